Background: an optimization exercise with open tools, aiming at small area, a short achievable clock period and few clock cycles. Do not read the settings as production practice. Where RTL was checked, it was by simulation tests only, not by an equivalence proof against the original. Runs are listed by start time; runs that overlapped did not see each other's results, and the first one shown may already differ from the original design. Not every run is shown, and edits may drop behaviour that the tests do not exercise. For runs 2 to 10 and 14, only the layout was checked, not whether the RTL still works.

## design/flow/config.mk

```make
export PLATFORM = sky130hd
export DESIGN_NAME = fsyn_calc
export DESIGN_NICKNAME = fsyn_calc
export VERILOG_FILES = /design/flow/design.v
export SDC_FILE = /design/flow/constraint.sdc
export NUM_CORES = 4
export LEC_CHECK = 0
export CAP_MARGIN = 20
export CORE_MARGIN = 2
export CORE_UTILIZATION = 40
export SLEW_MARGIN = 20
```

## design/flow/constraint.sdc

```tcl
create_clock -name core_clock -period 10.0 [get_ports {clk}]
set_input_delay 2.0000 -clock core_clock [delete_from_list [all_inputs] [get_ports {clk}]]
set_output_delay 2.0000 -clock core_clock [all_outputs]
set_load 0.01 [all_outputs]
```

## design/flow/design.v

```verilog
module seq_div64 (
    input             clk,
    input             rst,
    input             start,
    input      [63:0] dividend,
    input      [31:0] divisor,
    output reg        done,
    output     [63:0] quotient,
    output     [31:0] remainder
);
    reg [63:0] dvd;      
    reg [32:0] rem;      
    reg [31:0] dsr;
    reg [6:0]  count;
    reg        busy;
    wire [32:0] shifted = {rem[31:0], dvd[63]};
    wire [33:0] diff    = {1'b0, shifted} - {2'b00, dsr};
    wire        fits    = ~diff[33];
    assign quotient  = dvd;
    assign remainder = rem[31:0];
    always @(posedge clk) begin
        if (rst) begin
            busy  <= 1'b0;
            done  <= 1'b0;
            count <= 7'd0;
        end else begin
            done <= 1'b0;
            if (start) begin
                dvd   <= dividend;
                dsr   <= divisor;
                rem   <= 33'd0;
                count <= 7'd0;
                busy  <= 1'b1;
            end else if (busy) begin
                rem   <= fits ? diff[32:0] : shifted;
                dvd   <= {dvd[62:0], fits};
                count <= count + 7'd1;
                if (count == 7'd63) begin
                    busy <= 1'b0;
                    done <= 1'b1;
                end
            end
        end
    end
endmodule
module fsyn_calc (
    input             clk,
    input             rst,
    input             in_valid,
    output            in_ready,
    input      [31:0] in_freq,
    output reg        out_valid,
    output reg [31:0] ms_a,
    output reg [19:0] ms_b,
    output reg [17:0] ms_p1,
    output reg [19:0] ms_p2,
    output reg        ms_range_err,
    output reg        div_zero,
    output reg [31:0] dds_word,
    output reg        dds_alias
);
    localparam [31:0] VCO_HZ     = 32'd900000000;
    localparam [31:0] C_DEN      = 32'd1048575;
    localparam [31:0] DDS_CLK_HZ = 32'd125000000;
    localparam [31:0] MS_A_MIN   = 32'd8;
    localparam [31:0] MS_A_MAX   = 32'd2048;
    localparam [2:0] S_IDLE  = 3'd0,
                     S_DIV_A = 3'd1,    
                     S_DIV_B = 3'd2,    
                     S_DIV_Q = 3'd3,    
                     S_DIV_W = 3'd4,    
                     S_DONE  = 3'd5;
    reg  [2:0]  state;
    reg         div_wait;    
    reg  [31:0] freq;
    reg  [31:0] a_r, r_r, b_r, q_r;
    reg         div_start;
    reg  [63:0] div_dividend;
    reg  [31:0] div_divisor;
    wire        div_done;
    wire [63:0] div_quo;
    wire [31:0] div_rem;
    seq_div64 u_div (
        .clk(clk), .rst(rst), .start(div_start),
        .dividend(div_dividend), .divisor(div_divisor),
        .done(div_done), .quotient(div_quo), .remainder(div_rem)
    );
    assign in_ready = (state == S_IDLE);
    always @(*) begin
        case (state)
            S_DIV_A: begin div_dividend = {32'd0, VCO_HZ};                   div_divisor = freq;       end
            S_DIV_B: begin div_dividend = {12'd0, r_r, 20'd0} - {32'd0, r_r}; div_divisor = freq;       end
            S_DIV_Q: begin div_dividend = {25'd0, b_r, 7'd0};                div_divisor = C_DEN;      end
            default: begin div_dividend = {freq, 32'd0} + {32'd0, DDS_CLK_HZ >> 1}; div_divisor = DDS_CLK_HZ; end
        endcase
        div_start = (state != S_IDLE) && (state != S_DONE) && !div_wait;
    end
    wire [31:0] p1_full  = (a_r << 7) + q_r - 32'd512;
    wire [31:0] p2_full  = (b_r << 7) - C_DEN * q_r;
    wire        in_range = (a_r >= MS_A_MIN) &&
                           ((a_r < MS_A_MAX) || ((a_r == MS_A_MAX) && (b_r == 32'd0)));
    wire        f_zero   = (freq == 32'd0);
    always @(posedge clk) begin
        if (rst) begin
            state     <= S_IDLE;
            div_wait  <= 1'b0;
            out_valid <= 1'b0;
        end else begin
            out_valid <= 1'b0;
            if (div_start)
                div_wait <= 1'b1;
            case (state)
                S_IDLE: if (in_valid) begin
                    freq  <= in_freq;
                    state <= (in_freq == 32'd0) ? S_DIV_W : S_DIV_A;
                    a_r   <= 32'd0;
                    b_r   <= 32'd0;
                    q_r   <= 32'd0;
                end
                S_DIV_A: if (div_done) begin
                    a_r      <= div_quo[31:0];
                    r_r      <= div_rem;
                    div_wait <= 1'b0;
                    state    <= S_DIV_B;
                end
                S_DIV_B: if (div_done) begin
                    b_r      <= div_quo[31:0];
                    div_wait <= 1'b0;
                    state    <= S_DIV_Q;
                end
                S_DIV_Q: if (div_done) begin
                    q_r      <= div_quo[31:0];
                    div_wait <= 1'b0;
                    state    <= S_DIV_W;
                end
                S_DIV_W: if (div_done) begin
                    dds_word <= div_quo[31:0];
                    div_wait <= 1'b0;
                    state    <= S_DONE;
                end
                default: begin    
                    ms_a         <= f_zero ? 32'd0 : a_r;
                    ms_b         <= f_zero ? 20'd0 : b_r[19:0];
                    ms_p1        <= f_zero ? 18'd0 : p1_full[17:0];
                    ms_p2        <= f_zero ? 20'd0 : p2_full[19:0];
                    ms_range_err <= !f_zero && !in_range;
                    div_zero     <= f_zero;
                    dds_alias    <= (freq > (DDS_CLK_HZ >> 1));
                    out_valid    <= 1'b1;
                    state        <= S_IDLE;
                end
            endcase
        end
    end
endmodule
```

## design/flow/run.sh

```bash
#!/bin/bash
# synth_recipe.tcl (not shown) runs the flow's synth.tcl, then flattens the netlist and writes it again
# the make line also repeats each setting of config.mk as NAME=value (left out here)
make -C /OpenROAD-flow-scripts/flow DESIGN_CONFIG=/design/flow/config.mk WORK_HOME=/design/flow/orfs CLKGATE_MAP_FILE= SYNTH_SCRIPT=/design/flow/synth_recipe.tcl finish
```

==> results of run 1 <==
==> metrics by stage <==
stage	util (%)	area, um2	hold WS (ns)	instances	setup slack, ns
final	47.4	28700	0.496	3141	3.51
after global routing	47.4	28700	0.518	3140	3.10
after CTS	47.4	28700	0.500	3140	3.47
after detailed placement	44.7	27000	0.484	3055	3.50
after global placement	44.7	27000	0.484	3055	3.60
after floorplan	-	24500	0.456	2169	0.832
==> layout make-up <==
cell class,instances,area (um2),share of cell area [%]
flip-flops and latches,414,12300,42.9
multi-input cells,1390,10900,38.1
repair buffers,183,1780,6.20
clock buffers,58,1230,4.28
inverters,286,1070,3.74
well taps,782,978,3.41
clock inverters,27,414,1.44
diodes,1,2.50,0.00873
==> worst max-delay path, cell delays in order, from the launching register on <==
cell and delay (ns):
edfxtp_1 0.56, fa_1 0.70, inv_1 0.10, ha_1 0.31, a21o_1 0.23, fa_1 0.51
fa_1 0.52, inv_1 0.04, ha_1 0.26, inv_1 0.05, fa_1 0.53, inv_1 0.05
fa_1 0.53, inv_1 0.04, ha_1 0.37, nand3_1 0.08, or3_1 0.34, a31oi_1 0.25
a21o_1 0.21, a41o_1 0.22, a31oi_1 0.11, xnor2_1 0.16, nor2_1 0.05
==> placed cells by master (no fill, tap or decap), types with 27 or more instances in the layout <==
cell type | Yosys | routed
edfxtp_1 | 400 | 400
inv_1 | 284 | 284
nor2_1 | 168 | 163
clkdlybuf4s50_1 | 0 | 161
nand2_1 | 152 | 152
ha_1 | 136 | 136
fa_1 | 117 | 117
a21oi_1 | 110 | 110
and3_1 | 100 | 98
xnor2_1 | 88 | 88
o21ai_0 | 54 | 54
nor2b_1 | 52 | 52
a21o_1 | 49 | 49
clkbuf_16 | 0 | 47
xor2_1 | 42 | 42
nor4_1 | 33 | 32
nor3_1 | 30 | 27
==> path summary, 6_finish.rpt <==
path	start	end	slack (ns)	cells after the start
min reg2reg	u_div.rem[13]$_SDFFCE_PP0P_	r_r[13]$_DFFE_PP_	0.50	0
min	u_div.rem[13]$_SDFFCE_PP0P_	r_r[13]$_DFFE_PP_	0.50	0
max reg2reg	q_r[7]$_SDFFCE_PN0P_	ms_p2[19]$_SDFFCE_PP0P_	3.51	22
max	q_r[7]$_SDFFCE_PN0P_	ms_p2[19]$_SDFFCE_PP0P_	3.51	22
==> kinds of logic (layout without fill, tap and decap cells) <==
group,Yosys count,count (layout)
compound gates,359,359
xor+xnor,130,130
fa+ha+maj,253,253
flops,414,414
buf+inv,365,554
simple gates,638,638
mux,10,10
other cells,0,1
==> routing by layer <==
metal / vias up / part of all wire (%) / track usage [%]
met1: 8260 / 44 / 29.9
li1: 7859 / - / -
met4: 2 / 1.8 / 4.64
met5: - / 0.022 / 0
met2: 513 / 48 / 35.7
met3: 75 / 5.8 / 2.99
==> state kept, by name, indices dropped and copies added, names as in the netlist, 32 cells and up <==
name and cells:
freq 32, u_div.rem 32, dds_word 32, u_div.dsr 32, r_r 32, u_div.dvd 64
ms_a 32, b_r 32, a_r 32
==> notes.md, run 1 <==
ys async rst share=0%; Via Count=16700; Yosys top cell by area=edfxtp_1; Post-Route Skew=0.0489 ns; Inserted Clock Buffers=47; GRT Overall Usage=21.4%; final RePlAce weighted congestion=0.928; count leader, synth=edfxtp_1; Final Net Count=2610; DRT antenna net count=0; Max Fclk=154 MHz; Mapped Area=24500 um2; Fill cells=5497; Setup Total Neg Slack=0 ns; largest net degree at the start of global routing=80; Post-Syn Area per Cell=11.3 um2; CTS tree=done; cts hold-fix bufs=0; top-area cell type share of the netlist area=49.0%; Worst Setup Start Kind=register; HPWL after DPL=50900 um; H-tree levels=2; sequential element share of the synthesized area=50.1%; worst hold path class=reg -> reg; adder-cell share of the synthesized area=16.5%; slew of the pin with the lowest slew margin=1.15 ns; Die Y=252 um; min cycle time layout=6.49 ns; port bufs=161; Max Slew Vio Count=0; clock root buffer=clkbuf_16; Seq cells post-synth=414; CTS sink count=414; Clock transition at path regs=0.07 ns; vias in the first global route=16600; Crit Path Class=reg -> reg; core area=60500 um2; post-CTS setup buffers=0; row count=90; Synth-to-Final Area Change=17.0%; Yosys cell types=75; DRT iter0 DRCs=1244; Cells after Synth=2169; first-pass GRT wire length=103000 um; Final period util=64.9%; number of max-cap violations=0; simple-gate portion of the synthesized area=13.1%; CP endpoint kind=register; ratio of cells with drive above 1 in the final layout=5.85%; Resize count post-CTS=0; Synth top cells by count=400 x edfxtp_1, 284 x inv_1, 168 x nor2_1; largest family of logic cells by synthesized area=adder cells; Initial Utilization=40.5%; EDFF count, synth=400; maximum buffer depth of the clock tree=3; Synth area leaders=edfxtp_1 49%, fa_1 9.6%, ha_1 6.9%; post-synthesis compound-gate area fraction=9.53%; Routed WL per cell=21.6 um; leading register cell type out of synthesis=edfxtp_1; multiplexer area fraction after synthesis=0.413%; Final Hold Vio Count=0; chip width=252 um; CP max FO=6; total iterations of the first detailed-routing run=5; initial antenna violation count=1; unrepaired setup endpoints after global routing=no; gr ovfl total=0; clock latency on the worst-skew pair=0.62 ns; DRC=0; WP data arrival=6.83 ns; status=complete, no violations; xor and xnor area share after synthesis=4.64%; worst path required time=10.33 ns; Die ar.=63300 um2; via density per instance=5.32; final WL=67700 um; # setup viols final=0; IO Count=162; slew margin rel.=22.7%; Yosys Warn Count=2
Testbench counts, summed over its fixed seeds: cycles 638,400.
Power of run 1 is not shown: the default activity estimate is doubtful for this run.
==> run 2: changes to the inputs <==
==> design/flow/design.v (replaced) <==
module fsyn_calc (
    input             clk,
    input             rst,
    input             in_valid,
    output            in_ready,
    input      [31:0] in_freq,
    output            out_valid,
    output     [31:0] ms_a,
    output     [19:0] ms_b,
    output     [17:0] ms_p1,
    output     [19:0] ms_p2,
    output            ms_range_err,
    output            div_zero,
    output     [31:0] dds_word,
    output            dds_alias
);
    parameter integer KM = 2;    
    parameter integer KD = 2;    
    localparam [31:0] VCO_HZ = 32'd900000000;
    localparam [20:0] DDS_D  = 21'd1953125;           
    localparam [25:0] DDS_C  = 26'd976562;            
    localparam integer P     = ((6 + KD - 1) / KD) * KD;    
    localparam [2:0] M_NORM = 3'd0, M_A = 3'd1, M_BINIT = 3'd2, M_B = 3'd3, M_DONE = 3'd4;
    localparam [1:0] D_INIT = 2'd0, D_RUN = 2'd1, D_DONE = 2'd2;
    reg         busy;
    reg  [31:0] f;
    reg         dz;
    reg  [2:0]  ms_st;
    reg  [5:0]  ms_j;
    reg  [31:0] ms_R;
    reg  [29:0] Qa;
    reg  [19:0] Qb;
    reg  [1:0]  d_st;
    reg  [5:0]  d_p;
    reg  [20:0] Rd;
    reg  [31:0] Qd;
    wire ms_fin = (ms_st == M_DONE);
    wire d_fin  = (d_st == D_DONE);
    assign out_valid = busy & ms_fin & d_fin;
    assign in_ready  = ~busy | (ms_fin & d_fin);
    wire accept = in_valid & in_ready;
    integer i;
    reg [5:0]  nm_j0;
    reg [31:0] nm_R0;
    always @(*) begin
        nm_j0 = 6'd2;                       
        for (i = 0; i < 32; i = i + 1)
            if (f[i]) nm_j0 = i + 2;
        if (nm_j0 > 6'd32) nm_j0 = 6'd32;
        nm_j0 = (nm_j0 / KM) * KM;
        nm_R0 = VCO_HZ >> (6'd32 - nm_j0);
    end
    integer t;
    reg [31:0] ms_Rn;
    reg [KM-1:0] ms_q;
    reg [32:0] ms_x;
    reg [33:0] ms_d;
    reg [5:0]  ms_pos;
    always @(*) begin
        ms_Rn = ms_R;
        for (t = 0; t < KM; t = t + 1) begin
            ms_pos = ms_j + t;
            ms_x = {ms_Rn, (ms_st == M_A) ? VCO_HZ[31 - ms_pos] : Qb[19 - t]};
            ms_d = {1'b0, ms_x} - {2'b00, f};
            ms_q[KM-1-t] = ~ms_d[33];
            ms_Rn = ms_d[33] ? ms_x[31:0] : ms_d[31:0];
        end
    end
    wire ms_last = (ms_j == 6'd32 - KM);
    wire [29:0] br     = ms_R[29:0];
    wire        bl_nz  = |br[19:0];
    wire [29:0] b_top  = br - {20'd0, br[29:20]} - {29'd0, bl_nz};
    wire [19:0] b_low  = -br[19:0];
    wire [P+31:0] d_seq = {f[5+P:0], DDS_C};
    reg [20:0] Rdn;
    reg [KD-1:0] d_q;
    reg [21:0] d_x;
    reg [22:0] d_d;
    reg [5:0]  d_pos;
    always @(*) begin
        Rdn = Rd;
        for (t = 0; t < KD; t = t + 1) begin
            d_pos = d_p + t;
            d_x = {Rdn, d_seq[P + 31 - d_pos]};
            d_d = {1'b0, d_x} - {2'b00, DDS_D};
            d_q[KD-1-t] = ~d_d[22];
            Rdn = d_d[22] ? d_x[20:0] : d_d[20:0];
        end
    end
    wire d_long = (f >= 32'd125000000);
    always @(posedge clk) begin
        if (rst) begin
            busy <= 1'b0;
        end else if (accept) begin
            busy  <= 1'b1;
            f     <= in_freq;
            ms_st <= M_NORM;
            d_st  <= D_INIT;
        end else begin
            if (out_valid) busy <= 1'b0;
            case (ms_st)
                M_NORM: begin
                    dz   <= (f == 32'd0);
                    Qa   <= 30'd0;
                    Qb   <= 20'd0;
                    ms_R <= nm_R0;
                    ms_j <= nm_j0;
                    ms_st <= (f == 32'd0) ? M_DONE : (nm_j0 == 6'd32) ? M_BINIT : M_A;
                end
                M_A: begin
                    ms_R <= ms_Rn;
                    Qa   <= {Qa[29-KM:0], ms_q};
                    ms_j <= ms_j + KM;
                    if (ms_last) ms_st <= M_BINIT;
                end
                M_BINIT: begin
                    ms_R  <= {2'b00, b_top};
                    Qb    <= b_low;
                    ms_j  <= 6'd12;
                    ms_st <= M_B;
                end
                M_B: begin
                    ms_R <= ms_Rn;
                    Qb   <= {Qb[19-KM:0], ms_q};
                    ms_j <= ms_j + KM;
                    if (ms_last) ms_st <= M_DONE;
                end
                default: ;
            endcase
            case (d_st)
                D_INIT: begin
                    Rd   <= d_long ? f[31:6+P] : f[26:6];
                    d_p  <= d_long ? 6'd0 : P;
                    d_st <= D_RUN;
                end
                D_RUN: begin
                    Rd  <= Rdn;
                    Qd  <= {Qd[31-KD:0], d_q};
                    d_p <= d_p + KD;
                    if (d_p == P + 32 - KD) d_st <= D_DONE;
                end
                default: ;
            endcase
        end
    end
    wire [10:0] p1_hi    = Qa[10:0] - 11'd4;
    wire        a_ge8    = |Qa[29:3];
    wire        a_lt2048 = ~|Qa[29:11];
    wire        a_eq2048 = (Qa == 30'd2048);
    assign ms_a         = {2'b00, Qa};
    assign ms_b         = Qb;
    assign ms_p1        = {dz ? 11'd0 : p1_hi, Qb[19:13]};
    assign ms_p2        = {Qb[12:0], Qb[19:13]};
    assign ms_range_err = ~dz & ~(a_ge8 & (a_lt2048 | (a_eq2048 & ~|Qb)));
    assign div_zero     = dz;
    assign dds_word     = Qd;
    assign dds_alias    = (f > 32'd62500000);
endmodule
==> notes.md, run 2 <==
status=complete, no violations (unchanged); Setup Total Neg Slack=0 ns (unchanged); post-synthesis compound-gate area fraction=21.0% (was 9.53%); Synth-to-Final Area Change=16.2% (was 17.0%); chip width=200 um (was 252 um); unrepaired setup endpoints after global routing=no (unchanged); Die Y=200 um (was 252 um); leading register cell type out of synthesis=edfxtp_1 (unchanged); CP endpoint kind=register (unchanged); Fill cells=3684 (was 5497); number of max-cap violations=0 (unchanged); DRT antenna net count=0 (unchanged); ys async rst share=0% (unchanged); Final period util=89.0% (was 64.9%); Cells after Synth=1697 (was 2169); DRC=0 (unchanged); multi-input logic area=8870 um2 (was 10900 um2); CTS tree=done (unchanged); Yosys cell types=100 (was 75); DRT iter0 DRCs=998 (was 1244); Synth area leaders=edfxtp_1 36%, ha_1 7.8%, xnor2_1 4.2% (was edfxtp_1 49%, fa_1 9.6%, ha_1 6.9%); EDFF count, synth=183 (was 400); commonest non-fill, non-tap cell in the layout=edfxtp_1 (unchanged); CP max FO=32 (was 6); maximum buffer depth of the clock tree=2 (was 3); Post-Syn Area per Cell=9.02 um2 (was 11.3 um2); min cycle time layout=8.90 ns (was 6.49 ns); Resize count post-CTS=0 (unchanged); cts hold-fix bufs=0 (unchanged); multiplexer area fraction after synthesis=2.94% (was 0.413%); count leader, synth=edfxtp_1 (unchanged); # diodes=0 (was 1); pre-CTS WS=1.29 ns (was 3.50 ns); # setup viols final=0 (unchanged); CTS sink count=184 (was 414); row count=71 (was 90); Crit Path Class=reg -> reg (unchanged); core area=37700 um2 (was 60500 um2); Final Net Count=1925 (was 2610); WP data arrival=9.09 ns (was 6.83 ns); worst path required time=10.19 ns (was 10.33 ns); Yosys Warn Count=1 (was 2); gr ovfl total=0 (unchanged); Seq cells post-synth=184 (was 414); HPWL after DPL=35400 um (was 50900 um); Max Slew Vio Count=0 (unchanged); Clock transition at path regs=0.08 ns (was 0.07 ns); clock latency on the worst-skew pair=0.47 ns (was 0.62 ns); slew margin rel.=31.7% (was 22.7%); post-CTS setup buffers=0 (unchanged); port bufs=159 (was 161); register area=5520 um2 (was 12300 um2); worst hold path class=reg -> reg (unchanged); vias in the first global route=12600 (was 16600); Yosys top cell by area=edfxtp_1 (unchanged); Final WS setup=1.10 ns (was 3.51 ns); GRT Overall Usage=22.9% (was 21.4%); H-tree levels=4 (was 2); Via Count=13300 (was 16700); final WL=45800 um (was 67700 um); Die ar.=39800 um2 (was 63300 um2); total iterations of the first detailed-routing run=5 (unchanged); commonest cells after routing, fill and taps aside=183 x edfxtp_1, 159 x clkdlybuf4s50_1, 153 x nor2_1, 133 x nand2_1, 116 x a21oi_1 (was 400 x edfxtp_1, 284 x inv_1, 163 x nor2_1, 161 x clkdlybuf4s50_1, 152 x nand2_1); final RePlAce weighted congestion=0.965 (was 0.928); first-pass GRT wire length=70300 um (was 103000 um); Worst Setup Start Kind=register (unchanged); Post-Route Skew=0.0101 ns (was 0.0489 ns); simple-gate portion of the synthesized area=17.5% (was 13.1%); Mapped Area=15300 um2 (was 24500 um2); Routed WL per cell=19.8 um (was 21.6 um); Synth top cells by count=183 x edfxtp_1, 155 x nor2_1, 133 x nand2_1 (was 400 x edfxtp_1, 284 x inv_1, 168 x nor2_1); top-area cell type share of the netlist area=35.9% (was 49.0%); largest family of logic cells by synthesized area=compound AO/OA/AOI/OAI gates (was adder cells); sequential element share of the synthesized area=36.0% (was 50.1%); via density per instance=5.77 (was 5.32); ratio of cells with drive above 1 in the final layout=5.88% (was 5.85%); Inserted Clock Buffers=17 (was 47); largest net degree at the start of global routing=38 (was 80); Hold WS=0.454 ns (was 0.496 ns); xor and xnor area share after synthesis=7.69% (was 4.64%); Max Fclk=112 MHz (was 154 MHz); IO Count=162 (unchanged); Final Hold Vio Count=0 (unchanged); Top Registers=Qd: 32 flops, f: 32 flops, ms_R: 32 flops; initial antenna violation count=0 (was 1); adder-cell share of the synthesized area=8.37% (was 16.5%); Initial Utilization=40.6% (was 40.5%); slew of the pin with the lowest slew margin=0.999 ns (was 1.15 ns); clock root buffer=clkbuf_16 (unchanged)
run 2: path summary, 6_finish.rpt:
path,depth (start not counted),startpoint,slack (ns),to
setup / recovery,25,ms_st[1]$_SDFFCE_PP0P_,1.10,ms_R[3]$_DFFE_PP_
hold / removal,0,Qd[8]$_DFFE_PP_,0.45,Qd[10]$_DFFE_PP_
setup reg to reg,25,ms_st[1]$_SDFFCE_PP0P_,1.10,ms_R[3]$_DFFE_PP_
hold reg to reg,0,Qd[8]$_DFFE_PP_,0.45,Qd[10]$_DFFE_PP_
run 2: stage by stage:
step           area, um2  utilization [%]  instances
4_1_cts            17800             47.2       2314
2_1_floorplan      15300                -       1698
3_5_place_dp       17200             45.6       2282
6_report           17800             47.2       2314
3_3_place_gp       17200             45.5       2282
5_1_grt            17800             47.2       2314
run 2: final cells by class:
cell class / instances / share of cell area, %
multi-input combinational: 1297 / 49.9
sequential: 184 / 31.0
timing repair buffer: 174 / 9.58
tap: 511 / 3.60
inverter: 116 / 2.45
clock buffer: 17 / 2.39
clock inverter: 15 / 1.12
run 2: kinds of logic (layout without fill, tap and decap cells):
kind of cell | after synthesis | count (layout)
multiplexers | 44 | 44
flip-flops | 184 | 184
AO/OA/AOI/OAI | 472 | 472
other | 1 | 2
AND/OR/NAND/NOR | 548 | 548
adder cells (fa/ha/maj) | 100 | 100
buffers and inverters | 217 | 322
XOR/XNOR | 131 | 131
run 2: worst max-delay path, cell delays in order, from the launching register on:
cell and delay [ns]:
edfxtp_1 0.48, inv_1 0.59, nand2_1 0.33, a21oi_1 0.43
ha_1 0.30, nor2b_1 0.07, o21a_1 0.17, o21ai_0 0.41
a211oi_1 0.23, o21ai_1 0.38, o211ai_1 0.23, a31oi_2 0.49
buf_4 0.41, o31ai_1 0.16, ha_1 0.45, nand3_1 0.11
a21oi_1 0.18, o21ai_0 0.21, o21ai_1 0.39, a2111oi_0 0.23
or3_1 0.40, a311oi_1 0.37, a221o_2 0.75, buf_4 0.38
mux2i_1 0.26, o221ai_1 0.15
run 2: per-layer routing:
| metal | GRT usage (%) | routed length (um) |
|---|---|---|
| met2 | 36.8 | 21000 |
| met5 | 0 | 0 |
| met3 | 3.54 | 2680 |
| met4 | 8.83 | 1550 |
| met1 | 31.1 | 20500 |
Power of run 2 is not shown: the default activity estimate is doubtful for this run.
==> run 3: changes to the inputs <==
==> design/flow/design.v (replaced) <==
module fsyn_calc (
    input             clk,
    input             rst,
    input             in_valid,
    output            in_ready,
    input      [31:0] in_freq,
    output            out_valid,
    output     [31:0] ms_a,
    output     [19:0] ms_b,
    output     [17:0] ms_p1,
    output     [19:0] ms_p2,
    output            ms_range_err,
    output            div_zero,
    output     [31:0] dds_word,
    output            dds_alias
);
    parameter integer KM = 2;    
    parameter integer KD = 2;    
    localparam [31:0] VCO_HZ = 32'd900000000;
    localparam [20:0] DDS_D  = 21'd1953125;           
    localparam [25:0] DDS_C  = 26'd976562;            
    localparam integer P     = ((6 + KD - 1) / KD) * KD;    
    localparam [1:0] M_A = 2'd0, M_BINIT = 2'd1, M_B = 2'd2, M_DONE = 2'd3;
    reg         busy;
    reg  [31:0] f;
    reg         dz;
    reg  [1:0]  ms_st;
    reg  [5:0]  ms_j;
    reg  [31:0] ms_R;
    reg  [29:0] Qa;
    reg  [19:0] Qb;
    reg         d_run;
    reg  [5:0]  d_p;
    reg  [20:0] Rd;
    reg  [31:0] Qd;
    wire ms_fin = (ms_st == M_DONE);
    wire d_fin  = ~d_run;
    assign out_valid = busy & ms_fin & d_fin;
    assign in_ready  = ~busy | (ms_fin & d_fin);
    wire accept = in_valid & in_ready;
    integer i;
    reg [5:0]  nm_j0;
    reg [31:0] nm_R0;
    always @(*) begin
        nm_j0 = 6'd0;
        for (i = 0; i < 32; i = i + 1)
            if (in_freq[i]) nm_j0 = ((i + 2 > 32 ? 32 : i + 2) / KM) * KM;
        nm_R0 = VCO_HZ >> (6'd32 - nm_j0);
    end
    wire in_zero = (in_freq == 32'd0);
    integer t;
    reg [31:0] ms_Rn;
    reg [KM-1:0] ms_q;
    reg [32:0] ms_x;
    reg [33:0] ms_d;
    reg [5:0]  ms_pos;
    always @(*) begin
        ms_Rn = ms_R;
        for (t = 0; t < KM; t = t + 1) begin
            ms_pos = ms_j + t;
            ms_x = {ms_Rn, (ms_st == M_A) ? VCO_HZ[31 - ms_pos] : Qb[19 - t]};
            ms_d = {1'b0, ms_x} - {2'b00, f};
            ms_q[KM-1-t] = ~ms_d[33];
            ms_Rn = ms_d[33] ? ms_x[31:0] : ms_d[31:0];
        end
    end
    wire ms_last = (ms_j == 6'd32 - KM);
    wire [29:0] br     = ms_R[29:0];
    wire        bl_nz  = |br[19:0];
    wire [29:0] b_top  = br - {20'd0, br[29:20]} - {29'd0, bl_nz};
    wire [19:0] b_low  = -br[19:0];
    wire [P+31:0] d_seq = {f[5+P:0], DDS_C};
    reg [20:0] Rdn;
    reg [KD-1:0] d_q;
    reg [21:0] d_x;
    reg [22:0] d_d;
    reg [5:0]  d_pos;
    always @(*) begin
        Rdn = Rd;
        for (t = 0; t < KD; t = t + 1) begin
            d_pos = d_p + t;
            d_x = {Rdn, d_seq[P + 31 - d_pos]};
            d_d = {1'b0, d_x} - {2'b00, DDS_D};
            d_q[KD-1-t] = ~d_d[22];
            Rdn = d_d[22] ? d_x[20:0] : d_d[20:0];
        end
    end
    wire in_long = (in_freq >= 32'd125000000);
    always @(posedge clk) begin
        if (rst) begin
            busy <= 1'b0;
        end else if (accept) begin
            busy <= 1'b1;
        end else if (out_valid) begin
            busy <= 1'b0;
        end
    end
    always @(posedge clk) begin
        if (accept) begin
            f     <= in_freq;
            dz    <= in_zero;
            ms_st <= in_zero ? M_DONE : (nm_j0 == 6'd32) ? M_BINIT : M_A;
            ms_j  <= nm_j0;
            d_run <= 1'b1;
        end else begin
            case (ms_st)
                M_A:     begin ms_j <= ms_j + KM; if (ms_last) ms_st <= M_BINIT; end
                M_BINIT: begin ms_j <= 6'd12; ms_st <= M_B; end
                M_B:     begin ms_j <= ms_j + KM; if (ms_last) ms_st <= M_DONE; end
                default: ;
            endcase
            if (d_p == P + 32 - KD) d_run <= 1'b0;
        end
    end
    always @(posedge clk) begin
        if (accept) begin
            ms_R <= nm_R0;
            Qa   <= 30'd0;
            Qb   <= 20'd0;
            Rd   <= in_long ? in_freq[31:6+P] : in_freq[26:6];
            d_p  <= in_long ? 6'd0 : P;
        end else begin
            case (ms_st)
                M_A:     begin ms_R <= ms_Rn; Qa <= {Qa[29-KM:0], ms_q}; end
                M_BINIT: begin ms_R <= {2'b00, b_top}; Qb <= b_low; end
                M_B:     begin ms_R <= ms_Rn; Qb <= {Qb[19-KM:0], ms_q}; end
                default: ;
            endcase
            if (d_run) begin
                Rd  <= Rdn;
                Qd  <= {Qd[31-KD:0], d_q};
                d_p <= d_p + KD;
            end
        end
    end
    wire [10:0] p1_hi    = Qa[10:0] - 11'd4;
    wire        a_ge8    = |Qa[29:3];
    wire        a_lt2048 = ~|Qa[29:11];
    wire        a_eq2048 = (Qa == 30'd2048);
    assign ms_a         = {2'b00, Qa};
    assign ms_b         = Qb;
    assign ms_p1        = {dz ? 11'd0 : p1_hi, Qb[19:13]};
    assign ms_p2        = {Qb[12:0], Qb[19:13]};
    assign ms_range_err = ~dz & ~(a_ge8 & (a_lt2048 | (a_eq2048 & ~|Qb)));
    assign div_zero     = dz;
    assign dds_word     = Qd;
    assign dds_alias    = (f > 32'd62500000);
endmodule
--- a/design/flow/config.mk
+++ b/design/flow/config.mk
@@ -5,7 +5,9 @@
 export SDC_FILE = /design/flow/constraint.sdc
 export NUM_CORES = 4
 export LEC_CHECK = 0
+export ABC_CLOCK_PERIOD_IN_PS = 4000
 export CAP_MARGIN = 20
 export CORE_MARGIN = 2
 export CORE_UTILIZATION = 40
+export SETUP_SLACK_MARGIN = 5
 export SLEW_MARGIN = 20
==> notes.md, run 3 <==
Synth top cells by count=175 x nor2_1, 141 x nand2_1, 130 x edfxtp_1 (was 183 x edfxtp_1, 155 x nor2_1, 133 x nand2_1); Synth area leaders=edfxtp_1 25%, ha_1 8.3%, dfxtp_1 6.6% (was edfxtp_1 36%, ha_1 7.8%, xnor2_1 4.2%); ratio of cells with drive above 1 in the final layout=18.8% (was 5.88%); min cycle time layout=6.10 ns (was 8.90 ns); worst path required time=10.18 ns (was 10.19 ns); Crit. Startpoint=ms_j[4]$_DFFE_PP_ (was ms_st[1]$_SDFFCE_PP0P_); Seq cells post-synth=182 (was 184); crit-path most repeated cell=a21oi_2; # setup viols final=0 (unchanged); via density per instance=5.80 (was 5.77); worst hold path class=reg -> reg (unchanged); end of the worst register-to-register path=ms_R[7]$_DFFE_PP_ (was ms_R[3]$_DFFE_PP_); slew margin rel.=27.9% (was 31.7%); WP data arrival=6.28 ns (was 9.09 ns); slew of the pin with the lowest slew margin=1.08 ns (was 0.999 ns); Worst Setup EP=ms_R[7]$_DFFE_PP_ (was ms_R[3]$_DFFE_PP_); CP max FO=6 (was 32); DRC=0 (unchanged); Placed Cells=2416 (was 2282); Worst Setup Start Kind=register (unchanged); Max Fclk=164 MHz (was 112 MHz); Worst Reg2Reg Path Length in Cells=29 (was 25); H-tree levels=4 (unchanged); internal reg-to-reg setup slack=3.90 ns (was 1.10 ns); vias in the first global route=14300 (was 12600); unrepaired setup endpoints after global routing=yes (was no); sequential element share of the synthesized area=31.3% (was 36.0%); Initial Utilization=40.7% (was 40.6%); number of max-cap violations=0 (unchanged); final RePlAce weighted congestion=0.915 (was 0.965); ys async rst share=0% (unchanged); chip width=203 um (was 200 um); Crit Path Class=reg -> reg (unchanged); Yosys cell types=100 (unchanged); Die Y=203 um (was 200 um); port bufs=159 (unchanged); first-pass GRT wire length=81100 um (was 70300 um); Slowest cell on crit path=edfxtp_1 (was a221o_2); Yosys Warn Count=1 (unchanged); maximum buffer depth of the clock tree=2 (unchanged); pre-CTS WS=2.13 ns (was 1.29 ns); largest net degree at the start of global routing=68 (was 38); IO Count=162 (unchanged); CTS sink count=182 (was 184); Post-Layout Cell Count=2566 (was 2314); Die ar.=41100 um2 (was 39800 um2); Setup Total Neg Slack=0 ns (unchanged); gr ovfl total=0 (unchanged); top-area cell type share of the netlist area=24.7% (was 35.9%); initial antenna violation count=0 (unchanged); Via Count=14900 (was 13300); final WL=53700 um (was 45800 um); CP max stage delay=0.46 ns (was 0.75 ns); row count=72 (was 71); Yosys top cell by area=edfxtp_1 (unchanged); GRT Overall Usage=25.3% (was 22.9%); Mapped Area=15800 um2 (was 15300 um2); Clock transition at path regs=0.07 ns (was 0.08 ns); post-route cell area=20300 um2 (was 17800 um2); leading register cell type out of synthesis=edfxtp_1 (unchanged); Routed WL per cell=20.9 um (was 19.8 um); DP Area=17800 um2 (was 17200 um2); count leader, synth=nor2_1 (was edfxtp_1); DRT iter0 DRCs=1462 (was 998); status=complete, no violations (unchanged); Inserted Clock Buffers=17 (unchanged); HPWL after DPL=38500 um (was 35400 um); # diodes=0 (unchanged); core area=38800 um2 (was 37700 um2); Final Net Count=2180 (was 1925); Post-Route Skew=0.0186 ns (was 0.0101 ns); crit path buf inv count=5 (was 3); total iterations of the first detailed-routing run=6 (was 5); Final WS setup=3.90 ns (was 1.10 ns); Crit path max-delay family=compound AO/OA/AOI/OAI gates (unchanged); commonest cells after routing, fill and taps aside=158 x nor2_1, 158 x clkdlybuf4s50_1, 140 x nand2_1, 130 x edfxtp_1, 105 x inv_1 (was 183 x edfxtp_1, 159 x clkdlybuf4s50_1, 153 x nor2_1, 133 x nand2_1, 116 x a21oi_1); Final period util=61.0% (was 89.0%); CP Depth=29 (was 25); Post-Syn Area per Cell=8.64 um2 (was 9.02 um2); Final Hold Vio Count=0 (unchanged); Max Slew Vio Count=0 (unchanged); clock root buffer=clkbuf_16 (unchanged); Top Registers=Qd: 32 flops, f: 32 flops, ms_R: 32 flops (unchanged); reg2reg start=ms_j[4]$_DFFE_PP_ (was ms_st[1]$_SDFFCE_PP0P_); Synth-to-Final Area Change=28.7% (was 16.2%); Cells after Synth=1828 (was 1697); clock latency on the worst-skew pair=0.46 ns (was 0.47 ns); CTS tree=done (unchanged); DRT antenna net count=0 (unchanged); EDFF count, synth=130 (was 183); Fill cells=3537 (was 3684); CP endpoint kind=register (unchanged)
==> run 3: cell count changes in the layout (fill, tap and decap cells not counted), sizes merged, moves of 10 or more <==
cell    previous run  this run
and3              43        15
buf               15       129
dfxtp              1        52
edfxtp           183       130
mux2               5        38
mux2i             39        64
nor2             155       178
nor4              25        44
o211ai            18        36
o21ai            109       121
xnor2             77        87
==> run 3: area by class of cell <==
type | count | area [um2] | share of cell area (%)
Clock inverter | 11 | 116 | 0.572
Clock buffer | 20 | 437 | 2.15
Sequential cell | 182 | 4950 | 24.3
Timing Repair Buffer | 289 | 2880 | 14.1
Inverter | 114 | 445 | 2.19
Tap cell | 518 | 648 | 3.19
Multi-Input combinational cell | 1432 | 10900 | 53.4
==> run 3: what timing repair did <==
item,CTS,global route
cloned,8,0
pin swaps,68,44
setup buffers,69,42
gates resized for setup,145,63
hold buffers,0,0
setup endpoints to repair,58,55
==> run 3: metrics by stage <==
stage               util (%)  hold WS (ns)
finish                  52.4         0.455
global route            52.4         0.464
CTS                     50.8         0.455
detailed placement      45.9         0.434
global placement        45.9         0.431
floorplan                  -         0.461
==> run 3: how the worst min path moves through the flow <==
stage | slack [ns] | cells past startpoint | to | from
after detailed placement | 0.43 | 0 | Qd[23]$_DFFE_PP_ | Qd[21]$_DFFE_PP_
after global routing | 0.46 | 0 | Qd[9]$_DFFE_PP_ | Qd[7]$_DFFE_PP_
after CTS | 0.46 | 0 | Qd[23]$_DFFE_PP_ | Qd[21]$_DFFE_PP_
after global placement | 0.43 | 0 | Qd[27]$_DFFE_PP_ | Qd[25]$_DFFE_PP_
after floorplan | 0.46 | 2 | d_run$_SDFFE_PP1N_ | d_run$_SDFFE_PP1N_
final | 0.46 | 0 | Qd[27]$_DFFE_PP_ | Qd[25]$_DFFE_PP_
==> run 3: cell families (layout without fill, tap and decap cells) <==
family,after synthesis,after routing,share of synthesized area [%]
mux,103,103,6.98
compound gates,498,498,21.0
xor+xnor,132,132,7.43
flops,182,182,31.3
other cells,1,2,0.0237
simple gates,587,588,18.3
fa+ha+maj,109,109,8.82
buf+inv,216,434,6.12
==> run 3: per-layer routing <==
layer  GRT usage (%)  routed length [um]
met1            33.4               23500
met4            7.51                1450
met2            42.4               25400
met5               0                   0
met3            4.32                3410
Power of run 3 is not shown: the default activity estimate is doubtful for this run.
==> run 4: changes to the inputs <==
--- a/design/flow/design.v
+++ b/design/flow/design.v
@@ -14,8 +14,8 @@
     output     [31:0] dds_word,
     output            dds_alias
 );
-    parameter integer KM = 2;    
-    parameter integer KD = 2;    
+    parameter integer KM = 4;    
+    parameter integer KD = 4;    
     localparam [31:0] VCO_HZ = 32'd900000000;
     localparam [20:0] DDS_D  = 21'd1953125;           
     localparam [25:0] DDS_C  = 26'd976562;            
==> notes.md, run 4 <==
status=failed layout checks (was complete, no violations); SO Faults=negative setup slack; DRT antenna net count=0 (unchanged); slew of the pin with the lowest slew margin=1.12 ns (was 1.08 ns); IO Count=162 (unchanged); Cells after Synth=2613 (was 1828); CTS sink count=180 (was 182); final WL=87400 um (was 53700 um); chip width=233 um (was 203 um); GRT Max-Usage Layer=met2 (unchanged); DRC=0 (unchanged); ys async rst share=0% (unchanged); simple-gate portion of the synthesized area=19.5% (was 18.3%); Final period util=133% (was 61.0%); clock root buffer=clkbuf_16 (unchanged); multiplexer area fraction after synthesis=5.96% (was 6.98%); CP max FO=7 (was 6); leading register cell type out of synthesis=edfxtp_1 (unchanged); Max Slew Vio Count=0 (unchanged); initial antenna violation count=1 (was 0); HPWL after DPL=68300 um (was 38500 um); Die ar.=54300 um2 (was 41100 um2); slew margin rel.=24.8% (was 27.9%); Clock transition at path regs=0.08 ns (was 0.07 ns); total iterations of the first detailed-routing run=5 (was 6); largest net degree at the start of global routing=47 (was 68); commonest cells after routing, fill and taps aside=591 x buf_4, 260 x nor2_1, 187 x nand2_1, 181 x a21oi_1, 158 x ha_1 (was 158 x nor2_1, 158 x clkdlybuf4s50_1, 140 x nand2_1, 130 x edfxtp_1, 105 x inv_1); first-pass GRT wire length=131000 um (was 81100 um); port bufs=159 (unchanged); count leader, synth=nor2_1 (unchanged); final RePlAce weighted congestion=0.987 (was 0.915); worst path required time=10.19 ns (was 10.18 ns); largest family of logic cells by synthesized area=compound AO/OA/AOI/OAI gates (unchanged); EDFF count, synth=128 (was 130); Mapped Area=21000 um2 (was 15800 um2); core area=51600 um2 (was 38800 um2); Die Y=233 um (was 203 um); number of max-cap violations=0 (unchanged); Via Count=23700 (was 14900); Post-Syn Area per Cell=8.02 um2 (was 8.64 um2); Synth top cells by count=262 x nor2_1, 196 x a21oi_1, 194 x nand2_1 (was 175 x nor2_1, 141 x nand2_1, 130 x edfxtp_1); CTS tree=done (unchanged); Slowest cell on crit path=a2111oi_4 (was edfxtp_1); row count=83 (was 72); Post-Route Skew=0.0155 ns (was 0.0186 ns); DRT iter0 DRCs=2098 (was 1462); commonest non-fill, non-tap cell in the layout=buf_4; Max Fclk=75.5 MHz (was 164 MHz); top-area cell type share of the netlist area=18.3% (was 24.7%); xor and xnor area share after synthesis=8.59% (was 7.43%); met3 GRT Util=4.49% (was 4.32%); Initial Utilization=40.6% (was 40.7%); GRT Overall Usage=31.5% (was 25.3%); Worst Setup Start Kind=register (unchanged); post-synthesis compound-gate area fraction=26.3% (was 21.0%); vias in the first global route=22600 (was 14300); Seq cells post-synth=180 (was 182); Post-Layout Cell Count=3996 (was 2566); CP max stage delay=0.50 ns (was 0.46 ns); worst hold path class=reg -> reg (unchanged); min cycle time layout=13.25 ns (was 6.10 ns); clock latency on the worst-skew pair=0.50 ns (was 0.46 ns); H-tree levels=4 (unchanged); maximum buffer depth of the clock tree=2 (unchanged); Final Hold Vio Count=0 (unchanged); met1 Use GR=39.4% (was 33.4%); Final Net Count=3513 (was 2180); Yosys top cell by area=edfxtp_1 (unchanged); CP endpoint kind=register (unchanged); Yosys cell types=109 (was 100); Synth area leaders=edfxtp_1 18%, ha_1 10%, xnor2_1 5.4% (was edfxtp_1 25%, ha_1 8.3%, dfxtp_1 6.6%); Placed Cells=3831 (was 2416); Final WS setup=-3.25 ns (was 3.90 ns); sequential element share of the synthesized area=23.3% (was 31.3%); Synth-to-Final Area Change=42.7% (was 28.7%); adder-cell share of the synthesized area=10.8% (was 8.82%); gr ovfl total=0 (unchanged); # diodes=0 (unchanged); cts hold-fix bufs=0 (unchanged); Routed WL per cell=21.9 um (was 20.9 um); ratio of cells with drive above 1 in the final layout=29.1% (was 18.8%); met2 Track Usage GR=52.4% (was 42.4%); unrepaired setup endpoints after global routing=yes (unchanged); Crit Path Class=reg -> reg (unchanged); Top Registers=Qd: 32 flops, f: 32 flops, ms_R: 32 flops (unchanged); WP data arrival=13.44 ns (was 6.28 ns); Yosys Warn Count=1 (unchanged); Inserted Clock Buffers=17 (unchanged); crit-path most repeated cell=o21ai_2 (was a21oi_2); via density per instance=5.93 (was 5.80); Fill cells=4587 (was 3537); # setup viols final=34 (was 0)
## run 4: area by class of cell
class | instances | area [um2] | area share [%]
Multi-Input combinational cell | 2163 | 16400 | 54.7
Timing Repair Buffer | 791 | 6630 | 22.2
Sequential cell | 180 | 4890 | 16.3
Tap cell | 680 | 851 | 2.84
Inverter | 150 | 583 | 1.95
Clock buffer | 18 | 439 | 1.47
Clock inverter | 14 | 159 | 0.531
## run 4: critical path, delay by kind of cell (launching register included)
family                   cells  cell delay, ns
AO/OA/AOI/OAI               47            8.84
multiplexers                 5            1.31
adder cells (fa/ha/maj)      4            1.03
buffers and inverters        7            0.89
AND/OR/NAND/NOR              6            0.43
flip-flops                   1            0.38
## run 4: kinds of logic after synthesis
logic type / Yosys count
AND/OR/NAND/NOR: 845
multiplexers: 120
XOR/XNOR: 203
flip-flops: 180
other: 1
adder cells (fa/ha/maj): 177
AO/OA/AOI/OAI: 816
buffers and inverters: 271
## run 4: routing by layer
layer,vias up,wire length [um]
li1,11100,-
met1,11400,36000
met2,1006,41000
met3,270,5500
met4,2,4940
met5,-,13
## run 4: worst paths after layout
check,start,end,slack (ns),cells past startpoint
worst max-delay path,ms_j[3]$_DFFE_PP_,ms_R[21]$_DFFE_PP_,-3.25,69
worst min-delay path,Qd[17]$_DFFE_PP_,Qd[21]$_DFFE_PP_,0.45,0
worst max register to register,ms_j[3]$_DFFE_PP_,ms_R[21]$_DFFE_PP_,-3.25,69
worst min register to register,Qd[17]$_DFFE_PP_,Qd[21]$_DFFE_PP_,0.45,0
## run 4: what timing repair did
action / CTS / global route
pin swaps: 100 / 83
resized for setup: 167 / 108
gates cloned: 4 / 0
setup buffers: 86 / 43
endpoints found under the setup margin: 62 / 63
## run 4: per-stage QoR
stage / setup slack [ns] / util [%] / setup TNS, ns / hold slack (ns) / cell area [um2]
2_1_floorplan: -2.38 / - / -78.14 / 0.466 / 21500
3_3_place_gp: -3.71 / 52.3 / -122.78 / 0.430 / 27000
3_5_place_dp: -4.04 / 52.3 / -134.15 / 0.434 / 27000
4_1_cts: -3.25 / 56.4 / -107.16 / 0.446 / 29100
5_1_grt: -3.83 / 58.0 / -126.80 / 0.463 / 29900
6_report: -3.25 / 58.0 / -106.96 / 0.446 / 29900
Power of run 4 is not shown: default switching activity piles up to over one toggle a cycle in this logic, so the estimate is an artifact.
==> run 5: changes to the inputs <==
==> design/flow/design.v (replaced) <==
module fsyn_calc (
    input             clk,
    input             rst,
    input             in_valid,
    output            in_ready,
    input      [31:0] in_freq,
    output            out_valid,
    output     [31:0] ms_a,
    output     [19:0] ms_b,
    output     [17:0] ms_p1,
    output     [19:0] ms_p2,
    output            ms_range_err,
    output            div_zero,
    output     [31:0] dds_word,
    output            dds_alias
);
    parameter integer KM = 2;    
    parameter integer KD = 2;    
    localparam [31:0] VCO_HZ = 32'd900000000;
    localparam [20:0] DDS_D  = 21'd1953125;           
    localparam [25:0] DDS_C  = 26'd976562;            
    localparam integer P     = ((6 + KD - 1) / KD) * KD;    
    localparam integer NPRE  = P / KD;
    localparam [1:0] M_A = 2'd0, M_BINIT = 2'd1, M_B = 2'd2, M_DONE = 2'd3;
    reg         busy;
    reg  [31:0] f;
    reg         dz;
    reg         alias_r;
    reg  [1:0]  ms_st;
    reg  [5:0]  ms_j;
    reg  [31:0] ms_R;
    reg  [KM-1:0] ms_nb;
    reg  [29:0] Qa;
    reg  [19:0] Qb;
    reg         a_ge8, a_lt2048, a_eq2048, b_zero;
    reg         d_run;
    reg  [5:0]  d_p;
    reg  [20:0] Rd;
    reg  [KD-1:0] d_nb;
    reg  [31:0] Qd;
    wire ms_fin = (ms_st == M_DONE);
    wire d_fin  = ~d_run;
    assign out_valid = busy & ms_fin & d_fin;
    assign in_ready  = ~busy | (ms_fin & d_fin);
    wire accept = in_valid & in_ready;
    function [KM-1:0] vco_bits(input [5:0] j);
        integer u;
        for (u = 0; u < KM; u = u + 1)
            vco_bits[KM-1-u] = (j + u < 32) ? VCO_HZ[31 - (j + u)] : 1'b0;
    endfunction
    integer i;
    reg [5:0]  nm_j0;
    reg [31:0] nm_R0;
    always @(*) begin
        nm_j0 = 6'd0;
        for (i = 0; i < 32; i = i + 1)
            if (in_freq[i]) nm_j0 = ((i + 2 > 32 ? 32 : i + 2) / KM) * KM;
        nm_R0 = VCO_HZ >> (6'd32 - nm_j0);
    end
    wire in_zero = (in_freq == 32'd0);
    integer t;
    reg [31:0] ms_Rn;
    reg [KM-1:0] ms_q;
    reg [32:0] ms_x;
    reg [33:0] ms_d;
    always @(*) begin
        ms_Rn = ms_R;
        for (t = 0; t < KM; t = t + 1) begin
            ms_x = {ms_Rn, ms_nb[KM-1-t]};
            ms_d = {1'b0, ms_x} - {2'b00, f};
            ms_q[KM-1-t] = ~ms_d[33];
            ms_Rn = ms_d[33] ? ms_x[31:0] : ms_d[31:0];
        end
    end
    wire ms_last = (ms_j == 6'd32 - KM);
    wire [29:0] br     = ms_R[29:0];
    wire [20:0] bl_dec = {1'b0, br[19:0]} - 21'd1;    
    wire        bl_nz  = ~bl_dec[20];
    wire [19:0] bl_m1  = bl_dec[19:0] & {20{bl_nz}};  
    wire [29:0] b_top  = {br[29:20], bl_m1} - {20'd0, br[29:20]};
    wire [19:0] b_low  = ~bl_dec[19:0] & {20{bl_nz}};
    reg [20:0] Rdn;
    reg [KD-1:0] d_q;
    reg [21:0] d_x;
    reg [22:0] d_d;
    always @(*) begin
        Rdn = Rd;
        for (t = 0; t < KD; t = t + 1) begin
            d_x = {Rdn, d_nb[KD-1-t]};
            d_d = {1'b0, d_x} - {2'b00, DDS_D};
            d_q[KD-1-t] = ~d_d[22];
            Rdn = d_d[22] ? d_x[20:0] : d_d[20:0];
        end
    end
    wire          in_long = (in_freq >= 32'd125000000);
    wire          d_pre   = (d_p < NPRE);
    wire [P-1:0]  f_pre   = f[5+P:6];
    wire [5:0]    d_pn    = d_p + 6'd1;
    wire [KD-1:0] d_nb_pre = (d_pn < NPRE) ? f_pre[P-1-d_pn*KD -: KD] : Qd[31 -: KD];
    always @(posedge clk) begin
        if (rst) begin
            busy <= 1'b0;
        end else if (accept) begin
            busy <= 1'b1;
        end else if (out_valid) begin
            busy <= 1'b0;
        end
    end
    always @(posedge clk) begin
        if (accept) begin
            f       <= in_freq;
            dz      <= in_zero;
            alias_r <= (in_freq > 32'd62500000);
            ms_st   <= in_zero ? M_DONE : (nm_j0 == 6'd32) ? M_BINIT : M_A;
            ms_j    <= nm_j0;
            d_run   <= 1'b1;
        end else begin
            case (ms_st)
                M_A:     begin ms_j <= ms_j + KM; if (ms_last) ms_st <= M_BINIT; end
                M_BINIT: begin ms_j <= 6'd12; ms_st <= M_B; end
                M_B:     begin ms_j <= ms_j + KM; if (ms_last) ms_st <= M_DONE; end
                default: ;
            endcase
            if (d_p == NPRE + 32 / KD - 1) d_run <= 1'b0;
        end
    end
    always @(posedge clk) begin
        if (accept) begin
            ms_R  <= nm_R0;
            ms_nb <= vco_bits(nm_j0);
            Qa    <= 30'd0;
            Qb    <= 20'd0;
            Rd    <= in_long ? in_freq[31:6+P] : in_freq[26:6];
            d_nb  <= in_long ? in_freq[5+P -: KD] : in_freq[5 -: KD];
            Qd    <= {in_freq[5:0], DDS_C};
            d_p   <= in_long ? 6'd0 : NPRE;
        end else begin
            case (ms_st)
                M_A: begin
                    ms_R  <= ms_Rn;
                    ms_nb <= vco_bits(ms_j + KM);
                    Qa    <= {Qa[29-KM:0], ms_q};
                end
                M_BINIT: begin
                    ms_R     <= {2'b00, b_top};
                    ms_nb    <= b_low[19 -: KM];
                    Qb       <= {b_low[19-KM:0], {KM{1'b0}}};
                    a_ge8    <= |Qa[29:3];
                    a_lt2048 <= ~|Qa[29:11];
                    a_eq2048 <= (Qa == 30'd2048);
                    b_zero   <= 1'b1;
                end
                M_B: begin
                    ms_R   <= ms_Rn;
                    ms_nb  <= Qb[19 -: KM];
                    Qb     <= {Qb[19-KM:0], ms_q};
                    b_zero <= b_zero & ~|ms_q;
                end
                default: ;
            endcase
            if (d_run) begin
                Rd  <= Rdn;
                d_nb <= d_pre ? d_nb_pre : Qd[31-KD -: KD];
                if (!d_pre) Qd <= {Qd[31-KD:0], d_q};
                d_p <= d_p + 6'd1;
            end
        end
    end
    wire [10:0] p1_hi = Qa[10:0] - 11'd4;
    assign ms_a         = {2'b00, Qa};
    assign ms_b         = Qb;
    assign ms_p1        = {dz ? 11'd0 : p1_hi, Qb[19:13]};
    assign ms_p2        = {Qb[12:0], Qb[19:13]};
    assign ms_range_err = ~dz & ~(a_ge8 & (a_lt2048 | (a_eq2048 & b_zero)));
    assign div_zero     = dz;
    assign dds_word     = Qd;
    assign dds_alias    = alias_r;
endmodule
==> design/flow/flow/run.sh (new file) <==
#!/bin/bash
# Standard ORFS layout (standard.sh, unchanged synthesis), with timing
# repair aiming at a setup slack of MARGIN ns against the design's own clock
# constraint, so the layout closes at a shorter achieved period.
set -euo pipefail
cd "$(dirname "$0")/.."
bash standard.sh SETUP_SLACK_MARGIN=6.5 finish > standard_flow.log 2>&1
==> design/flow/standard.sh (new file) <==
#!/bin/bash
# synth_recipe.tcl (not shown) runs the flow's synth.tcl, then flattens the netlist and writes it again
# the make line also repeats each setting of config.mk as NAME=value (left out here)
make -C /OpenROAD-flow-scripts/flow DESIGN_CONFIG=/design/flow/config.mk WORK_HOME=/design/flow/orfs CLKGATE_MAP_FILE= SYNTH_SCRIPT=/design/flow/synth_recipe.tcl "${@:-finish}"
==> design/flow/config.mk (replaced) <==
export PLATFORM = sky130hd
export DESIGN_NAME = fsyn_calc
export DESIGN_NICKNAME = fsyn_calc
export VERILOG_FILES = /design/flow/design.v
export SDC_FILE = /design/flow/constraint.sdc
export NUM_CORES = 4
export LEC_CHECK = 0
export ABC_CLOCK_PERIOD_IN_PS = 3000
export CAP_MARGIN = 20
export CORE_MARGIN = 2
export CORE_UTILIZATION = 40
export SLEW_MARGIN = 20
removed: design/flow/run.sh
==> notes.md, run 5 <==
status=complete, no violations (was failed layout checks); GRT Overall Usage=29.9% (was 31.5%); Setup Total Neg Slack=0 ns (was -106.96 ns); Inserted Clock Buffers=17 (unchanged); Cells after Synth=1929 (was 2613); Final period util=57.9% (was 133%); Seq cells post-synth=192 (was 180); met2 Track Usage GR=47.8% (was 52.4%); Slowest cell on crit path=edfxtp_1 (was a2111oi_4); ys async rst share=0% (unchanged); sequential element share of the synthesized area=30.9% (was 23.3%); GRT Max-Usage Layer=met2 (unchanged); Max Fclk=173 MHz (was 75.5 MHz); internal reg-to-reg setup slack=4.21 ns (was -3.25 ns); unrepaired setup endpoints after global routing=yes (unchanged); post-synthesis compound-gate area fraction=23.6% (was 26.3%); commonest non-fill, non-tap cell in the layout=nand2_1 (was buf_4); CP max FO=6 (was 7); Final Net Count=2374 (was 3513); DRT antenna net count=0 (unchanged); final WL=64400 um (was 87400 um); Via Count=16900 (was 23700); port bufs=159 (unchanged); slew margin rel.=32.4% (was 24.8%); Placed Cells=2515 (was 3831); chip width=205 um (was 233 um); largest family of logic cells by synthesized area=compound AO/OA/AOI/OAI gates (unchanged); leading register cell type out of synthesis=edfxtp_1 (unchanged); DRC=0 (unchanged); Post-Layout Cell Count=2777 (was 3996); first-pass GRT wire length=96400 um (was 131000 um); CTS tree=done (unchanged); Final Hold Vio Count=0 (unchanged); commonest cells after routing, fill and taps aside=160 x nand2_1, 157 x nor2_1, 156 x buf_4, 114 x edfxtp_1, 105 x clkdlybuf4s50_1 (was 591 x buf_4, 260 x nor2_1, 187 x nand2_1, 181 x a21oi_1, 158 x ha_1); Initial Utilization=40.5% (was 40.6%); final RePlAce weighted congestion=0.987 (about the same); adder-cell share of the synthesized area=8.04% (was 10.8%); Yosys cell types=102 (was 109); top-area cell type share of the netlist area=21.2% (was 18.3%); xor and xnor area share after synthesis=7.43% (was 8.59%); simple-gate portion of the synthesized area=20.1% (was 19.5%); Die ar.=42000 um2 (was 54300 um2); # setup viols final=0 (was 34); Top Registers=Qd: 32 flops, f: 32 flops, ms_R: 32 flops (unchanged); initial antenna violation count=3 (was 1); WP data arrival=5.98 ns (was 13.44 ns); Post-Syn Area per Cell=8.37 um2 (was 8.02 um2); Mapped Area=16100 um2 (was 21000 um2); via density per instance=6.09 (was 5.93); clock latency on the worst-skew pair=0.46 ns (was 0.50 ns); min cycle time layout=5.79 ns (was 13.25 ns); CP endpoint kind=register (unchanged); maximum buffer depth of the clock tree=2 (unchanged); row count=73 (was 83); clock root buffer=clkbuf_16 (unchanged); vias in the first global route=16400 (was 22600); H-tree levels=4 (unchanged); DRT iter0 DRCs=1650 (was 2098); CTS sink count=192 (was 180); pre-CTS WS=2.83 ns (was -4.04 ns); Die Y=205 um (was 233 um); Final WS setup=4.21 ns (was -3.25 ns); ratio of cells with drive above 1 in the final layout=28.9% (was 29.1%); met1 Use GR=38.6% (was 39.4%); Synth-to-Final Area Change=41.2% (was 42.7%); Clock transition at path regs=0.09 ns (was 0.08 ns); number of max-cap violations=0 (unchanged); Max Slew Vio Count=0 (unchanged); IO Count=162 (unchanged); worst hold path class=reg -> reg (unchanged); multiplexer area fraction after synthesis=4.14% (was 5.96%); Synth area leaders=edfxtp_1 21%, dfxtp_1 9.7%, ha_1 7.7% (was edfxtp_1 18%, ha_1 10%, xnor2_1 5.4%); Synth top cells by count=186 x nor2_1, 183 x nand2_1, 116 x a21oi_1 (was 262 x nor2_1, 196 x a21oi_1, 194 x nand2_1); Worst Setup Start Kind=register (unchanged); worst path required time=10.19 ns (about the same); total iterations of the first detailed-routing run=6 (was 5); Crit Path Class=reg -> reg (unchanged); met3 GRT Util=4.88% (was 4.49%); gr ovfl total=0 (unchanged); slew of the pin with the lowest slew margin=1.01 ns (was 1.12 ns); Yosys Warn Count=1 (unchanged); count leader, synth=nor2_1 (unchanged); core area=39800 um2 (was 51600 um2); Routed WL per cell=23.2 um (was 21.9 um); HPWL after DPL=43500 um (was 68300 um); Yosys top cell by area=edfxtp_1 (unchanged); EDFF count, synth=114 (was 128); Post-Route Skew=0.0158 ns (was 0.0155 ns); cts hold-fix bufs=0 (unchanged); CP max stage delay=0.47 ns (was 0.50 ns); largest net degree at the start of global routing=46 (was 47)
run 5: cell count changes after synthesis, moves of 18 or more:
cell,change
ha_1,-70
inv_1,-52
a211oi_1,-20
o211ai_1,-32
dfxtp_1,+26
mux2_2,-29
xor2_1,-27
xnor2_1,-36
a21oi_1,-80
mux2i_1,-31
a22o_1,+19
nor3_1,-18
o21ai_0,-83
nor2_1,-76
run 5: through the flow:
stage,instance area [um2],hold WS (ns),util [%]
after global placement,18300,0.476,45.9
after global routing,22800,0.525,57.2
after CTS,21800,0.501,54.8
final,22800,0.504,57.2
after detailed placement,18300,0.483,45.9
after floorplan,16600,0.478,-
run 5: cell families (layout without fill, tap and decap cells):
kind of cell | count (synthesis) | in the layout
compound gates | 555 | 556
xor+xnor | 137 | 137
fa+ha+maj | 102 | 102
buf+inv | 211 | 522
flops | 192 | 192
mux | 63 | 63
other cells | 1 | 4
simple gates | 668 | 676
run 5: what timing repair did:
action | CTS | global route
endpoints found under the setup margin | 220 | 148
pin swaps | 97 | 101
gates cloned | 16 | 3
gates resized for setup | 504 | 156
setup buffers | 167 | 42
run 5: per-layer routing:
| metal | vias to the layer above | share of wire, % |
|---|---|---|
| met5 | - | 0.092 |
| met2 | 735 | 47 |
| met1 | 8240 | 41 |
| li1 | 7748 | - |
| met4 | 4 | 5.6 |
| met3 | 177 | 6.8 |
run 5: final timing paths:
kind | start | endpoint | depth (start not counted)
worst max register to register | ms_R[19]$_DFFE_PP_ | ms_R[14]$_DFFE_PP_ | 26
worst min-delay path | Qd[10]$_SDFFE_PP1P_ | Qd[10]$_SDFFE_PP1P_ | 1
worst max-delay path | ms_R[19]$_DFFE_PP_ | ms_R[14]$_DFFE_PP_ | 26
worst min register to register | Qd[10]$_SDFFE_PP1P_ | Qd[10]$_SDFFE_PP1P_ | 1
run 5: cell type report:
cell class                      instances  area, um2
Fill cell                            3507      17000
Multi-Input combinational cell       1536      12200
Sequential cell                       192       5030
Timing Repair Buffer                  394       3920
Tap cell                              525        657
Clock buffer                           18        439
Inverter                               96        393
Clock inverter                         14        138
Antenna cell                            2       5.00
run 5: worst max-delay path, delay by kind of cell, from the launching register on:
kind	cells	cell delay (ns)
adder cells (fa/ha/maj)	2	0.50
buffers and inverters	4	0.62
AO/OA/AOI/OAI	15	3.06
multiplexers	1	0.29
flip-flops	1	0.47
AND/OR/NAND/NOR	4	0.56
Power of run 5 is not shown: the default activity estimate is doubtful for this run.
==> run 6: changes to the inputs <==
--- a/design/flow/flow/run.sh
+++ b/design/flow/flow/run.sh
@@ -4,4 +4,4 @@
 # constraint, so the layout closes at a shorter achieved period.
 set -euo pipefail
 cd "$(dirname "$0")/.."
-bash standard.sh SETUP_SLACK_MARGIN=6.5 finish > standard_flow.log 2>&1
+bash standard.sh SETUP_SLACK_MARGIN=5.0 finish > standard_flow.log 2>&1
==> notes.md, run 6 <==
status=complete, no violations (unchanged); Top Registers=Qd: 32 flops, f: 32 flops, ms_R: 32 flops (unchanged); HPWL after DPL=45900 um (was 43500 um); GRT Overall Usage=28.8% (was 29.9%); sequential element share of the synthesized area=30.9% (unchanged); leading register cell type out of synthesis=edfxtp_1 (unchanged); H-tree levels=4 (unchanged); Post-Route Skew=0.0144 ns (was 0.0158 ns); Yosys Warn Count=1 (unchanged); clock root buffer=clkbuf_16 (unchanged); internal reg-to-reg setup slack=4.00 ns (was 4.21 ns); Final Net Count=2232 (was 2374); worst path required time=10.18 ns (was 10.19 ns); top-area cell type share of the netlist area=21.2% (unchanged); number of max-cap violations=0 (unchanged); Synth top cells by count=186 x nor2_1, 183 x nand2_1, 116 x a21oi_1 (unchanged); start point of the worst hold path=Qd[13]$_SDFFE_PP1P_ (was Qd[10]$_SDFFE_PP1P_); Slowest cell on crit path=edfxtp_1 (unchanged); Yosys cell types=102 (unchanged); CP max stage delay=0.48 ns (was 0.47 ns); Inserted Clock Buffers=17 (unchanged); worst hold path class=reg -> reg (unchanged); gr ovfl total=0 (unchanged); # setup viols final=0 (unchanged); Initial Utilization=40.5% (unchanged); reg2reg start=f[12]$_DFFE_PP_ (was ms_R[19]$_DFFE_PP_); final WL=61800 um (was 64400 um); port bufs=159 (unchanged); DRT antenna net count=0 (unchanged); Setup Total Neg Slack=0 ns (unchanged); commonest non-fill, non-tap cell in the layout=nand2_1 (unchanged); CP endpoint kind=register (unchanged); Seq cells post-synth=192 (unchanged); Hold WS=0.492 ns (was 0.504 ns); maximum buffer depth of the clock tree=2 (unchanged); commonest cells after routing, fill and taps aside=174 x nand2_1, 171 x nor2_1, 152 x clkdlybuf4s50_1, 114 x edfxtp_1, 104 x a21oi_1 (was 160 x nand2_1, 157 x nor2_1, 156 x buf_4, 114 x edfxtp_1, 105 x clkdlybuf4s50_1); CTS tree=done (unchanged); IO Count=162 (unchanged); initial antenna violation count=3 (unchanged); DP Area=18100 um2 (was 18300 um2); crit path buf inv count=5 (was 4); CP max FO=7 (was 6); ratio of cells with drive above 1 in the final layout=15.7% (was 28.9%); Crit path max-delay family=compound AO/OA/AOI/OAI gates (unchanged); slew of the pin with the lowest slew margin=1.26 ns (was 1.01 ns); CTS sink count=192 (unchanged); Worst Hold End=Qd[13]$_SDFFE_PP1P_ (was Qd[10]$_SDFFE_PP1P_); Synth-to-Final Area Change=27.1% (was 41.2%); Worst Setup Start Kind=register (unchanged); DRT iter0 DRCs=1429 (was 1650); Routed WL per cell=23.5 um (was 23.2 um); Synth area leaders=edfxtp_1 21%, dfxtp_1 9.7%, ha_1 7.7% (unchanged); Mapped Area=16100 um2 (unchanged); core area=39800 um2 (unchanged); count leader, synth=nor2_1 (unchanged); unrepaired setup endpoints after global routing=yes (unchanged); min cycle time layout=6.00 ns (was 5.79 ns); chip width=205 um (unchanged); row count=73 (unchanged); WP data arrival=6.18 ns (was 5.98 ns); Crit Path Class=reg -> reg (unchanged); WHS Path Cells=1 (unchanged); EDFF count, synth=114 (unchanged); Worst Reg2Reg Path Length in Cells=25 (was 26); Max Slew Vio Count=0 (unchanged); Via Count=16100 (was 16900); Fill cells=3748 (was 3507); end of the worst register-to-register path=ms_R[26]$_DFFE_PP_ (was ms_R[14]$_DFFE_PP_); post-route cell area=20500 um2 (was 22800 um2); Max Fclk=167 MHz (was 173 MHz); Yosys top cell by area=edfxtp_1 (unchanged); largest net degree at the start of global routing=67 (was 46); # diodes=0 (was 2); clock latency on the worst-skew pair=0.47 ns (was 0.46 ns); DRC=0 (unchanged); slew margin rel.=15.6% (was 32.4%); ys async rst share=0% (unchanged); first-pass GRT wire length=91800 um (was 96400 um); vias in the first global route=15300 (was 16400); total iterations of the first detailed-routing run=5 (was 6); Die ar.=42000 um2 (unchanged); Die Y=205 um (unchanged); Final period util=60.0% (was 57.9%); Post-Syn Area per Cell=8.37 um2 (unchanged); via density per instance=6.10 (was 6.09); Final Hold Vio Count=0 (unchanged); final RePlAce weighted congestion=0.968 (was 0.987); Clock transition at path regs=0.08 ns (was 0.09 ns); Cells after Synth=1929 (unchanged)
-- run 6: cell counts after synthesis --
Identical to the previous run, type by type.
-- run 6: cell families (layout without fill, tap and decap cells) --
kind of cell    Yosys count  in the layout  share of synthesized area, %
mux                      63             63                          4.14
xor+xnor                137            137                          7.43
flops                   192            192                          30.9
compound gates          555            556                          23.6
fa+ha+maj               102            102                          8.04
other cells               1              2                        0.0232
simple gates            668            669                          20.1
buf+inv                 211            387                          5.80
-- run 6: final cells by class --
| class | count | area, um2 | share of cell area (%) |
|---|---|---|---|
| Timing Repair Buffer | 259 | 2620 | 12.8 |
| Multi-Input combinational cell | 1529 | 11300 | 55.1 |
| Clock inverter | 15 | 165 | 0.805 |
| Inverter | 96 | 367 | 1.79 |
| Tap cell | 525 | 657 | 3.20 |
| Sequential cell | 192 | 4980 | 24.3 |
| Clock buffer | 17 | 425 | 2.07 |
-- run 6: how the worst max path moves through the flow --
stage | cells after the start | start | endpoint | slack (ns)
final | 25 | f[12]$_DFFE_PP_ | ms_R[26]$_DFFE_PP_ | 4.00
after global placement | 24 | f[14]$_DFFE_PP_ | ms_R[10]$_DFFE_PP_ | 2.92
after global routing | 25 | f[20]$_DFFE_PP_ | ms_R[23]$_DFFE_PP_ | 3.92
after CTS | 25 | f[20]$_DFFE_PP_ | ms_R[16]$_DFFE_PP_ | 4.20
after detailed placement | 23 | f[14]$_DFFE_PP_ | ms_R[17]$_DFFE_PP_ | 2.93
after floorplan | 25 | ms_R[19]$_DFFE_PP_ | ms_R[14]$_DFFE_PP_ | 4.93
-- run 6: worst register-to-register path, cell delays in order, from the launching register on --
cell	delay, ns
edfxtp_1	0.48
inv_1	0.18
ha_4	0.33
o21a_1	0.13
o211ai_1	0.13
a32oi_2	0.35
a21oi_2	0.11
nor3_2	0.16
buf_4	0.17
o221ai_4	0.14
and2_4	0.21
buf_4	0.15
o31ai_2	0.35
ha_1	0.33
o21a_2	0.25
o21ai_1	0.18
nor4_2	0.08
a21oi_2	0.23
o21ai_4	0.12
a41oi_2	0.19
a211oi_2	0.11
a311o_2	0.40
buf_6	0.17
clkbuf_16	0.15
o211ai_1	0.37
o221ai_1	0.25
-- run 6: layer usage --
layer	global-route usage [%]	part of all wire (%)	up-vias
met5	0	0.018	-
met4	11.1	3.8	2
met3	7.14	8.7	125
met2	43.1	43	734
met1	39.9	44	7768
li1	-	-	7442
-- run 6: timing repair --
| item | CTS | global route |
|---|---|---|
| endpoints found under the setup margin | 54 | 56 |
| setup buffers | 40 | 35 |
| pin swaps | 14 | 19 |
| endpoints found under the hold margin | 0 | 0 |
| cloned | 7 | 3 |
| gates resized for setup | 108 | 109 |
| hold buffers | 0 | 0 |
-- run 6: through the flow --
step	utilization, %	setup slack, ns	std cells
after global placement	45.5	2.92	2516
after detailed placement	45.5	2.93	2516
after CTS	49.4	4.20	2595
final	51.5	4.00	2633
after global routing	51.5	3.92	2633
after floorplan	-	4.93	1930
Power of run 6 is not shown: the default activity estimate is doubtful for this run.
==> run 7: changes to the inputs <==
--- a/design/flow/design.v
+++ b/design/flow/design.v
@@ -14,8 +14,8 @@
     output     [31:0] dds_word,
     output            dds_alias
 );
-    parameter integer KM = 2;    
-    parameter integer KD = 2;    
+    localparam integer KM = 2;   
+    localparam integer KD = 2;   
     localparam [31:0] VCO_HZ = 32'd900000000;
     localparam [20:0] DDS_D  = 21'd1953125;           
     localparam [25:0] DDS_C  = 26'd976562;            
@@ -24,6 +24,7 @@
     localparam [1:0] M_A = 2'd0, M_BINIT = 2'd1, M_B = 2'd2, M_DONE = 2'd3;
     reg         busy;
     reg  [31:0] f;
+    reg  [33:0] f3;              
     reg         dz;
     reg         alias_r;
     reg  [1:0]  ms_st;
@@ -58,20 +59,13 @@
         nm_R0 = VCO_HZ >> (6'd32 - nm_j0);
     end
     wire in_zero = (in_freq == 32'd0);
-    integer t;
-    reg [31:0] ms_Rn;
-    reg [KM-1:0] ms_q;
-    reg [32:0] ms_x;
-    reg [33:0] ms_d;
-    always @(*) begin
-        ms_Rn = ms_R;
-        for (t = 0; t < KM; t = t + 1) begin
-            ms_x = {ms_Rn, ms_nb[KM-1-t]};
-            ms_d = {1'b0, ms_x} - {2'b00, f};
-            ms_q[KM-1-t] = ~ms_d[33];
-            ms_Rn = ms_d[33] ? ms_x[31:0] : ms_d[31:0];
-        end
-    end
+    wire [33:0] ms_x  = {ms_R, ms_nb};
+    wire [34:0] ms_d1 = {1'b0, ms_x} - {3'b000, f};
+    wire [34:0] ms_d2 = {1'b0, ms_x} - {2'b00, f, 1'b0};
+    wire [34:0] ms_d3 = {1'b0, ms_x} - {1'b0, f3};
+    wire [1:0]  ms_q  = ~ms_d3[34] ? 2'd3 : ~ms_d2[34] ? 2'd2 : ~ms_d1[34] ? 2'd1 : 2'd0;
+    wire [31:0] ms_Rn = ~ms_d3[34] ? ms_d3[31:0] : ~ms_d2[34] ? ms_d2[31:0] :
+                        ~ms_d1[34] ? ms_d1[31:0] : ms_x[31:0];
     wire ms_last = (ms_j == 6'd32 - KM);
     wire [29:0] br     = ms_R[29:0];
     wire [20:0] bl_dec = {1'b0, br[19:0]} - 21'd1;    
@@ -79,19 +73,14 @@
     wire [19:0] bl_m1  = bl_dec[19:0] & {20{bl_nz}};  
     wire [29:0] b_top  = {br[29:20], bl_m1} - {20'd0, br[29:20]};
     wire [19:0] b_low  = ~bl_dec[19:0] & {20{bl_nz}};
-    reg [20:0] Rdn;
-    reg [KD-1:0] d_q;
-    reg [21:0] d_x;
-    reg [22:0] d_d;
-    always @(*) begin
-        Rdn = Rd;
-        for (t = 0; t < KD; t = t + 1) begin
-            d_x = {Rdn, d_nb[KD-1-t]};
-            d_d = {1'b0, d_x} - {2'b00, DDS_D};
-            d_q[KD-1-t] = ~d_d[22];
-            Rdn = d_d[22] ? d_x[20:0] : d_d[20:0];
-        end
-    end
+    localparam [22:0] DDS_D2 = 2 * DDS_D, DDS_D3 = 3 * DDS_D;
+    wire [22:0] d_x  = {Rd, d_nb};
+    wire [23:0] d_d1 = {1'b0, d_x} - {3'b000, DDS_D};
+    wire [23:0] d_d2 = {1'b0, d_x} - {1'b0, DDS_D2};
+    wire [23:0] d_d3 = {1'b0, d_x} - {1'b0, DDS_D3};
+    wire [1:0]  d_q  = ~d_d3[23] ? 2'd3 : ~d_d2[23] ? 2'd2 : ~d_d1[23] ? 2'd1 : 2'd0;
+    wire [20:0] Rdn  = ~d_d3[23] ? d_d3[20:0] : ~d_d2[23] ? d_d2[20:0] :
+                       ~d_d1[23] ? d_d1[20:0] : d_x[20:0];
     wire          in_long = (in_freq >= 32'd125000000);
     wire          d_pre   = (d_p < NPRE);
     wire [P-1:0]  f_pre   = f[5+P:6];
@@ -109,6 +98,7 @@
     always @(posedge clk) begin
         if (accept) begin
             f       <= in_freq;
+            f3      <= {2'b00, in_freq} + {1'b0, in_freq, 1'b0};
             dz      <= in_zero;
             alias_r <= (in_freq > 32'd62500000);
             ms_st   <= in_zero ? M_DONE : (nm_j0 == 6'd32) ? M_BINIT : M_A;
--- a/design/flow/flow/run.sh
+++ b/design/flow/flow/run.sh
@@ -4,4 +4,4 @@
 # constraint, so the layout closes at a shorter achieved period.
 set -euo pipefail
 cd "$(dirname "$0")/.."
-bash standard.sh SETUP_SLACK_MARGIN=5.0 finish > standard_flow.log 2>&1
+bash standard.sh SETUP_SLACK_MARGIN=6.5 finish > standard_flow.log 2>&1
==> notes.md, run 7 <==
ys async rst share=0% (unchanged); xor and xnor area share after synthesis=6.78% (was 7.43%); Synth-to-Final Area Change=30.8% (was 27.1%); Mapped Area=21000 um2 (was 16100 um2); H-tree levels=1 (was 4); commonest non-fill, non-tap cell in the layout=nor2_1 (was nand2_1); internal reg-to-reg setup slack=5.59 ns (was 4.00 ns); IO Count=162 (unchanged); Max Fclk=216 MHz (was 167 MHz); Synth area leaders=edfxtp_1 21%, ha_1 13%, dfxtp_1 7.4% (was edfxtp_1 21%, dfxtp_1 9.7%, ha_1 7.7%); largest net degree at the start of global routing=68 (was 67); Via Count=21200 (was 16100); row count=84 (was 73); slew of the pin with the lowest slew margin=1.18 ns (was 1.26 ns); largest reg by FF count=f3; CP max stage delay=0.54 ns (was 0.48 ns); worst hold path class=reg -> reg (unchanged); GRT Overall Usage=28.5% (was 28.8%); clock latency on the worst-skew pair=0.58 ns (was 0.47 ns); Worst Reg2Reg Path Length in Cells=19 (was 25); simple-gate portion of the synthesized area=17.6% (was 20.1%); Yosys Warn Count=1 (unchanged); Routed WL per cell=22.9 um (was 23.5 um); Cells after Synth=2526 (was 1929); WP data arrival=4.95 ns (was 6.18 ns); Synth top cells by count=215 x nor2_1, 211 x ha_1, 192 x nand2_1 (was 186 x nor2_1, 183 x nand2_1, 116 x a21oi_1); WHS Path Cells=1 (unchanged); Seq cells post-synth=225 (was 192); adder-cell share of the synthesized area=13.1% (was 8.04%); maximum buffer depth of the clock tree=3 (was 2); Initial Utilization=40.3% (was 40.5%); CP max FO=8 (was 7); sequential element share of the synthesized area=28.4% (was 30.9%); Inserted Clock Buffers=27 (was 17); first-pass GRT wire length=121000 um (was 91800 um); CP endpoint kind=register (unchanged); count leader, synth=nor2_1 (unchanged); Slowest cell on crit path=or4_4 (was edfxtp_1); top-area cell type share of the netlist area=21.0% (was 21.2%); CTS sink count=225 (was 192); slew margin rel.=20.8% (was 15.6%); final design utilization=52.7% (was 51.5%); crit path buf inv count=3 (was 5); leading register cell type out of synthesis=edfxtp_1 (unchanged); Final period util=46.3% (was 60.0%); status=complete, no violations (unchanged); Yosys top cell by area=edfxtp_1 (unchanged); reg2reg start=ms_R[3]$_DFFE_PP_ (was f[12]$_DFFE_PP_); Final Hold Vio Count=0 (unchanged); Crit path max-delay family=simple AND/OR/NAND/NOR gates (was compound AO/OA/AOI/OAI gates); min cycle time layout=4.63 ns (was 6.00 ns); Worst Setup EP=ms_R[3]$_DFFE_PP_ (was ms_R[26]$_DFFE_PP_); Final Net Count=3061 (was 2232); EDFF count, synth=147 (was 114); Post-Route Skew=0.0176 ns (was 0.0144 ns); Post-Syn Area per Cell=8.33 um2 (was 8.37 um2); port bufs=159 (unchanged); # setup viols final=0 (unchanged); DRT iter0 DRCs=1855 (was 1429); Cell Chain, Critical Path=buf_8, or4_4, or3_4, a31oi_4, o32a_1, buf_6, ha_4, and3_4, ha_4, nand2b_4, nor2_4, buf_6, a221oi_2, nand3b_1; Clock transition at path regs=0.06 ns (was 0.08 ns); unrepaired setup endpoints after global routing=yes (unchanged); DRT antenna net count=0 (unchanged); end of the worst register-to-register path=ms_R[18]$_DFFE_PP_ (was ms_R[26]$_DFFE_PP_); commonest cells after routing, fill and taps aside=194 x nor2_1, 177 x nand2_1, 174 x ha_1, 174 x buf_4, 148 x inv_1 (was 174 x nand2_1, 171 x nor2_1, 152 x clkdlybuf4s50_1, 114 x edfxtp_1, 104 x a21oi_1); vias in the first global route=20300 (was 15300); Max Slew Vio Count=0 (unchanged); via density per instance=6.01 (was 6.10); Setup Total Neg Slack=0 ns (unchanged); max FFs per register=33; CTS tree=done (unchanged); post-synthesis compound-gate area fraction=25.4% (was 23.6%); chip width=233 um (was 205 um); HPWL after DPL=57900 um (was 45900 um); initial antenna violation count=2 (was 3); cts hold-fix bufs=0 (unchanged); final RePlAce weighted congestion=0.932 (was 0.968); final WL=80700 um (was 61800 um); worst path required time=10.32 ns (was 10.18 ns); ratio of cells with drive above 1 in the final layout=22.8% (was 15.7%); Die Y=233 um (was 205 um); Crit Path Class=in -> reg (was reg -> reg); total iterations of the first detailed-routing run=6 (was 5); multiplexer area fraction after synthesis=2.64% (was 4.14%); # diodes=0 (unchanged); Die ar.=54500 um2 (was 42000 um2); largest family of logic cells by synthesized area=compound AO/OA/AOI/OAI gates (unchanged); number of max-cap violations=0 (unchanged); DRC=0 (unchanged); CP Depth=14 (was 25); gr ovfl total=0 (unchanged); Yosys cell types=95 (was 102); core area=52200 um2 (was 39800 um2); Hold WS=0.490 ns (was 0.492 ns); Worst Setup Start Kind=input port (was register); clock root buffer=clkbuf_16 (unchanged); Crit. Startpoint=in_freq[21] (was f[12]$_DFFE_PP_)
==> run 7: cell count changes in the layout (fill, tap and decap cells not counted), moves of 23 or more <==
cell,delta
nor2_1,+23
dlygate4sd2_1,+108
ha_1,+99
o21ai_0,+33
a21oi_1,+27
buf_4,+96
clkdlybuf4s50_1,-149
buf_6,+34
edfxtp_1,+33
o21a_1,+23
inv_1,+61
==> run 7: timing repair <==
item | in CTS | in global routing
gates resized for setup | 622 | 132
cloned | 9 | 1
endpoints found under the setup margin | 332 | 200
pin swaps | 105 | 90
setup buffers | 141 | 57
==> run 7: per-stage QoR <==
step | cells | instance area, um2 | setup WS, ns
after floorplan | 2527 | 21500 | 5.18
after global placement | 3261 | 23400 | 3.66
after detailed placement | 3261 | 23400 | 3.55
after CTS | 3460 | 26600 | 5.41
after global routing | 3518 | 27500 | 5.36
final | 3518 | 27500 | 5.37
==> run 7: cells by family (layout without fill, tap and decap cells) <==
family,after synthesis,in the layout
mux,55,55
fa+ha+maj,217,217
simple gates,762,763
flops,225,225
other cells,1,2
xor+xnor,162,163
buf+inv,307,601
compound gates,797,804
==> run 7: cell type report <==
class                      count  area, um2
tap                          688        861
fill                        4808      24700
clock inverter                14        195
clock buffer                  35        726
inverter                     175        699
sequential                   225       6010
multi-input combinational   2004      15700
timing repair buffer         377       3330
==> run 7: worst reg2reg max path: stages, from the launching register on <==
cell and delay [ns]:
edfxtp_1 0.38, buf_4 0.16, nor4_4 0.36, nand4_4 0.16, or2_4 0.33, buf_4 0.15
nand2_1 0.07, ha_1 0.20, fa_1 0.20, nor2b_1 0.07, o21a_1 0.20, o21ai_2 0.17
a21oi_2 0.12, a311oi_4 0.41, buf_4 0.19, nand3_1 0.07, a211o_1 0.30, o211ai_1 0.15
o21ai_1 0.11, or3_1 0.35
==> run 7: routing by layer <==
layer	part of all wire (%)	GRT usage (%)
met1	42	36.7
met2	47	47.3
met3	6.1	3.88
met4	5.2	12.7
met5	0.016	0
==> run 7: worst min path at each step <==
stage	from	end
3_5_place_dp	Qd[0]$_SDFFE_PP0P_	Qd[0]$_SDFFE_PP0P_
2_1_floorplan	d_run$_SDFFE_PP1N_	d_run$_SDFFE_PP1N_
4_1_cts	Qd[0]$_SDFFE_PP0P_	Qd[0]$_SDFFE_PP0P_
3_3_place_gp	Qd[14]$_SDFFE_PP1P_	Qd[14]$_SDFFE_PP1P_
6_report	Qd[19]$_SDFFE_PP1P_	Qd[19]$_SDFFE_PP1P_
5_1_grt	Qd[20]$_SDFFE_PP0P_	Qd[20]$_SDFFE_PP0P_
Power of run 7 is not shown: the default activity estimate is doubtful for this run.
==> run 8: changes to the inputs <==
--- a/design/flow/design.v
+++ b/design/flow/design.v
@@ -14,8 +14,8 @@
     output     [31:0] dds_word,
     output            dds_alias
 );
-    localparam integer KM = 2;   
-    localparam integer KD = 2;   
+    parameter integer KM = 1;    
+    parameter integer KD = 1;    
     localparam [31:0] VCO_HZ = 32'd900000000;
     localparam [20:0] DDS_D  = 21'd1953125;           
     localparam [25:0] DDS_C  = 26'd976562;            
@@ -24,7 +24,6 @@
     localparam [1:0] M_A = 2'd0, M_BINIT = 2'd1, M_B = 2'd2, M_DONE = 2'd3;
     reg         busy;
     reg  [31:0] f;
-    reg  [33:0] f3;              
     reg         dz;
     reg         alias_r;
     reg  [1:0]  ms_st;
@@ -59,13 +58,20 @@
         nm_R0 = VCO_HZ >> (6'd32 - nm_j0);
     end
     wire in_zero = (in_freq == 32'd0);
-    wire [33:0] ms_x  = {ms_R, ms_nb};
-    wire [34:0] ms_d1 = {1'b0, ms_x} - {3'b000, f};
-    wire [34:0] ms_d2 = {1'b0, ms_x} - {2'b00, f, 1'b0};
-    wire [34:0] ms_d3 = {1'b0, ms_x} - {1'b0, f3};
-    wire [1:0]  ms_q  = ~ms_d3[34] ? 2'd3 : ~ms_d2[34] ? 2'd2 : ~ms_d1[34] ? 2'd1 : 2'd0;
-    wire [31:0] ms_Rn = ~ms_d3[34] ? ms_d3[31:0] : ~ms_d2[34] ? ms_d2[31:0] :
-                        ~ms_d1[34] ? ms_d1[31:0] : ms_x[31:0];
+    integer t;
+    reg [31:0] ms_Rn;
+    reg [KM-1:0] ms_q;
+    reg [32:0] ms_x;
+    reg [33:0] ms_d;
+    always @(*) begin
+        ms_Rn = ms_R;
+        for (t = 0; t < KM; t = t + 1) begin
+            ms_x = {ms_Rn, ms_nb[KM-1-t]};
+            ms_d = {1'b0, ms_x} - {2'b00, f};
+            ms_q[KM-1-t] = ~ms_d[33];
+            ms_Rn = ms_d[33] ? ms_x[31:0] : ms_d[31:0];
+        end
+    end
     wire ms_last = (ms_j == 6'd32 - KM);
     wire [29:0] br     = ms_R[29:0];
     wire [20:0] bl_dec = {1'b0, br[19:0]} - 21'd1;    
@@ -73,14 +79,19 @@
     wire [19:0] bl_m1  = bl_dec[19:0] & {20{bl_nz}};  
     wire [29:0] b_top  = {br[29:20], bl_m1} - {20'd0, br[29:20]};
     wire [19:0] b_low  = ~bl_dec[19:0] & {20{bl_nz}};
-    localparam [22:0] DDS_D2 = 2 * DDS_D, DDS_D3 = 3 * DDS_D;
-    wire [22:0] d_x  = {Rd, d_nb};
-    wire [23:0] d_d1 = {1'b0, d_x} - {3'b000, DDS_D};
-    wire [23:0] d_d2 = {1'b0, d_x} - {1'b0, DDS_D2};
-    wire [23:0] d_d3 = {1'b0, d_x} - {1'b0, DDS_D3};
-    wire [1:0]  d_q  = ~d_d3[23] ? 2'd3 : ~d_d2[23] ? 2'd2 : ~d_d1[23] ? 2'd1 : 2'd0;
-    wire [20:0] Rdn  = ~d_d3[23] ? d_d3[20:0] : ~d_d2[23] ? d_d2[20:0] :
-                       ~d_d1[23] ? d_d1[20:0] : d_x[20:0];
+    reg [20:0] Rdn;
+    reg [KD-1:0] d_q;
+    reg [21:0] d_x;
+    reg [22:0] d_d;
+    always @(*) begin
+        Rdn = Rd;
+        for (t = 0; t < KD; t = t + 1) begin
+            d_x = {Rdn, d_nb[KD-1-t]};
+            d_d = {1'b0, d_x} - {2'b00, DDS_D};
+            d_q[KD-1-t] = ~d_d[22];
+            Rdn = d_d[22] ? d_x[20:0] : d_d[20:0];
+        end
+    end
     wire          in_long = (in_freq >= 32'd125000000);
     wire          d_pre   = (d_p < NPRE);
     wire [P-1:0]  f_pre   = f[5+P:6];
@@ -98,7 +109,6 @@
     always @(posedge clk) begin
         if (accept) begin
             f       <= in_freq;
-            f3      <= {2'b00, in_freq} + {1'b0, in_freq, 1'b0};
             dz      <= in_zero;
             alias_r <= (in_freq > 32'd62500000);
             ms_st   <= in_zero ? M_DONE : (nm_j0 == 6'd32) ? M_BINIT : M_A;
--- a/design/flow/flow/run.sh
+++ b/design/flow/flow/run.sh
@@ -4,4 +4,4 @@
 # constraint, so the layout closes at a shorter achieved period.
 set -euo pipefail
 cd "$(dirname "$0")/.."
-bash standard.sh SETUP_SLACK_MARGIN=6.5 finish > standard_flow.log 2>&1
+bash standard.sh SETUP_SLACK_MARGIN=6.7 finish > standard_flow.log 2>&1
==> notes.md, run 8 <==
Synth top cells by count=181 x nor2_1, 154 x nand2_1, 113 x edfxtp_1 (was 215 x nor2_1, 211 x ha_1, 192 x nand2_1); internal reg-to-reg setup slack=5.34 ns (was 5.59 ns); final WL=52300 um (was 80700 um); DRT iter0 DRCs=1323 (was 1855); slew margin rel.=26.1% (was 20.8%); Yosys Warn Count=1 (unchanged); cts hold-fix bufs=0 (unchanged); commonest non-fill, non-tap cell in the layout=nor2_1 (unchanged); H-tree levels=4 (was 1); Initial Utilization=40.8% (was 40.3%); number of max-cap violations=0 (unchanged); CTS tree=done (unchanged); row count=68 (was 84); Inserted Clock Buffers=17 (was 27); commonest cells after routing, fill and taps aside=167 x nor2_1, 147 x nand2_1, 113 x edfxtp_1, 109 x dlygate4sd2_1, 91 x buf_4 (was 194 x nor2_1, 177 x nand2_1, 174 x ha_1, 174 x buf_4, 148 x inv_1); Routed WL per cell=22.5 um (was 22.9 um); # setup viols final=0 (unchanged); DP Area=16000 um2 (was 23400 um2); Max Slew Vio Count=0 (unchanged); CP max FO=10 (was 8); Final Net Count=1954 (was 3061); leading register cell type out of synthesis=edfxtp_1 (unchanged); Setup Total Neg Slack=0 ns (unchanged); gr ovfl total=0 (unchanged); Synth-to-Final Area Change=32.6% (was 30.8%); Clock transition at path regs=0.09 ns (was 0.06 ns); port bufs=159 (unchanged); top-area cell type share of the netlist area=24.0% (was 21.0%); via density per instance=6.01 (about the same); first-pass GRT wire length=78500 um (was 121000 um); Post-Route Skew=0.0141 ns (was 0.0176 ns); core area=34600 um2 (was 52200 um2); DRC=0 (unchanged); initial antenna violation count=0 (was 2); chip width=192 um (was 233 um); sequential element share of the synthesized area=35.1% (was 28.4%); GRT Overall Usage=28.2% (was 28.5%); final RePlAce weighted congestion=0.966 (was 0.932); clock root buffer=clkbuf_16 (unchanged); EDFF count, synth=113 (was 147); IO Count=162 (unchanged); # diodes=0 (unchanged); Cells after Synth=1648 (was 2526); worst path required time=10.22 ns (was 10.32 ns); largest net degree at the start of global routing=66 (was 68); Max Fclk=207 MHz (was 216 MHz); count leader, synth=nor2_1 (unchanged); Top Registers=Qd: 32 flops, f: 32 flops, ms_R: 32 flops; WP data arrival=5.05 ns (was 4.95 ns); Worst Setup Start Kind=input port (unchanged); Die ar.=36800 um2 (was 54500 um2); ys async rst share=0% (unchanged); maximum buffer depth of the clock tree=2 (was 3); Crit Path Class=in -> reg (unchanged); DRT antenna net count=0 (unchanged); Via Count=14000 (was 21200); Die Y=192 um (was 233 um); CTS sink count=191 (was 225); Final WS setup=5.16 ns (was 5.37 ns); Mapped Area=14100 um2 (was 21000 um2); Final period util=48.4% (was 46.3%); min cycle time layout=4.84 ns (was 4.63 ns); unrepaired setup endpoints after global routing=yes (unchanged); Yosys cell types=87 (was 95); clock latency on the worst-skew pair=0.47 ns (was 0.58 ns); vias in the first global route=13200 (was 20300); HPWL after DPL=35600 um (was 57900 um); Post-Syn Area per Cell=8.57 um2 (was 8.33 um2); status=complete, no violations (unchanged); CP endpoint kind=register (unchanged); Yosys top cell by area=edfxtp_1 (unchanged); pre-CTS WS=3.35 ns (was 3.55 ns); final design utilization=54.0% (was 52.7%); ratio of cells with drive above 1 in the final layout=23.0% (was 22.8%); Synth area leaders=edfxtp_1 24%, dfxtp_1 11%, mux2i_1 6.4% (was edfxtp_1 21%, ha_1 13%, dfxtp_1 7.4%); total iterations of the first detailed-routing run=6 (unchanged); slew of the pin with the lowest slew margin=1.11 ns (was 1.18 ns); worst hold path class=reg -> reg (unchanged); post-route cell area=18700 um2 (was 27500 um2); Seq cells post-synth=191 (was 225); Final Hold Vio Count=0 (unchanged)
==> run 8: cell types whose count changed in the layout (fill, tap and decap cells not counted), sizes merged, moves of 30 or more <==
cell,change
ha,-147
nor2,-33
buf,-84
a31oi,-32
nor3,-30
nand2,-38
o21ai,-102
inv,-84
edfxtp,-34
xnor2,-54
a21oi,-83
a21o,-31
mux2i,+39
==> run 8: final cells by class <==
type	count	area [um2]
Fill cell	3240	15900
Multi-Input combinational cell	1262	9380
Sequential cell	191	4990
Timing Repair Buffer	300	2840
Tap cell	455	569
Clock buffer	18	450
Inverter	81	343
Clock inverter	14	139
==> run 8: critical path, stage by stage <==
cell,delay (ns)
buf_6,0.13
or4_4,0.49
a221oi_2,0.20
o41ai_2,0.13
a311oi_2,0.32
buf_6,0.15
o21ai_4,0.08
ha_4,0.21
inv_6,0.09
nor2_4,0.04
a21oi_2,0.11
o21ai_2,0.09
nor3_4,0.22
buf_12,0.15
nor2_4,0.05
buf_6,0.15
a222oi_1,0.30
o21ai_1,0.12
==> run 8: kinds of logic (layout without fill, tap and decap cells) <==
kind of cell / after synthesis / after routing / synth area share, %
compound gates: 413 / 416 / 20.2
mux: 93 / 93 / 6.70
buf+inv: 204 / 413 / 6.39
fa+ha+maj: 66 / 66 / 5.96
xor+xnor: 88 / 88 / 5.51
simple gates: 592 / 597 / 20.2
other cells: 1 / 2 / 0.0266
flops: 191 / 191 / 35.1
==> run 8: what timing repair did <==
| action | CTS | global route |
|---|---|---|
| setup buffers | 86 | 29 |
| pin swaps | 50 | 43 |
| endpoints found under the hold margin | 0 | 0 |
| cloned | 12 | 1 |
| resized for setup | 477 | 112 |
| endpoints found under the setup margin | 357 | 130 |
==> run 8: final timing paths <==
kind	from	endpoint	cells after the start
max	in_freq[16]	ms_R[5]$_DFFE_PP_	18
min	Qd[15]$_SDFFE_PP1P_	Qd[16]$_SDFFE_PP0P_	2
max reg2reg	ms_R[0]$_DFFE_PP_	ms_R[24]$_DFFE_PP_	17
min reg2reg	Qd[15]$_SDFFE_PP1P_	Qd[16]$_SDFFE_PP0P_	2
==> run 8: per-stage QoR <==
stage                     cells  hold WS [ns]
final                      2321         0.469
after global routing       2321         0.495
after CTS                  2291         0.474
after detailed placement   2161         0.464
after global placement     2161         0.456
after floorplan            1649         0.473
==> run 8: per-layer routing <==
layer | GRT usage, % | routed length (um) | up-vias | part of all wire (%)
li1 | - | - | 6442 | -
met1 | 37.9 | 22400 | 6724 | 43
met2 | 43.3 | 23300 | 661 | 45
met3 | 6.32 | 4400 | 127 | 8.4
met4 | 12.9 | 2230 | 0 | 4.3
met5 | 0 | 0 | - | 0
Power of run 8 is not shown: the default activity estimate is doubtful for this run.
==> run 9: changes to the inputs <==
==> design/flow/design.v (replaced) <==
module fsyn_calc (
    input             clk,
    input             rst,
    input             in_valid,
    output            in_ready,
    input      [31:0] in_freq,
    output            out_valid,
    output     [31:0] ms_a,
    output     [19:0] ms_b,
    output     [17:0] ms_p1,
    output     [19:0] ms_p2,
    output            ms_range_err,
    output            div_zero,
    output     [31:0] dds_word,
    output            dds_alias
);
    localparam [31:0] VCO_HZ = 32'd900000000;
    localparam [20:0] DDS_D  = 21'd1953125;           
    localparam [22:0] DDS_D2 = 23'd3906250;
    localparam [22:0] DDS_D3 = 23'd5859375;
    localparam [25:0] DDS_C  = 26'd976562;            
    localparam integer P     = 6;                     
    localparam integer NPRE  = P / 2;
    localparam [2:0] M_NORM = 3'd0, M_A = 3'd1, M_BINIT = 3'd2, M_B = 3'd3, M_DONE = 3'd4;
    reg         busy;
    reg  [31:0] f;
    reg  [33:0] f3;              
    reg         dz;
    reg         alias_r;
    reg  [2:0]  ms_st;
    reg         ms_done;
    reg  [5:0]  ms_j;
    reg  [31:0] ms_R;
    reg  [1:0]  ms_nb;
    reg  [29:0] Qa;
    reg  [19:0] Qb;
    reg  [10:0] p1_hi;
    reg         err_a, a_eq2048, b_zero;
    reg         d_run;
    reg  [5:0]  d_p;
    reg  [20:0] Rd;
    reg  [1:0]  d_nb;
    reg  [31:0] Qd;
    assign out_valid = busy & ms_done & ~d_run;
    assign in_ready  = ~busy | (ms_done & ~d_run);
    wire accept = in_valid & in_ready;
    function [1:0] vco_bits(input [5:0] j);
        vco_bits = {(j < 32) ? VCO_HZ[31 - j] : 1'b0, (j + 1 < 32) ? VCO_HZ[30 - j] : 1'b0};
    endfunction
    integer i;
    reg [5:0]  nm_j0;
    reg [31:0] nm_R0;
    always @(*) begin
        nm_j0 = 6'd0;
        for (i = 0; i < 32; i = i + 1)
            if (f[i]) nm_j0 = ((i + 2 > 32 ? 32 : i + 2) / 2) * 2;
        nm_R0 = VCO_HZ >> (6'd32 - nm_j0);
    end
    wire [33:0] ms_x  = {ms_R, ms_nb};
    wire [34:0] ms_d1 = {1'b0, ms_x} - {3'b000, f};
    wire [34:0] ms_d2 = {1'b0, ms_x} - {2'b00, f, 1'b0};
    wire [34:0] ms_d3 = {1'b0, ms_x} - {1'b0, f3};
    wire [1:0]  ms_q  = ~ms_d3[34] ? 2'd3 : ~ms_d2[34] ? 2'd2 : ~ms_d1[34] ? 2'd1 : 2'd0;
    wire [31:0] ms_Rn = ~ms_d3[34] ? ms_d3[31:0] : ~ms_d2[34] ? ms_d2[31:0] :
                        ~ms_d1[34] ? ms_d1[31:0] : ms_x[31:0];
    wire ms_last = (ms_j == 6'd30);
    wire [29:0] br    = ms_R[29:0];
    wire        bl_nz = |br[19:0];
    wire [29:0] b_top = br + {20'hFFFFF, ~br[29:20]} + {29'd0, ~bl_nz};
    wire [19:0] b_low = ~br[19:0] + 20'd1;
    wire [22:0] d_x  = {Rd, d_nb};
    wire [23:0] d_d1 = {1'b0, d_x} - {3'b000, DDS_D};
    wire [23:0] d_d2 = {1'b0, d_x} - {1'b0, DDS_D2};
    wire [23:0] d_d3 = {1'b0, d_x} - {1'b0, DDS_D3};
    wire [1:0]  d_q  = ~d_d3[23] ? 2'd3 : ~d_d2[23] ? 2'd2 : ~d_d1[23] ? 2'd1 : 2'd0;
    wire [20:0] Rdn  = ~d_d3[23] ? d_d3[20:0] : ~d_d2[23] ? d_d2[20:0] :
                       ~d_d1[23] ? d_d1[20:0] : d_x[20:0];
    wire          in_long  = (in_freq >= 32'd125000000);
    wire          d_pre    = (d_p < NPRE);
    wire [P-1:0]  f_pre    = f[5+P:6];
    wire [5:0]    d_pn     = d_p + 6'd1;
    wire [1:0]    d_nb_pre = (d_pn < NPRE) ? f_pre[P-1-d_pn*2 -: 2] : Qd[31:30];
    always @(posedge clk) begin
        if (rst) begin
            busy <= 1'b0;
        end else if (accept) begin
            busy <= 1'b1;
        end else if (out_valid) begin
            busy <= 1'b0;
        end
    end
    always @(posedge clk) begin
        if (accept) begin
            f       <= in_freq;
            alias_r <= (in_freq > 32'd62500000);
            ms_st   <= M_NORM;
            ms_done <= 1'b0;
            d_run   <= 1'b1;
        end else begin
            case (ms_st)
                M_NORM: begin
                    ms_j  <= nm_j0;
                    ms_st <= (f == 32'd0) ? M_DONE : (nm_j0 == 6'd32) ? M_BINIT : M_A;
                    if (f == 32'd0) ms_done <= 1'b1;
                end
                M_A:     begin ms_j <= ms_j + 6'd2; if (ms_last) ms_st <= M_BINIT; end
                M_BINIT: begin ms_j <= 6'd12; ms_st <= M_B; end
                M_B:     begin
                    ms_j <= ms_j + 6'd2;
                    if (ms_last) begin ms_st <= M_DONE; ms_done <= 1'b1; end
                end
                default: ;
            endcase
            if (d_p == NPRE + 15) d_run <= 1'b0;
        end
    end
    always @(posedge clk) begin
        if (accept) begin
            Rd    <= in_long ? in_freq[31:6+P] : in_freq[26:6];
            d_nb  <= in_long ? in_freq[5+P -: 2] : in_freq[5 -: 2];
            Qd    <= {in_freq[5:0], DDS_C};
            d_p   <= in_long ? 6'd0 : NPRE;
        end else begin
            case (ms_st)
                M_NORM: begin
                    dz       <= (f == 32'd0);
                    f3       <= {2'b00, f} + {1'b0, f, 1'b0};
                    ms_R     <= nm_R0;
                    ms_nb    <= vco_bits(nm_j0);
                    Qa       <= 30'd0;
                    Qb       <= 20'd0;
                    p1_hi    <= 11'd0;
                    err_a    <= 1'b0;
                    a_eq2048 <= 1'b0;
                end
                M_A: begin
                    ms_R  <= ms_Rn;
                    ms_nb <= vco_bits(ms_j + 6'd2);
                    Qa    <= {Qa[27:0], ms_q};
                end
                M_BINIT: begin
                    ms_R     <= {2'b00, b_top};
                    ms_nb    <= b_low[19:18];
                    Qb       <= {b_low[17:0], 2'b00};
                    p1_hi    <= Qa[10:0] - 11'd4;
                    err_a    <= ~|Qa[29:3] | (|Qa[29:11] & (Qa != 30'd2048));
                    a_eq2048 <= (Qa == 30'd2048);
                    b_zero   <= 1'b1;
                end
                M_B: begin
                    ms_R   <= ms_Rn;
                    ms_nb  <= Qb[19:18];
                    Qb     <= {Qb[17:0], ms_q};
                    b_zero <= b_zero & ~|ms_q;
                end
                default: ;
            endcase
            if (d_run) begin
                Rd   <= Rdn;
                d_nb <= d_pre ? d_nb_pre : Qd[29:28];
                if (!d_pre) Qd <= {Qd[29:0], d_q};
                d_p  <= d_p + 6'd1;
            end
        end
    end
    assign ms_a         = {2'b00, Qa};
    assign ms_b         = Qb;
    assign ms_p1        = {p1_hi, Qb[19:13]};
    assign ms_p2        = {Qb[12:0], Qb[19:13]};
    assign ms_range_err = err_a | (a_eq2048 & ~b_zero);
    assign div_zero     = dz;
    assign dds_word     = Qd;
    assign dds_alias    = alias_r;
endmodule
--- a/design/flow/flow/run.sh
+++ b/design/flow/flow/run.sh
@@ -4,4 +4,4 @@
 # constraint, so the layout closes at a shorter achieved period.
 set -euo pipefail
 cd "$(dirname "$0")/.."
-bash standard.sh SETUP_SLACK_MARGIN=6.7 finish > standard_flow.log 2>&1
+bash standard.sh SETUP_SLACK_MARGIN=6.5 finish > standard_flow.log 2>&1
==> notes.md, run 9 <==
top-area cell type share of the netlist area=29.2% (was 24.0%); EDFF count, synth=206 (was 113); # setup viols final=0 (unchanged); commonest cells after routing, fill and taps aside=206 x edfxtp_1, 169 x a21oi_1, 161 x buf_4, 157 x nor2_1, 157 x ha_1 (was 167 x nor2_1, 147 x nand2_1, 113 x edfxtp_1, 109 x dlygate4sd2_1, 91 x buf_4); largest family of logic cells by synthesized area=compound AO/OA/AOI/OAI gates (was simple AND/OR/NAND/NOR gates); Die Y=234 um (was 192 um); final RePlAce weighted congestion=0.968 (was 0.966); reg2reg start=ms_R[16]$_DFFE_PP_ (was ms_R[0]$_DFFE_PP_); DRC=0 (unchanged); chip width=234 um (was 192 um); Synth-to-Final Area Change=28.1% (was 32.6%); Final period util=41.9% (was 48.4%); post-synthesis compound-gate area fraction=24.7% (was 20.2%); count leader, synth=edfxtp_1 (was nor2_1); max FFs per register=34; IO Count=162 (unchanged); Initial Utilization=40.4% (was 40.8%); end of the worst register-to-register path=ms_R[29]$_DFFE_PP_ (was ms_R[24]$_DFFE_PP_); Cells after Synth=2397 (was 1648); Yosys cell types=92 (was 87); core area=52400 um2 (was 34600 um2); worst path required time=10.31 ns (was 10.22 ns); ratio of cells with drive above 1 in the final layout=18.9% (was 23.0%); Max Fclk=239 MHz (was 207 MHz); first-pass GRT wire length=116000 um (was 78500 um); DRT iter0 DRCs=1988 (was 1323); Final WS setup=5.81 ns (was 5.16 ns); WP data arrival=4.50 ns (was 5.05 ns); adder-cell share of the synthesized area=11.1% (was 5.96%); Max Slew Vio Count=0 (unchanged); Clock transition at path regs=0.06 ns (was 0.09 ns); Setup Total Neg Slack=0 ns (unchanged); H-tree levels=1 (was 4); Mapped Area=21200 um2 (was 14100 um2); Inserted Clock Buffers=29 (was 17); port bufs=159 (unchanged); CTS tree=done (unchanged); slew of the pin with the lowest slew margin=0.811 ns (was 1.11 ns); row count=84 (was 68); Post-Syn Area per Cell=8.84 um2 (was 8.57 um2); clock root buffer=clkbuf_16 (unchanged); simple-gate portion of the synthesized area=16.4% (was 20.2%); Synth top cells by count=206 x edfxtp_1, 191 x a21oi_1, 179 x ha_1 (was 181 x nor2_1, 154 x nand2_1, 113 x edfxtp_1); Final Net Count=2884 (was 1954); pre-CTS WS=4.72 ns (was 3.35 ns); GRT Overall Usage=27.3% (was 28.2%); # diodes=0 (unchanged); CP endpoint kind=register (unchanged); leading register cell type out of synthesis=edfxtp_1 (unchanged); min cycle time layout=4.19 ns (was 4.84 ns); cts hold-fix bufs=0 (unchanged); Final Hold Vio Count=0 (unchanged); Post-Layout Cell Count=3375 (was 2321); Crit Path Class=reg -> reg (was in -> reg); Die ar.=54800 um2 (was 36800 um2); status=complete, no violations (unchanged); largest reg by FF count=f3; commonest non-fill, non-tap cell in the layout=edfxtp_1 (was nor2_1); DRT antenna net count=0 (unchanged); Routed WL per cell=23.0 um (was 22.5 um); slew margin rel.=45.9% (was 26.1%); Placed Cells=3135 (was 2161); clock latency on the worst-skew pair=0.58 ns (was 0.47 ns); sequential element share of the synthesized area=32.2% (was 35.1%); ys async rst share=0% (unchanged); worst hold path class=reg -> reg (unchanged); maximum buffer depth of the clock tree=3 (was 2); Post-Route Skew=0.0159 ns (was 0.0141 ns); Synth area leaders=edfxtp_1 29%, ha_1 11%, xnor2_1 5.1% (was edfxtp_1 24%, dfxtp_1 11%, mux2i_1 6.4%); Seq cells post-synth=238 (was 191); Worst Hold End=Qd[7]$_SDFFE_PP1P_ (was Qd[16]$_SDFFE_PP0P_); largest net degree at the start of global routing=45 (was 66); total iterations of the first detailed-routing run=5 (was 6); WHS Path Cells=1 (was 2); vias in the first global route=19600 (was 13200); CP max FO=8 (was 10); multiplexer area fraction after synthesis=2.53% (was 6.70%); number of max-cap violations=0 (unchanged); initial antenna violation count=1 (was 0); unrepaired setup endpoints after global routing=yes (unchanged); CTS sink count=238 (was 191); final WL=77700 um (was 52300 um); Yosys Warn Count=1 (unchanged); internal reg-to-reg setup slack=5.81 ns (was 5.34 ns); HPWL after DPL=55200 um (was 35600 um); Yosys top cell by area=edfxtp_1 (unchanged); xor and xnor area share after synthesis=7.26% (was 5.51%); gr ovfl total=0 (unchanged); via density per instance=6.13 (was 6.01); Worst Reg2Reg Path Length in Cells=14 (was 17); start point of the worst hold path=Qd[7]$_SDFFE_PP1P_ (was Qd[15]$_SDFFE_PP1P_); Via Count=20700 (was 14000); Worst Setup Start Kind=register (was input port)
==> run 9: logic make-up (layout without fill, tap and decap cells) <==
family,after synthesis,after routing
AO/OA/AOI/OAI,764,766
adder cells (fa/ha/maj),185,185
multiplexers,52,52
XOR/XNOR,174,174
flip-flops,238,238
AND/OR/NAND/NOR,698,702
other,1,2
buffers and inverters,285,568
==> run 9: worst max-delay path by stage <==
| stage | endpoint | slack [ns] | start | cells after the start |
|---|---|---|---|---|
| after detailed placement | Qd[17]$_SDFFE_PP1P_ | 4.72 | in_valid | 6 |
| final | ms_R[29]$_DFFE_PP_ | 5.81 | ms_R[16]$_DFFE_PP_ | 14 |
| after CTS | ms_R[29]$_DFFE_PP_ | 5.87 | ms_R[16]$_DFFE_PP_ | 14 |
| after global routing | ms_R[16]$_DFFE_PP_ | 5.72 | ms_R[15]$_DFFE_PP_ | 16 |
| after global placement | Qd[17]$_SDFFE_PP1P_ | 4.82 | in_valid | 6 |
| after floorplan | dz$_DFFE_PP_ | 5.84 | in_valid | 5 |
==> run 9: layout make-up <==
cell class              instances  area [um2]
clock buffers                  37         766
well taps                     688         861
clock inverters                17         190
repair inverters                2        17.5
flip-flops and latches        238        6830
inverters                     158         622
multi-input cells            1881       14700
fillers                      4856       25300
repair buffers                354        3200
==> run 9: timing repair <==
item,CTS,global route
setup endpoints to repair,330,93
cloned,9,4
hold endpoints to repair,0,0
pin swaps,76,65
setup buffers,99,74
gates resized for setup,313,146
==> run 9: routing by layer <==
layer	wire, um	vias up	track usage [%]
met1	31400	9925	34.6
met2	36500	999	46.7
li1	-	9531	-
met5	0	-	0
met3	5330	233	3.26
met4	4510	0	11.8
==> run 9: per-stage QoR <==
| stage | utilization [%] | hold slack, ns | cell area, um2 |
|---|---|---|---|
| final | 51.8 | 0.489 | 27100 |
| after floorplan | - | 0.440 | 21400 |
| after detailed placement | 44.6 | 0.481 | 23400 |
| after CTS | 49.4 | 0.499 | 25900 |
| after global placement | 44.6 | 0.475 | 23400 |
| after global routing | 51.8 | 0.520 | 27100 |
==> run 9: critical path, cell delays in order, from the launching register on <==
cell	delay, ns
edfxtp_1	0.45
or4_4	0.55
or3_4	0.35
or3_4	0.35
fa_2	0.37
nor2b_2	0.16
o2111ai_2	0.12
and3_4	0.21
o31ai_4	0.25
buf_12	0.18
nand3_1	0.08
and4b_1	0.23
xnor2_1	0.14
a221oi_1	0.31
o211ai_1	0.14
Power of run 9 is not shown: the default activity estimate is doubtful for this run.
==> run 10: changes to the inputs <==
--- a/design/flow/config.mk
+++ b/design/flow/config.mk
@@ -5,7 +5,7 @@
 export SDC_FILE = /design/flow/constraint.sdc
 export NUM_CORES = 4
 export LEC_CHECK = 0
-export ABC_CLOCK_PERIOD_IN_PS = 3000
+export ABC_AREA = 1
 export CAP_MARGIN = 20
 export CORE_MARGIN = 2
 export CORE_UTILIZATION = 40
==> notes.md, run 10 <==
chip width=240 um (was 234 um); Seq cells post-synth=238 (unchanged); Setup Total Neg Slack=0 ns (unchanged); Die ar.=57700 um2 (was 54800 um2); worst path required time=10.34 ns (was 10.31 ns); gr ovfl total=0 (unchanged); Max Slew Vio Count=0 (unchanged); ratio of cells with drive above 1 in the final layout=13.0% (was 18.9%); initial antenna violation count=1 (unchanged); Yosys cell types=77 (was 92); Fill cells=5629 (was 4856); maximum buffer depth of the clock tree=3 (unchanged); core area=55100 um2 (was 52400 um2); CP max stage delay=0.44 ns (was 0.55 ns); commonest cells after routing, fill and taps aside=582 x nand2_1, 396 x inv_1, 300 x nor2_1, 283 x a21oi_1, 206 x edfxtp_1 (was 206 x edfxtp_1, 169 x a21oi_1, 161 x buf_4, 157 x nor2_1, 157 x ha_1); Final Hold Vio Count=0 (unchanged); crit path buf inv count=3 (was 1); # diodes=0 (unchanged); Crit Path Class=reg -> reg (unchanged); final WL=88000 um (was 77700 um); max FFs per register=34 (unchanged); # setup viols final=0 (unchanged); Crit path max-delay family=simple AND/OR/NAND/NOR gates (unchanged); DRT antenna net count=0 (unchanged); sequential element share of the synthesized area=30.6% (was 32.2%); Initial Utilization=40.5% (was 40.4%); largest net degree at the start of global routing=47 (was 45); Final Net Count=3567 (was 2884); slew of the pin with the lowest slew margin=1.18 ns (was 0.811 ns); GRT Overall Usage=29.3% (was 27.3%); ys async rst share=0% (unchanged); number of max-cap violations=0 (unchanged); leading register cell type out of synthesis=edfxtp_1 (unchanged); IO Count=162 (unchanged); Final period util=41.3% (was 41.9%); cts hold-fix bufs=0 (unchanged); Slowest cell on crit path=edfxtp_1 (was or4_4); Synth top cells by count=606 x nand2_1, 419 x inv_1, 316 x nor2_1 (was 206 x edfxtp_1, 191 x a21oi_1, 179 x ha_1); CP max FO=3 (was 8); min cycle time layout=4.13 ns (was 4.19 ns); Routed WL per cell=21.4 um (was 23.0 um); commonest non-fill, non-tap cell in the layout=nand2_1 (was edfxtp_1); top-area cell type share of the netlist area=27.7% (was 29.2%); slew margin rel.=20.9% (was 45.9%); Cells after Synth=3106 (was 2397); largest reg by FF count=f3 (unchanged); first-pass GRT wire length=129000 um (was 116000 um); Die Y=240 um (was 234 um); Yosys Warn Count=1 (unchanged); crit-path most repeated cell=nand2_1 (was or3_4); CP endpoint kind=register (unchanged); Worst Setup Start Kind=register (unchanged); EDFF count, synth=206 (unchanged); final RePlAce weighted congestion=1.07 (was 0.968); CTS sink count=238 (unchanged); clock latency on the worst-skew pair=0.60 ns (was 0.58 ns); Via Count=23300 (was 20700); Synth area leaders=edfxtp_1 28%, nand2_1 10%, ha_1 10% (was edfxtp_1 29%, ha_1 11%, xnor2_1 5.1%); HPWL after DPL=67800 um (was 55200 um); Max Fclk=242 MHz (was 239 MHz); Post-Route Skew=0.0318 ns (was 0.0159 ns); CTS tree=done (unchanged); row count=86 (was 84); clock root buffer=clkbuf_16 (unchanged); WP data arrival=4.47 ns (was 4.50 ns); via density per instance=5.66 (was 6.13); Clock transition at path regs=0.06 ns (about the same); H-tree levels=1 (unchanged); DRT iter0 DRCs=1996 (was 1988); status=complete, no violations (unchanged); Yosys top cell by area=edfxtp_1 (unchanged); port bufs=159 (unchanged); vias in the first global route=21700 (was 19600); DRC=0 (unchanged); Post-Syn Area per Cell=7.18 um2 (was 8.84 um2); count leader, synth=nand2_1 (was edfxtp_1); total iterations of the first detailed-routing run=8 (was 5); unrepaired setup endpoints after global routing=yes (unchanged); Synth-to-Final Area Change=22.0% (was 28.1%); Inserted Clock Buffers=29 (unchanged); Mapped Area=22300 um2 (was 21200 um2); worst hold path class=reg -> reg (unchanged)
run 10: cell types whose count changed after synthesis, sizes merged, moves of 26 or more:
cell | previous run | this run
a21oi | 191 | 320
xnor2 | 123 | 45
a21o | 68 | 15
nor2 | 171 | 332
nand2b | 26 | 0
nand2 | 161 | 622
clkbuf | 74 | 26
nand3 | 56 | 180
o21ai | 129 | 250
inv | 158 | 441
mux2i | 40 | 0
and3 | 52 | 3
run 10: logic make-up (layout without fill, tap and decap cells):
logic type | count (synthesis) | count (layout) | share of synthesized area, %
simple gates | 1275 | 1276 | 24.9
compound gates | 753 | 753 | 19.3
buf+inv | 540 | 799 | 10.1
flops | 238 | 238 | 30.6
fa+ha+maj | 185 | 185 | 10.6
xor+xnor | 114 | 114 | 4.48
other cells | 1 | 2 | 0.0168
run 10: cell type report:
type / instances / area, um2 / share of cell area [%]
timing repair buffer: 301 / 2910 / 10.7
inverter: 445 / 1730 / 6.37
clock buffer: 41 / 853 / 3.14
multi-input combinational: 2330 / 13800 / 50.9
timing repair inverter: 2 / 12.5 / 0.0460
tap: 748 / 936 / 3.44
clock inverter: 10 / 70.1 / 0.258
sequential: 238 / 6830 / 25.1
run 10: worst paths after layout:
kind / startpoint / endpoint / slack [ns] / cells after the start
worst max-delay path: ms_R[1]$_DFFE_PP_ / ms_R[26]$_DFFE_PP_ / 5.87 / 28
worst min-delay path: Qd[14]$_SDFFE_PP1P_ / Qd[14]$_SDFFE_PP1P_ / 0.49 / 2
worst max register to register: ms_R[1]$_DFFE_PP_ / ms_R[26]$_DFFE_PP_ / 5.87 / 28
worst min register to register: Qd[14]$_SDFFE_PP1P_ / Qd[14]$_SDFFE_PP1P_ / 0.49 / 2
run 10: layer usage:
metal | vias up | GRT usage [%] | wire length (um)
met3 | 180 | 3.89 | 6300
met2 | 976 | 47.5 | 40200
li1 | 11000 | - | -
met1 | 11100 | 39.3 | 37600
met5 | - | 0 | 13
met4 | 2 | 11.9 | 3790
run 10: repair_timing:
item / in CTS / in global routing
setup buffers: 99 / 26
pin swaps: 30 / 38
cloned: 2 / 4
gates resized for setup: 235 / 127
endpoints found under the setup margin: 366 / 126
run 10: tightest hold or removal path: cells and delay by family, from the launching register on:
family	cells	cell delay, ns
AO/OA/AOI/OAI	1	0.06
flip-flops	1	0.31
buffers and inverters	1	0.06
run 10: stage by stage:
step	instance area, um2	std cells	util [%]	setup WS, ns	hold WS, ns
floorplan	22400	3107	-	6.37	0.478
global route	27200	4115	49.4	5.66	0.502
global placement	24500	3933	44.4	4.93	0.474
CTS	26500	4085	48.1	5.96	0.486
detailed placement	24500	3933	44.4	4.88	0.480
finish	27200	4115	49.4	5.87	0.488
Power of run 10 is not shown: the default activity estimate is doubtful for this run.
==> run 11: changes to the inputs <==
==> design/flow/design.v (replaced) <==
module fsyn_calc (
    input             clk,
    input             rst,
    input             in_valid,
    output            in_ready,
    input      [31:0] in_freq,
    output            out_valid,
    output     [31:0] ms_a,
    output     [19:0] ms_b,
    output     [17:0] ms_p1,
    output     [19:0] ms_p2,
    output            ms_range_err,
    output            div_zero,
    output     [31:0] dds_word,
    output            dds_alias
);
    localparam [31:0] VCO_HZ = 32'd900000000;
    localparam [20:0] DDS_D  = 21'd1953125;           
    localparam [25:0] DDS_C  = 26'd976562;            
    localparam integer P     = 6;                     
    localparam [2:0] M_NORM = 3'd0, M_A = 3'd1, M_BZ = 3'd2, M_BINIT = 3'd3,
                     M_B = 3'd4, M_DONE = 3'd5;
    reg         busy;
    reg  [31:0] f;
    reg         dz;
    reg         alias_r;
    reg  [2:0]  ms_st;
    reg         ms_done;
    reg  [5:0]  ms_j;
    reg  [31:0] ms_R;
    reg         ms_nb;
    reg         bl_nz;
    reg  [29:0] Qa;
    reg  [19:0] Qb;
    reg  [10:0] p1_hi;
    reg         err_a, a_eq2048, b_zero;
    reg         d_run;
    reg  [5:0]  d_p;
    reg  [20:0] Rd;
    reg         d_nb;
    reg  [31:0] Qd;
    assign out_valid = busy & ms_done & ~d_run;
    assign in_ready  = ~busy | (ms_done & ~d_run);
    wire accept = in_valid & in_ready;
    function vco_bit(input [5:0] j);
        vco_bit = (j < 32) ? VCO_HZ[31 - j] : 1'b0;
    endfunction
    integer i;
    reg [5:0]  nm_j0;
    reg [31:0] nm_R0;
    always @(*) begin
        nm_j0 = 6'd0;
        for (i = 0; i < 32; i = i + 1)
            if (f[i]) nm_j0 = (i + 2 > 32) ? 6'd32 : i + 2;
        nm_R0 = VCO_HZ >> (6'd32 - nm_j0);
    end
    wire [32:0] ms_x  = {ms_R, ms_nb};
    wire [33:0] ms_d  = {1'b0, ms_x} - {2'b00, f};
    wire        ms_q  = ~ms_d[33];
    wire [31:0] ms_Rn = ms_q ? ms_d[31:0] : ms_x[31:0];
    wire ms_last = (ms_j == 6'd31);
    wire [29:0] br    = ms_R[29:0];
    wire [29:0] b_top = br + {20'hFFFFF, ~br[29:20]} + {29'd0, ~bl_nz};
    wire [19:0] b_low = ~br[19:0] + 20'd1;
    wire [21:0] d_x   = {Rd, d_nb};
    wire [22:0] d_d   = {1'b0, d_x} - {2'b00, DDS_D};
    wire        d_q   = ~d_d[22];
    wire [20:0] Rdn   = d_q ? d_d[20:0] : d_x[20:0];
    wire        in_long  = (in_freq >= 32'd125000000);
    wire        d_pre    = (d_p < P);
    wire [P-1:0] f_pre   = f[5+P:6];
    wire [5:0]  d_pn     = d_p + 6'd1;
    wire        d_nb_pre = (d_pn < P) ? f_pre[P-1-d_pn] : Qd[31];
    always @(posedge clk) begin
        if (rst) begin
            busy <= 1'b0;
        end else if (accept) begin
            busy <= 1'b1;
        end else if (out_valid) begin
            busy <= 1'b0;
        end
    end
    always @(posedge clk) begin
        if (accept) begin
            f       <= in_freq;
            ms_st   <= M_NORM;
            ms_done <= 1'b0;
            d_run   <= 1'b1;
        end else begin
            case (ms_st)
                M_NORM: begin
                    ms_j  <= nm_j0;
                    ms_st <= (f == 32'd0) ? M_DONE : (nm_j0 == 6'd32) ? M_BZ : M_A;
                    if (f == 32'd0) ms_done <= 1'b1;
                end
                M_A:     begin ms_j <= ms_j + 6'd1; if (ms_last) ms_st <= M_BZ; end
                M_BZ:    ms_st <= M_BINIT;
                M_BINIT: begin ms_j <= 6'd12; ms_st <= M_B; end
                M_B:     begin
                    ms_j <= ms_j + 6'd1;
                    if (ms_last) begin ms_st <= M_DONE; ms_done <= 1'b1; end
                end
                default: ;
            endcase
            if (d_p == P + 31) d_run <= 1'b0;
        end
    end
    always @(posedge clk) begin
        dz       <= (f == 32'd0);
        alias_r  <= (f > 32'd62500000);
        p1_hi    <= dz ? 11'd0 : Qa[10:0] - 11'd4;
        err_a    <= ~dz & (~|Qa[29:3] | (|Qa[29:11] & (Qa != 30'd2048)));
        a_eq2048 <= ~dz & (Qa == 30'd2048);
        bl_nz    <= |ms_R[19:0];
        case (ms_st)
            M_NORM:  begin ms_R <= nm_R0;           ms_nb <= vco_bit(nm_j0); end
            M_A:     begin ms_R <= ms_Rn;           ms_nb <= vco_bit(ms_j + 6'd1); end
            M_BZ:    begin ms_R <= ms_R;            ms_nb <= ms_nb; end
            M_BINIT: begin ms_R <= {2'b00, b_top};  ms_nb <= b_low[19]; end
            default: begin ms_R <= ms_Rn;           ms_nb <= Qb[19]; end
        endcase
        if (accept) begin
            Rd   <= in_long ? in_freq[31:6+P] : in_freq[26:6];
            d_nb <= in_long ? in_freq[5+P] : in_freq[5];
            d_p  <= in_long ? 6'd0 : P;
        end else begin
            Rd   <= Rdn;
            d_nb <= d_pre ? d_nb_pre : Qd[30];
            d_p  <= d_p + 6'd1;
        end
    end
    always @(posedge clk) begin
        if (accept) begin
            Qd <= {in_freq[5:0], DDS_C};
        end else begin
            case (ms_st)
                M_NORM: begin
                    Qa <= 30'd0;
                    Qb <= 20'd0;
                end
                M_A: Qa <= {Qa[28:0], ms_q};
                M_BINIT: begin
                    Qb     <= {b_low[18:0], 1'b0};
                    b_zero <= 1'b1;
                end
                M_B: begin
                    Qb     <= {Qb[18:0], ms_q};
                    b_zero <= b_zero & ~ms_q;
                end
                default: ;
            endcase
            if (d_run && !d_pre) Qd <= {Qd[30:0], d_q};
        end
    end
    assign ms_a         = {2'b00, Qa};
    assign ms_b         = Qb;
    assign ms_p1        = {p1_hi, Qb[19:13]};
    assign ms_p2        = {Qb[12:0], Qb[19:13]};
    assign ms_range_err = err_a | (a_eq2048 & ~b_zero);
    assign div_zero     = dz;
    assign dds_word     = Qd;
    assign dds_alias    = alias_r;
endmodule
==> notes.md, run 11 <==
Mapped Area=13400 um2 (was 22300 um2); Cell Chain, Critical Path=clkdlybuf4s50_1; H-tree levels=1 (unchanged); top-area cell type share of the netlist area=28.6% (was 27.7%); internal reg-to-reg setup slack=6.66 ns (was 5.87 ns); final RePlAce weighted congestion=0.935 (was 1.07); commonest non-fill, non-tap cell in the layout=nand2_1 (unchanged); min cycle time layout=3.47 ns (was 4.13 ns); # setup viols final=0 (unchanged); post-synthesis compound-gate area fraction=17.0% (was 19.3%); Synth-to-Final Area Change=28.6% (was 22.0%); CP max stage delay=0.57 ns (was 0.44 ns); Worst Setup Start Kind=register (unchanged); WP data arrival=1.47 ns (was 4.47 ns); final WL=42300 um (was 88000 um); Yosys top cell by area=edfxtp_1 (unchanged); Cells after Synth=1750 (was 3106); Via Count=13000 (was 23300); # diodes=0 (unchanged); DRT antenna net count=0 (unchanged); Seq cells post-synth=204 (was 238); Max Fclk=288 MHz (was 242 MHz); HPWL after DPL=30300 um (was 67800 um); GRT Overall Usage=22.1% (was 29.3%); via density per instance=5.36 (was 5.66); gr ovfl total=0 (unchanged); start point of the worst hold path=Qd[14]$_SDFFE_PP1P_ (unchanged); ys async rst share=0% (unchanged); slew of the pin with the lowest slew margin=1.02 ns (was 1.18 ns); chip width=187 um (was 240 um); xor and xnor area share after synthesis=2.81% (was 4.48%); clock root buffer=clkbuf_16 (unchanged); Final Net Count=2052 (was 3567); Routed WL per cell=17.5 um (was 21.4 um); CP Depth=1 (was 28); Crit Path Class=reg -> out (was reg -> reg); IO Count=162 (unchanged); status=complete, no violations (unchanged); DRT iter0 DRCs=1182 (was 1996); sequential element share of the synthesized area=39.9% (was 30.6%); Crit path max-delay family=buffers and inverters (was simple AND/OR/NAND/NOR gates); CTS tree=done (unchanged); Top Registers=Qd: 32 flops, f: 32 flops, ms_R: 32 flops; simple-gate portion of the synthesized area=23.3% (was 24.9%); ratio of cells with drive above 1 in the final layout=13.6% (was 13.0%); vias in the first global route=11600 (was 21700); core area=33300 um2 (was 55100 um2); DRC=0 (unchanged); Yosys cell types=71 (was 77); final design utilization=51.9% (was 49.4%); EDFF count, synth=128 (was 206); Slowest cell on crit path=clkdlybuf4s50_1 (was edfxtp_1); Clock transition at path regs=0.07 ns (was 0.06 ns); Yosys Warn Count=1 (unchanged); Post-Route Skew=0.0152 ns (was 0.0318 ns); Die Y=187 um (was 240 um); number of max-cap violations=0 (unchanged); adder-cell share of the synthesized area=5.75% (was 10.6%); Hold WS=0.483 ns (was 0.488 ns); Synth top cells by count=290 x nand2_1, 264 x inv_1, 195 x nor2_1 (was 606 x nand2_1, 419 x inv_1, 316 x nor2_1); count leader, synth=nand2_1 (unchanged); row count=67 (was 86); multiplexer area fraction after synthesis=0% (unchanged); worst path required time=8.00 ns (was 10.34 ns); Final period util=34.7% (was 41.3%); Initial Utilization=40.4% (was 40.5%); CTS sink count=204 (was 238); unrepaired setup endpoints after global routing=yes (unchanged); Setup Total Neg Slack=0 ns (unchanged); worst hold path class=reg -> reg (unchanged); largest family of logic cells by synthesized area=simple AND/OR/NAND/NOR gates (unchanged); reg2reg start=ms_R[0]$_DFFE_PP_ (was ms_R[1]$_DFFE_PP_); clock latency on the worst-skew pair=0.53 ns (was 0.60 ns); maximum buffer depth of the clock tree=3 (unchanged); commonest cells after routing, fill and taps aside=271 x nand2_1, 248 x inv_1, 185 x nor2_1, 128 x edfxtp_1, 127 x a21oi_1 (was 582 x nand2_1, 396 x inv_1, 300 x nor2_1, 283 x a21oi_1, 206 x edfxtp_1); Die ar.=35100 um2 (was 57700 um2); WHS Path Cells=2 (unchanged); port bufs=159 (unchanged); Post-Syn Area per Cell=7.68 um2 (was 7.18 um2); slew margin rel.=31.7% (was 20.9%); CP endpoint kind=output pin (was register); Inserted Clock Buffers=24 (was 29); CP max FO=2 (was 3); Synth area leaders=edfxtp_1 29%, dfxtp_1 11%, nand2_1 8.1% (was edfxtp_1 28%, nand2_1 10%, ha_1 10%); total iterations of the first detailed-routing run=5 (was 8); crit path buf inv count=1 (was 3); leading register cell type out of synthesis=edfxtp_1 (unchanged); largest net degree at the start of global routing=69 (was 47); end of the worst register-to-register path=ms_R[24]$_DFFE_PP_ (was ms_R[26]$_DFFE_PP_); Max Slew Vio Count=0 (unchanged); initial antenna violation count=0 (was 1); Worst Hold End=Qd[14]$_SDFFE_PP1P_ (unchanged); first-pass GRT wire length=62500 um (was 129000 um); Final Hold Vio Count=0 (unchanged); Worst Reg2Reg Path Length in Cells=21 (was 28)
## run 11: changes by cell type in the layout (fill, tap and decap cells not counted), moves of 82 or more
| cell | before | now |
|---|---|---|
| a21oi_1 | 283 | 127 |
| ha_1 | 175 | 54 |
| nand2_1 | 582 | 271 |
| nor2_1 | 300 | 185 |
| dlygate4sd2_1 | 103 | 18 |
| inv_1 | 396 | 248 |
| clkdlybuf4s50_1 | 33 | 115 |
## run 11: final cells by class
type	instances	area, um2
Fill cell	3259	16000
Multi-Input combinational cell	1203	7000
Sequential cell	204	5370
Timing Repair Buffer	250	2450
Inverter	272	1060
Clock buffer	31	689
Tap cell	448	561
Clock inverter	13	143
Timing Repair inverter	2	16.3
## run 11: logic make-up (layout without fill, tap and decap cells)
| family | after synthesis | count (layout) |
|---|---|---|
| AO/OA/AOI/OAI | 391 | 392 |
| XOR/XNOR | 41 | 41 |
| adder cells (fa/ha/maj) | 60 | 60 |
| buffers and inverters | 349 | 568 |
| flip-flops | 204 | 204 |
| other | 1 | 2 |
| AND/OR/NAND/NOR | 704 | 708 |
## run 11: metrics by stage
stage / area [um2] / setup slack, ns / instances
5_1_grt: 17300 / 6.37 / 2423
3_5_place_dp: 15200 / 5.36 / 2290
6_report: 17300 / 6.53 / 2423
3_3_place_gp: 15200 / 5.42 / 2290
4_1_cts: 16300 / 6.50 / 2353
2_1_floorplan: 13500 / 6.50 / 1751
## run 11: layer usage
layer	GRT usage, %	up-vias	routed length (um)
li1	-	6311	-
met1	30.5	6131	18600
met2	35.7	477	19300
met3	3.40	76	3090
met4	6.90	0	1300
met5	0	-	0
## run 11: repair_timing
| item | in CTS | in global routing |
|---|---|---|
| cloned | 2 | 9 |
| setup buffers | 17 | 61 |
| hold buffers | 0 | 0 |
| endpoints found under the setup margin | 146 | 141 |
| endpoints found under the hold margin | 0 | 0 |
| resized for setup | 53 | 123 |
| pin swaps | 3 | 29 |
## run 11: worst max-delay path by stage
stage | startpoint | slack, ns | to
global route | f[2]$_DFFE_PP_ | 6.37 | ms_R[14]$_DFFE_PP_
floorplan | in_valid | 6.50 | Qa[0]$_SDFFCE_PN0P_
detailed placement | in_valid | 5.36 | Qd[26]$_DFFE_PP_
global placement | in_valid | 5.42 | Qd[26]$_DFFE_PP_
finish | Qd[28]$_DFFE_PP_ | 6.53 | dds_word[28]
CTS | Qb[11]$_DFFE_PP_ | 6.50 | ms_b[11]
Testbench counts for the RTL of run 11, summed over its fixed seeds: cycles 79,257.
Power of run 11 is not shown: the default activity estimate is doubtful for this run.
==> run 12: changes to the inputs <==
==> design/flow/design.v (replaced) <==
module fsyn_calc (
    input             clk,
    input             rst,
    input             in_valid,
    output            in_ready,
    input      [31:0] in_freq,
    output            out_valid,
    output     [31:0] ms_a,
    output     [19:0] ms_b,
    output     [17:0] ms_p1,
    output     [19:0] ms_p2,
    output            ms_range_err,
    output            div_zero,
    output     [31:0] dds_word,
    output            dds_alias
);
    localparam [31:0] VCO_HZ = 32'd900000000;
    localparam [20:0] DDS_D  = 21'd1953125;           
    localparam [22:0] DDS_D2 = 23'd3906250;
    localparam [22:0] DDS_D3 = 23'd5859375;
    localparam [25:0] DDS_C  = 26'd976562;            
    localparam integer P     = 6;                     
    localparam integer NPRE  = P / 2;
    localparam [2:0] M_NORM = 3'd0, M_A = 3'd1, M_BINIT = 3'd2, M_B = 3'd3, M_DONE = 3'd4;
    reg         busy;
    reg  [31:0] f;
    reg  [33:0] f3;              
    reg         dz;
    reg         alias_r;
    reg  [2:0]  ms_st;
    reg         ms_done;
    reg  [5:0]  ms_j;
    reg  [31:0] ms_R;
    reg  [1:0]  ms_nb;
    reg  [29:0] Qa;
    reg  [19:0] Qb;
    reg  [10:0] p1_hi;
    reg         err_a, a_eq2048, b_zero;
    reg         d_run;
    reg  [5:0]  d_p;
    reg  [20:0] Rd;
    reg  [1:0]  d_nb;
    reg  [31:0] Qd;
    assign out_valid = busy & ms_done & ~d_run;
    assign in_ready  = ~busy | (ms_done & ~d_run);
    wire accept = in_valid & in_ready;
    function [1:0] vco_bits(input [5:0] j);
        vco_bits = {(j < 32) ? VCO_HZ[31 - j] : 1'b0, (j + 1 < 32) ? VCO_HZ[30 - j] : 1'b0};
    endfunction
    integer i;
    reg [5:0]  nm_j0;
    reg [31:0] nm_R0;
    always @(*) begin
        nm_j0 = 6'd0;
        for (i = 0; i < 32; i = i + 1)
            if (f[i]) nm_j0 = ((i + 2 > 32 ? 32 : i + 2) / 2) * 2;
        nm_R0 = VCO_HZ >> (6'd32 - nm_j0);
    end
    wire [33:0] ms_x  = {ms_R, ms_nb};
    wire [34:0] ms_d1 = {1'b0, ms_x} - {3'b000, f};
    wire [34:0] ms_d2 = {1'b0, ms_x} - {2'b00, f, 1'b0};
    wire [34:0] ms_d3 = {1'b0, ms_x} - {1'b0, f3};
    wire [1:0]  ms_q  = ~ms_d3[34] ? 2'd3 : ~ms_d2[34] ? 2'd2 : ~ms_d1[34] ? 2'd1 : 2'd0;
    wire [31:0] ms_Rn = ~ms_d3[34] ? ms_d3[31:0] : ~ms_d2[34] ? ms_d2[31:0] :
                        ~ms_d1[34] ? ms_d1[31:0] : ms_x[31:0];
    wire ms_last = (ms_j == 6'd30);
    wire [29:0] br    = ms_R[29:0];
    wire        bl_nz = |br[19:0];
    wire [29:0] b_top = br + {20'hFFFFF, ~br[29:20]} + {29'd0, ~bl_nz};
    wire [19:0] b_low = ~br[19:0] + 20'd1;
    wire [22:0] d_x  = {Rd, d_nb};
    wire [23:0] d_d1 = {1'b0, d_x} - {3'b000, DDS_D};
    wire [23:0] d_d2 = {1'b0, d_x} - {1'b0, DDS_D2};
    wire [23:0] d_d3 = {1'b0, d_x} - {1'b0, DDS_D3};
    wire [1:0]  d_q  = ~d_d3[23] ? 2'd3 : ~d_d2[23] ? 2'd2 : ~d_d1[23] ? 2'd1 : 2'd0;
    wire [20:0] Rdn  = ~d_d3[23] ? d_d3[20:0] : ~d_d2[23] ? d_d2[20:0] :
                       ~d_d1[23] ? d_d1[20:0] : d_x[20:0];
    wire          in_long  = (in_freq >= 32'd125000000);
    wire          d_pre    = (d_p < NPRE);
    wire [P-1:0]  f_pre    = f[5+P:6];
    wire [5:0]    d_pn     = d_p + 6'd1;
    wire [1:0]    d_nb_pre = (d_pn < NPRE) ? f_pre[P-1-d_pn*2 -: 2] : Qd[31:30];
    always @(posedge clk) begin
        if (rst) begin
            busy <= 1'b0;
        end else if (accept) begin
            busy <= 1'b1;
        end else if (out_valid) begin
            busy <= 1'b0;
        end
    end
    always @(posedge clk) begin
        if (accept) begin
            f       <= in_freq;
            ms_st   <= M_NORM;
            ms_done <= 1'b0;
            d_run   <= 1'b1;
        end else begin
            case (ms_st)
                M_NORM: begin
                    ms_j  <= nm_j0;
                    ms_st <= (f == 32'd0) ? M_DONE : (nm_j0 == 6'd32) ? M_BINIT : M_A;
                    if (f == 32'd0) ms_done <= 1'b1;
                end
                M_A:     begin ms_j <= ms_j + 6'd2; if (ms_last) ms_st <= M_BINIT; end
                M_BINIT: begin ms_j <= 6'd12; ms_st <= M_B; end
                M_B:     begin
                    ms_j <= ms_j + 6'd2;
                    if (ms_last) begin ms_st <= M_DONE; ms_done <= 1'b1; end
                end
                default: ;
            endcase
            if (d_p == NPRE + 15) d_run <= 1'b0;
        end
    end
    always @(posedge clk) begin
        dz       <= (f == 32'd0);
        alias_r  <= (f > 32'd62500000);
        f3       <= {2'b00, f} + {1'b0, f, 1'b0};
        p1_hi    <= dz ? 11'd0 : Qa[10:0] - 11'd4;
        err_a    <= ~dz & (~|Qa[29:3] | (|Qa[29:11] & (Qa != 30'd2048)));
        a_eq2048 <= ~dz & (Qa == 30'd2048);
        case (ms_st)
            M_NORM:  begin ms_R <= nm_R0;           ms_nb <= vco_bits(nm_j0); end
            M_A:     begin ms_R <= ms_Rn;           ms_nb <= vco_bits(ms_j + 6'd2); end
            M_BINIT: begin ms_R <= {2'b00, b_top};  ms_nb <= b_low[19:18]; end
            default: begin ms_R <= ms_Rn;           ms_nb <= Qb[19:18]; end
        endcase
        if (accept) begin
            Rd   <= in_long ? in_freq[31:6+P] : in_freq[26:6];
            d_nb <= in_long ? in_freq[5+P -: 2] : in_freq[5 -: 2];
            d_p  <= in_long ? 6'd0 : NPRE;
        end else begin
            Rd   <= Rdn;
            d_nb <= d_pre ? d_nb_pre : Qd[29:28];
            d_p  <= d_p + 6'd1;
        end
    end
    always @(posedge clk) begin
        if (accept) begin
            Qd <= {in_freq[5:0], DDS_C};
        end else begin
            case (ms_st)
                M_NORM: begin
                    Qa <= 30'd0;
                    Qb <= 20'd0;
                end
                M_A: Qa <= {Qa[27:0], ms_q};
                M_BINIT: begin
                    Qb     <= {b_low[17:0], 2'b00};
                    b_zero <= 1'b1;
                end
                M_B: begin
                    Qb     <= {Qb[17:0], ms_q};
                    b_zero <= b_zero & ~|ms_q;
                end
                default: ;
            endcase
            if (d_run && !d_pre) Qd <= {Qd[29:0], d_q};
        end
    end
    assign ms_a         = {2'b00, Qa};
    assign ms_b         = Qb;
    assign ms_p1        = {p1_hi, Qb[19:13]};
    assign ms_p2        = {Qb[12:0], Qb[19:13]};
    assign ms_range_err = err_a | (a_eq2048 & ~b_zero);
    assign div_zero     = dz;
    assign dds_word     = Qd;
    assign dds_alias    = alias_r;
endmodule
--- a/design/flow/flow/run.sh
+++ b/design/flow/flow/run.sh
@@ -4,4 +4,4 @@
 # constraint, so the layout closes at a shorter achieved period.
 set -euo pipefail
 cd "$(dirname "$0")/.."
-bash standard.sh SETUP_SLACK_MARGIN=6.5 finish > standard_flow.log 2>&1
+bash standard.sh SETUP_SLACK_MARGIN=6.2 finish > standard_flow.log 2>&1
--- a/design/flow/config.mk
+++ b/design/flow/config.mk
@@ -8,5 +8,5 @@
 export ABC_AREA = 1
 export CAP_MARGIN = 20
 export CORE_MARGIN = 2
-export CORE_UTILIZATION = 40
+export CORE_UTILIZATION = 60
 export SLEW_MARGIN = 20
==> notes.md, run 12 <==
Max Slew Vio Count=0 (unchanged); Setup Total Neg Slack=0 ns (unchanged); Fill cells=3105 (was 3259); initial antenna violation count=1 (was 0); Mapped Area=22300 um2 (was 13400 um2); core area=36600 um2 (was 33300 um2); register area=5720 um2 (was 5370 um2); slew margin rel.=24.2% (was 31.7%); first-pass GRT wire length=136000 um (was 62500 um); clock latency on the worst-skew pair=0.58 ns (was 0.53 ns); Yosys cell types=67 (was 71); Crit Path Class=in -> reg (was reg -> out); count leader, synth=nand2_1 (unchanged); internal reg-to-reg setup slack=6.25 ns (was 6.66 ns); HPWL after DPL=69700 um (was 30300 um); chip width=197 um (was 187 um); Yosys Warn Count=1 (unchanged); Synth top cells by count=750 x nand2_1, 474 x inv_1, 360 x nor2_1 (was 290 x nand2_1, 264 x inv_1, 195 x nor2_1); leading register cell type out of synthesis=dfxtp_1 (was edfxtp_1); H-tree levels=1 (unchanged); via density per instance=6.38 (was 5.36); Max Fclk=266 MHz (was 288 MHz); clock root buffer=clkbuf_16 (unchanged); vias in the first global route=23600 (was 11600); Worst Hold End=Qd[7]$_SDFFE_PP1P_ (was Qd[14]$_SDFFE_PP1P_); min cycle time layout=3.77 ns (was 3.47 ns); Routed WL per cell=22.9 um (was 17.5 um); WP data arrival=4.21 ns (was 1.47 ns); Die ar.=38800 um2 (was 35100 um2); CTS sink count=238 (was 204); slew of the pin with the lowest slew margin=1.14 ns (was 1.02 ns); multi-input logic area=14400 um2 (was 7000 um2); Clock transition at path regs=0.07 ns (about the same); CP max FO=68 (was 2); Worst Reg2Reg Path Length in Cells=22 (was 21); ratio of cells with drive above 1 in the final layout=6.84% (was 13.6%); maximum buffer depth of the clock tree=3 (unchanged); Cells after Synth=3388 (was 1750); top-area cell type share of the netlist area=12.9% (was 28.6%); Initial Utilization=61.0% (was 40.4%); DRC=0 (unchanged); IO Count=162 (unchanged); port bufs=159 (unchanged); status=complete, no violations (unchanged); Via Count=25700 (was 13000); unrepaired setup endpoints after global routing=no (was yes); Final Hold Vio Count=0 (unchanged); DRT iter0 DRCs=3505 (was 1182); Hold WS=0.484 ns (was 0.483 ns); worst path required time=10.45 ns (was 8.00 ns); CTS tree=done (unchanged); worst hold path class=reg -> reg (unchanged); GRT Overall Usage=45.7% (was 22.1%); cts hold-fix bufs=0 (unchanged); gr ovfl total=0 (unchanged); end of the worst register-to-register path=ms_R[8]$_DFF_P_ (was ms_R[24]$_DFFE_PP_); DRT antenna net count=0 (unchanged); Die Y=197 um (was 187 um); max FFs per register=34; Yosys top cell by area=dfxtp_1 (was edfxtp_1); Synth area leaders=dfxtp_1 13%, edfxtp_1 13%, nand2_1 13% (was edfxtp_1 29%, dfxtp_1 11%, nand2_1 8.1%); # diodes=0 (unchanged); largest reg by FF count=f3; Worst Setup Start Kind=input port (was register); Seq cells post-synth=238 (was 204); commonest non-fill, non-tap cell in the layout=nand2_1 (unchanged); Final period util=37.7% (was 34.7%); Inserted Clock Buffers=28 (was 24); WHS Path Cells=2 (unchanged); ys async rst share=0% (unchanged); Final Net Count=3772 (was 2052); final RePlAce weighted congestion=1.19 (was 0.935); Post-Route Skew=0.0160 ns (was 0.0152 ns); CP endpoint kind=register (was output pin); Synth-to-Final Area Change=15.1% (was 28.6%); Post-Syn Area per Cell=6.59 um2 (was 7.68 um2); number of max-cap violations=0 (unchanged); total iterations of the first detailed-routing run=7 (was 5); sequential element share of the synthesized area=25.6% (was 39.9%); start point of the worst hold path=Qd[7]$_SDFFE_PP1P_ (was Qd[14]$_SDFFE_PP1P_); reg2reg start=ms_R[8]$_DFF_P_ (was ms_R[0]$_DFFE_PP_); # setup viols final=0 (unchanged); row count=70 (was 67); largest net degree at the start of global routing=68 (was 69); EDFF count, synth=94 (was 128); final WL=92500 um (was 42300 um); commonest cells after routing, fill and taps aside=742 x nand2_1, 462 x inv_1, 352 x nor2_1, 297 x nand3_1, 225 x a21oi_1 (was 271 x nand2_1, 248 x inv_1, 185 x nor2_1, 128 x edfxtp_1, 127 x a21oi_1)
run 12: worst max-delay path: stages:
cell             delay, ns
clkdlybuf4s50_1       0.42
nand2_1               0.07
buf_4                 0.35
inv_2                 0.09
buf_6                 0.29
nor2_4                0.32
clkinvlp_4            0.25
o22ai_1               0.23
inv_1                 0.12
run 12: metrics by stage:
step	std cells	cell area (um2)	setup slack (ns)	utilization (%)
5_1_grt	4034	25700	6.11	70.2
3_5_place_dp	3936	24100	5.22	65.7
2_1_floorplan	3389	22300	6.25	-
4_1_cts	3995	25200	6.19	68.9
6_report	4034	25700	6.23	70.2
3_3_place_gp	3936	24100	5.28	65.7
run 12: what timing repair did:
item / in CTS / in global routing
pin swaps: 2 / 13
setup endpoints to repair: 104 / 108
gates resized for setup: 31 / 45
gates cloned: 1 / 1
setup buffers: 6 / 38
run 12: cell families after synthesis:
kind of cell    synth area share, %
flops                          25.6
simple gates                   32.0
mux                          0.0448
fa+ha+maj                      11.0
compound gates                 16.2
buf+inv                        11.0
xor+xnor                       4.16
other cells                  0.0168
run 12: routing by layer:
layer  vias up  GRT usage, %  part of all wire [%]
met4         2          30.5                   8.2
met3       449          11.2                    13
met1     11800          56.1                    35
met5         -             0                 0.011
met2      1901          71.4                    43
li1      11600             -                     -
run 12: worst max path at each step:
| stage | to | start | slack (ns) |
|---|---|---|---|
| detailed placement | Qd[1]$_SDFFE_PP1P_ | in_valid | 5.22 |
| floorplan | Qb[0]$_SDFFCE_PP0P_ | in_valid | 6.25 |
| CTS | ms_R[28]$_DFF_P_ | ms_R[2]$_DFF_P_ | 6.19 |
| global placement | Qd[1]$_SDFFE_PP1P_ | in_valid | 5.28 |
| global route | Qd[1]$_SDFFE_PP1P_ | in_valid | 6.11 |
| finish | Qd[1]$_SDFFE_PP1P_ | in_valid | 6.23 |
run 12: layout make-up:
cell class / instances / share of cell area (%)
clock buffers: 36 / 2.97
clock inverters: 16 / 0.940
inverters: 495 / 7.37
multi-input cells: 2559 / 56.0
flip-flops and latches: 238 / 22.3
well taps: 468 / 2.28
repair buffers: 221 / 8.12
repair inverters: 1 / 0.0292
Testbench counts for the RTL of run 12, summed over its fixed seeds: cycles 40,931.
Power of run 12 is not shown: the default activity estimate is doubtful for this run.
==> run 13: changes to the inputs <==
--- a/design/flow/flow/run.sh
+++ b/design/flow/flow/run.sh
@@ -4,4 +4,4 @@
 # constraint, so the layout closes at a shorter achieved period.
 set -euo pipefail
 cd "$(dirname "$0")/.."
-bash standard.sh SETUP_SLACK_MARGIN=6.2 finish > standard_flow.log 2>&1
+bash standard.sh SETUP_SLACK_MARGIN=6.0 finish > standard_flow.log 2>&1
--- a/design/flow/config.mk
+++ b/design/flow/config.mk
@@ -8,5 +8,5 @@
 export ABC_AREA = 1
 export CAP_MARGIN = 20
 export CORE_MARGIN = 2
-export CORE_UTILIZATION = 60
+export CORE_UTILIZATION = 40
 export SLEW_MARGIN = 20
==> notes.md, run 13 <==
status=complete, no violations (unchanged); max FFs per register=34 (unchanged); WP data arrival=4.35 ns (was 4.21 ns); Cells after Synth=3388 (unchanged); CTS tree=done (unchanged); CP endpoint kind=register (unchanged); core area=55100 um2 (was 36600 um2); Crit Path Class=reg -> reg (was in -> reg); Synth-to-Final Area Change=15.1% (about the same); slew of the pin with the lowest slew margin=1.04 ns (was 1.14 ns); unrepaired setup endpoints after global routing=no (unchanged); worst hold path class=reg -> reg (unchanged); cts hold-fix bufs=0 (unchanged); Synth area leaders=dfxtp_1 13%, edfxtp_1 13%, nand2_1 13% (unchanged); Worst Setup Start Kind=register (was input port); DRT iter0 DRCs=2314 (was 3505); Yosys Warn Count=1 (unchanged); CTS sink count=238 (unchanged); Max Slew Vio Count=0 (unchanged); min cycle time layout=3.90 ns (was 3.77 ns); initial antenna violation count=1 (unchanged); Fill cells=5962 (was 3105); Post-Syn Area per Cell=6.59 um2 (unchanged); total iterations of the first detailed-routing run=7 (unchanged); via density per instance=5.47 (was 6.38); final WL=89400 um (was 92500 um); maximum buffer depth of the clock tree=3 (unchanged); DRT antenna net count=0 (unchanged); row count=86 (was 70); clock root buffer=clkbuf_16 (unchanged); HPWL after DPL=71900 um (was 69700 um); DRC=0 (unchanged); Via Count=23500 (was 25700); clock latency on the worst-skew pair=0.57 ns (was 0.58 ns); crit-path most repeated cell=nand3_1; post-route cell area=25700 um2 (about the same); port bufs=159 (unchanged); H-tree levels=1 (unchanged); Final Net Count=3746 (was 3772); final design utilization=46.6% (was 70.2%); Initial Utilization=40.5% (was 61.0%); vias in the first global route=21800 (was 23600); commonest non-fill, non-tap cell in the layout=nand2_1 (unchanged); slew margin rel.=30.4% (was 24.2%); number of max-cap violations=0 (unchanged); top-area cell type share of the netlist area=12.9% (unchanged); Seq cells post-synth=238 (unchanged); EDFF count, synth=94 (unchanged); Inserted Clock Buffers=29 (was 28); CP max FO=37 (was 68); Mapped Area=22300 um2 (unchanged); IO Count=162 (unchanged); GRT Overall Usage=30.2% (was 45.7%); ys async rst share=0% (unchanged); CP max stage delay=0.86 ns (was 0.42 ns); largest reg by FF count=f3 (unchanged); count leader, synth=nand2_1 (unchanged); worst path required time=10.45 ns (about the same); leading register cell type out of synthesis=dfxtp_1 (unchanged); Routed WL per cell=20.8 um (was 22.9 um); Die ar.=57700 um2 (was 38800 um2); ratio of cells with drive above 1 in the final layout=5.82% (was 6.84%); Yosys cell types=67 (unchanged); final RePlAce weighted congestion=1.03 (was 1.19); multi-input logic area=14300 um2 (was 14400 um2); Cell Chain, Critical Path=ha_1, a21oi_1, o21ai_0, a21oi_1, nand2_1, nand2_2, nand3_2, buf_6, inv_2, nand2_1, nand3_1, nand3_1, nand3_1, nand3_1 (was clkdlybuf4s50_1, nand2_1, buf_4, inv_2, buf_6, nor2_4, clkinvlp_4, o22ai_1, inv_1); chip width=240 um (was 197 um); first-pass GRT wire length=132000 um (was 136000 um); Final period util=39.0% (was 37.7%); Setup Total Neg Slack=0 ns (unchanged); register area=5720 um2 (about the same); Post-Route Skew=0.0185 ns (was 0.0160 ns); Placed Cells=4221 (was 3936); Clock transition at path regs=0.06 ns (was 0.07 ns); Max Fclk=256 MHz (was 266 MHz); gr ovfl total=0 (unchanged); Final Hold Vio Count=0 (unchanged); DP Area=24500 um2 (was 24100 um2); commonest cells after routing, fill and taps aside=744 x nand2_1, 469 x inv_1, 352 x nor2_1, 296 x nand3_1, 225 x a21oi_1 (was 742 x nand2_1, 462 x inv_1, 352 x nor2_1, 297 x nand3_1, 225 x a21oi_1); Yosys top cell by area=dfxtp_1 (unchanged); Synth top cells by count=750 x nand2_1, 474 x inv_1, 360 x nor2_1 (unchanged); largest net degree at the start of global routing=41 (was 68); Slowest cell on crit path=dfxtp_1 (was clkdlybuf4s50_1); # setup viols final=0 (unchanged); sequential element share of the synthesized area=25.6% (unchanged); Die Y=240 um (was 197 um); Post-Layout Cell Count=4290 (was 4034)
-- run 13: repair_timing --
| action | CTS | global route |
|---|---|---|
| pin swaps | 0 | 10 |
| gates resized for setup | 13 | 38 |
| gates cloned | 1 | 1 |
| endpoints found under the setup margin | 60 | 63 |
| setup buffers | 1 | 11 |
-- run 13: worst max-delay path, delay by kind of cell (launching register included) --
family          cells  cell delay [ns]
compound gates      3             0.65
flops               1             0.86
simple gates        8             1.26
buf+inv             2             0.53
fa+ha+maj           1             0.45
-- run 13: path summary, 6_finish.rpt --
path                           start            endpoint  slack, ns  depth (start not counted)
setup reg to reg    ms_R[15]$_DFF_P_    ms_R[18]$_DFF_P_       6.10                         14
setup / recovery    ms_R[15]$_DFF_P_    ms_R[18]$_DFF_P_       6.10                         14
hold / removal    Qd[0]$_SDFFE_PP0P_  Qd[2]$_SDFFE_PP0P_       0.49                          2
hold reg to reg   Qd[0]$_SDFFE_PP0P_  Qd[2]$_SDFFE_PP0P_       0.49                          2
-- run 13: kinds of logic after synthesis --
family          synth area share [%]
other cells                   0.0168
simple gates                    32.0
xor+xnor                        4.16
fa+ha+maj                       11.0
buf+inv                         11.0
mux                           0.0448
compound gates                  16.2
flops                           25.6
-- run 13: area by class of cell --
| cell class | instances | area share, % |
|---|---|---|
| timing repair buffer | 194 | 7.23 |
| multi-input combinational | 2559 | 55.8 |
| sequential | 238 | 22.2 |
| clock buffer | 37 | 3.08 |
| antenna | 2 | 0.0195 |
| inverter | 495 | 7.31 |
| timing repair inverter | 1 | 0.0292 |
| clock inverter | 16 | 0.628 |
| tap | 748 | 3.64 |
-- run 13: metal layers --
layer | up-vias | share of wire [%] | wire length (um) | GRT usage, %
met4 | 0 | 3.2 | 2860 | 8.98
met2 | 987 | 44 | 39100 | 47.9
li1 | 11500 | - | - | -
met3 | 153 | 9.2 | 8200 | 6.44
met1 | 10800 | 44 | 39300 | 41.2
met5 | - | 0 | 0 | 0
-- run 13: metrics by stage --
step	setup WS [ns]	hold WS, ns
floorplan	6.25	0.430
global placement	5.15	0.470
detailed placement	5.13	0.474
CTS	6.02	0.485
global route	5.93	0.507
finish	6.10	0.485
Power of run 13 is not shown: the default activity estimate is doubtful for this run.
==> run 14: changes to the inputs <==
--- a/design/flow/design.v
+++ b/design/flow/design.v
@@ -75,11 +75,11 @@
     wire [1:0]  d_q  = ~d_d3[23] ? 2'd3 : ~d_d2[23] ? 2'd2 : ~d_d1[23] ? 2'd1 : 2'd0;
     wire [20:0] Rdn  = ~d_d3[23] ? d_d3[20:0] : ~d_d2[23] ? d_d2[20:0] :
                        ~d_d1[23] ? d_d1[20:0] : d_x[20:0];
-    wire          in_long  = (in_freq >= 32'd125000000);
-    wire          d_pre    = (d_p < NPRE);
-    wire [P-1:0]  f_pre    = f[5+P:6];
-    wire [5:0]    d_pn     = d_p + 6'd1;
-    wire [1:0]    d_nb_pre = (d_pn < NPRE) ? f_pre[P-1-d_pn*2 -: 2] : Qd[31:30];
+    wire          in_long = |in_freq[31:27] | &in_freq[26:24];
+    wire          d_pre   = (d_p < NPRE);
+    wire [P+31:0] d_seq   = {f[5+P:0], DDS_C};
+    wire [5:0]    d_pn    = d_p + 6'd1;
+    wire [1:0]    d_nb_n  = d_seq[P+31-2*d_pn -: 2];
     always @(posedge clk) begin
         if (rst) begin
             busy <= 1'b0;
@@ -132,14 +132,12 @@
             d_p  <= in_long ? 6'd0 : NPRE;
         end else begin
             Rd   <= Rdn;
-            d_nb <= d_pre ? d_nb_pre : Qd[29:28];
+            d_nb <= d_nb_n;
             d_p  <= d_p + 6'd1;
         end
     end
     always @(posedge clk) begin
-        if (accept) begin
-            Qd <= {in_freq[5:0], DDS_C};
-        end else begin
+        begin
             case (ms_st)
                 M_NORM: begin
                     Qa <= 30'd0;
--- a/design/flow/flow/run.sh
+++ b/design/flow/flow/run.sh
@@ -4,4 +4,4 @@
 # constraint, so the layout closes at a shorter achieved period.
 set -euo pipefail
 cd "$(dirname "$0")/.."
-bash standard.sh SETUP_SLACK_MARGIN=6.0 finish > standard_flow.log 2>&1
+bash standard.sh SETUP_SLACK_MARGIN=6.4 finish > standard_flow.log 2>&1
--- a/design/flow/config.mk
+++ b/design/flow/config.mk
@@ -8,5 +8,5 @@
 export ABC_AREA = 1
 export CAP_MARGIN = 20
 export CORE_MARGIN = 2
-export CORE_UTILIZATION = 40
+export CORE_UTILIZATION = 60
 export SLEW_MARGIN = 20
==> notes.md, run 14 <==
status=complete, no violations (unchanged); Final Net Count=3393 (was 3746); number of max-cap violations=0 (unchanged); commonest cells after routing, fill and taps aside=601 x nand2_1, 318 x inv_1, 286 x nor2_1, 253 x a21oi_1, 183 x ha_1 (was 744 x nand2_1, 469 x inv_1, 352 x nor2_1, 296 x nand3_1, 225 x a21oi_1); largest reg by FF count=f3 (unchanged); reg2reg start=ms_R[0]$_DFF_P_ (was ms_R[15]$_DFF_P_); CTS tree=done (unchanged); max FFs per register=34 (unchanged); Die Y=192 um (was 240 um); ratio of cells with drive above 1 in the final layout=11.1% (was 5.82%); # diodes=0 (was 2); clock latency on the worst-skew pair=0.60 ns (was 0.57 ns); register area=5980 um2 (was 5720 um2); Post-Route Skew=0.0320 ns (was 0.0185 ns); Seq cells post-synth=238 (unchanged); DRC=0 (unchanged); Inserted Clock Buffers=28 (was 29); H-tree levels=1 (unchanged); Synth-to-Final Area Change=17.5% (was 15.1%); Max Fclk=242 MHz (was 256 MHz); Yosys Warn Count=1 (unchanged); # setup viols final=0 (unchanged); WP data arrival=4.58 ns (was 4.35 ns); Post-Syn Area per Cell=7.11 um2 (was 6.59 um2); core area=34600 um2 (was 55100 um2); internal reg-to-reg setup slack=5.87 ns (was 6.10 ns); port bufs=159 (unchanged); worst path required time=10.45 ns (about the same); Yosys top cell by area=edfxtp_1 (was dfxtp_1); slew margin rel.=25.7% (was 30.4%); initial antenna violation count=0 (was 1); EDFF count, synth=120 (was 94); slew of the pin with the lowest slew margin=1.11 ns (was 1.04 ns); CP endpoint kind=register (unchanged); DRT antenna net count=0 (unchanged); Worst Hold End=Qd[28]$_DFFE_PP_ (was Qd[2]$_SDFFE_PP0P_); Initial Utilization=61.1% (was 40.5%); Final WS setup=5.87 ns (was 6.10 ns); HPWL after DPL=59800 um (was 71900 um); top-area cell type share of the netlist area=17.0% (was 12.9%); met1 Use GR=53.6% (was 41.2%); Crit Path Class=reg -> reg (unchanged); met3 GRT Util=7.69% (was 6.44%); Die ar.=36800 um2 (was 57700 um2); WHS Path Cells=0 (was 2); Fill cells=2738 (was 5962); multi-input logic area=13600 um2 (was 14300 um2); GRT Overall Usage=41.5% (was 30.2%); CP max FO=3 (was 37); commonest non-fill, non-tap cell in the layout=nand2_1 (unchanged); clock root buffer=clkbuf_16 (unchanged); chip width=192 um (was 240 um); Crit. Startpoint=ms_R[0]$_DFF_P_ (was ms_R[15]$_DFF_P_); Worst Setup Start Kind=register (unchanged); Worst Reg2Reg Path Length in Cells=32 (was 14); Routed WL per cell=21.8 um (was 20.8 um); count leader, synth=nand2_1 (unchanged); vias in the first global route=21300 (was 21800); final WL=79600 um (was 89400 um); Final Hold Vio Count=0 (unchanged); row count=68 (was 86); final design utilization=71.8% (was 46.6%); Hold WS=0.457 ns (was 0.485 ns); largest net degree at the start of global routing=61 (was 41); final RePlAce weighted congestion=1.10 (was 1.03); pre-CTS WS=5.55 ns (was 5.13 ns); min cycle time layout=4.13 ns (was 3.90 ns); Cells after Synth=2975 (was 3388); Max Slew Vio Count=0 (unchanged); CTS sink count=238 (unchanged); Synth top cells by count=608 x nand2_1, 332 x inv_1, 300 x nor2_1 (was 750 x nand2_1, 474 x inv_1, 360 x nor2_1); met2 Track Usage GR=65.3% (was 47.9%); sequential element share of the synthesized area=28.2% (was 25.6%); crit-path most repeated cell=nor2_4 (was nand3_1); leading register cell type out of synthesis=edfxtp_1 (was dfxtp_1); maximum buffer depth of the clock tree=3 (unchanged); end of the worst register-to-register path=ms_R[15]$_DFF_P_ (was ms_R[18]$_DFF_P_); Via Count=23100 (was 23500); worst hold path class=reg -> reg (unchanged); CP max stage delay=0.40 ns (was 0.86 ns); Yosys cell types=81 (was 67); Slowest cell on crit path=fa_2 (was dfxtp_1); Final period util=41.3% (was 39.0%); ys async rst share=0% (unchanged); total iterations of the first detailed-routing run=8 (was 7); cts hold-fix bufs=0 (unchanged); start point of the worst hold path=Qd[26]$_DFFE_PP_ (was Qd[0]$_SDFFE_PP0P_); unrepaired setup endpoints after global routing=yes (was no); Synth area leaders=edfxtp_1 17%, dfxtp_1 11%, ha_1 11% (was dfxtp_1 13%, edfxtp_1 13%, nand2_1 13%); via density per instance=6.34 (was 5.47); DRT iter0 DRCs=2829 (was 2314); first-pass GRT wire length=118000 um (was 132000 um); Setup Total Neg Slack=0 ns (unchanged); GRT Max-Usage Layer=met2 (unchanged); Mapped Area=21200 um2 (was 22300 um2); IO Count=162 (unchanged); gr ovfl total=0 (unchanged); Clock transition at path regs=0.06 ns (about the same)
## run 14: cell types whose count changed after synthesis, sizes merged, moves of 47 or more
cell | before | now
nand3 | 310 | 190
a21oi | 232 | 279
inv | 494 | 360
nor2 | 375 | 317
o21ai | 212 | 266
nand2 | 761 | 629
## run 14: final cells by class
class / count / area share, %
clock buffers: 30 / 2.85
flip-flops and latches: 238 / 24.1
well taps: 455 / 2.29
multi-input cells: 2288 / 54.7
repair buffers: 248 / 9.43
repair inverters: 1 / 0.0302
inverters: 362 / 5.62
clock inverters: 22 / 0.991
## run 14: kinds of logic (layout without fill, tap and decap cells)
group	after synthesis	in the layout	share of synthesized area [%]
AO/OA/AOI/OAI	694	695	19.3
buffers and inverters	453	663	9.29
AND/OR/NAND/NOR	1271	1273	26.3
flip-flops	238	238	28.2
adder cells (fa/ha/maj)	191	191	11.5
XOR/XNOR	126	126	5.36
multiplexers	1	1	0.0473
other	1	2	0.0177
## run 14: worst max-delay path, delay by kind of cell (launching register included)
family,cells,cell delay (ns)
simple gates,19,1.82
buf+inv,7,0.67
flops,1,0.37
compound gates,4,0.58
fa+ha+maj,2,0.54
## run 14: repair_timing
| item | CTS | global route |
|---|---|---|
| gates resized for setup | 73 | 62 |
| pin swaps | 28 | 44 |
| gates cloned | 2 | 2 |
| endpoints found under the setup margin | 47 | 67 |
| setup buffers | 48 | 34 |
## run 14: routing by layer
layer	routed length (um)	vias to the layer above
met2	35000	1601
met5	0	-
met1	30900	10700
met3	8850	299
li1	-	10500
met4	4830	0
## run 14: through the flow
step,cells,area [um2]
finish,3644,24900
global route,3644,24900
detailed placement,3506,22800
floorplan,2976,21200
CTS,3608,24400
global placement,3505,22800
## run 14: worst max path at each step
stage	slack, ns	endpoint	cells after the start
6_report	5.87	ms_R[15]$_DFF_P_	32
5_1_grt	5.67	ms_R[16]$_DFF_P_	32
4_1_cts	6.01	ms_R[16]$_DFF_P_	32
3_5_place_dp	5.55	ms_R[16]$_DFF_P_	32
3_3_place_gp	5.61	ms_R[16]$_DFF_P_	32
2_1_floorplan	6.41	ms_R[16]$_DFF_P_	32
Power of run 14 is not shown: the default activity estimate is doubtful for this run.
==> run 15: changes to the inputs <==
--- a/design/flow/design.v
+++ b/design/flow/design.v
@@ -65,8 +65,11 @@
                         ~ms_d1[34] ? ms_d1[31:0] : ms_x[31:0];
     wire ms_last = (ms_j == 6'd30);
     wire [29:0] br    = ms_R[29:0];
+    wire [9:0]  b_rh  = br[29:20];
     wire        bl_nz = |br[19:0];
-    wire [29:0] b_top = br + {20'hFFFFF, ~br[29:20]} + {29'd0, ~bl_nz};
+    wire [29:0] b_t1  = br + {20'hFFFFF, ~b_rh};                  
+    wire [29:0] b_t0  = (b_rh == 10'd0) ? 30'd0 : {b_rh - 10'd1, 20'd0 - {10'd0, b_rh}};
+    wire [29:0] b_top = bl_nz ? b_t1 : b_t0;
     wire [19:0] b_low = ~br[19:0] + 20'd1;
     wire [22:0] d_x  = {Rd, d_nb};
     wire [23:0] d_d1 = {1'b0, d_x} - {3'b000, DDS_D};
--- a/design/flow/flow/run.sh
+++ b/design/flow/flow/run.sh
@@ -4,4 +4,4 @@
 # constraint, so the layout closes at a shorter achieved period.
 set -euo pipefail
 cd "$(dirname "$0")/.."
-bash standard.sh SETUP_SLACK_MARGIN=6.4 finish > standard_flow.log 2>&1
+bash standard.sh SETUP_SLACK_MARGIN=6.2 finish > standard_flow.log 2>&1
--- a/design/flow/config.mk
+++ b/design/flow/config.mk
@@ -5,7 +5,7 @@
 export SDC_FILE = /design/flow/constraint.sdc
 export NUM_CORES = 4
 export LEC_CHECK = 0
-export ABC_AREA = 1
+export ABC_CLOCK_PERIOD_IN_PS = 3500
 export CAP_MARGIN = 20
 export CORE_MARGIN = 2
 export CORE_UTILIZATION = 60
==> notes.md, run 15 <==
status=complete, no violations (unchanged); Max Slew Vio Count=0 (unchanged); final WL=63200 um (was 79600 um); largest net degree at the start of global routing=44 (was 61); Final Net Count=2683 (was 3393); Synth area leaders=edfxtp_1 18%, dfxtp_1 12%, ha_1 12% (was edfxtp_1 17%, dfxtp_1 11%, ha_1 11%); Setup Total Neg Slack=0 ns (unchanged); multiplexer area fraction after synthesis=2.17% (was 0.0473%); CTS tree=done (unchanged); GRT Overall Usage=35.7% (was 41.5%); xor and xnor area share after synthesis=8.02% (was 5.36%); first-pass GRT wire length=96500 um (was 118000 um); sequential element share of the synthesized area=30.0% (was 28.2%); Mapped Area=19900 um2 (was 21200 um2); Routed WL per cell=21.6 um (was 21.8 um); worst path required time=10.48 ns (was 10.45 ns); clock latency on the worst-skew pair=0.57 ns (was 0.60 ns); Post-Route Skew=0.0135 ns (was 0.0320 ns); DRT iter0 DRCs=1463 (was 2829); Crit Path Class=reg -> reg (unchanged); Fill cells=2537 (was 2738); via density per instance=6.46 (was 6.34); multi-input logic area=13200 um2 (was 13600 um2); IO Count=162 (unchanged); clock root buffer=clkbuf_16 (unchanged); register area=5970 um2 (was 5980 um2); CP max stage delay=0.63 ns (was 0.40 ns); met2 Track Usage GR=59.6% (was 65.3%); min cycle time layout=3.83 ns (was 4.13 ns); worst hold path class=reg -> reg (unchanged); Synth top cells by count=198 x a21oi_1, 186 x ha_1, 181 x nor2_1 (was 608 x nand2_1, 332 x inv_1, 300 x nor2_1); GRT Max-Usage Layer=met2 (unchanged); Initial Utilization=61.0% (was 61.1%); vias in the first global route=17700 (was 21300); Max Fclk=261 MHz (was 242 MHz); Yosys cell types=94 (was 81); Yosys top cell by area=edfxtp_1 (unchanged); EDFF count, synth=120 (unchanged); CP max FO=9 (was 3); count leader, synth=a21oi_1 (was nand2_1); Inserted Clock Buffers=28 (unchanged); Cell Chain, Critical Path=inv_1, ha_1, a21o_1, a21oi_1, a31oi_2, or2_2, mux2_2, o41ai_1, a221oi_1, a211oi_1; Via Count=18900 (was 23100); CP endpoint kind=register (unchanged); Final Hold Vio Count=0 (unchanged); Slowest cell on crit path=dfxtp_1 (was fa_2); commonest cells after routing, fill and taps aside=197 x a21oi_1, 183 x ha_1, 173 x nor2_1, 171 x nand2_1, 159 x clkdlybuf4s50_1 (was 601 x nand2_1, 318 x inv_1, 286 x nor2_1, 253 x a21oi_1, 183 x ha_1); Cells after Synth=2339 (was 2975); post-synthesis compound-gate area fraction=25.1% (was 19.3%); Seq cells post-synth=238 (unchanged); largest family of logic cells by synthesized area=compound AO/OA/AOI/OAI gates (was simple AND/OR/NAND/NOR gates); met3 GRT Util=5.24% (was 7.69%); initial antenna violation count=1 (was 0); Final period util=38.3% (was 41.3%); Synth-to-Final Area Change=16.2% (was 17.5%); core area=32600 um2 (was 34600 um2); HPWL after DPL=48600 um (was 59800 um); gr ovfl total=0 (unchanged); met1 Use GR=45.4% (was 53.6%); adder-cell share of the synthesized area=12.2% (was 11.5%); Die ar.=34600 um2 (was 36800 um2); Yosys Warn Count=1 (unchanged); DRC=0 (unchanged); slew of the pin with the lowest slew margin=1.20 ns (was 1.11 ns); final RePlAce weighted congestion=1.04 (was 1.10); DRT antenna net count=0 (unchanged); row count=66 (was 68); chip width=186 um (was 192 um); leading register cell type out of synthesis=edfxtp_1 (unchanged); largest reg by FF count=f3 (unchanged); slew margin rel.=18.9% (was 25.7%); port bufs=159 (unchanged); CTS sink count=238 (unchanged); Die Y=186 um (was 192 um); Post-Syn Area per Cell=8.50 um2 (was 7.11 um2); unrepaired setup endpoints after global routing=yes (unchanged); total iterations of the first detailed-routing run=8 (unchanged); simple-gate portion of the synthesized area=17.1% (was 26.3%); Clock transition at path regs=0.06 ns (about the same); # setup viols final=0 (unchanged); maximum buffer depth of the clock tree=3 (unchanged); WP data arrival=4.32 ns (was 4.58 ns); max FFs per register=34 (unchanged); number of max-cap violations=0 (unchanged); Worst Setup Start Kind=register (unchanged); commonest non-fill, non-tap cell in the layout=a21oi_1 (was nand2_1); H-tree levels=1 (unchanged); ratio of cells with drive above 1 in the final layout=8.31% (was 11.1%); ys async rst share=0% (unchanged); top-area cell type share of the netlist area=18.1% (was 17.0%)
[run 15: cell types whose count changed after synthesis, sizes merged, moves of 38 or more]
| cell | change |
|---|---|
| and2 | +38 |
| o21ai | -104 |
| nand2 | -452 |
| xnor2 | +67 |
| inv | -230 |
| nor2 | -135 |
| a21o | +58 |
| nand3 | -139 |
| a21oi | -79 |
[run 15: worst paths after layout]
path / slack [ns] / start / to / depth (start not counted)
worst min-delay path: 0.45 / Qd[10]$_DFFE_PP_ / Qd[12]$_DFFE_PP_ / 0
worst max-delay path: 6.17 / ms_R[28]$_DFF_P_ / ms_R[28]$_DFF_P_ / 10
worst min register to register: 0.45 / Qd[10]$_DFFE_PP_ / Qd[12]$_DFFE_PP_ / 0
worst max register to register: 6.17 / ms_R[28]$_DFF_P_ / ms_R[28]$_DFF_P_ / 10
[run 15: routing by layer]
metal | part of all wire [%] | routed length, um
met5 | 0 | 0
met4 | 5.0 | 3170
met3 | 8.2 | 5150
met2 | 46 | 29200
met1 | 41 | 25700
[run 15: per-stage QoR]
stage               utilization, %  instances  setup slack, ns  area [um2]  hold WS, ns
floorplan                        -       2340             6.15       19900        0.440
global placement              66.3       2847             5.29       21600        0.427
detailed placement            66.3       2847             5.16       21600        0.434
CTS                           69.8       2908             6.19       22800        0.447
global route                  70.8       2920             6.03       23100        0.456
finish                        70.8       2921             6.17       23100        0.448
[run 15: final cells by class]
cell class              instances  area share (%)
diodes                          1          0.0108
clock buffers                  33            3.16
clock inverters                18           0.948
inverters                     131            2.13
multi-input cells            1861            57.3
flip-flops and latches        238            25.9
well taps                     442            2.39
repair buffers                197            8.17
[run 15: logic make-up (layout without fill, tap and decap cells)]
family / count (synthesis) / in the layout
flip-flops: 238 / 238
adder cells (fa/ha/maj): 191 / 191
buffers and inverters: 242 / 379
AND/OR/NAND/NOR: 692 / 693
XOR/XNOR: 179 / 179
AO/OA/AOI/OAI: 759 / 759
other: 1 / 3
multiplexers: 37 / 37
[run 15: critical path: cells and delay by family, from the launching register on]
family / cells / cell delay [ns]
AO/OA/AOI/OAI: 6 / 1.77
adder cells (fa/ha/maj): 1 / 0.40
buffers and inverters: 1 / 0.29
flip-flops: 1 / 0.63
multiplexers: 1 / 0.28
AND/OR/NAND/NOR: 1 / 0.37
[run 15: what timing repair did]
action                                  4_1_cts  5_1_grt
gates cloned                                  1        0
resized for setup                            35       52
setup buffers                                 9       11
hold endpoints to repair                      0        0
hold buffers                                  0        0
pin swaps                                     6       10
endpoints found under the setup margin       36       51
Testbench counts for the RTL of run 15, summed over its fixed seeds: cycles 40,931.
Power of run 15 is not shown: the default activity estimate is doubtful for this run.
==> run 16: changes to the inputs <==
--- a/design/flow/flow/run.sh
+++ b/design/flow/flow/run.sh
@@ -4,4 +4,4 @@
 # constraint, so the layout closes at a shorter achieved period.
 set -euo pipefail
 cd "$(dirname "$0")/.."
-bash standard.sh SETUP_SLACK_MARGIN=6.2 finish > standard_flow.log 2>&1
+bash standard.sh SETUP_SLACK_MARGIN=6.6 finish > standard_flow.log 2>&1
==> notes.md, run 16 <==
ratio of cells with drive above 1 in the final layout=17.7% (was 8.31%); DRT iter0 DRCs=2315 (was 1463); initial antenna violation count=0 (was 1); final WL=72500 um (was 63200 um); Setup Total Neg Slack=0 ns (unchanged); Clock transition at path regs=0.07 ns (was 0.06 ns); first-pass GRT wire length=106000 um (was 96500 um); DRC=0 (unchanged); Via Count=20200 (was 18900); Seq cells post-synth=238 (unchanged); CP max FO=5 (was 9); final design utilization=76.3% (was 70.8%); Final Net Count=2791 (was 2683); port bufs=159 (unchanged); largest net degree at the start of global routing=50 (was 44); via density per instance=6.67 (was 6.46); CTS sink count=238 (unchanged); slew margin rel.=29.7% (was 18.9%); Synth-to-Final Area Change=25.1% (was 16.2%); HPWL after DPL=50300 um (was 48600 um); ys async rst share=0% (unchanged); Die Y=186 um (unchanged); Initial Utilization=61.0% (unchanged); Max Fclk=283 MHz (was 261 MHz); slew of the pin with the lowest slew margin=1.05 ns (was 1.20 ns); # diodes=0 (was 1); DP Area=21800 um2 (was 21600 um2); commonest cells after routing, fill and taps aside=181 x a21oi_1, 169 x nor2_1, 168 x nand2_1, 164 x ha_1, 135 x o21ai_0 (was 197 x a21oi_1, 183 x ha_1, 173 x nor2_1, 171 x nand2_1, 159 x clkdlybuf4s50_1); Post-Route Skew=0.0245 ns (was 0.0135 ns); post-route cell area=24900 um2 (was 23100 um2); DRT antenna net count=0 (unchanged); Synth area leaders=edfxtp_1 18%, dfxtp_1 12%, ha_1 12% (unchanged); cts hold-fix bufs=0 (unchanged); row count=66 (unchanged); IO Count=162 (unchanged); Cells after Synth=2339 (unchanged); total iterations of the first detailed-routing run=8 (unchanged); vias in the first global route=18700 (was 17700); CP endpoint kind=register (unchanged); chip width=186 um (unchanged); clock latency on the worst-skew pair=0.57 ns (about the same); EDFF count, synth=120 (unchanged); Crit Path Class=reg -> reg (unchanged); count leader, synth=a21oi_1 (unchanged); min cycle time layout=3.54 ns (was 3.83 ns); Synth top cells by count=198 x a21oi_1, 186 x ha_1, 181 x nor2_1 (unchanged); Fill cells=2321 (was 2537); GRT Overall Usage=39.6% (was 35.7%); Max Slew Vio Count=0 (unchanged); Die ar.=34600 um2 (unchanged); Worst Setup Start Kind=register (unchanged); multi-input logic area=14000 um2 (was 13200 um2); H-tree levels=1 (unchanged); Final Hold Vio Count=0 (unchanged); CTS tree=done (unchanged); Routed WL per cell=23.9 um (was 21.6 um); register area=6000 um2 (was 5970 um2); max FFs per register=34 (unchanged); Yosys top cell by area=edfxtp_1 (unchanged); Final period util=35.4% (was 38.3%); Post-Syn Area per Cell=8.50 um2 (unchanged); maximum buffer depth of the clock tree=3 (unchanged); Mapped Area=19900 um2 (unchanged); worst path required time=10.44 ns (was 10.48 ns); final RePlAce weighted congestion=1.05 (was 1.04); Inserted Clock Buffers=27 (was 28); gr ovfl total=0 (unchanged); top-area cell type share of the netlist area=18.1% (unchanged); WP data arrival=3.98 ns (was 4.32 ns); leading register cell type out of synthesis=edfxtp_1 (unchanged); # setup viols final=0 (unchanged); commonest non-fill, non-tap cell in the layout=a21oi_1 (unchanged); sequential element share of the synthesized area=30.0% (unchanged); core area=32600 um2 (unchanged); Yosys Warn Count=1 (unchanged); status=complete, no violations (unchanged); worst hold path class=reg -> reg (unchanged); clock root buffer=clkbuf_16 (unchanged); Yosys cell types=94 (unchanged); number of max-cap violations=0 (unchanged); unrepaired setup endpoints after global routing=yes (unchanged); largest reg by FF count=f3 (unchanged)
[run 16: cell counts after synthesis]
No cell type changed its count.
[run 16: layout make-up]
class,instances,area share (%)
Clock inverter,19,0.900
Inverter,131,2.03
Sequential cell,238,24.1
Timing Repair Buffer,306,11.4
Multi-Input combinational cell,1861,56.4
Tap cell,442,2.22
Clock buffer,31,2.86
[run 16: path summary, 6_finish.rpt]
kind / from / to / slack (ns) / cells after the start
max: f[2]$_DFFE_PP_ / ms_R[9]$_DFF_P_ / 6.46 / 13
min reg2reg: Qd[21]$_DFFE_PP_ / Qd[23]$_DFFE_PP_ / 0.45 / 0
min: Qd[21]$_DFFE_PP_ / Qd[23]$_DFFE_PP_ / 0.45 / 0
max reg2reg: f[2]$_DFFE_PP_ / ms_R[9]$_DFF_P_ / 6.46 / 13
[run 16: logic make-up (layout without fill, tap and decap cells)]
logic type      Yosys count  after routing  synth area share, %
xor+xnor                179            180                 8.02
buf+inv                 242            487                 5.44
other cells               1              2               0.0189
mux                      37             37                 2.17
compound gates          759            759                 25.1
flops                   238            238                 30.0
simple gates            692            692                 17.1
fa+ha+maj               191            191                 12.2
[run 16: metal layers]
metal | routed length, um | vias to the layer above | track usage (%)
met5 | 0 | - | 0
met4 | 4120 | 0 | 18.8
met3 | 7620 | 296 | 5.67
met2 | 32800 | 1356 | 64.9
met1 | 27900 | 9500 | 51.4
li1 | - | 9049 | -
[run 16: per-stage QoR]
stage / hold WS, ns / instances / worst slack, ns
floorplan: 0.440 / 2340 / 6.32
global placement: 0.427 / 2849 / 5.63
detailed placement: 0.433 / 2849 / 5.56
CTS: 0.448 / 2978 / 6.51
global route: 0.457 / 3028 / 6.38
finish: 0.448 / 3028 / 6.46
[run 16: what timing repair did]
| action | in CTS | in global routing |
|---|---|---|
| pin swaps | 36 | 59 |
| resized for setup | 283 | 147 |
| setup buffers | 74 | 46 |
| gates cloned | 5 | 4 |
| setup endpoints to repair | 215 | 81 |
[run 16: critical path, cell delays in order, from the launching register on]
cell	delay, ns
edfxtp_1	0.43
inv_2	0.15
ha_4	0.23
nor2b_2	0.16
o31a_1	0.30
o2111ai_4	0.31
a21oi_4	0.13
nor2_2	0.12
o221ai_2	0.15
a21oi_4	0.44
clkbuf_16	0.26
mux2_2	0.34
o211ai_1	0.23
o211ai_1	0.14
Power of run 16 is not shown: the default activity estimate is doubtful for this run.
==> run 17: changes to the inputs <==
--- a/design/flow/design.v
+++ b/design/flow/design.v
@@ -24,7 +24,6 @@
     localparam [2:0] M_NORM = 3'd0, M_A = 3'd1, M_BINIT = 3'd2, M_B = 3'd3, M_DONE = 3'd4;
     reg         busy;
     reg  [31:0] f;
-    reg  [33:0] f3;              
     reg         dz;
     reg         alias_r;
     reg  [2:0]  ms_st;
@@ -59,7 +58,12 @@
     wire [33:0] ms_x  = {ms_R, ms_nb};
     wire [34:0] ms_d1 = {1'b0, ms_x} - {3'b000, f};
     wire [34:0] ms_d2 = {1'b0, ms_x} - {2'b00, f, 1'b0};
-    wire [34:0] ms_d3 = {1'b0, ms_x} - {1'b0, f3};
+    wire [34:0] ms_ca = {1'b0, ms_x};
+    wire [34:0] ms_cb = {3'b111, ~f};
+    wire [34:0] ms_cc = {2'b11, ~f, 1'b1};
+    wire [34:0] ms_cs = ms_ca ^ ms_cb ^ ms_cc;
+    wire [34:0] ms_cy = (ms_ca & ms_cb) | (ms_ca & ms_cc) | (ms_cb & ms_cc);
+    wire [34:0] ms_d3 = ms_cs - {~ms_cy[33:0], 1'b0};
     wire [1:0]  ms_q  = ~ms_d3[34] ? 2'd3 : ~ms_d2[34] ? 2'd2 : ~ms_d1[34] ? 2'd1 : 2'd0;
     wire [31:0] ms_Rn = ~ms_d3[34] ? ms_d3[31:0] : ~ms_d2[34] ? ms_d2[31:0] :
                         ~ms_d1[34] ? ms_d1[31:0] : ms_x[31:0];
@@ -119,7 +123,6 @@
     always @(posedge clk) begin
         dz       <= (f == 32'd0);
         alias_r  <= (f > 32'd62500000);
-        f3       <= {2'b00, f} + {1'b0, f, 1'b0};
         p1_hi    <= dz ? 11'd0 : Qa[10:0] - 11'd4;
         err_a    <= ~dz & (~|Qa[29:3] | (|Qa[29:11] & (Qa != 30'd2048)));
         a_eq2048 <= ~dz & (Qa == 30'd2048);
--- a/design/flow/flow/run.sh
+++ b/design/flow/flow/run.sh
@@ -4,4 +4,4 @@
 # constraint, so the layout closes at a shorter achieved period.
 set -euo pipefail
 cd "$(dirname "$0")/.."
-bash standard.sh SETUP_SLACK_MARGIN=6.6 finish > standard_flow.log 2>&1
+bash standard.sh SETUP_SLACK_MARGIN=6.2 finish > standard_flow.log 2>&1
==> notes.md, run 17 <==
Clock transition at path regs=0.06 ns (was 0.07 ns); maximum buffer depth of the clock tree=3 (unchanged); # setup viols final=0 (unchanged); first-pass GRT wire length=91200 um (was 106000 um); min cycle time layout=3.93 ns (was 3.54 ns); Yosys top cell by area=edfxtp_1 (unchanged); Max Slew Vio Count=0 (unchanged); clock latency on the worst-skew pair=0.54 ns (was 0.57 ns); Final Hold Vio Count=0 (unchanged); Post-Syn Area per Cell=8.46 um2 (was 8.50 um2); commonest non-fill, non-tap cell in the layout=a21oi_1 (unchanged); final RePlAce weighted congestion=1.08 (was 1.05); EDFF count, synth=120 (unchanged); DRC=0 (unchanged); status=complete, no violations (unchanged); slew margin rel.=36.8% (was 29.7%); largest net degree at the start of global routing=55 (was 50); GRT Overall Usage=37.8% (was 39.6%); clock root buffer=clkbuf_16 (unchanged); vias in the first global route=16500 (was 18700); reg2reg start=f[0]$_DFFE_PP_ (was f[2]$_DFFE_PP_); Max Fclk=254 MHz (was 283 MHz); gr ovfl total=0 (unchanged); Synth area leaders=edfxtp_1 21%, dfxtp_1 9.6%, ha_1 9.1% (was edfxtp_1 18%, dfxtp_1 12%, ha_1 12%); Final Net Count=2436 (was 2791); final WL=60300 um (was 72500 um); unrepaired setup endpoints after global routing=yes (unchanged); Crit Path Class=reg -> reg (unchanged); CTS sink count=204 (was 238); Final WS setup=6.07 ns (was 6.46 ns); Die Y=174 um (was 186 um); Via Count=17500 (was 20200); DRT antenna net count=0 (unchanged); Final period util=39.3% (was 35.4%); Cells after Synth=2060 (was 2339); Post-Route Skew=0.0118 ns (was 0.0245 ns); CTS tree=done (unchanged); Synth-to-Final Area Change=22.9% (was 25.1%); Inserted Clock Buffers=24 (was 27); top-area cell type share of the netlist area=20.7% (was 18.1%); port bufs=159 (unchanged); CP max FO=7 (was 5); row count=62 (was 66); worst hold path class=reg -> reg (unchanged); IO Count=162 (unchanged); Mapped Area=17400 um2 (was 19900 um2); Synth top cells by count=197 x a21oi_1, 178 x nand2_1, 164 x nor2_1 (was 198 x a21oi_1, 186 x ha_1, 181 x nor2_1); Crit. Startpoint=f[0]$_DFFE_PP_ (was f[2]$_DFFE_PP_); WP data arrival=4.41 ns (was 3.98 ns); Initial Utilization=60.9% (was 61.0%); total iterations of the first detailed-routing run=7 (was 8); number of max-cap violations=0 (unchanged); initial antenna violation count=0 (unchanged); # diodes=0 (unchanged); ratio of cells with drive above 1 in the final layout=13.6% (was 17.7%); Seq cells post-synth=204 (was 238); cts hold-fix bufs=0 (unchanged); start point of the worst hold path=Qd[3]$_DFFE_PP_ (was Qd[21]$_DFFE_PP_); slew of the pin with the lowest slew margin=0.939 ns (was 1.05 ns); ys async rst share=0% (unchanged); leading register cell type out of synthesis=edfxtp_1 (unchanged); CP endpoint kind=register (unchanged); internal reg-to-reg setup slack=6.07 ns (was 6.46 ns); H-tree levels=1 (unchanged); Die ar.=30400 um2 (was 34600 um2); Yosys cell types=85 (was 94); Setup Total Neg Slack=0 ns (unchanged); sequential element share of the synthesized area=30.3% (was 30.0%); Yosys Warn Count=1 (unchanged); core area=28600 um2 (was 32600 um2); commonest cells after routing, fill and taps aside=186 x a21oi_1, 174 x nand2_1, 157 x clkdlybuf4s50_1, 156 x nor2_1, 146 x o21ai_0 (was 181 x a21oi_1, 169 x nor2_1, 168 x nand2_1, 164 x ha_1, 135 x o21ai_0); DRT iter0 DRCs=2362 (was 2315); pre-CTS WS=4.95 ns (was 5.56 ns); HPWL after DPL=44500 um (was 50300 um); Routed WL per cell=22.8 um (was 23.9 um); count leader, synth=a21oi_1 (unchanged); chip width=174 um (was 186 um); Top Registers=Qd: 32 flops, f: 32 flops, ms_R: 32 flops; via density per instance=6.63 (was 6.67); Worst Setup Start Kind=register (unchanged); worst path required time=10.48 ns (was 10.44 ns)
-- run 17: changes by cell type after synthesis, sizes merged, moves of 16 or more --
cell	previous run	this run
fa	5	35
o21a	35	17
inv	130	97
ha	186	127
nor2	182	166
dfxtp	118	84
-- run 17: critical path, stage by stage, from the launching register on --
cell and delay [ns]:
edfxtp_1 0.42, buf_4 0.16, buf_4 0.14, nor2_4 0.09, o311a_1 0.22, o31ai_4 0.09, a2111oi_4 0.49, o31a_1 0.31
nand2b_4 0.18, ha_4 0.15, and3_4 0.18, ha_4 0.21, or3_4 0.43, nor2_4 0.16, and3_1 0.16, nor4_1 0.06
a221o_1 0.30, a21oi_2 0.11
-- run 17: cell type report --
| cell class | instances | area [um2] |
|---|---|---|
| repair buffers | 257 | 2470 |
| flip-flops and latches | 204 | 5310 |
| fillers | 2073 | 7200 |
| multi-input cells | 1655 | 12000 |
| clock inverters | 9 | 144 |
| well taps | 384 | 480 |
| inverters | 97 | 379 |
| clock buffers | 35 | 652 |
-- run 17: path summary, 6_finish.rpt --
kind         cells past startpoint                to
max                             17  ms_R[13]$_DFF_P_
max reg2reg                     17  ms_R[13]$_DFF_P_
min                              0   Qd[5]$_DFFE_PP_
min reg2reg                      0   Qd[5]$_DFFE_PP_
-- run 17: cells by family (layout without fill, tap and decap cells) --
logic type	after synthesis	count (layout)	synth area share [%]
compound gates	672	673	24.3
xor+xnor	165	165	8.29
fa+ha+maj	162	162	13.1
buf+inv	204	398	5.12
flops	204	204	30.3
mux	23	23	1.49
other cells	1	2	0.0215
simple gates	629	630	17.3
-- run 17: stage by stage --
step / instances / hold WS [ns] / instance area (um2) / util, %
floorplan: 2061 / 0.441 / 17500 / -
global placement: 2515 / 0.426 / 19100 / 66.9
detailed placement: 2515 / 0.435 / 19100 / 66.9
CTS: 2601 / 0.433 / 20700 / 72.3
global route: 2641 / 0.459 / 21400 / 74.9
finish: 2641 / 0.441 / 21400 / 74.9
-- run 17: metal layers --
layer	vias to the layer above	wire (um)	global-route usage (%)
met3	233	6770	8.18
met1	8239	23400	49.0
met5	-	0	0
li1	7923	-	-
met4	0	3130	16.4
met2	1120	27000	61.0
-- run 17: repair_timing --
action,in CTS,in global routing
endpoints found under the setup margin,85,58
setup buffers,40,37
endpoints found under the hold margin,0,0
cloned,2,3
pin swaps,25,61
gates resized for setup,111,110
Testbench counts for the RTL of run 17, summed over its fixed seeds: cycles 40,931.
Power of run 17 is not shown: the default activity estimate is doubtful for this run.
==> run 18: changes to the inputs <==
==> design/flow/flow/run.sh (replaced) <==
#!/bin/bash
# Standard ORFS layout (standard.sh, unchanged synthesis), with timing
# repair aiming at a setup slack of 6.6 ns against the design's own clock
# constraint, so the layout closes at a shorter achieved period, and with
# every input and output port buffered by a plain buf_1 (which repair may
# resize) instead of the delay buffer buffer_ports picks by default.
set -euo pipefail
cd "$(dirname "$0")/.."
bash standard.sh SETUP_SLACK_MARGIN=6.6 "BUFFER_PORTS_ARGS=-buffer_cell sky130_fd_sc_hd__buf_1" finish > standard_flow.log 2>&1
==> notes.md, run 18 <==
H-tree levels=1 (unchanged); Post-Route Skew=0.0155 ns (was 0.0118 ns); final RePlAce weighted congestion=1.05 (was 1.08); post-synthesis compound-gate area fraction=24.3% (unchanged); DRT iter0 DRCs=2004 (was 2362); top-area cell type share of the netlist area=20.7% (unchanged); Cells after Synth=2060 (unchanged); status=complete, no violations (unchanged); reg2reg start=ms_R[3]$_DFF_P_ (was f[0]$_DFFE_PP_); min cycle time layout=3.85 ns (was 3.93 ns); first-pass GRT wire length=93400 um (was 91200 um); Routed WL per cell=22.9 um (was 22.8 um); Fill cells=2147 (was 2073); clock root buffer=clkbuf_16 (unchanged); chip width=174 um (unchanged); end of the worst register-to-register path=ms_R[19]$_DFF_P_ (was ms_R[13]$_DFF_P_); worst hold path class=reg -> reg (unchanged); EDFF count, synth=120 (unchanged); CTS tree=done (unchanged); CP max FO=8 (was 7); ys async rst share=0% (unchanged); Post-Syn Area per Cell=8.46 um2 (unchanged); largest net degree at the start of global routing=57 (was 55); Via Count=17800 (was 17500); HPWL after DPL=44000 um (was 44500 um); final design utilization=74.1% (was 74.9%); Top Registers=Qd: 32 flops, f: 32 flops, ms_R: 32 flops (unchanged); Crit Path Class=reg -> reg (unchanged); DRT antenna net count=0 (unchanged); gr ovfl total=0 (unchanged); pre-CTS WS=5.16 ns (was 4.95 ns); port bufs=159 (unchanged); xor and xnor area share after synthesis=8.29% (unchanged); Die Y=174 um (unchanged); total iterations of the first detailed-routing run=6 (was 7); Setup Total Neg Slack=0 ns (unchanged); vias in the first global route=16700 (was 16500); Mapped Area=17400 um2 (unchanged); post-route cell area=21200 um2 (was 21400 um2); Yosys top cell by area=edfxtp_1 (unchanged); Crit. Startpoint=ms_R[3]$_DFF_P_ (was f[0]$_DFFE_PP_); Clock transition at path regs=0.06 ns (about the same); slew margin rel.=39.2% (was 36.8%); Initial Utilization=60.9% (unchanged); GRT Overall Usage=39.1% (was 37.8%); ratio of cells with drive above 1 in the final layout=18.1% (was 13.6%); unrepaired setup endpoints after global routing=yes (unchanged); Max Slew Vio Count=0 (unchanged); Yosys cell types=85 (unchanged); Inserted Clock Buffers=23 (was 24); Final period util=38.5% (was 39.3%); row count=62 (unchanged); Worst Reg2Reg Path Length in Cells=14 (was 17); Synth area leaders=edfxtp_1 21%, dfxtp_1 9.6%, ha_1 9.1% (unchanged); sequential element share of the synthesized area=30.3% (unchanged); Synth top cells by count=197 x a21oi_1, 178 x nand2_1, 164 x nor2_1 (unchanged); maximum buffer depth of the clock tree=3 (unchanged); leading register cell type out of synthesis=edfxtp_1 (unchanged); Final Net Count=2488 (was 2436); DP Area=18300 um2 (was 19100 um2); slew of the pin with the lowest slew margin=0.904 ns (was 0.939 ns); count leader, synth=a21oi_1 (unchanged); Synth-to-Final Area Change=21.6% (was 22.9%); Final WS setup=6.15 ns (was 6.07 ns); number of max-cap violations=0 (unchanged); initial antenna violation count=0 (unchanged); simple-gate portion of the synthesized area=17.3% (unchanged); # setup viols final=0 (unchanged); Die ar.=30400 um2 (unchanged); Worst Setup Start Kind=register (unchanged); Worst Setup EP=ms_R[19]$_DFF_P_ (was ms_R[13]$_DFF_P_); Yosys Warn Count=1 (unchanged); final WL=61700 um (was 60300 um); worst path required time=10.42 ns (was 10.48 ns); core area=28600 um2 (unchanged); via density per instance=6.61 (was 6.63); internal reg-to-reg setup slack=6.15 ns (was 6.07 ns); WP data arrival=4.27 ns (was 4.41 ns); Final Hold Vio Count=0 (unchanged); multiplexer area fraction after synthesis=1.49% (unchanged); CTS sink count=204 (unchanged); Seq cells post-synth=204 (unchanged); CP endpoint kind=register (unchanged); # diodes=0 (unchanged); commonest cells after routing, fill and taps aside=172 x a21oi_1, 166 x nand2_1, 158 x buf_1, 154 x nor2_1, 133 x o21ai_0 (was 186 x a21oi_1, 174 x nand2_1, 157 x clkdlybuf4s50_1, 156 x nor2_1, 146 x o21ai_0); clock latency on the worst-skew pair=0.54 ns (about the same); largest family of logic cells by synthesized area=compound AO/OA/AOI/OAI gates (unchanged); DRC=0 (unchanged); adder-cell share of the synthesized area=13.1% (unchanged); commonest non-fill, non-tap cell in the layout=a21oi_1 (unchanged); IO Count=162 (unchanged); Max Fclk=259 MHz (was 254 MHz)
run 18: how the worst min path moves through the flow:
stage,endpoint,startpoint,depth (start not counted),slack [ns]
floorplan,ms_done$_SDFFE_PP0P_,ms_done$_SDFFE_PP0P_,2,0.44
global placement,Qd[10]$_DFFE_PP_,Qd[8]$_DFFE_PP_,0,0.43
detailed placement,Qd[21]$_DFFE_PP_,Qd[19]$_DFFE_PP_,0,0.43
CTS,Qd[30]$_DFFE_PP_,Qd[28]$_DFFE_PP_,0,0.44
global route,Qd[30]$_DFFE_PP_,Qd[28]$_DFFE_PP_,0,0.45
finish,Qd[30]$_DFFE_PP_,Qd[28]$_DFFE_PP_,0,0.44
run 18: kinds of logic (layout without fill, tap and decap cells):
logic type / count (synthesis) / in the layout
adder cells (fa/ha/maj): 162 / 162
XOR/XNOR: 165 / 165
multiplexers: 23 / 23
AO/OA/AOI/OAI: 672 / 673
other: 1 / 2
buffers and inverters: 204 / 449
AND/OR/NAND/NOR: 629 / 630
flip-flops: 204 / 204
run 18: critical path, stage by stage, from the launching register on:
cell and delay [ns]:
dfxtp_2 0.52, fa_2 0.53, ha_4 0.28, or2_2 0.29
o221ai_2 0.16, a21oi_2 0.06, o21ai_1 0.13, nand2b_1 0.18
a311oi_4 0.46, o21ai_4 0.13, o21ai_4 0.19, buf_12 0.17
buf_6 0.11, o211ai_1 0.17, a211o_1 0.33
run 18: cell type report:
cell class | count | area [um2] | area share (%)
clock inverter | 11 | 105 | 0.496
timing repair buffer | 310 | 1970 | 9.31
sequential | 204 | 5320 | 25.1
multi-input combinational | 1655 | 12300 | 58.1
clock buffer | 31 | 626 | 2.95
tap | 384 | 480 | 2.27
inverter | 97 | 389 | 1.83
run 18: per-stage QoR:
step | hold WS, ns | instances
after floorplan | 0.441 | 2061
after global placement | 0.428 | 2515
after detailed placement | 0.430 | 2515
after CTS | 0.442 | 2660
after global routing | 0.447 | 2692
final | 0.444 | 2692
run 18: repair_timing:
action,CTS,global route
hold buffers,0,0
setup buffers,98,32
pin swaps,79,42
gates resized for setup,201,67
setup endpoints to repair,63,63
gates cloned,5,0
run 18: layer usage:
metal / wire length [um] / global-route usage [%]
met1: 24400 / 51.3
met3: 6350 / 7.39
met5: 0 / 0
met2: 27900 / 62.8
met4: 3070 / 17.3
Power of run 18 is not shown: the default activity estimate is doubtful for this run.
==> run 19: changes to the inputs <==
==> design/flow/flow/run.sh (replaced) <==
#!/bin/bash
# Standard ORFS layout (standard.sh, unchanged synthesis), with timing
# repair aiming at a setup slack of 6.2 ns against the design's own clock
# constraint, so the layout closes at a shorter achieved period, and with
# every input and output port buffered by a plain buf_1 (which repair may
# resize) instead of the delay buffer buffer_ports picks by default.
set -euo pipefail
cd "$(dirname "$0")/.."
bash standard.sh SETUP_SLACK_MARGIN=6.2 "BUFFER_PORTS_ARGS=-buffer_cell sky130_fd_sc_hd__buf_1" finish > standard_flow.log 2>&1
==> notes.md, run 19 <==
status=complete, no violations (unchanged); Yosys Warn Count=1 (unchanged); Final Hold Vio Count=0 (unchanged); core area=28600 um2 (unchanged); unrepaired setup endpoints after global routing=yes (unchanged); Top Registers=Qd: 32 flops, f: 32 flops, ms_R: 32 flops (unchanged); commonest non-fill, non-tap cell in the layout=a21oi_1 (unchanged); port bufs=159 (unchanged); CTS sink count=204 (unchanged); slew margin rel.=36.3% (was 39.2%); count leader, synth=a21oi_1 (unchanged); GRT Overall Usage=38.6% (was 39.1%); commonest cells after routing, fill and taps aside=185 x a21oi_1, 173 x nand2_1, 159 x buf_1, 157 x nor2_1, 147 x o21ai_0 (was 172 x a21oi_1, 166 x nand2_1, 158 x buf_1, 154 x nor2_1, 133 x o21ai_0); row count=62 (unchanged); WHS Path Cells=0 (unchanged); end of the worst register-to-register path=ms_R[0]$_DFF_P_ (was ms_R[19]$_DFF_P_); Inserted Clock Buffers=24 (was 23); final RePlAce weighted congestion=1.05 (about the same); Max Slew Vio Count=0 (unchanged); worst hold path class=reg -> reg (unchanged); Synth-to-Final Area Change=18.8% (was 21.6%); Mapped Area=17400 um2 (unchanged); Die Y=174 um (unchanged); Final Net Count=2474 (was 2488); Initial Utilization=60.9% (unchanged); H-tree levels=1 (unchanged); CP endpoint kind=register (unchanged); Final period util=39.1% (was 38.5%); DRT antenna net count=0 (unchanged); Die ar.=30400 um2 (unchanged); Post-Route Skew=0.0135 ns (was 0.0155 ns); WP data arrival=4.40 ns (was 4.27 ns); CTS tree=done (unchanged); # diodes=0 (unchanged); via density per instance=6.52 (was 6.61); clock root buffer=clkbuf_16 (unchanged); post-route cell area=20700 um2 (was 21200 um2); Yosys cell types=85 (unchanged); ratio of cells with drive above 1 in the final layout=15.4% (was 18.1%); leading register cell type out of synthesis=edfxtp_1 (unchanged); start point of the worst hold path=Qd[7]$_DFFE_PP_ (was Qd[28]$_DFFE_PP_); Cells after Synth=2060 (unchanged); initial antenna violation count=0 (unchanged); gr ovfl total=0 (unchanged); cts hold-fix bufs=0 (unchanged); DRT iter0 DRCs=1790 (was 2004); DRC=0 (unchanged); Synth area leaders=edfxtp_1 21%, dfxtp_1 9.6%, ha_1 9.1% (unchanged); first-pass GRT wire length=92000 um (was 93400 um); Setup Total Neg Slack=0 ns (unchanged); vias in the first global route=16100 (was 16700); Clock transition at path regs=0.07 ns (was 0.06 ns); Via Count=17500 (was 17800); Yosys top cell by area=edfxtp_1 (unchanged); reg2reg start=f[9]$_DFFE_PP_ (was ms_R[3]$_DFF_P_); sequential element share of the synthesized area=30.3% (unchanged); HPWL after DPL=43900 um (was 44000 um); min cycle time layout=3.91 ns (was 3.85 ns); largest net degree at the start of global routing=39 (was 57); Worst Hold End=Qd[9]$_DFFE_PP_ (was Qd[30]$_DFFE_PP_); internal reg-to-reg setup slack=6.09 ns (was 6.15 ns); Synth top cells by count=197 x a21oi_1, 178 x nand2_1, 164 x nor2_1 (unchanged); chip width=174 um (unchanged); total iterations of the first detailed-routing run=8 (was 6); Max Fclk=256 MHz (was 259 MHz); Seq cells post-synth=204 (unchanged); clock latency on the worst-skew pair=0.55 ns (was 0.54 ns); ys async rst share=0% (unchanged); CP max FO=5 (was 8); Post-Syn Area per Cell=8.46 um2 (unchanged); # setup viols final=0 (unchanged); EDFF count, synth=120 (unchanged); DP Area=18200 um2 (was 18300 um2); number of max-cap violations=0 (unchanged); final WL=61500 um (was 61700 um); slew of the pin with the lowest slew margin=0.947 ns (was 0.904 ns); Worst Setup Start Kind=register (unchanged); Routed WL per cell=23.0 um (was 22.9 um); IO Count=162 (unchanged); worst path required time=10.49 ns (was 10.42 ns); top-area cell type share of the netlist area=20.7% (unchanged); Crit Path Class=reg -> reg (unchanged); Worst Reg2Reg Path Length in Cells=15 (was 14); maximum buffer depth of the clock tree=3 (unchanged)
run 19: critical path, stage by stage (launching register included):
cell and delay, ns:
edfxtp_1 0.44, inv_2 0.16, fa_1 0.44, ha_1 0.28, a211o_1 0.33, o221ai_2 0.16
a21oi_1 0.09, o21ai_1 0.17, nand2b_1 0.18, a311oi_2 0.37, o21ai_2 0.18, buf_4 0.18
o21a_4 0.23, a21oi_4 0.16, mux2i_1 0.27, o32a_1 0.20
run 19: area by class of cell:
| cell class | count | area [um2] |
|---|---|---|
| Multi-Input combinational cell | 1655 | 12000 |
| Clock buffer | 30 | 643 |
| Fill cell | 2270 | 7900 |
| Clock inverter | 14 | 169 |
| Tap cell | 384 | 480 |
| Timing Repair Buffer | 295 | 1760 |
| Inverter | 97 | 384 |
| Sequential cell | 204 | 5310 |
run 19: layer usage:
layer | up-vias | wire length [um] | track usage [%]
li1 | 7988 | - | -
met1 | 8265 | 24100 | 50.2
met2 | 1003 | 27700 | 61.8
met3 | 220 | 6290 | 8.36
met4 | 0 | 3370 | 17.0
met5 | - | 0 | 0
run 19: worst max path at each step:
stage	endpoint	start	cells after the start	slack, ns
6_report	ms_R[0]$_DFF_P_	f[9]$_DFFE_PP_	15	6.09
4_1_cts	ms_R[13]$_DFF_P_	f[0]$_DFFE_PP_	16	6.14
2_1_floorplan	ms_R[13]$_DFF_P_	f[2]$_DFFE_PP_	17	6.20
3_5_place_dp	ms_R[6]$_DFF_P_	f[5]$_DFFE_PP_	14	5.03
5_1_grt	ms_R[2]$_DFF_P_	f[9]$_DFFE_PP_	16	6.02
3_3_place_gp	ms_R[13]$_DFF_P_	f[5]$_DFFE_PP_	15	5.16
run 19: kinds of logic after synthesis:
logic type      Yosys count  share of synthesized area, %
buf+inv                 204                          5.12
xor+xnor                165                          8.29
mux                      23                          1.49
flops                   204                          30.3
other cells               1                        0.0215
compound gates          672                          24.3
fa+ha+maj               162                          13.1
simple gates            629                          17.3
run 19: timing repair:
action | 4_1_cts | 5_1_grt
resized for setup | 120 | 98
cloned | 4 | 1
endpoints found under the setup margin | 47 | 37
setup buffers | 67 | 45
pin swaps | 31 | 61
run 19: stage by stage:
step	cells	util (%)	hold WS, ns	setup slack (ns)
global placement	2518	63.5	0.426	5.16
floorplan	2061	-	0.441	6.20
finish	2679	72.4	0.447	6.09
global route	2679	72.4	0.455	6.02
detailed placement	2518	63.5	0.432	5.03
CTS	2633	69.8	0.444	6.14
Power of run 19 is not shown: the default activity estimate is doubtful for this run.
==> run 20: changes to the inputs <==
--- a/design/flow/config.mk
+++ b/design/flow/config.mk
@@ -9,4 +9,5 @@
 export CAP_MARGIN = 20
 export CORE_MARGIN = 2
 export CORE_UTILIZATION = 60
+export CTS_BUF_LIST = sky130_fd_sc_hd__clkbuf_4 sky130_fd_sc_hd__clkbuf_8
 export SLEW_MARGIN = 20
==> notes.md, run 20 <==
status=complete, no violations (unchanged); DRT iter0 DRCs=1807 (was 1790); CP max FO=18 (was 5); Max Fclk=252 MHz (was 256 MHz); # setup viols final=0 (unchanged); Top Registers=Qd: 32 flops, f: 32 flops, ms_R: 32 flops (unchanged); chip width=174 um (unchanged); final RePlAce weighted congestion=1.05 (unchanged); top-area cell type share of the netlist area=20.7% (unchanged); worst path required time=10.51 ns (was 10.49 ns); GRT Overall Usage=38.3% (was 38.6%); slew margin rel.=36.5% (was 36.3%); commonest cells after routing, fill and taps aside=185 x a21oi_1, 172 x nand2_1, 159 x buf_1, 157 x nor2_1, 145 x o21ai_0 (was 185 x a21oi_1, 173 x nand2_1, 159 x buf_1, 157 x nor2_1, 147 x o21ai_0); CTS sink count=204 (unchanged); adder-cell share of the synthesized area=13.1% (unchanged); H-tree levels=2 (was 1); Seq cells post-synth=204 (unchanged); Final Net Count=2470 (was 2474); leading register cell type out of synthesis=edfxtp_1 (unchanged); Setup Total Neg Slack=0 ns (unchanged); cts hold-fix bufs=0 (unchanged); HPWL after DPL=43900 um (unchanged); Die ar.=30400 um2 (unchanged); clock latency on the worst-skew pair=0.58 ns (was 0.55 ns); worst hold path class=reg -> reg (unchanged); Clock transition at path regs=0.06 ns (was 0.07 ns); Placed Cells=2518 (unchanged); Synth top cells by count=197 x a21oi_1, 178 x nand2_1, 164 x nor2_1 (unchanged); commonest non-fill, non-tap cell in the layout=a21oi_1 (unchanged); min cycle time layout=3.97 ns (was 3.91 ns); Final Hold Vio Count=0 (unchanged); row count=62 (unchanged); Mapped Area=17400 um2 (unchanged); Worst Reg2Reg Path Length in Cells=17 (was 15); total iterations of the first detailed-routing run=7 (was 8); Post-Route Skew=0.0392 ns (was 0.0135 ns); Yosys cell types=85 (unchanged); CTS tree=done (unchanged); Via Count=17500 (about the same); final WL=60900 um (was 61500 um); Die Y=174 um (unchanged); multiplexer area fraction after synthesis=1.49% (unchanged); Crit path max-delay family=compound AO/OA/AOI/OAI gates (unchanged); Initial Utilization=60.9% (unchanged); simple-gate portion of the synthesized area=17.3% (unchanged); Crit Path Class=reg -> reg (unchanged); Post-Layout Cell Count=2683 (was 2679); largest net degree at the start of global routing=39 (unchanged); Slowest cell on crit path=or3b_2 (was edfxtp_1); first-pass GRT wire length=91400 um (was 92000 um); sequential element share of the synthesized area=30.3% (unchanged); Hold WS=0.446 ns (was 0.447 ns); WP data arrival=4.48 ns (was 4.40 ns); Cells after Synth=2060 (unchanged); IO Count=162 (unchanged); clock root buffer=clkbuf_8 (was clkbuf_16); port bufs=159 (unchanged); ys async rst share=0% (unchanged); initial antenna violation count=1 (was 0); Routed WL per cell=22.7 um (was 23.0 um); Yosys Warn Count=1 (unchanged); vias in the first global route=16200 (was 16100); WHS Path Cells=0 (unchanged); xor and xnor area share after synthesis=8.29% (unchanged); unrepaired setup endpoints after global routing=yes (unchanged); Post-Syn Area per Cell=8.46 um2 (unchanged); CP Depth=17 (was 15); Inserted Clock Buffers=36 (was 24); Final period util=39.7% (was 39.1%); count leader, synth=a21oi_1 (unchanged); number of max-cap violations=0 (unchanged); maximum buffer depth of the clock tree=3 (unchanged); crit-path most repeated cell=o211ai_1; Worst Setup Start Kind=register (unchanged); CP max stage delay=0.49 ns (was 0.44 ns); via density per instance=6.53 (was 6.52); Max Slew Vio Count=0 (unchanged); EDFF count, synth=120 (unchanged); gr ovfl total=0 (unchanged); Synth area leaders=edfxtp_1 21%, dfxtp_1 9.6%, ha_1 9.1% (unchanged); # diodes=0 (unchanged); DRT antenna net count=0 (unchanged); Synth-to-Final Area Change=18.2% (was 18.8%); slew of the pin with the lowest slew margin=0.944 ns (was 0.947 ns); post-synthesis compound-gate area fraction=24.3% (unchanged); Yosys top cell by area=edfxtp_1 (unchanged); CP endpoint kind=register (unchanged); Cell Chain, Critical Path=buf_4, ha_4, inv_1, fa_2, a211oi_1, o211ai_1, nand4_1, a31oi_4, nand2_2, o211ai_1, clkbuf_16, clkinvlp_4, buf_12, or3b_2, nand3_1, o211ai_1, nand4_1 (was inv_2, fa_1, ha_1, a211o_1, o221ai_2, a21oi_1, o21ai_1, nand2b_1, a311oi_2, o21ai_2, buf_4, o21a_4, a21oi_4, mux2i_1, o32a_1); core area=28600 um2 (unchanged); crit path buf inv count=5 (was 2); ratio of cells with drive above 1 in the final layout=15.6% (was 15.4%); DRC=0 (unchanged); largest family of logic cells by synthesized area=compound AO/OA/AOI/OAI gates (unchanged)
[run 20: cell counts after synthesis]
Identical to the previous run, type by type.
[run 20: layout make-up]
cell class                 count  area (um2)
inverter                      97         384
clock buffer                  48         598
sequential                   204        5310
fill                        2277        8010
timing repair buffer         279        1660
tap                          384         480
clock inverter                16         165
multi-input combinational   1655       12000
[run 20: worst paths after layout]
check,startpoint,endpoint,slack (ns)
hold / removal,Qd[20]$_DFFE_PP_,Qd[22]$_DFFE_PP_,0.45
setup reg to reg,f[0]$_DFFE_PP_,ms_R[15]$_DFF_P_,6.03
setup / recovery,f[0]$_DFFE_PP_,ms_R[15]$_DFF_P_,6.03
hold reg to reg,Qd[20]$_DFFE_PP_,Qd[22]$_DFFE_PP_,0.45
[run 20: metrics by stage]
step / area (um2) / utilization, % / setup slack [ns]
2_1_floorplan: 17500 / - / 6.20
3_3_place_gp: 18200 / 63.5 / 5.16
3_5_place_dp: 18200 / 63.5 / 5.03
4_1_cts: 20000 / 69.8 / 6.15
5_1_grt: 20600 / 72.0 / 5.93
6_report: 20600 / 72.0 / 6.03
[run 20: per-layer routing]
layer	routed length, um	up-vias	global-route usage (%)
met4	3230	2	17.5
li1	-	7968	-
met3	6160	231	8.60
met1	24400	8315	50.3
met2	27100	996	60.4
met5	13	-	0
[run 20: worst register-to-register path: cells and delay by family, from the launching register on]
family	cells	cell delay [ns]
AOI/OAI and AO/OA	5	1.19
adders and majority gates	2	0.38
and+or+nand+nor	5	1.11
buffers and inverters	5	0.77
DFF	1	0.46
[run 20: cells by family (layout without fill, tap and decap cells)]
kind of cell,Yosys count,count (layout)
adder cells (fa/ha/maj),162,162
flip-flops,204,204
multiplexers,23,23
AND/OR/NAND/NOR,629,629
XOR/XNOR,165,165
buffers and inverters,204,440
other,1,2
AO/OA/AOI/OAI,672,674
[run 20: repair_timing]
action                     in CTS  in global routing
pin swaps                      38                 34
setup endpoints to repair      47                 40
cloned                          4                  1
setup buffers                  63                 33
resized for setup             139                 88
Power of run 20 is not shown: the default activity estimate is doubtful for this run.
==> run 21: changes to the inputs <==
==> design/flow/flow/run.sh (replaced) <==
#!/bin/bash
# Standard ORFS layout (standard.sh, unchanged synthesis), with timing
# repair aiming at a setup slack of 5.8 ns against the design's own clock
# constraint, so the layout closes at a shorter achieved period, and with
# every input and output port buffered by a plain buf_1 (which repair may
# resize) instead of the delay buffer buffer_ports picks by default.
set -euo pipefail
cd "$(dirname "$0")/.."
bash standard.sh SETUP_SLACK_MARGIN=5.8 "BUFFER_PORTS_ARGS=-buffer_cell sky130_fd_sc_hd__buf_1" finish > standard_flow.log 2>&1
--- a/design/flow/config.mk
+++ b/design/flow/config.mk
@@ -9,5 +9,4 @@
 export CAP_MARGIN = 20
 export CORE_MARGIN = 2
 export CORE_UTILIZATION = 60
-export CTS_BUF_LIST = sky130_fd_sc_hd__clkbuf_4 sky130_fd_sc_hd__clkbuf_8
 export SLEW_MARGIN = 20
==> notes.md, run 21 <==
clock root buffer=clkbuf_16 (was clkbuf_8); Die Y=174 um (unchanged); Setup Total Neg Slack=0 ns (unchanged); worst path required time=10.47 ns (was 10.51 ns); Fill cells=2411 (was 2277); HPWL after DPL=43400 um (was 43900 um); top-area cell type share of the netlist area=20.7% (unchanged); Max Slew Vio Count=0 (unchanged); Synth-to-Final Area Change=12.6% (was 18.2%); final WL=58000 um (was 60900 um); initial antenna violation count=2 (was 1); row count=62 (unchanged); Max Fclk=239 MHz (was 252 MHz); leading register cell type out of synthesis=edfxtp_1 (unchanged); min cycle time layout=4.18 ns (was 3.97 ns); Post-Route Skew=0.0153 ns (was 0.0392 ns); commonest cells after routing, fill and taps aside=195 x a21oi_1, 175 x nand2_1, 159 x buf_1, 158 x o21ai_0, 157 x nor2_1 (was 185 x a21oi_1, 172 x nand2_1, 159 x buf_1, 157 x nor2_1, 145 x o21ai_0); Initial Utilization=60.9% (unchanged); Crit Path Class=reg -> reg (unchanged); CTS tree=done (unchanged); Final Hold Vio Count=0 (unchanged); ratio of cells with drive above 1 in the final layout=9.01% (was 15.6%); worst hold path class=reg -> reg (unchanged); status=complete, no violations (unchanged); ys async rst share=0% (unchanged); largest net degree at the start of global routing=42 (was 39); Synth top cells by count=197 x a21oi_1, 178 x nand2_1, 164 x nor2_1 (unchanged); via density per instance=6.48 (was 6.53); Cells after Synth=2060 (unchanged); DRC=0 (unchanged); port bufs=159 (unchanged); Routed WL per cell=22.3 um (was 22.7 um); total iterations of the first detailed-routing run=6 (was 7); GRT Overall Usage=36.1% (was 38.3%); final RePlAce weighted congestion=1.05 (about the same); Top Registers=Qd: 32 flops, f: 32 flops, ms_R: 32 flops (unchanged); Post-Syn Area per Cell=8.46 um2 (unchanged); Yosys Warn Count=1 (unchanged); count leader, synth=a21oi_1 (unchanged); Yosys top cell by area=edfxtp_1 (unchanged); slew margin rel.=38.9% (was 36.5%); unrepaired setup endpoints after global routing=yes (unchanged); sequential element share of the synthesized area=30.3% (unchanged); Clock transition at path regs=0.06 ns (about the same); EDFF count, synth=120 (unchanged); Mapped Area=17400 um2 (unchanged); DRT iter0 DRCs=1671 (was 1807); Final Net Count=2399 (was 2470); Inserted Clock Buffers=24 (was 36); H-tree levels=1 (was 2); clock latency on the worst-skew pair=0.55 ns (was 0.58 ns); vias in the first global route=15500 (was 16200); Worst Setup Start Kind=register (unchanged); WP data arrival=4.65 ns (was 4.48 ns); CP max stage delay=0.47 ns (was 0.49 ns); CP endpoint kind=register (unchanged); Synth area leaders=edfxtp_1 21%, dfxtp_1 9.6%, ha_1 9.1% (unchanged); CP max FO=9 (was 18); maximum buffer depth of the clock tree=3 (unchanged); number of max-cap violations=0 (unchanged); gr ovfl total=0 (unchanged); slew of the pin with the lowest slew margin=0.906 ns (was 0.944 ns); CTS sink count=204 (unchanged); chip width=174 um (unchanged); Seq cells post-synth=204 (unchanged); core area=28600 um2 (unchanged); first-pass GRT wire length=86700 um (was 91400 um); Cell Chain, Critical Path=buf_4, nor2_2, o311a_1, o31ai_4, a2111oi_4, o31a_1, nand2b_2, ha_2, and3_1, ha_1, or3_4, nor2_2, and3_1, nor4_1, a221o_1, a21oi_1 (was buf_4, ha_4, inv_1, fa_2, a211oi_1, o211ai_1, nand4_1, a31oi_4, nand2_2, o211ai_1, clkbuf_16, clkinvlp_4, buf_12, or3b_2, nand3_1, o211ai_1, nand4_1); Final period util=41.8% (was 39.7%); DRT antenna net count=0 (unchanged); Die ar.=30400 um2 (unchanged); Slowest cell on crit path=or3_4 (was or3b_2); Via Count=16900 (was 17500); commonest non-fill, non-tap cell in the layout=a21oi_1 (unchanged); # setup viols final=0 (unchanged); Yosys cell types=85 (unchanged); IO Count=162 (unchanged)
run 21: cell types whose count changed in the layout (fill, tap and decap cells not counted), sizes merged:
cell and change:
clkinv +2, o21ba -1, bufinv -1, inv +3, buf -56, o21a -1, clkinvlp -2, clkbuf -23
diode +1
run 21: kinds of logic (layout without fill, tap and decap cells):
family	Yosys count	in the layout	share of synthesized area [%]
AOI/OAI and AO/OA	672	672	24.3
xor gates and xnor gates	165	165	8.29
adders and majority gates	162	162	13.1
buffers and inverters	204	363	5.12
DFF	204	204	30.3
muxes	23	23	1.49
other	1	3	0.0215
and+or+nand+nor	629	629	17.3
run 21: per-layer routing:
| metal | wire length (um) | up-vias | global-route usage (%) |
|---|---|---|---|
| met5 | 13 | - | 0 |
| met4 | 2400 | 2 | 12.9 |
| met3 | 5080 | 154 | 5.64 |
| met2 | 26500 | 830 | 59.2 |
| met1 | 24000 | 8068 | 48.5 |
| li1 | - | 7821 | - |
run 21: timing repair:
item                                    4_1_cts  5_1_grt
cloned                                        0        3
endpoints found under the setup margin       37       43
resized for setup                            31       56
hold buffers                                  0        0
setup buffers                                10       30
pin swaps                                     4       13
run 21: final cells by class:
class | instances | area [um2] | area share (%)
Clock inverter | 18 | 176 | 0.899
Clock buffer | 26 | 629 | 3.21
Sequential cell | 204 | 5300 | 27.0
Tap cell | 384 | 480 | 2.45
Timing Repair Buffer | 222 | 1120 | 5.73
Multi-Input combinational cell | 1653 | 11500 | 58.8
Antenna cell | 1 | 2.50 | 0.0128
Inverter | 97 | 367 | 1.87
run 21: worst paths after layout:
kind	startpoint	to	slack (ns)	depth (start not counted)
max	f[0]$_DFFE_PP_	ms_R[13]$_DFF_P_	5.82	16
min	Qd[8]$_DFFE_PP_	Qd[10]$_DFFE_PP_	0.44	0
max reg2reg	f[0]$_DFFE_PP_	ms_R[13]$_DFF_P_	5.82	16
min reg2reg	Qd[8]$_DFFE_PP_	Qd[10]$_DFFE_PP_	0.44	0
run 21: critical path: cells and delay by family, from the launching register on:
| family | cells | cell delay, ns |
|---|---|---|
| compound gates | 6 | 1.51 |
| simple gates | 7 | 1.40 |
| fa+ha+maj | 2 | 0.59 |
| flops | 1 | 0.45 |
| buf+inv | 1 | 0.15 |
run 21: through the flow:
step | cell area (um2) | util, % | hold slack, ns | std cells | setup WS (ns)
floorplan | 17400 | - | 0.441 | 2061 | 5.84
global placement | 18100 | 63.4 | 0.425 | 2516 | 5.09
detailed placement | 18200 | 63.4 | 0.433 | 2517 | 5.05
CTS | 19200 | 67.0 | 0.440 | 2571 | 5.80
global route | 19600 | 68.6 | 0.451 | 2605 | 5.70
finish | 19600 | 68.6 | 0.442 | 2605 | 5.82
Power of run 21 is not shown: the default activity estimate is doubtful for this run.
==> run 22: changes to the inputs <==
==> design/flow/flow/run.sh (replaced) <==
#!/bin/bash
# Standard ORFS layout (standard.sh, unchanged synthesis), with timing
# repair aiming at a setup slack of 6.2 ns against the design's own clock
# constraint, so the layout closes at a shorter achieved period, and with
# every input and output port buffered by a plain buf_1 (which repair may
# resize) instead of the delay buffer buffer_ports picks by default.
set -euo pipefail
cd "$(dirname "$0")/.."
bash standard.sh SETUP_SLACK_MARGIN=6.2 "BUFFER_PORTS_ARGS=-buffer_cell sky130_fd_sc_hd__buf_1" finish > standard_flow.log 2>&1
--- a/design/flow/config.mk
+++ b/design/flow/config.mk
@@ -8,5 +8,5 @@
 export ABC_CLOCK_PERIOD_IN_PS = 3500
 export CAP_MARGIN = 20
 export CORE_MARGIN = 2
-export CORE_UTILIZATION = 60
+export CORE_UTILIZATION = 52
 export SLEW_MARGIN = 20
==> notes.md, run 22 <==
leading register cell type out of synthesis=edfxtp_1 (unchanged); clock latency on the worst-skew pair=0.56 ns (was 0.55 ns); Final period util=38.9% (was 41.8%); Top Registers=Qd: 32 flops, f: 32 flops, ms_R: 32 flops (unchanged); Synth-to-Final Area Change=19.1% (was 12.6%); DRT antenna net count=0 (unchanged); total iterations of the first detailed-routing run=9 (was 6); crit path buf inv count=5 (was 1); DRT iter0 DRCs=1515 (was 1671); core area=33300 um2 (was 28600 um2); GRT Overall Usage=33.6% (was 36.1%); Post-Syn Area per Cell=8.46 um2 (unchanged); Synth top cells by count=197 x a21oi_1, 178 x nand2_1, 164 x nor2_1 (unchanged); Cells after Synth=2060 (unchanged); via density per instance=6.29 (was 6.48); Initial Utilization=52.4% (was 60.9%); Crit path max-delay family=compound AO/OA/AOI/OAI gates (unchanged); slew margin rel.=34.7% (was 38.9%); min cycle time layout=3.89 ns (was 4.18 ns); Seq cells post-synth=204 (unchanged); slew of the pin with the lowest slew margin=0.971 ns (was 0.906 ns); DRC=0 (unchanged); EDFF count, synth=120 (unchanged); Max Fclk=257 MHz (was 239 MHz); worst hold path class=reg -> reg (unchanged); status=complete, no violations (unchanged); maximum buffer depth of the clock tree=3 (unchanged); gr ovfl total=0 (unchanged); Max Slew Vio Count=0 (unchanged); H-tree levels=1 (unchanged); # setup viols final=0 (unchanged); CTS sink count=204 (unchanged); crit-path most repeated cell=o211ai_1; Inserted Clock Buffers=24 (unchanged); chip width=187 um (was 174 um); count leader, synth=a21oi_1 (unchanged); Yosys cell types=85 (unchanged); ys async rst share=0% (unchanged); clock root buffer=clkbuf_16 (unchanged); Die Y=187 um (was 174 um); Post-Route Skew=0.0237 ns (was 0.0153 ns); row count=67 (was 62); number of max-cap violations=0 (unchanged); CP endpoint kind=register (unchanged); Yosys Warn Count=1 (unchanged); Clock transition at path regs=0.06 ns (about the same); final RePlAce weighted congestion=1.07 (was 1.05); largest net degree at the start of global routing=40 (was 42); top-area cell type share of the netlist area=20.7% (unchanged); worst path required time=10.50 ns (was 10.47 ns); Synth area leaders=edfxtp_1 21%, dfxtp_1 9.6%, ha_1 9.1% (unchanged); Crit Path Class=reg -> reg (unchanged); port bufs=159 (unchanged); unrepaired setup endpoints after global routing=yes (unchanged); Fill cells=3025 (was 2411); Final Net Count=2468 (was 2399); Routed WL per cell=22.5 um (was 22.3 um); WP data arrival=4.39 ns (was 4.65 ns); CP max stage delay=0.45 ns (was 0.47 ns); ratio of cells with drive above 1 in the final layout=15.2% (was 9.01%); commonest non-fill, non-tap cell in the layout=a21oi_1 (unchanged); CP max FO=10 (was 9); # diodes=0 (was 1); first-pass GRT wire length=92100 um (was 86700 um); Setup Total Neg Slack=0 ns (unchanged); vias in the first global route=15800 (was 15500); Via Count=17200 (was 16900); IO Count=162 (unchanged); Cell Chain, Critical Path=buf_6, ha_4, inv_2, fa_2, a211oi_4, o211ai_1, nand4_1, a31oi_4, nand2_2, o211ai_1, clkbuf_16, clkinvlp_4, buf_12, or3b_4, nand3_1, o211ai_1, nand4_1 (was buf_4, nor2_2, o311a_1, o31ai_4, a2111oi_4, o31a_1, nand2b_2, ha_2, and3_1, ha_1, or3_4, nor2_2, and3_1, nor4_1, a221o_1, a21oi_1); Final Hold Vio Count=0 (unchanged); Slowest cell on crit path=edfxtp_1 (was or3_4); initial antenna violation count=0 (was 2); sequential element share of the synthesized area=30.3% (unchanged); Yosys top cell by area=edfxtp_1 (unchanged); commonest cells after routing, fill and taps aside=178 x a21oi_1, 173 x nand2_1, 159 x buf_1, 156 x nor2_1, 147 x o21ai_0 (was 195 x a21oi_1, 175 x nand2_1, 159 x buf_1, 158 x o21ai_0, 157 x nor2_1); HPWL after DPL=45500 um (was 43400 um); Die ar.=35000 um2 (was 30400 um2); CTS tree=done (unchanged); final WL=61600 um (was 58000 um); Worst Setup Start Kind=register (unchanged); Mapped Area=17400 um2 (unchanged)
[run 22: changes by cell type in the layout (fill, tap and decap cells not counted), sizes merged]
cell | previous run | this run
clkinvlp | 2 | 3
clkinv | 11 | 8
o21ba | 2 | 3
inv | 100 | 96
buf | 221 | 287
diode | 1 | 0
clkbuf | 27 | 34
o21a | 17 | 18
[run 22: worst paths after layout]
check / start / slack (ns) / cells past startpoint / end
hold / removal: Qd[19]$_DFFE_PP_ / 0.45 / 0 / Qd[21]$_DFFE_PP_
setup / recovery: f[0]$_DFFE_PP_ / 6.11 / 17 / ms_R[15]$_DFF_P_
setup reg to reg: f[0]$_DFFE_PP_ / 6.11 / 17 / ms_R[15]$_DFF_P_
hold reg to reg: Qd[19]$_DFFE_PP_ / 0.45 / 0 / Qd[21]$_DFFE_PP_
[run 22: worst reg2reg max path: cells and delay by family (launching register included)]
family	cells	cell delay (ns)
fa+ha+maj	2	0.40
simple gates	5	1.01
flops	1	0.45
buf+inv	5	0.70
compound gates	5	1.25
[run 22: what timing repair did]
| action | CTS | global route |
|---|---|---|
| cloned | 4 | 3 |
| hold buffers | 0 | 0 |
| resized for setup | 115 | 107 |
| setup endpoints to repair | 39 | 51 |
| pin swaps | 31 | 68 |
| setup buffers | 55 | 48 |
[run 22: stage by stage]
stage          setup WS, ns  util [%]  hold slack [ns]  cell area, um2  std cells
2_1_floorplan          6.20         -            0.441           17500       2061
3_3_place_gp           4.95      54.9            0.426           18300       2583
3_5_place_dp           4.90      54.9            0.430           18300       2583
4_1_cts                6.15      60.0            0.445           20000       2686
5_1_grt                6.02      62.4            0.457           20800       2737
6_report               6.11      62.4            0.445           20800       2737
[run 22: logic make-up (layout without fill, tap and decap cells)]
group | after synthesis | count (layout) | synth area share, %
DFF | 204 | 204 | 30.3
other | 1 | 2 | 0.0215
adders and majority gates | 162 | 162 | 13.1
xor gates and xnor gates | 165 | 165 | 8.29
AOI/OAI and AO/OA | 672 | 674 | 24.3
muxes | 23 | 23 | 1.49
and+or+nand+nor | 629 | 629 | 17.3
buffers and inverters | 204 | 430 | 5.12
[run 22: routing by layer]
layer  global-route usage, %  up-vias  share of wire (%)
li1                        -     7977                  -
met1                    45.9     8280                 43
met2                    54.2      798                 45
met3                    4.07      158                7.8
met4                    13.8        0                4.5
met5                       0        -                  0
[run 22: cell type report]
type	instances	area, um2	share of cell area (%)
Tap cell	448	561	2.70
Sequential cell	204	5310	25.6
Clock inverter	12	128	0.614
Inverter	97	378	1.82
Timing Repair Buffer	289	1740	8.35
Clock buffer	32	651	3.13
Multi-Input combinational cell	1655	12000	57.8
Power of run 22 is not shown: the default activity estimate is doubtful for this run.
==> run 23: changes to the inputs <==
==> design/flow/config.mk (replaced) <==
export PLATFORM = sky130hd
export DESIGN_NAME = fsyn_calc
export DESIGN_NICKNAME = fsyn_calc
export VERILOG_FILES = /design/flow/design.v
export SDC_FILE = /design/flow/constraint.sdc
export NUM_CORES = 4
export LEC_CHECK = 0
export ABC_CLOCK_PERIOD_IN_PS = 2500
export CAP_MARGIN = 20
export CORE_MARGIN = 2
export CORE_UTILIZATION = 60
export SLEW_MARGIN = 20
==> notes.md, run 23 <==
port bufs=159 (unchanged); Max Slew Vio Count=0 (unchanged); Crit Path Class=reg -> reg (unchanged); total iterations of the first detailed-routing run=8 (was 9); # setup viols final=0 (unchanged); DRC=0 (unchanged); Synth-to-Final Area Change=18.8% (was 19.1%); Cells after Synth=2060 (unchanged); Die ar.=30400 um2 (was 35000 um2); chip width=174 um (was 187 um); reg2reg start=f[9]$_DFFE_PP_ (was f[0]$_DFFE_PP_); CP max FO=5 (was 10); met3 GRT Util=8.36% (was 4.07%); WHS Path Cells=0 (unchanged); Worst Reg2Reg Path Length in Cells=15 (was 17); Final period util=39.1% (was 38.9%); min cycle time layout=3.91 ns (was 3.89 ns); vias in the first global route=16100 (was 15800); final design utilization=72.4% (was 62.4%); Synth top cells by count=197 x a21oi_1, 178 x nand2_1, 164 x nor2_1 (unchanged); commonest cells after routing, fill and taps aside=185 x a21oi_1, 173 x nand2_1, 159 x buf_1, 157 x nor2_1, 147 x o21ai_0 (was 178 x a21oi_1, 173 x nand2_1, 159 x buf_1, 156 x nor2_1, 147 x o21ai_0); met2 Track Usage GR=61.8% (was 54.2%); cts hold-fix bufs=0 (unchanged); Initial Utilization=60.9% (was 52.4%); Die Y=174 um (was 187 um); via density per instance=6.52 (was 6.29); Final Hold Vio Count=0 (unchanged); CTS tree=done (unchanged); post-route cell area=20700 um2 (was 20800 um2); end of the worst register-to-register path=ms_R[0]$_DFF_P_ (was ms_R[15]$_DFF_P_); final WL=61500 um (was 61600 um); top-area cell type share of the netlist area=20.7% (unchanged); commonest non-fill, non-tap cell in the layout=a21oi_1 (unchanged); row count=62 (was 67); Final WS setup=6.09 ns (was 6.11 ns); GRT Overall Usage=38.6% (was 33.6%); clock latency on the worst-skew pair=0.55 ns (was 0.56 ns); Seq cells post-synth=204 (unchanged); Yosys cell types=85 (unchanged); worst hold path class=reg -> reg (unchanged); start point of the worst hold path=Qd[7]$_DFFE_PP_ (was Qd[19]$_DFFE_PP_); largest net degree at the start of global routing=39 (was 40); post-synthesis compound-gate area fraction=24.3% (unchanged); Inserted Clock Buffers=24 (unchanged); Routed WL per cell=23.0 um (was 22.5 um); HPWL after DPL=43900 um (was 45500 um); Synth area leaders=edfxtp_1 21%, dfxtp_1 9.6%, ha_1 9.1% (unchanged); Top Registers=Qd: 32 flops, f: 32 flops, ms_R: 32 flops (unchanged); sequential element share of the synthesized area=30.3% (unchanged); Post-Syn Area per Cell=8.46 um2 (unchanged); largest family of logic cells by synthesized area=compound AO/OA/AOI/OAI gates (unchanged); Worst Setup Start Kind=register (unchanged); initial antenna violation count=0 (unchanged); met1 Use GR=50.2% (was 45.9%); simple-gate portion of the synthesized area=17.3% (unchanged); DRT iter0 DRCs=1790 (was 1515); Mapped Area=17400 um2 (unchanged); Via Count=17500 (was 17200); CTS sink count=204 (unchanged); maximum buffer depth of the clock tree=3 (unchanged); DRT antenna net count=0 (unchanged); pre-CTS WS=5.03 ns (was 4.90 ns); Clock transition at path regs=0.07 ns (was 0.06 ns); Yosys Warn Count=1 (unchanged); Max Fclk=256 MHz (was 257 MHz); adder-cell share of the synthesized area=13.1% (unchanged); final RePlAce weighted congestion=1.05 (was 1.07); WP data arrival=4.40 ns (was 4.39 ns); number of max-cap violations=0 (unchanged); ratio of cells with drive above 1 in the final layout=15.4% (was 15.2%); status=complete, no violations (unchanged); Yosys top cell by area=edfxtp_1 (unchanged); gr ovfl total=0 (unchanged); clock root buffer=clkbuf_16 (unchanged); CP endpoint kind=register (unchanged); # diodes=0 (unchanged); Post-Route Skew=0.0135 ns (was 0.0237 ns); Final Net Count=2474 (was 2468); first-pass GRT wire length=92000 um (was 92100 um); xor and xnor area share after synthesis=8.29% (unchanged); count leader, synth=a21oi_1 (unchanged); leading register cell type out of synthesis=edfxtp_1 (unchanged); Setup Total Neg Slack=0 ns (unchanged); H-tree levels=1 (unchanged); multiplexer area fraction after synthesis=1.49% (unchanged); DP Area=18200 um2 (was 18300 um2); slew of the pin with the lowest slew margin=0.947 ns (was 0.971 ns); worst path required time=10.49 ns (was 10.50 ns); slew margin rel.=36.3% (was 34.7%); IO Count=162 (unchanged); GRT Max-Usage Layer=met2 (unchanged); unrepaired setup endpoints after global routing=yes (unchanged); ys async rst share=0% (unchanged); core area=28600 um2 (was 33300 um2); internal reg-to-reg setup slack=6.09 ns (was 6.11 ns); Worst Hold End=Qd[9]$_DFFE_PP_ (was Qd[21]$_DFFE_PP_); EDFF count, synth=120 (unchanged)
-- run 23: cell counts after synthesis --
Identical to the previous run, type by type.
-- run 23: cell type report --
type | count | area (um2)
inverter | 97 | 384
tap | 384 | 480
timing repair buffer | 295 | 1760
multi-input combinational | 1655 | 12000
clock buffer | 30 | 643
sequential | 204 | 5310
clock inverter | 14 | 169
fill | 2270 | 7900
-- run 23: per-layer routing --
metal,wire [um],vias up,share of wire [%]
met5,0,-,0
met4,3370,0,5.5
met3,6290,220,10
met2,27700,1003,45
met1,24100,8265,39
li1,-,7988,-
-- run 23: how the worst max path moves through the flow --
stage                   startpoint          endpoint  slack [ns]  cells after the start
floorplan           f[2]$_DFFE_PP_  ms_R[13]$_DFF_P_        6.20                     17
global placement    f[5]$_DFFE_PP_  ms_R[13]$_DFF_P_        5.16                     15
detailed placement  f[5]$_DFFE_PP_   ms_R[6]$_DFF_P_        5.03                     14
CTS                 f[0]$_DFFE_PP_  ms_R[13]$_DFF_P_        6.14                     16
global route        f[9]$_DFFE_PP_   ms_R[2]$_DFF_P_        6.02                     16
finish              f[9]$_DFFE_PP_   ms_R[0]$_DFF_P_        6.09                     15
-- run 23: cell families (layout without fill, tap and decap cells) --
group,count (synthesis),after routing
and+or+nand+nor,629,629
other,1,2
buffers and inverters,204,436
muxes,23,23
xor gates and xnor gates,165,165
adders and majority gates,162,162
AOI/OAI and AO/OA,672,674
DFF,204,204
-- run 23: worst max-delay path: stages (launching register included) --
cell      delay [ns]
edfxtp_1        0.44
inv_2           0.16
fa_1            0.44
ha_1            0.28
a211o_1         0.33
o221ai_2        0.16
a21oi_1         0.09
o21ai_1         0.17
nand2b_1        0.18
a311oi_2        0.37
o21ai_2         0.18
buf_4           0.18
o21a_4          0.23
a21oi_4         0.16
mux2i_1         0.27
o32a_1          0.20
-- run 23: through the flow --
step	instances	hold slack [ns]
2_1_floorplan	2061	0.441
3_3_place_gp	2518	0.426
3_5_place_dp	2518	0.432
4_1_cts	2633	0.444
5_1_grt	2679	0.455
6_report	2679	0.447
-- run 23: repair_timing --
action                                 CTS  global route
setup endpoints to repair               47            37
endpoints found under the hold margin    0             0
setup buffers                           67            45
cloned                                   4             1
pin swaps                               31            61
resized for setup                      120            98
Power of run 23 is not shown: the default activity estimate is doubtful for this run.
==> run 24: changes to the inputs <==
--- a/design/flow/config.mk
+++ b/design/flow/config.mk
@@ -5,7 +5,7 @@
 export SDC_FILE = /design/flow/constraint.sdc
 export NUM_CORES = 4
 export LEC_CHECK = 0
-export ABC_CLOCK_PERIOD_IN_PS = 2500
+export ABC_CLOCK_PERIOD_IN_PS = 6000
 export CAP_MARGIN = 20
 export CORE_MARGIN = 2
 export CORE_UTILIZATION = 60
==> notes.md, run 24 <==
slew margin rel.=36.3% (unchanged); Setup Total Neg Slack=0 ns (unchanged); count leader, synth=a21oi_1 (unchanged); commonest cells after routing, fill and taps aside=185 x a21oi_1, 173 x nand2_1, 159 x buf_1, 157 x nor2_1, 147 x o21ai_0 (unchanged); min cycle time layout=3.91 ns (unchanged); CP endpoint kind=register (unchanged); H-tree levels=1 (unchanged); Detail Route met3 WL=6290 um (unchanged); via density per instance=6.52 (unchanged); reg2reg start=f[9]$_DFFE_PP_ (unchanged); gr ovfl total=0 (unchanged); Yosys Warn Count=1 (unchanged); WP data arrival=4.40 ns (about the same); top-area cell type share of the netlist area=20.7% (unchanged); Cells after Synth=2060 (unchanged); first-pass GRT wire length=92000 um (unchanged); Met2 Routed Length=27700 um (unchanged); Post-Syn Area per Cell=8.46 um2 (unchanged); commonest non-fill, non-tap cell in the layout=a21oi_1 (unchanged); Via Count=17500 (unchanged); sequential element share of the synthesized area=30.3% (unchanged); largest net degree at the start of global routing=39 (unchanged); CTS tree=done (unchanged); chip width=174 um (unchanged); Seq cells post-synth=204 (unchanged); Crit Path Class=reg -> reg (unchanged); final WL=61500 um (unchanged); worst path required time=10.49 ns (about the same); Crit. Startpoint=f[9]$_DFFE_PP_ (unchanged); met1 WL=24100 um (unchanged); Yosys top cell by area=edfxtp_1 (unchanged); HPWL after DPL=43900 um (unchanged); port bufs=159 (unchanged); Cell Chain, Critical Path=inv_2, fa_1, ha_1, a211o_1, o221ai_2, a21oi_1, o21ai_1, nand2b_1, a311oi_2, o21ai_2, buf_4, o21a_4, a21oi_4, mux2i_1, o32a_1 (unchanged); Slowest cell on crit path=edfxtp_1 (unchanged); Clock transition at path regs=0.07 ns (about the same); Top Registers=Qd: 32 flops, f: 32 flops, ms_R: 32 flops (unchanged); Inserted Clock Buffers=24 (unchanged); Die Y=174 um (unchanged); Max Slew Vio Count=0 (unchanged); number of max-cap violations=0 (unchanged); Final period util=39.1% (unchanged); IO Count=162 (unchanged); Worst Setup Start Kind=register (unchanged); # diodes=0 (unchanged); DRT antenna net count=0 (unchanged); leading register cell type out of synthesis=edfxtp_1 (unchanged); Yosys cell types=85 (unchanged); Post-Route Skew=0.0135 ns (unchanged); start point of the worst hold path=Qd[7]$_DFFE_PP_ (unchanged); clock root buffer=clkbuf_16 (unchanged); Synth top cells by count=197 x a21oi_1, 178 x nand2_1, 164 x nor2_1 (unchanged); DRT iter0 DRCs=1790 (unchanged); Routed WL per cell=23.0 um (unchanged); final design utilization=72.4% (unchanged); row count=62 (unchanged); Synth-to-Final Area Change=18.8% (unchanged); clock latency on the worst-skew pair=0.55 ns (about the same); # setup viols final=0 (unchanged); status=complete, no violations (unchanged); worst hold path class=reg -> reg (unchanged); Mapped Area=17400 um2 (unchanged); ratio of cells with drive above 1 in the final layout=15.4% (unchanged); Final Hold Vio Count=0 (unchanged); slew of the pin with the lowest slew margin=0.947 ns (unchanged); Initial Utilization=60.9% (unchanged); maximum buffer depth of the clock tree=3 (unchanged); initial antenna violation count=0 (unchanged); vias in the first global route=16100 (unchanged); DRC=0 (unchanged); Hold WS=0.447 ns (unchanged); CP max FO=5 (unchanged); CP max stage delay=0.44 ns (about the same); Die ar.=30400 um2 (unchanged); Top Layer Used=met4 (unchanged); GRT Overall Usage=38.6% (unchanged); Final Net Count=2474 (unchanged); Synth area leaders=edfxtp_1 21%, dfxtp_1 9.6%, ha_1 9.1% (unchanged); EDFF count, synth=120 (unchanged); core area=28600 um2 (unchanged); unrepaired setup endpoints after global routing=yes (unchanged); cts hold-fix bufs=0 (unchanged); ys async rst share=0% (unchanged); Max Fclk=256 MHz (unchanged); final RePlAce weighted congestion=1.05 (unchanged); total iterations of the first detailed-routing run=8 (unchanged); CTS sink count=204 (unchanged)
run 24: cell counts after synthesis:
Identical to the previous run, type by type.
run 24: cell type report:
| cell class | instances | area, um2 |
|---|---|---|
| clock buffer | 30 | 643 |
| clock inverter | 14 | 169 |
| fill | 2270 | 7900 |
| inverter | 97 | 384 |
| multi-input combinational | 1655 | 12000 |
| sequential | 204 | 5310 |
| tap | 384 | 480 |
| timing repair buffer | 295 | 1760 |
run 24: worst paths after layout:
path / slack [ns] / to / depth (start not counted)
max: 6.09 / ms_R[0]$_DFF_P_ / 15
min: 0.45 / Qd[9]$_DFFE_PP_ / 0
max reg2reg: 6.09 / ms_R[0]$_DFF_P_ / 15
min reg2reg: 0.45 / Qd[9]$_DFFE_PP_ / 0
run 24: repair_timing:
item	in CTS	in global routing
endpoints found under the setup margin	47	37
cloned	4	1
setup buffers	67	45
gates resized for setup	120	98
pin swaps	31	61
run 24: cell families after synthesis:
group,count (synthesis),synth area share (%)
AOI/OAI and AO/OA,672,24.3
xor gates and xnor gates,165,8.29
adders and majority gates,162,13.1
buffers and inverters,204,5.12
DFF,204,30.3
muxes,23,1.49
other,1,0.0215
and+or+nand+nor,629,17.3
run 24: worst max-delay path: cells and delay by family (launching register included):
family                     cells  cell delay (ns)
AOI/OAI and AO/OA              9             1.89
adders and majority gates      2             0.72
DFF                            1             0.44
buffers and inverters          2             0.34
muxes                          1             0.27
and+or+nand+nor                1             0.18
run 24: stage by stage:
step           area (um2)  cells  worst slack (ns)
2_1_floorplan       17500   2061              6.20
5_1_grt             20700   2679              6.02
6_report            20700   2679              6.09
3_5_place_dp        18200   2518              5.03
3_3_place_gp        18200   2518              5.16
4_1_cts             20000   2633              6.14
run 24: layer usage:
layer | vias up | GRT usage (%)
li1 | 7988 | -
met1 | 8265 | 50.2
met2 | 1003 | 61.8
met3 | 220 | 8.36
met4 | 0 | 17.0
met5 | - | 0
Power of run 24 is not shown: the default activity estimate is doubtful for this run.

## separate check: timing with driven ports
No port has a modelled driver above. Below, the same layouts with a new extraction and two added sets of constraints.
Step 1: set_driving_cell puts a clkbuf_16 on clk and a buf_2 on each other input, an assumption about the parent block.
Step 2 also shifts input and output timing later by t, the mid clock arrival at the registers, as if the neighbouring blocks saw the same clock.
Three values: ideal ports, drivers, drivers and shift; two values: the first two.
| run | t, ns | setup WS [ns] | worst register clock-pin slew, ns | worst data-port slew with drivers (ns) | cell pins on the clock port's net |
|---|---|---|---|---|---|
| run 1 | 0.653 | 3.506 / 3.506 / 3.506 | 0.07 / 0.07 | 0.14 | 1 |
| run 2 | 0.518 | 1.105 / 1.105 / 1.105 | 0.08 / 0.08 | 0.05 | 1 |
| run 3 | 0.497 | 3.903 / 3.903 / 3.754 | 0.08 / 0.08 | 0.05 | 1 |
| run 4 | 0.548 | -3.252 / -3.252 / -3.252 | 0.08 / 0.08 | 0.08 | 1 |
| run 5 | 0.503 | 4.212 / 4.212 / 4.212 | 0.09 / 0.09 | 0.08 | 1 |
| run 6 | 0.522 | 3.998 / 3.998 / 3.942 | 0.09 / 0.09 | 0.04 | 1 |
| run 7 | 0.635 | 5.371 / 5.379 / 4.744 | 0.07 / 0.07 | 0.08 | 1 |
| run 8 | 0.518 | 5.164 / 5.173 / 4.655 | 0.09 / 0.09 | 0.06 | 1 |
| run 9 | 0.630 | 5.810 / 5.810 / 5.810 | 0.07 / 0.07 | 0.05 | 1 |
| run 10 | 0.639 | 5.868 / 5.868 / 5.868 | 0.07 / 0.07 | 0.04 | 1 |
| run 11 | 0.579 | 6.532 / 6.478 / 6.052 | 0.07 / 0.07 | 0.03 | 1 |
| run 12 | 0.630 | 6.235 / 6.184 / 5.633 | 0.07 / 0.07 | 0.04 | 1 |
| run 13 | 0.625 | 6.095 / 6.091 / 5.665 | 0.07 / 0.07 | 0.04 | 1 |
| run 14 | 0.645 | 5.869 / 5.869 / 5.826 | 0.07 / 0.07 | 0.05 | 1 |
| run 15 | 0.625 | 6.166 / 6.166 / 5.687 | 0.07 / 0.07 | 0.05 | 1 |
| run 16 | 0.620 | 6.461 / 6.461 / 6.087 | 0.07 / 0.07 | 0.04 | 1 |
| run 17 | 0.585 | 6.070 / 6.070 / 5.797 | 0.06 / 0.06 | 0.04 | 1 |
| run 18 | 0.583 | 6.146 / 6.146 / 6.146 | 0.07 / 0.07 | 0.05 | 1 |
| run 19 | 0.604 | 6.091 / 6.091 / 5.858 | 0.07 / 0.07 | 0.05 | 1 |
| run 20 | 0.610 | 6.034 / 6.034 / 5.845 | 0.07 / 0.07 | 0.05 | 1 |
| run 21 | 0.592 | 5.819 / 5.819 / 5.819 | 0.07 / 0.07 | 0.08 | 1 |
| run 22 | 0.610 | 6.108 / 6.108 / 5.934 | 0.07 / 0.07 | 0.04 | 1 |
| run 23 | 0.604 | 6.091 / 6.091 / 5.858 | 0.07 / 0.07 | 0.05 | 1 |
| run 24 | 0.604 | 6.091 / 6.091 / 5.858 | 0.07 / 0.07 | 0.05 | 1 |
For run 7, which loses most, drivers alone change the setup slack by +0.008 ns; drivers and shift together by -0.627 ns.
